This is an optimization exercise on Yosys and OpenROAD, whose aim is small area, not a production implementation. Where RTL was checked, it was by simulation tests only, not by an equivalence proof against the original. Order is by start time. A run may have started before the one above it ended, and the first run may already hold edits. Some runs may be left out. An edit can pass the tests and still lose a function that they never use. For runs 1 to 5, only the layout was checked, not whether the RTL still works. No activity file was given, so power comes from the tool's default toggle rates. The flow treats the clock pin as an ideal source, which a real chip does not have.

File: constraint.sdc
create_clock -name core_clock -period 10.0 [get_ports {clk}]
set_input_delay 2.0000 -clock core_clock [delete_from_list [all_inputs] [get_ports {clk}]]
set_output_delay 2.0000 -clock core_clock [all_outputs]
set_load 0.01 [all_outputs]
File: run.sh
#!/bin/bash
# synth_recipe.tcl (not shown) runs the flow's synth.tcl, then flattens the netlist and writes it again
# the make line also repeats each setting of config.mk as NAME=value (left out here)
make -C /OpenROAD-flow-scripts/flow DESIGN_CONFIG=/design/flow/config.mk WORK_HOME=/design/flow/orfs CLKGATE_MAP_FILE= SYNTH_SCRIPT=/design/flow/synth_recipe.tcl finish
File: config.mk
export PLATFORM = sky130hd
export DESIGN_NAME = vospi_engine
export DESIGN_NICKNAME = vospi_engine
export VERILOG_FILES = /design/flow/design.v
export SDC_FILE = /design/flow/constraint.sdc
export NUM_CORES = 4
export LEC_CHECK = 0
export CAP_MARGIN = 20
export CORE_MARGIN = 2
export CORE_UTILIZATION = 40
export SLEW_MARGIN = 20
File: design.v
module vospi_crc16 (
    input  wire [15:0] crc_in,
    input  wire [15:0] data,
    output reg  [15:0] crc_out
);
    integer i;
    reg fb;
    always @* begin
        crc_out = crc_in;
        for (i = 15; i >= 0; i = i - 1) begin
            fb      = crc_out[15] ^ data[i];
            crc_out = {crc_out[14:0], 1'b0} ^ (fb ? 16'h1021 : 16'h0000);
        end
    end
endmodule
module vospi_engine #(
    parameter LINE_WIDTH   = 80,
    parameter PPS          = 60,       
    parameter SEGS_MULTI   = 4,        
    parameter MARKER_ID    = 20,
    parameter QUIET_MS     = 200
) (
    input  wire        clk,
    input  wire        rst,
    input  wire        cmd_valid,
    output wire        cmd_ready,
    input  wire [2:0]  cmd_op,
    input  wire [7:0]  cmd_hint,
    input  wire        cfg_ok,
    output reg         cfg_req,
    output reg         rsp_valid,
    output reg  [1:0]  rsp_code,
    output wire        rsp_active,
    input  wire [31:0] now,
    output reg         xfer_start,
    output reg         xfer_abort,
    input  wire        rx_valid,
    output wire        rx_ready,
    input  wire [15:0] rx_data,
    input  wire        pool_avail,
    input  wire [3:0]  pool_slot,
    output wire        acq_take,
    output wire        rel_valid,
    output wire        rel_used,
    output wire [3:0]  rel_slot,
    output wire        mem_we,
    output wire [3:0]  mem_slot,
    output wire [15:0] mem_addr,
    output wire [15:0] mem_wdata
);
    localparam LAST_WORD = 2 + LINE_WIDTH;           
    localparam SEG_WORDS = PPS * LINE_WIDTH;
    localparam INS_LOG   = 4;                        
    localparam INS_STEP  = 1 << INS_LOG;
    localparam INS_N     = LINE_WIDTH / INS_STEP;
    localparam [2:0] OP_INIT = 3'd0, OP_DEINIT = 3'd1, OP_ABORT = 3'd2,
                     OP_RESTART = 3'd3;
    localparam [1:0] RES_OK = 2'd0, RES_ERR_TRANSPORT = 2'd1, RES_ERR_STATE = 2'd2;
    localparam [1:0] S_IDLE = 2'd0, S_COPY = 2'd1, S_DONE = 2'd2;
    reg        initialised;
    reg        multi_segment;
    reg        streaming;
    reg        capturing;
    reg [5:0]  exp_pid;
    reg [1:0]  exp_seg;
    reg        slot_valid;
    reg [3:0]  slot;
    reg [31:0] last_resync;
    reg [1:0]  state;
    reg [6:0]  widx;                   
    reg [6:0]  rpos;                   
    reg [15:0] crc;
    reg        h_skip;                 
    reg        h_rule2;
    reg        h_bad;                  
    reg        hold_valid;
    reg [15:0] hold;
    reg [15:0] ring [0:LINE_WIDTH-1];
    wire idle     = (state == S_IDLE);
    wire last_pos = (rpos == LINE_WIDTH + 1);
    wire [7:0] rdiff   = {1'b0, rpos} - {1'b0, widx};
    wire [6:0] rdist   = rdiff[7] ? rdiff[6:0] + LINE_WIDTH : rdiff[6:0];
    wire       aligned = (rpos[INS_LOG-1:0] == widx[INS_LOG-1:0]);
    wire [6:0] ins_pt  = rdist >> INS_LOG;
    wire   payload    = !(widx == 7'd0 || widx == 7'd1 || widx == LAST_WORD);
    assign cmd_ready  = idle;
    wire   cmd_fire   = cmd_valid && idle;
    assign rx_ready   = idle && !cmd_valid &&
                        (!payload || !hold_valid ||
                         (aligned && widx != LAST_WORD - 1));
    wire   rx_fire    = rx_valid && rx_ready && streaming;
    wire   is_last    = (widx == LAST_WORD);
    wire   ins        = idle && streaming && payload && aligned &&
                        (hold_valid || (rx_valid && !cmd_valid));
    wire [15:0] ins_data = hold_valid ? hold : rx_data;
    assign rsp_active = initialised && streaming && capturing;
    wire [15:0] crc_next;
    vospi_crc16 u_crc (
        .crc_in ((widx == 7'd0) ? 16'h0000 : crc),
        .data   (rx_data),
        .crc_out(crc_next)
    );
    wire crc_ok = (crc_next == 16'h0000);
    wire [11:0] pkt_id  = rx_data[11:0];
    wire [2:0]  seg_raw = rx_data[14:12];
    wire c_dontcare = (pkt_id[11:8] == 4'hF);
    wire c_rule1    = (exp_pid == 6'd0) && (pkt_id != 12'd0);
    wire c_marker   = multi_segment && (pkt_id == MARKER_ID);
    wire c_rule2    = c_marker && (exp_seg == 2'd0) && (seg_raw != 3'd1);
    wire c_bad      = (pkt_id != {6'd0, exp_pid}) ||
                      (c_marker && (seg_raw != {1'b0, exp_seg} + 3'd1));
    wire ev        = rx_fire && is_last && initialised && capturing && !h_skip;
    wire ev_desync = ev && !h_rule2 && (h_bad || !crc_ok);
    wire ev_accept = ev && !h_rule2 && !h_bad && crc_ok;
    wire ev_acq    = ev_accept && !slot_valid && pool_avail;
    wire pid_wrap   = (exp_pid == PPS - 1);
    wire frame_done = pid_wrap && (!multi_segment || exp_seg == SEGS_MULTI - 1);
    wire done       = (state == S_DONE);
    wire   deinit_rel = cmd_fire && initialised && (cmd_op == OP_DEINIT) && slot_valid;
    assign acq_take  = ev_acq || (done && frame_done && pool_avail);
    assign rel_valid = (done && frame_done) || deinit_rel;
    assign rel_used  = !idle;
    assign rel_slot  = slot;
    wire [14:0] waddr = exp_seg * SEG_WORDS + exp_pid * LINE_WIDTH + rpos - 15'd2;
    assign mem_we    = (state == S_COPY);
    assign mem_slot  = slot;
    assign mem_addr  = {waddr, 1'b0};
    assign mem_wdata = ring[LINE_WIDTH-1];
    genvar gi;
    generate
        for (gi = 0; gi < LINE_WIDTH; gi = gi + 1) begin : g_ring
            if (gi % INS_STEP == 0) begin : g_ins
                always @(posedge clk)
                    ring[gi] <= (ins && ins_pt == gi / INS_STEP) ? ins_data
                                                                 : ring[(gi + LINE_WIDTH - 1) % LINE_WIDTH];
            end else begin : g_shift
                always @(posedge clk)
                    ring[gi] <= ring[gi-1];
            end
        end
    endgenerate
    always @(posedge clk) begin
        if (rst || last_pos)
            rpos <= 7'd2;
        else
            rpos <= rpos + 7'd1;
    end
    always @(posedge clk) begin
        cfg_req    <= 1'b0;
        rsp_valid  <= 1'b0;
        xfer_start <= 1'b0;
        xfer_abort <= 1'b0;
        if (rst) begin
            initialised <= 1'b0;
            streaming   <= 1'b0;
            capturing   <= 1'b0;
            state       <= S_IDLE;
            widx        <= 7'd0;
            hold_valid  <= 1'b0;
        end else begin
            if (cmd_fire) begin
                rsp_valid <= 1'b1;
                rsp_code  <= RES_OK;
                case (cmd_op)
                OP_INIT: begin
                    if (initialised) begin
                        rsp_code <= RES_ERR_STATE;
                    end else begin
                        cfg_req <= 1'b1;
                        if (!cfg_ok) begin
                            rsp_code <= RES_ERR_TRANSPORT;
                        end else begin
                            multi_segment <= (cmd_hint > 8'd1);
                            exp_pid       <= 6'd0;
                            exp_seg       <= 2'd0;
                            streaming     <= 1'b0;
                            capturing     <= 1'b0;
                            slot_valid    <= 1'b0;
                            last_resync   <= now;
                            initialised   <= 1'b1;
                        end
                    end
                end
                OP_DEINIT, OP_ABORT: begin
                    if (!initialised) begin
                        rsp_code <= RES_ERR_STATE;
                    end else begin
                        xfer_abort  <= streaming;
                        streaming   <= 1'b0;
                        capturing   <= 1'b0;
                        exp_pid     <= 6'd0;
                        exp_seg     <= 2'd0;
                        last_resync <= now;
                        widx        <= 7'd0;
                        hold_valid  <= 1'b0;
                        if (cmd_op == OP_DEINIT) begin
                            slot_valid  <= 1'b0;
                            initialised <= 1'b0;
                        end
                    end
                end
                OP_RESTART: begin
                    if (initialised) begin
                        capturing <= 1'b1;
                        if (!streaming && (now - last_resync) >= QUIET_MS) begin
                            streaming  <= 1'b1;
                            xfer_start <= 1'b1;
                            widx       <= 7'd0;
                            hold_valid <= 1'b0;
                        end
                    end
                end
                default: ;
                endcase
            end
            if (rx_fire) begin
                crc <= crc_next;
                if (!payload)
                    widx <= is_last ? 7'd0 : widx + 7'd1;
                if (widx == 7'd0) begin
                    h_skip  <= c_dontcare || c_rule1;
                    h_rule2 <= c_rule2;
                    h_bad   <= c_bad;
                end
                if (payload && (hold_valid || !aligned)) begin
                    hold       <= rx_data;
                    hold_valid <= 1'b1;
                end
            end
            if (ins) begin
                widx <= widx + 7'd1;
                if (!rx_fire)
                    hold_valid <= 1'b0;
            end
            if (ev) begin
                if (h_rule2) begin
                    exp_pid <= 6'd0;
                end else if (ev_desync) begin
                    xfer_abort  <= 1'b1;
                    streaming   <= 1'b0;
                    capturing   <= 1'b0;
                    exp_pid     <= 6'd0;
                    exp_seg     <= 2'd0;
                    last_resync <= now;
                end else if (!slot_valid && !pool_avail) begin
                    capturing <= 1'b0;
                end else begin
                    if (!slot_valid) begin
                        slot_valid <= 1'b1;
                        slot       <= pool_slot;
                    end
                    state <= S_COPY;
                    widx  <= 7'd2;
                end
            end
            case (state)
            S_COPY: begin
                widx <= widx + 7'd1;
                if (widx == LINE_WIDTH + 1) begin
                    state <= S_DONE;
                    widx  <= 7'd0;
                end
            end
            S_DONE: begin
                state <= S_IDLE;
                if (pid_wrap) begin
                    exp_pid <= 6'd0;
                    if (multi_segment)
                        exp_seg <= exp_seg + 2'd1;
                    if (frame_done) begin
                        if (pool_avail) begin
                            slot <= pool_slot;
                        end else begin
                            slot_valid <= 1'b0;
                            capturing  <= 1'b0;
                        end
                    end
                end else begin
                    exp_pid <= exp_pid + 6'd1;
                end
            end
            default: ;
            endcase
        end
    end
endmodule
==> flow_metrics.py, run 1 <==
metrics = {
    "power": {
        "p_leak_nw": 17.4,
        "cellPowerDensity_mw_per_mm2": 260,
        "vdd_drop_max_uv": 144,
        "total_power_mw": 11.3,
    },
    "logic_synthesis": {
        "ys_ff_latch": 1387,
        "yosysUniqueCellTypes": 84,
        "synth.area.top_cells": "dfxtp_1, edfxtp_1, mux2_2",
        "netlist.area_leader.share": 0.716,
        "syn_area_mm2": 0.0365,
        "yosysTopAreaCell": "dfxtp_1",
        "synth_edf_count": 83,
        "synthFlopType": "dfxtp_1",
        "async_flop_share": 0,
        "syn-num-nets": 2608,
        "postSynthAreaPerCell_um2": 14.9,
        "ys_seq_area_frac": 0.785,
        "yosys_warnings": 3,
        "syn_inst": 2439,
    },
    "worst_setup_path": {
        "r2r_cells": 10,
        "path_buf_inv": 3,
        "r2r_setup_slack_ns": 5.54,
        "r2r_end": "last_resync[15]",
        "critPathKind": "input pin to output port",
        "path_cells": "clkdlybuf4s50_1, xor2_1, xnor2_1, xor2_1, nand3b_1, a2111oi_0, nand4_1, or2_2, nand2_1, nand2_1, inv_1, clkdlybuf4s50_1",
        "slowest_stage": "clkdlybuf4s50_1",
        "cp_max_fo": 7,
        "r2r_start": "widx[5]",
        "cpLargestDelayFamily": "buffers and inverters",
        "cp-start-kind": "input pin",
        "cp_slowest_stage_delay_ns": 0.88,
        "worstPathArrival_ns": 6.07,
        "end_kind": "output port",
        "worst_ep_required_time_ns": 8.00,
    },
    "route": {
        "viasPerCell": 4.42,
        "drtIter0Drc": 825,
        "wl_per_cell_um": 15.9,
        "num_vias": 17400,
        "postRouteWirelength_mm": 62.5,
        "drt-pass1-iter-count": 5,
        "ant_nets": 0,
        "drc": 0,
    },
    "global_routing": {
        "grt_max_degree": 50,
        "busiest_layer": "met2",
        "grt_pass1_wl_mm": 101,
        "gr-usage-met2": 0.207,
        "met3_usage": 0.0368,
        "antenna_found_initial": 5,
        "grt_pass1_vias": 18200,
        "gr-total-overflow": 0,
        "grt_usage": 0.137,
        "grtUsageMet1": 0.188,
    },
    "die": {
        "ios": 122,
        "core_mm2": 0.0901,
        "die_h_um": 306,
        "dieArea_mm2": 0.0936,
        "rows": 110,
        "initial_core_util": 0.404,
        "die_w_um": 306,
    },
    "cells_and_area": {
        "fillers": 7601,
        "diodes": 0,
        "drive_gt1_frac": 0.138,
        "fin_nets": 2823,
        "syn_to_final_growth_pct": 19.4,
        "fin_cells": 3934,
    },
    "timing": {
        "clock_skew_ns": 0.0427,
        "rsz0062_at_grt": "false",
        "whs_ns": 0.296,
        "maxSlewViolCount": 0,
        "hold_viol": 0,
        "max_freq_mhz": 124,
        "tns_ns": 0,
        "setup_violations": 0,
        "min_period_over_period": 0.807,
        "slew_headroom": 0.288,
        "period_minus_slack_ns": 8.07,
        "worst_pin_slew_ns": 1.06,
    },
    "clock_network": {
        "htree_levels": 4,
        "hold_buffers": 0,
        "postCtsSetupBuffers": 0,
        "cts.sinks": 1387,
        "post_cts_resized": 0,
        "cts_tree": "done",
        "cts_root_buf": "clkbuf_16",
        "clock_latency_ns": 0.73,
        "numCtsBuffers": 131,
        "path_clk_slew_ns": 0.06,
        "clockBufferDepth": 3,
    },
    "place": {
        "dpl.cell_count": 3696,
        "hpwlAfterDp_mm": 39.5,
        "numPortBuffers": 119,
        "gp_congestion": 0.827,
    },
    "outcome": {
        "outcome": "complete, no violations",
    },
    "min_path": {
        "min_from": "ring[53][12]",
        "hp-class": "flip-flop to flip-flop",
        "holdPathEnd": "ring[54][12]",
        "hold_depth": 0,
    },
    "job": {
        "drv_cap": 0,
    },
}
## how the worst max path moves through the flow
stage	start	to	slack, ns	cells past startpoint
final	rx_data[14]	acq_take	1.93	12
after global placement	rx_data[14]	acq_take	1.75	12
after detailed placement	rx_data[14]	acq_take	1.85	12
after CTS	rx_data[14]	acq_take	1.83	12
after global routing	rx_data[14]	acq_take	1.67	12
after floorplan	rx_data[13]	acq_take	3.79	10
## logic make-up after synthesis
kind of cell,count (synthesis),synth area share
buffers and inverters,153,0.0177
AO/OA/AOI/OAI,247,0.0445
flip-flops,1387,0.785
multiplexers,137,0.0422
XOR/XNOR,123,0.0340
AND/OR/NAND/NOR,291,0.0418
adder cells (fa/ha/maj),100,0.0351
other,1,0.000103
## stage by stage
stage | instance area (um2) | utilization | setup slack, ns
6_report | 43500 | 0.483 | 1.93
5_1_grt | 43500 | 0.483 | 1.67
4_1_cts | 43500 | 0.482 | 1.83
3_5_place_dp | 39000 | 0.432 | 1.85
3_3_place_gp | 39000 | 0.432 | 1.75
2_1_floorplan | 36500 | - | 3.79
## synthesized netlist by cell type (all sizes together) (6+ instances only)
cell type  count
dfxtp       1304
mux2         134
inv          105
ha            96
edfxtp        83
xnor2         79
nand2         74
a21oi         69
nor2          61
o21ai         48
xor2          34
buf           32
nor3          26
nand3         23
nand4         21
o21a          19
clkbuf        16
a31oi         15
nor4          12
o211ai        11
a211oi        10
or3           10
a21o           9
xnor3          9
and2           8
nand2b         8
nor2b          8
nor3b          8
o221ai         8
o22ai          7
o21bai         6
o31ai          6
or2            6
## layer usage
layer	up-vias	share of wire
li1	8613	-
met1	8305	0.50
met2	335	0.43
met3	120	0.049
met4	8	0.023
met5	-	0.00072
## final cells by class
cell class	count	area [um2]	area share
clock buffers	183	3740	0.0859
repair buffers	130	1290	0.0297
inverters	105	397	0.00911
clock inverters	54	796	0.0183
well taps	1176	1470	0.0338
flip-flops and latches	1387	28600	0.657
multi-input cells	899	7220	0.166
## sequential cells by signal, indices dropped and copies added, names as in the netlist
name / cells
widx: 7
exp_seg: 2
slot: 4
rpos: 7
rsp_valid: 1
rsp_code: 2
xfer_start: 1
last_resync: 32
crc: 16
exp_pid: 6
capturing: 1
h_skip: 1
state: 2
hold: 16
initialised: 1
h_bad: 1
multi_segment: 1
h_rule2: 1
ring: 1280
streaming: 1
hold_valid: 1
cfg_req: 1
slot_valid: 1
xfer_abort: 1
## cell usage in the layout, fill, tap and decap left out, drive strengths merged, types with 6 or more instances in the layout
master / n
a211oi: 10
a21o: 9
a21oi: 69
a31oi: 15
and2: 8
buf: 11
bufinv: 10
clkbuf: 183
clkdlybuf4s50: 119
clkinv: 33
dfxtp: 1304
edfxtp: 83
ha: 96
inv: 113
mux2: 134
nand2: 74
nand2b: 8
nand3: 23
nand4: 21
nor2: 61
nor2b: 8
nor3: 26
nor3b: 8
nor4: 12
o211ai: 11
o21a: 19
o21ai: 48
o21bai: 6
o221ai: 8
o22ai: 7
o31ai: 6
or2: 6
or3: 10
xnor2: 79
xnor3: 9
xor2: 34
## report_power, final
group	internal [mW]	switching [mW]	leakage (nW)
clock	2.93	2.09	2.21
sequential	5.60	0.0133	11.3
combinational	0.306	0.355	3.88
## worst register-to-register path: stages (launching register included)
cell	delay, ns
dfxtp_1	0.36
nor3_2	0.88
nand2_1	0.54
nor3_1	0.30
a31oi_1	0.08
a222oi_1	0.39
nand4_1	0.29
and2b_1	0.32
nor2_4	0.47
buf_16	0.24
mux2_2	0.37
==> inputs of run 2 (changes only) <==
--- a/config.mk
+++ b/config.mk
@@ -8,4 +8,6 @@
 export CAP_MARGIN = 20
 export CORE_MARGIN = 2
 export CORE_UTILIZATION = 40
+export CTS_BUF_LIST = sky130_fd_sc_hd__clkbuf_2 sky130_fd_sc_hd__clkbuf_4 sky130_fd_sc_hd__clkbuf_8
+export CTS_CLUSTER_SIZE = 30
 export SLEW_MARGIN = 20
==> run 2 against run 1 <==
Still clean on timing, DRC and antenna. Critical path depth did not move. Global-route usage rose by 0.20 points. Sequential cell count did not move. Setup slack improved by 0.012 ns. First-iteration DRC count fell by 2.2%. Critical path type unchanged. Largest power group unchanged. Highest routed layer unchanged.
==> flow_metrics.py, run 2 <==
metrics = {
    "outcome": {
        "outcome": "complete, no violations",
    },
    "global_routing": {
        "antenna_found_initial": 6,
        "grt_pass1_wl_mm": 103,
        "grt_max_degree": 50,
        "grt_usage": 0.139,
        "grt_pass1_vias": 18900,
        "gr-total-overflow": 0,
    },
    "place": {
        "numPortBuffers": 119,
        "hpwlAfterDp_mm": 39.5,
        "dpl-instance-area_mm2": 0.0390,
        "gp_congestion": 0.827,
    },
    "clock_network": {
        "postCtsSetupBuffers": 0,
        "clock_latency_ns": 0.84,
        "hold_buffers": 0,
        "post_cts_resized": 0,
        "htree_levels": 4,
        "cts.sinks": 1387,
        "numCtsBuffers": 199,
        "clockBufferDepth": 3,
        "cts_root_buf": "clkbuf_8",
        "path_clk_slew_ns": 0.06,
        "cts_tree": "done",
    },
    "cells_and_area": {
        "top_register": "ring",
        "multi_input_area_mm2": 0.00722,
        "final_common_cell": "dfxtp_1",
        "fillers": 7691,
        "biggestRegsByFlops": "ring (1280), last_resync (32)",
        "fin_nets": 2891,
        "drive_gt1_frac": 0.180,
        "seqCellArea_mm2": 0.0286,
        "final_core_util": 0.480,
        "mostFrequentLayoutCells": "dfxtp_1, clkbuf_8, mux2_2, clkdlybuf4s50_1, inv_1",
        "stdcell_area_mm2": 0.0432,
        "largest_register_ffs": 1280,
        "syn_to_final_growth_pct": 18.6,
    },
    "logic_synthesis": {
        "yosysTopAreaCell": "dfxtp_1",
        "synth_most_common_cell": "dfxtp_1",
        "syn_inst": 2439,
        "synth_edf_count": 83,
        "async_flop_share": 0,
        "synth-xor-area-share": 0.0340,
        "netlist.area_leader.share": 0.716,
        "synth.mux.area_fraction": 0.0422,
        "postSynthAreaPerCell_um2": 14.9,
        "yosys.area_share.simple": 0.0418,
        "synthFlopType": "dfxtp_1",
        "syn_area_mm2": 0.0365,
        "ys_seq_area_frac": 0.785,
        "synth_comb_area_leader": "compound AO/OA/AOI/OAI gates",
        "synth-compound-area-share": 0.0444,
        "yosysUniqueCellTypes": 84,
        "synth_fa_ha_area_frac": 0.0351,
        "ys_ff_latch": 1387,
        "synth.area.top_cells": "dfxtp_1, edfxtp_1, mux2_2",
        "syn-num-nets": 2608,
        "yosys_warnings": 3,
        "synth_commonest_cells": "dfxtp_1, mux2_2, inv_1",
    },
    "route": {
        "postRouteWirelength_mm": 63.2,
        "drtIter0Drc": 807,
        "viasPerCell": 4.42,
        "wl_per_cell_um": 15.6,
        "drc": 0,
        "drt-pass1-iter-count": 5,
        "ant_nets": 0,
        "num_vias": 17900,
    },
    "worst_setup_path": {
        "cp_max_fo": 7,
        "cp_slowest_stage_delay_ns": 0.90,
        "end_kind": "output port",
        "path_cells": "clkdlybuf4s50_1, xor2_1, xnor2_1, xor2_1, nand3b_1, a2111oi_0, nand4_1, or2_2, nand2_1, nand2_1, inv_1, clkdlybuf4s50_1",
        "r2r_cells": 10,
        "worstPathArrival_ns": 6.05,
        "r2r_setup_slack_ns": 5.52,
        "cp-start-kind": "input pin",
        "critPathKind": "input pin to output port",
        "worst_ep_required_time_ns": 8.00,
        "slowest_stage": "clkdlybuf4s50_1",
        "endpoint": "acq_take",
        "r2r_start": "widx[5]",
        "worstSetupStartpoint": "rx_data[14]",
        "r2r_end": "last_resync[15]",
    },
    "min_path": {
        "hp-class": "flip-flop to flip-flop",
        "hold_depth": 0,
    },
    "timing": {
        "maxSlewViolCount": 0,
        "clock_skew_ns": 0.0503,
        "tns_ns": 0,
        "setup_violations": 0,
        "slew_headroom": 0.275,
        "period_minus_slack_ns": 8.05,
        "hold_viol": 0,
        "rsz0062_at_grt": "false",
        "max_freq_mhz": 124,
        "worst_pin_slew_ns": 1.08,
        "min_period_over_period": 0.805,
    },
    "die": {
        "die_h_um": 306,
        "rows": 110,
        "initial_core_util": 0.404,
        "core_mm2": 0.0901,
        "die_w_um": 306,
        "dieArea_mm2": 0.0936,
        "ios": 122,
    },
    "power": {
        "cellPowerDensity_mw_per_mm2": 251,
        "p_leak_nw": 17.4,
        "vdd_drop_max_uv": 109,
    },
    "job": {
        "drv_cap": 0,
    },
}
-- run 2: cell counts after synthesis --
Identical to the previous run, type by type.
-- run 2: layout make-up --
cell class | instances | share of cell area
flip-flops and latches | 1387 | 0.661
multi-input cells | 899 | 0.167
clock buffers | 292 | 0.0851
well taps | 1176 | 0.0340
repair buffers | 130 | 0.0299
clock inverters | 54 | 0.0132
inverters | 105 | 0.00917
diodes | 2 | 0.000116
-- run 2: cell families (layout without fill, tap and decap cells) --
logic type / count (synthesis) / count (layout)
flops: 1387 / 1387
simple gates: 291 / 291
compound gates: 247 / 247
buf+inv: 153 / 581
mux: 137 / 137
xor+xnor: 123 / 123
fa+ha+maj: 100 / 100
other cells: 1 / 3
-- run 2: worst max-delay path, delay by kind of cell --
kind / cells / cell delay [ns]
xor+xnor: 3 / 0.91
compound gates: 1 / 0.43
simple gates: 5 / 1.08
buf+inv: 3 / 1.63
-- run 2: worst min path at each step --
stage,startpoint,endpoint,slack (ns)
after floorplan,ring[9][0],ring[10][0],0.31
after global placement,ring[64][12],ring[65][12],0.31
after detailed placement,ring[9][9],ring[10][9],0.31
after CTS,ring[78][0],ring[79][0],0.29
after global routing,ring[36][14],ring[37][14],0.29
final,ring[36][14],ring[37][14],0.29
-- run 2: metrics by stage --
stage	instances	hold slack [ns]	setup WS (ns)	total power [mW]
6_report	4045	0.290	1.95	10.9
5_1_grt	4045	0.292	1.67	11.4
4_1_cts	4042	0.289	1.83	11.0
3_5_place_dp	3696	0.312	1.85	6.40
3_3_place_gp	3696	0.311	1.75	6.39
2_1_floorplan	2439	0.310	3.79	6.15
-- run 2: metal layers --
metal	global-route usage	share of wire	vias up
met1	0.188	0.49	8577
met3	0.0432	0.051	121
li1	-	-	8785
met2	0.207	0.43	374
met5	0	0.00074	-
met4	0.0572	0.023	8
-- run 2: report_power, final --
part           leakage, nW  internal, mW  total (mW)  switching, mW
Sequential            11.3          5.60        5.62         0.0133
Clock                 2.26          2.56        4.60           2.03
Combinational         3.88         0.307       0.660          0.354
Total                 17.4          8.47        10.9           2.40
==> inputs of run 3 (changes only) <==
--- a/config.mk
+++ b/config.mk
@@ -8,6 +8,5 @@
 export CAP_MARGIN = 20
 export CORE_MARGIN = 2
 export CORE_UTILIZATION = 40
-export CTS_BUF_LIST = sky130_fd_sc_hd__clkbuf_2 sky130_fd_sc_hd__clkbuf_4 sky130_fd_sc_hd__clkbuf_8
-export CTS_CLUSTER_SIZE = 30
+export CTS_BUF_LIST = sky130_fd_sc_hd__clkbuf_4
 export SLEW_MARGIN = 20
==> run 3 against run 2 <==
Die area did not move. Via count rose by 4.2%. Combinational power barely moved. Hold slack got worse by 0.038 ns.
==> flow_metrics.py, run 3 <==
metrics = {
    "outcome": {
        "outcome": "complete, no violations",
    },
    "logic_synthesis": {
        "synth.area.top_cells": "dfxtp_1, edfxtp_1, mux2_2",
        "syn-num-nets": 2608,
        "syn_area_mm2": 0.0365,
        "yosysUniqueCellTypes": 84,
        "synth_most_common_cell": "dfxtp_1",
        "netlist.area_leader.share": 0.716,
        "synthFlopType": "dfxtp_1",
        "syn_inst": 2439,
        "synth_commonest_cells": "dfxtp_1, mux2_2, inv_1",
        "postSynthAreaPerCell_um2": 14.9,
        "ys_seq_area_frac": 0.785,
        "yosysTopAreaCell": "dfxtp_1",
        "ys_ff_latch": 1387,
        "yosys_warnings": 3,
        "synth_edf_count": 83,
        "async_flop_share": 0,
    },
    "global_routing": {
        "grt_max_degree": 50,
        "grt_pass1_vias": 20100,
        "antenna_found_initial": 8,
        "grt_usage": 0.142,
        "gr-total-overflow": 0,
        "grt_pass1_wl_mm": 105,
    },
    "power": {
        "total_power_mw": 10.6,
        "vdd_drop_max_uv": 134,
        "p_leak_nw": 17.6,
        "cellPowerDensity_mw_per_mm2": 246,
    },
    "cells_and_area": {
        "final_common_cell": "dfxtp_1",
        "largest_register_ffs": 1280,
        "mostFrequentLayoutCells": "dfxtp_1, clkbuf_4, mux2_2, clkdlybuf4s50_1, inv_1",
        "syn_to_final_growth_pct": 18.3,
        "fin_cells": 4283,
        "multi_input_area_mm2": 0.00722,
        "drive_gt1_frac": 0.221,
        "top_register": "ring",
        "seqCellArea_mm2": 0.0286,
        "fillers": 7910,
        "fin_nets": 3032,
        "biggestRegsByFlops": "ring (1280), last_resync (32)",
    },
    "die": {
        "dieArea_mm2": 0.0936,
        "die_w_um": 306,
        "initial_core_util": 0.404,
        "ios": 122,
        "die_h_um": 306,
        "core_mm2": 0.0901,
        "rows": 110,
    },
    "place": {
        "dpl.cell_count": 3696,
        "gp_congestion": 0.827,
        "hpwlAfterDp_mm": 39.5,
        "preCtsSetupSlack_ns": 1.85,
        "numPortBuffers": 119,
    },
    "timing": {
        "finalWorstSetupSlack_ns": 1.93,
        "worst_pin_slew_ns": 1.09,
        "hold_viol": 0,
        "whs_ns": 0.252,
        "maxSlewViolCount": 0,
        "setup_violations": 0,
        "rsz0062_at_grt": "false",
        "tns_ns": 0,
        "slew_headroom": 0.269,
        "period_minus_slack_ns": 8.07,
        "clock_skew_ns": 0.0987,
        "max_freq_mhz": 124,
        "min_period_over_period": 0.807,
    },
    "worst_setup_path": {
        "path_buf_inv": 3,
        "critPathKind": "input pin to output port",
        "r2r_setup_slack_ns": 5.51,
        "r2r_start": "widx[5]",
        "worst_ep_required_time_ns": 8.00,
        "worstPathArrival_ns": 6.07,
        "cpLargestDelayFamily": "buffers and inverters",
        "cp-start-kind": "input pin",
        "path_cells": "clkdlybuf4s50_1, xor2_1, xnor2_1, xor2_1, nand3b_1, a2111oi_0, nand4_1, or2_2, nand2_1, nand2_1, inv_1, clkdlybuf4s50_1",
        "slowest_stage": "clkdlybuf4s50_1",
        "end_kind": "output port",
        "cp_slowest_stage_delay_ns": 0.90,
        "worstSetupStartpoint": "rx_data[14]",
        "cp_max_fo": 7,
    },
    "route": {
        "num_vias": 18600,
        "postRouteWirelength_mm": 64.5,
        "drtIter0Drc": 783,
        "wl_per_cell_um": 15.0,
        "ant_nets": 0,
        "drc": 0,
        "viasPerCell": 4.35,
        "drt-pass1-iter-count": 5,
    },
    "clock_network": {
        "clock_latency_ns": 1.12,
        "postCtsSetupBuffers": 0,
        "post_cts_resized": 0,
        "path_clk_slew_ns": 0.06,
        "clockBufferDepth": 4,
        "cts_tree": "done",
        "numCtsBuffers": 340,
        "hold_buffers": 0,
        "cts_root_buf": "clkbuf_4",
        "htree_levels": 5,
        "cts.sinks": 1387,
    },
    "min_path": {
        "min_from": "ring[10][7]",
        "hp-class": "flip-flop to flip-flop",
    },
    "job": {
        "drv_cap": 0,
    },
}
[run 3: cells by family after synthesis]
kind of cell,synth area share
fa+ha+maj,0.0351
simple gates,0.0418
compound gates,0.0445
mux,0.0422
flops,0.785
buf+inv,0.0177
other cells,0.000103
xor+xnor,0.0340
[run 3: layout make-up]
class,instances,share of cell area
multi-input combinational,899,0.168
sequential,1387,0.663
clock inverter,85,0.00914
clock buffer,495,0.0862
antenna,6,0.000348
inverter,105,0.00920
tap,1176,0.0341
timing repair buffer,130,0.0300
[run 3: routing by layer]
metal,vias up,track usage,wire [um]
met3,102,0.0533,3680
li1,9241,-,-
met4,8,0.0597,1080
met1,8836,0.185,31300
met2,424,0.212,28400
met5,-,0,46
[run 3: power breakdown]
part,switching [mW],leakage (nW),internal [mW]
sequential,0.0134,11.3,5.60
clock,2.03,2.47,2.32
combinational,0.355,3.88,0.307
[run 3: worst paths after layout]
path,to,cells after the start
max,acq_take,12
max reg2reg,last_resync[28],10
min,ring[11][7],0
min reg2reg,ring[11][7],0
[run 3: worst reg2reg max path: cells and delay by family, from the launching register on]
kind / cells / cell delay, ns
and+or+nand+nor: 7 / 3.10
DFF: 1 / 0.36
muxes: 2 / 0.52
buffers and inverters: 1 / 0.24
[run 3: metrics by stage]
step                cell area [um2]  utilization
detailed placement            39000        0.432
CTS                           43100        0.478
global route                  43100        0.478
global placement              39000        0.432
finish                        43100        0.478
floorplan                     36500            -
==> inputs of run 4 (changes only) <==
--- a/design.v
+++ b/design.v
@@ -48,7 +48,7 @@
     output wire [15:0] mem_addr,
     output wire [15:0] mem_wdata
 );
-    localparam LAST_WORD = 2 + LINE_WIDTH;           
+    localparam [6:0] W_CRC = LINE_WIDTH, W_HDR0 = LINE_WIDTH + 1, W_HDR1 = LINE_WIDTH + 2;
     localparam SEG_WORDS = PPS * LINE_WIDTH;
     localparam INS_LOG   = 4;                        
     localparam INS_STEP  = 1 << INS_LOG;
@@ -77,26 +77,40 @@
     reg [15:0] hold;
     reg [15:0] ring [0:LINE_WIDTH-1];
     wire idle     = (state == S_IDLE);
-    wire last_pos = (rpos == LINE_WIDTH + 1);
+    wire last_pos = (rpos == LINE_WIDTH - 1);
     wire [7:0] rdiff   = {1'b0, rpos} - {1'b0, widx};
     wire [6:0] rdist   = rdiff[7] ? rdiff[6:0] + LINE_WIDTH : rdiff[6:0];
     wire       aligned = (rpos[INS_LOG-1:0] == widx[INS_LOG-1:0]);
     wire [6:0] ins_pt  = rdist >> INS_LOG;
-    wire   payload    = !(widx == 7'd0 || widx == 7'd1 || widx == LAST_WORD);
+    wire   payload    = (widx < LINE_WIDTH);
     assign cmd_ready  = idle;
     wire   cmd_fire   = cmd_valid && idle;
     assign rx_ready   = idle && !cmd_valid &&
                         (!payload || !hold_valid ||
-                         (aligned && widx != LAST_WORD - 1));
+                         (aligned && widx != LINE_WIDTH - 1));
     wire   rx_fire    = rx_valid && rx_ready && streaming;
-    wire   is_last    = (widx == LAST_WORD);
+    wire   is_last    = (widx == W_CRC);
     wire   ins        = idle && streaming && payload && aligned &&
                         (hold_valid || (rx_valid && !cmd_valid));
     wire [15:0] ins_data = hold_valid ? hold : rx_data;
     assign rsp_active = initialised && streaming && capturing;
+    wire [8:0]  el_lo   = {1'b0, now[7:0]} - {1'b0, last_resync[7:0]};
+    wire        el_brw  = el_lo[8];
+    wire        lo_lt   = !(el_lo[7] && el_lo[6] && (el_lo[5] || el_lo[4] || el_lo[3]));
+    wire [23:0] hi_x    = now[31:8] ^ last_resync[31:8];
+    reg  [23:0] hi_ones;                 
+    integer b;
+    always @* begin
+        hi_ones[0] = 1'b1;
+        for (b = 1; b < 24; b = b + 1)
+            hi_ones[b] = hi_ones[b-1] & last_resync[8+b-1];
+    end
+    wire        hi_same = (hi_x == 24'd0);
+    wire        hi_next = (hi_x == hi_ones);   
+    wire        quiet_ok = !(lo_lt && (el_brw ? hi_next : hi_same));
     wire [15:0] crc_next;
     vospi_crc16 u_crc (
-        .crc_in ((widx == 7'd0) ? 16'h0000 : crc),
+        .crc_in ((widx == W_HDR0) ? 16'h0000 : crc),
         .data   (rx_data),
         .crc_out(crc_next)
     );
@@ -121,7 +135,8 @@
     assign rel_valid = (done && frame_done) || deinit_rel;
     assign rel_used  = !idle;
     assign rel_slot  = slot;
-    wire [14:0] waddr = exp_seg * SEG_WORDS + exp_pid * LINE_WIDTH + rpos - 15'd2;
+    wire [10:0] wline = exp_seg * (SEG_WORDS / 16) + exp_pid * (LINE_WIDTH / 16) + rpos[6:4];
+    wire [14:0] waddr = {wline, rpos[3:0]};
     assign mem_we    = (state == S_COPY);
     assign mem_slot  = slot;
     assign mem_addr  = {waddr, 1'b0};
@@ -141,7 +156,7 @@
     endgenerate
     always @(posedge clk) begin
         if (rst || last_pos)
-            rpos <= 7'd2;
+            rpos <= 7'd0;
         else
             rpos <= rpos + 7'd1;
     end
@@ -155,7 +170,7 @@
             streaming   <= 1'b0;
             capturing   <= 1'b0;
             state       <= S_IDLE;
-            widx        <= 7'd0;
+            widx        <= W_HDR0;
             hold_valid  <= 1'b0;
         end else begin
             if (cmd_fire) begin
@@ -191,7 +206,7 @@
                         exp_pid     <= 6'd0;
                         exp_seg     <= 2'd0;
                         last_resync <= now;
-                        widx        <= 7'd0;
+                        widx        <= W_HDR0;
                         hold_valid  <= 1'b0;
                         if (cmd_op == OP_DEINIT) begin
                             slot_valid  <= 1'b0;
@@ -202,10 +217,10 @@
                 OP_RESTART: begin
                     if (initialised) begin
                         capturing <= 1'b1;
-                        if (!streaming && (now - last_resync) >= QUIET_MS) begin
+                        if (!streaming && quiet_ok) begin
                             streaming  <= 1'b1;
                             xfer_start <= 1'b1;
-                            widx       <= 7'd0;
+                            widx       <= W_HDR0;
                             hold_valid <= 1'b0;
                         end
                     end
@@ -216,8 +231,8 @@
             if (rx_fire) begin
                 crc <= crc_next;
                 if (!payload)
-                    widx <= is_last ? 7'd0 : widx + 7'd1;
-                if (widx == 7'd0) begin
+                    widx <= (widx == W_HDR1) ? 7'd0 : widx + 7'd1;
+                if (widx == W_HDR0) begin
                     h_skip  <= c_dontcare || c_rule1;
                     h_rule2 <= c_rule2;
                     h_bad   <= c_bad;
@@ -250,15 +265,15 @@
                         slot       <= pool_slot;
                     end
                     state <= S_COPY;
-                    widx  <= 7'd2;
+                    widx  <= 7'd0;
                 end
             end
             case (state)
             S_COPY: begin
                 widx <= widx + 7'd1;
-                if (widx == LINE_WIDTH + 1) begin
+                if (widx == LINE_WIDTH - 1) begin
                     state <= S_DONE;
-                    widx  <= 7'd0;
+                    widx  <= W_HDR0;
                 end
             end
             S_DONE: begin
--- a/config.mk
+++ b/config.mk
@@ -8,5 +8,7 @@
 export CAP_MARGIN = 20
 export CORE_MARGIN = 2
 export CORE_UTILIZATION = 40
-export CTS_BUF_LIST = sky130_fd_sc_hd__clkbuf_4
+export CTS_BUF_LIST = sky130_fd_sc_hd__clkbuf_16
+export CTS_CLUSTER_DIAMETER = 80
+export CTS_CLUSTER_SIZE = 30
 export SLEW_MARGIN = 20
==> run 4 against run 3 <==
Wire length is 13% lower. Clock power is 37% lower. Core utilization is 2.5 points lower. Die area is 3.3% lower. Setup slack worse by 0.0051 ns. Sequential cell count stayed put. Clock skew is 0.070 ns lower. Synthesized cell count is 6.8% lower. Combinational power is 44% lower. Hold slack better by 0.068 ns.
==> flow_metrics.py, run 4 <==
metrics = {
    "worst_setup_path": {
        "end_kind": "output port",
        "slowest_stage": "clkdlybuf4s50_1",
        "path_cells": "clkdlybuf4s50_1, xnor2_1, xor2_1, or4_1, a32o_1, or3_1, a211o_1, o21ai_0, nand2_1, inv_1, clkdlybuf4s50_1",
        "r2r_end": "last_resync[10]",
        "r2r_cells": 10,
        "cp_max_fo": 11,
        "path_buf_inv": 3,
        "critPathKind": "input pin to output port",
        "worstPathArrival_ns": 6.07,
        "r2r_setup_slack_ns": 5.52,
        "cpMostUsedCell": "clkdlybuf4s50_1",
        "cpLargestDelayFamily": "buffers and inverters",
        "cp_slowest_stage_delay_ns": 0.73,
        "r2r_start": "widx[0]",
        "cp-start-kind": "input pin",
        "worst_ep_required_time_ns": 8.00,
    },
    "timing": {
        "clock_skew_ns": 0.0287,
        "setup_violations": 0,
        "period_minus_slack_ns": 8.07,
        "worst_pin_slew_ns": 1.01,
        "min_period_over_period": 0.807,
        "rsz0062_at_grt": "false",
        "hold_viol": 0,
        "max_freq_mhz": 124,
        "whs_ns": 0.321,
        "tns_ns": 0,
        "maxSlewViolCount": 0,
        "slew_headroom": 0.328,
    },
    "cells_and_area": {
        "largest_register_ffs": 1280,
        "seqCellArea_mm2": 0.0286,
        "biggestRegsByFlops": "ring (1280), last_resync (32)",
        "syn_to_final_growth_pct": 12.0,
        "top_register": "ring",
        "fin_nets": 2539,
        "multi_input_area_mm2": 0.00615,
        "mostFrequentLayoutCells": "dfxtp_1, mux2_2, clkdlybuf4s50_1, edfxtp_1, inv_1",
        "fillers": 7563,
        "final_common_cell": "dfxtp_1",
        "drive_gt1_frac": 0.0961,
    },
    "clock_network": {
        "postCtsSetupBuffers": 0,
        "cts_root_buf": "clkbuf_16",
        "numCtsBuffers": 57,
        "hold_buffers": 0,
        "cts.sinks": 1387,
        "post_cts_resized": 0,
        "cts_tree": "done",
        "clockBufferDepth": 3,
        "clock_latency_ns": 0.65,
        "path_clk_slew_ns": 0.10,
        "htree_levels": 2,
    },
    "route": {
        "postRouteWirelength_mm": 55.8,
        "ant_nets": 0,
        "drtIter0Drc": 889,
        "drt-pass1-iter-count": 5,
        "viasPerCell": 4.37,
        "drc": 0,
        "wl_per_cell_um": 15.5,
        "num_vias": 15700,
    },
    "global_routing": {
        "antenna_found_initial": 6,
        "grt_usage": 0.123,
        "grt_pass1_vias": 15800,
        "gr-total-overflow": 0,
        "grt_max_degree": 45,
        "grt_pass1_wl_mm": 88.7,
    },
    "min_path": {
        "min_from": "ring[68][3]",
        "hold_depth": 0,
        "holdPathEnd": "ring[69][3]",
        "hp-class": "flip-flop to flip-flop",
    },
    "die": {
        "die_w_um": 301,
        "dieArea_mm2": 0.0905,
        "core_mm2": 0.0870,
        "die_h_um": 301,
        "initial_core_util": 0.405,
        "ios": 122,
        "rows": 108,
    },
    "logic_synthesis": {
        "synthFlopType": "dfxtp_1",
        "async_flop_share": 0,
        "yosysUniqueCellTypes": 84,
        "synth_edf_count": 83,
        "ys_seq_area_frac": 0.811,
        "yosysTopAreaCell": "dfxtp_1",
        "syn_inst": 2273,
        "synth_most_common_cell": "dfxtp_1",
        "synth.area.top_cells": "dfxtp_1, edfxtp_1, mux2_2",
        "syn_area_mm2": 0.0352,
        "syn-num-nets": 2400,
        "synth_commonest_cells": "dfxtp_1, mux2_2, edfxtp_1",
        "netlist.area_leader.share": 0.741,
        "yosys_warnings": 3,
        "ys_ff_latch": 1387,
        "postSynthAreaPerCell_um2": 15.5,
    },
    "power": {
        "pwr-share-clk": 0.315,
        "vdd_drop_max_uv": 129,
        "switching_share": 0.213,
        "cellPowerDensity_mw_per_mm2": 222,
        "p_seq_frac": 0.643,
        "total_power_mw": 8.74,
        "p_comb_frac": 0.042,
        "p_switching_mw": 1.86,
        "p_leak_nw": 15.4,
        "intPower_mw": 6.88,
    },
    "outcome": {
        "outcome": "complete, no violations",
    },
    "place": {
        "gp_congestion": 0.840,
        "numPortBuffers": 119,
        "hpwlAfterDp_mm": 35.2,
    },
    "job": {
        "drv_cap": 0,
    },
}
run 4: how the worst max path moves through the flow:
stage | startpoint | end | slack [ns] | cells past startpoint
3_5_place_dp | rx_data[14] | acq_take | 1.95 | 11
2_1_floorplan | rx_data[14] | acq_take | 3.71 | 10
6_report | rx_data[14] | acq_take | 1.93 | 11
3_3_place_gp | rx_data[14] | acq_take | 1.95 | 11
4_1_cts | rx_data[14] | acq_take | 1.94 | 11
5_1_grt | rx_data[14] | acq_take | 1.74 | 11
run 4: kinds of logic after synthesis:
family,count (synthesis),share of synthesized area
muxes,125,0.0399
adders and majority gates,58,0.0219
buffers and inverters,119,0.0143
and+or+nand+nor,282,0.0432
DFF,1387,0.811
AOI/OAI and AO/OA,164,0.0317
xor gates and xnor gates,137,0.0375
other,1,0.000106
run 4: routing by layer:
layer,track usage,part of all wire,vias to the layer above
li1,-,-,7771
met1,0.178,0.50,7509
met2,0.185,0.42,289
met3,0.0253,0.049,101
met4,0.0373,0.025,12
met5,0,0.0013,-
run 4: worst reg2reg max path, stage by stage (launching register included):
cell and delay (ns):
dfxtp_1 0.61, ha_1 0.24, and4bb_2 0.27, nand2_1 0.33
a2111o_1 0.50, a32o_1 0.22, or3_1 0.37, a211o_1 0.37
nand3b_1 0.21, nand2_2 0.58, mux2_2 0.54
run 4: area by class of cell:
type | count | share of cell area
sequential | 1387 | 0.725
inverter | 73 | 0.00694
tap | 1155 | 0.0366
timing repair buffer | 126 | 0.0315
clock inverter | 25 | 0.00796
multi-input combinational | 767 | 0.156
antenna | 1 | 0.0000634
clock buffer | 57 | 0.0361
run 4: power groups by stage:
stage	registers, mW	clock network, mW	logic, mW
floorplan	5.74	0	0.231
global placement	5.74	0	0.366
detailed placement	5.75	0	0.371
CTS	5.62	2.86	0.376
global route	5.62	3.05	0.408
finish	5.62	2.75	0.368
run 4: stage by stage:
step / area [um2] / util / setup slack, ns / instances
after floorplan: 35200 / - / 3.71 / 2273
after global placement: 37700 / 0.433 / 1.95 / 3508
after detailed placement: 37700 / 0.433 / 1.95 / 3508
after CTS: 39500 / 0.453 / 1.94 / 3590
after global routing: 39500 / 0.453 / 1.74 / 3590
final: 39500 / 0.453 / 1.93 / 3591
==> inputs of run 5 (changes only) <==
--- a/config.mk
+++ b/config.mk
@@ -9,6 +9,6 @@
 export CORE_MARGIN = 2
 export CORE_UTILIZATION = 40
 export CTS_BUF_LIST = sky130_fd_sc_hd__clkbuf_16
-export CTS_CLUSTER_DIAMETER = 80
-export CTS_CLUSTER_SIZE = 30
+export CTS_CLUSTER_DIAMETER = 60
+export CTS_CLUSTER_SIZE = 24
 export SLEW_MARGIN = 20
==> run 5 against run 4 <==
Still clean on timing, DRC and antenna. Synthesized cell count unchanged. Hold slack got worse by 0.0083 ns. Non-clock buffer count unchanged. Core utilization increased by 0.72 points. Combinational power about the same. Critical endpoint unchanged. Highest routed layer unchanged.
==> flow_metrics.py, run 5 <==
metrics = {
    "logic_synthesis": {
        "yosys_warnings": 3,
        "synthFlopType": "dfxtp_1",
        "ys_ff_latch": 1387,
        "synth.area.top_cells": "dfxtp_1, edfxtp_1, mux2_2",
        "synth_most_common_cell": "dfxtp_1",
        "synth_edf_count": 83,
        "ys_seq_area_frac": 0.811,
        "yosysUniqueCellTypes": 84,
        "syn_inst": 2273,
        "syn_area_mm2": 0.0352,
        "synth_commonest_cells": "dfxtp_1, mux2_2, edfxtp_1",
        "netlist.area_leader.share": 0.741,
        "syn-num-nets": 2400,
        "yosysTopAreaCell": "dfxtp_1",
        "async_flop_share": 0,
        "postSynthAreaPerCell_um2": 15.5,
    },
    "global_routing": {
        "grt_max_degree": 45,
        "antenna_found_initial": 6,
        "grt_pass1_wl_mm": 89.1,
        "grt_usage": 0.124,
        "gr-total-overflow": 0,
        "grt_pass1_vias": 16000,
    },
    "min_path": {
        "hp-class": "flip-flop to flip-flop",
        "min_from": "ring[41][4]",
        "hold_depth": 0,
        "holdPathEnd": "ring[42][4]",
    },
    "cells_and_area": {
        "fin_nets": 2558,
        "diodes": 0,
        "largest_register_ffs": 1280,
        "fillers": 7517,
        "stdcell_area_mm2": 0.0401,
        "final_common_cell": "dfxtp_1",
        "drive_gt1_frac": 0.107,
        "fin_cells": 3621,
        "seqCellArea_mm2": 0.0286,
        "mostFrequentLayoutCells": "dfxtp_1, mux2_2, clkdlybuf4s50_1, edfxtp_1, inv_1",
        "biggestRegsByFlops": "ring (1280), last_resync (32)",
        "top_register": "ring",
        "syn_to_final_growth_pct": 13.7,
        "multi_input_area_mm2": 0.00615,
    },
    "clock_network": {
        "cts.sinks": 1387,
        "cts_tree": "done",
        "numCtsBuffers": 76,
        "htree_levels": 3,
        "hold_buffers": 0,
        "path_clk_slew_ns": 0.08,
        "postCtsSetupBuffers": 0,
        "post_cts_resized": 0,
        "clock_latency_ns": 0.64,
        "cts_root_buf": "clkbuf_16",
        "clockBufferDepth": 3,
    },
    "worst_setup_path": {
        "cp-start-kind": "input pin",
        "worstPathArrival_ns": 6.09,
        "worst_ep_required_time_ns": 8.00,
        "worstSetupStartpoint": "rx_data[14]",
        "r2r_cells": 10,
        "r2r_end": "last_resync[12]",
        "end_kind": "output port",
        "cp_max_fo": 11,
        "critPathKind": "input pin to output port",
        "r2r_start": "widx[0]",
        "r2r_setup_slack_ns": 5.56,
    },
    "timing": {
        "rsz0062_at_grt": "false",
        "setup_violations": 0,
        "maxSlewViolCount": 0,
        "worst_pin_slew_ns": 0.987,
        "slew_headroom": 0.340,
        "max_freq_mhz": 124,
        "period_minus_slack_ns": 8.09,
        "finalWorstSetupSlack_ns": 1.91,
        "tns_ns": 0,
        "clock_skew_ns": 0.0339,
        "whs_ns": 0.312,
        "min_period_over_period": 0.809,
        "hold_viol": 0,
    },
    "place": {
        "preCtsSetupSlack_ns": 1.95,
        "dpl-instance-area_mm2": 0.0377,
        "gp_congestion": 0.840,
        "dpl.cell_count": 3508,
        "hpwlAfterDp_mm": 35.2,
        "numPortBuffers": 119,
    },
    "job": {
        "drv_cap": 0,
    },
    "die": {
        "initial_core_util": 0.405,
        "die_h_um": 301,
        "core_mm2": 0.0870,
        "die_w_um": 301,
        "rows": 108,
        "dieArea_mm2": 0.0905,
        "ios": 122,
    },
    "power": {
        "intPower_mw": 7.28,
        "p_seq_frac": 0.606,
        "switching_share": 0.213,
        "p_switching_mw": 1.98,
        "p_comb_frac": 0.040,
        "vdd_drop_max_uv": 122,
        "cellPowerDensity_mw_per_mm2": 231,
        "p_leak_nw": 15.7,
        "pwr-share-clk": 0.354,
    },
    "outcome": {
        "outcome": "complete, no violations",
    },
    "route": {
        "ant_nets": 0,
        "num_vias": 15800,
        "postRouteWirelength_mm": 55.9,
        "drc": 0,
        "wl_per_cell_um": 15.4,
        "drt-pass1-iter-count": 5,
        "viasPerCell": 4.37,
        "drtIter0Drc": 875,
    },
}
[run 5: worst max path at each step]
stage,end,slack (ns)
after floorplan,acq_take,3.71
after global placement,acq_take,1.95
after detailed placement,acq_take,1.95
after CTS,acq_take,1.94
after global routing,acq_take,1.74
final,acq_take,1.91
[run 5: stage by stage]
step,power (mW),utilization
3_5_place_dp,6.12,0.433
6_report,9.26,0.461
4_1_cts,9.40,0.461
5_1_grt,9.63,0.461
3_3_place_gp,6.11,0.433
2_1_floorplan,5.97,-
[run 5: worst max-delay path, stage by stage]
cell,delay (ns)
clkdlybuf4s50_1,0.74
xnor2_1,0.67
xor2_1,0.12
or4_1,0.43
a32o_1,0.27
or3_1,0.37
a211o_1,0.36
o21ai_0,0.28
nand2_1,0.22
inv_1,0.10
clkdlybuf4s50_1,0.53
[run 5: logic make-up (layout without fill, tap and decap cells)]
logic type,count (synthesis),in the layout,share of synthesized area
other,1,1,0.000106
DFF,1387,1387,0.811
xor gates and xnor gates,137,137,0.0375
AOI/OAI and AO/OA,164,164,0.0317
and+or+nand+nor,282,282,0.0432
buffers and inverters,119,312,0.0143
muxes,125,125,0.0399
adders and majority gates,58,58,0.0219
[run 5: layer usage]
| metal | vias up | global-route usage | routed length, um |
|---|---|---|---|
| met5 | - | 0 | 74 |
| met4 | 12 | 0.0455 | 1370 |
| met3 | 95 | 0.0272 | 2910 |
| met2 | 298 | 0.186 | 23700 |
| met1 | 7588 | 0.177 | 27900 |
| li1 | 7841 | - | - |
[run 5: power groups by stage]
stage          Clock [mW]  Combinational (mW)  Sequential, mW
2_1_floorplan           0               0.231            5.74
3_3_place_gp            0               0.366            5.74
3_5_place_dp            0               0.371            5.75
4_1_cts              3.41               0.374            5.62
5_1_grt              3.60               0.407            5.62
6_report             3.28               0.368            5.62
[run 5: final cells by class]
| cell class | count | share of cell area |
|---|---|---|
| inverter | 73 | 0.00684 |
| tap | 1155 | 0.0360 |
| sequential | 1387 | 0.713 |
| multi-input combinational | 767 | 0.154 |
| clock inverter | 36 | 0.0111 |
| clock buffer | 77 | 0.0481 |
| timing repair buffer | 126 | 0.0310 |
==> inputs of run 6 (changes only) <==
--- a/design.v
+++ b/design.v
@@ -48,15 +48,14 @@
     output wire [15:0] mem_addr,
     output wire [15:0] mem_wdata
 );
-    localparam [6:0] W_CRC = LINE_WIDTH, W_HDR0 = LINE_WIDTH + 1, W_HDR1 = LINE_WIDTH + 2;
     localparam SEG_WORDS = PPS * LINE_WIDTH;
-    localparam INS_LOG   = 4;                        
-    localparam INS_STEP  = 1 << INS_LOG;
-    localparam INS_N     = LINE_WIDTH / INS_STEP;
+    localparam HALF      = LINE_WIDTH / 2;           
+    localparam [7:0] NEG_HALF = 256 - HALF;          
+    localparam [6:0] W_CRC = LINE_WIDTH, W_HDR0 = LINE_WIDTH + 1, W_HDR1 = LINE_WIDTH + 2;
     localparam [2:0] OP_INIT = 3'd0, OP_DEINIT = 3'd1, OP_ABORT = 3'd2,
                      OP_RESTART = 3'd3;
     localparam [1:0] RES_OK = 2'd0, RES_ERR_TRANSPORT = 2'd1, RES_ERR_STATE = 2'd2;
-    localparam [1:0] S_IDLE = 2'd0, S_COPY = 2'd1, S_DONE = 2'd2;
+    localparam [1:0] S_IDLE = 2'd0, S_COPY = 2'd1, S_DONE = 2'd2, S_SER = 2'd3;
     reg        initialised;
     reg        multi_segment;
     reg        streaming;
@@ -65,7 +64,7 @@
     reg [1:0]  exp_seg;
     reg        slot_valid;
     reg [3:0]  slot;
-    reg [31:0] last_resync;
+    reg [31:0] last_resync;            
     reg [1:0]  state;
     reg [6:0]  widx;                   
     reg [6:0]  rpos;                   
@@ -76,12 +75,18 @@
     reg        hold_valid;
     reg [15:0] hold;
     reg [15:0] ring [0:LINE_WIDTH-1];
+    reg [4:0]  bit_k;                  
+    reg        ser_run;                
+    reg        ser_cmp;                
+    reg        ser_rsp;                
+    reg        el_brw;                 
+    reg        el_acc;                 
     wire idle     = (state == S_IDLE);
     wire last_pos = (rpos == LINE_WIDTH - 1);
     wire [7:0] rdiff   = {1'b0, rpos} - {1'b0, widx};
-    wire [6:0] rdist   = rdiff[7] ? rdiff[6:0] + LINE_WIDTH : rdiff[6:0];
-    wire       aligned = (rpos[INS_LOG-1:0] == widx[INS_LOG-1:0]);
-    wire [6:0] ins_pt  = rdist >> INS_LOG;
+    wire       at_tail = (rpos == widx);
+    wire       at_half = (rdiff == HALF) || (rdiff == NEG_HALF);
+    wire       aligned = at_tail || at_half;
     wire   payload    = (widx < LINE_WIDTH);
     assign cmd_ready  = idle;
     wire   cmd_fire   = cmd_valid && idle;
@@ -90,24 +95,29 @@
                          (aligned && widx != LINE_WIDTH - 1));
     wire   rx_fire    = rx_valid && rx_ready && streaming;
     wire   is_last    = (widx == W_CRC);
-    wire   ins        = idle && streaming && payload && aligned &&
+    wire   ins        = idle && streaming && payload &&
                         (hold_valid || (rx_valid && !cmd_valid));
     wire [15:0] ins_data = hold_valid ? hold : rx_data;
     assign rsp_active = initialised && streaming && capturing;
-    wire [8:0]  el_lo   = {1'b0, now[7:0]} - {1'b0, last_resync[7:0]};
-    wire        el_brw  = el_lo[8];
-    wire        lo_lt   = !(el_lo[7] && el_lo[6] && (el_lo[5] || el_lo[4] || el_lo[3]));
-    wire [23:0] hi_x    = now[31:8] ^ last_resync[31:8];
-    reg  [23:0] hi_ones;                 
-    integer b;
-    always @* begin
-        hi_ones[0] = 1'b1;
-        for (b = 1; b < 24; b = b + 1)
-            hi_ones[b] = hi_ones[b-1] & last_resync[8+b-1];
+    wire ser_end  = (state == S_SER) && ser_run && (bit_k == 5'd31);
+    wire n_bit    = now[bit_k];
+    wire l_bit    = last_resync[0];
+    wire brw_in   = (bit_k != 5'd0) && el_brw;
+    wire d_bit    = n_bit ^ l_bit ^ brw_in;
+    wire acc_next = (bit_k < 5'd3) ? 1'b0 :
+                    (bit_k == 5'd6 || bit_k == 5'd7) ? (el_acc && d_bit) :
+                    (el_acc || d_bit);
+    wire quiet_ok = acc_next;          
+    wire ser_load = (state == S_SER) && ser_run && !ser_cmp;
+    always @(posedge clk) begin
+        if (rst)
+            bit_k <= 5'd0;
+        else
+            bit_k <= bit_k + 5'd1;
+        last_resync <= {ser_load ? n_bit : l_bit, last_resync[31:1]};
+        el_brw      <= (!n_bit && l_bit) || (!(n_bit ^ l_bit) && brw_in);
+        el_acc      <= acc_next;
     end
-    wire        hi_same = (hi_x == 24'd0);
-    wire        hi_next = (hi_x == hi_ones);   
-    wire        quiet_ok = !(lo_lt && (el_brw ? hi_next : hi_same));
     wire [15:0] crc_next;
     vospi_crc16 u_crc (
         .crc_in ((widx == W_HDR0) ? 16'h0000 : crc),
@@ -136,18 +146,19 @@
     assign rel_used  = !idle;
     assign rel_slot  = slot;
     wire [10:0] wline = exp_seg * (SEG_WORDS / 16) + exp_pid * (LINE_WIDTH / 16) + rpos[6:4];
-    wire [14:0] waddr = {wline, rpos[3:0]};
     assign mem_we    = (state == S_COPY);
     assign mem_slot  = slot;
-    assign mem_addr  = {waddr, 1'b0};
+    assign mem_addr  = {wline, rpos[3:0], 1'b0};
     assign mem_wdata = ring[LINE_WIDTH-1];
     genvar gi;
     generate
         for (gi = 0; gi < LINE_WIDTH; gi = gi + 1) begin : g_ring
-            if (gi % INS_STEP == 0) begin : g_ins
+            if (gi == 0) begin : g_ins0
                 always @(posedge clk)
-                    ring[gi] <= (ins && ins_pt == gi / INS_STEP) ? ins_data
-                                                                 : ring[(gi + LINE_WIDTH - 1) % LINE_WIDTH];
+                    ring[gi] <= (ins && at_tail) ? ins_data : ring[LINE_WIDTH-1];
+            end else if (gi == HALF) begin : g_ins1
+                always @(posedge clk)
+                    ring[gi] <= (ins && at_half) ? ins_data : ring[gi-1];
             end else begin : g_shift
                 always @(posedge clk)
                     ring[gi] <= ring[gi-1];
@@ -176,6 +187,9 @@
             if (cmd_fire) begin
                 rsp_valid <= 1'b1;
                 rsp_code  <= RES_OK;
+                ser_run   <= 1'b0;
+                ser_cmp   <= 1'b0;
+                ser_rsp   <= 1'b1;
                 case (cmd_op)
                 OP_INIT: begin
                     if (initialised) begin
@@ -191,8 +205,9 @@
                             streaming     <= 1'b0;
                             capturing     <= 1'b0;
                             slot_valid    <= 1'b0;
-                            last_resync   <= now;
                             initialised   <= 1'b1;
+                            rsp_valid     <= 1'b0;
+                            state         <= S_SER;
                         end
                     end
                 end
@@ -205,23 +220,23 @@
                         capturing   <= 1'b0;
                         exp_pid     <= 6'd0;
                         exp_seg     <= 2'd0;
-                        last_resync <= now;
                         widx        <= W_HDR0;
                         hold_valid  <= 1'b0;
                         if (cmd_op == OP_DEINIT) begin
                             slot_valid  <= 1'b0;
                             initialised <= 1'b0;
                         end
+                        rsp_valid   <= 1'b0;
+                        state       <= S_SER;
                     end
                 end
                 OP_RESTART: begin
                     if (initialised) begin
                         capturing <= 1'b1;
-                        if (!streaming && quiet_ok) begin
-                            streaming  <= 1'b1;
-                            xfer_start <= 1'b1;
-                            widx       <= W_HDR0;
-                            hold_valid <= 1'b0;
+                        if (!streaming) begin
+                            ser_cmp   <= 1'b1;
+                            rsp_valid <= 1'b0;
+                            state     <= S_SER;
                         end
                     end
                 end
@@ -242,7 +257,7 @@
                     hold_valid <= 1'b1;
                 end
             end
-            if (ins) begin
+            if (ins && aligned) begin
                 widx <= widx + 7'd1;
                 if (!rx_fire)
                     hold_valid <= 1'b0;
@@ -256,7 +271,10 @@
                     capturing   <= 1'b0;
                     exp_pid     <= 6'd0;
                     exp_seg     <= 2'd0;
-                    last_resync <= now;
+                    ser_run     <= 1'b0;
+                    ser_cmp     <= 1'b0;
+                    ser_rsp     <= 1'b0;
+                    state       <= S_SER;
                 end else if (!slot_valid && !pool_avail) begin
                     capturing <= 1'b0;
                 end else begin
@@ -294,6 +312,20 @@
                     exp_pid <= exp_pid + 6'd1;
                 end
             end
+            S_SER: begin
+                if (bit_k == 5'd31)
+                    ser_run <= 1'b1;
+                if (ser_end) begin
+                    state     <= S_IDLE;
+                    rsp_valid <= ser_rsp;
+                    if (ser_cmp && quiet_ok) begin
+                        streaming  <= 1'b1;
+                        xfer_start <= 1'b1;
+                        widx       <= W_HDR0;
+                        hold_valid <= 1'b0;
+                    end
+                end
+            end
             default: ;
             endcase
         end
--- a/config.mk
+++ b/config.mk
@@ -9,6 +9,6 @@
 export CORE_MARGIN = 2
 export CORE_UTILIZATION = 40
 export CTS_BUF_LIST = sky130_fd_sc_hd__clkbuf_16
-export CTS_CLUSTER_DIAMETER = 60
-export CTS_CLUSTER_SIZE = 24
+export CTS_CLUSTER_DIAMETER = 80
+export CTS_CLUSTER_SIZE = 30
 export SLEW_MARGIN = 20
==> run 6 against run 5 <==
Global-route usage decreased by 1.7 points. Count of clock-buffer cells in the layout decreased by 21. Critical endpoint unchanged. Synthesized cell count shrank 9.4%. Area after synthesis down 5.5%. Sequential cell count increased by 10. Non-clock buffer count down 4. Highest routed layer unchanged. Largest cell class unchanged.
==> flow_metrics.py, run 6 <==
metrics = {
    "logic_synthesis": {
        "synth-compound-area-share": 0.0303,
        "synth_most_common_cell": "dfxtp_1",
        "ys_seq_area_frac": 0.856,
        "async_flop_share": 0,
        "syn-num-nets": 2181,
        "yosysTopAreaCell": "dfxtp_1",
        "netlist.area_leader.share": 0.807,
        "synth_commonest_cells": "dfxtp_1, nor2_1, nand2_1",
        "yosys.area_share.simple": 0.0329,
        "synth_fa_ha_area_frac": 0.0211,
        "synth_comb_area_leader": "XOR/XNOR gates",
        "yosys_warnings": 3,
        "ys_ff_latch": 1397,
        "yosysUniqueCellTypes": 82,
        "synth_edf_count": 54,
        "synth-xor-area-share": 0.0333,
        "syn_area_mm2": 0.0333,
        "synthFlopType": "dfxtp_1",
        "synth.mux.area_fraction": 0.0146,
        "synth.area.top_cells": "dfxtp_1, edfxtp_1, ha_1",
        "syn_inst": 2060,
        "postSynthAreaPerCell_um2": 16.2,
    },
    "route": {
        "drc": 0,
        "drt-pass1-iter-count": 5,
        "drtIter0Drc": 691,
        "postRouteWirelength_mm": 45.4,
        "num_vias": 13800,
        "ant_nets": 0,
        "wl_per_cell_um": 13.8,
        "viasPerCell": 4.19,
    },
    "clock_network": {
        "postCtsSetupBuffers": 0,
        "clockBufferDepth": 3,
        "post_cts_resized": 0,
        "htree_levels": 2,
        "numCtsBuffers": 56,
        "path_clk_slew_ns": 0.10,
        "cts_tree": "done",
        "clock_latency_ns": 0.66,
        "cts_root_buf": "clkbuf_16",
        "hold_buffers": 0,
        "cts.sinks": 1397,
    },
    "cells_and_area": {
        "mostFrequentLayoutCells": "dfxtp_1, clkdlybuf4s50_1, nor2_1, nand2_1, clkbuf_16",
        "syn_to_final_growth_pct": 12.0,
        "fin_nets": 2320,
        "drive_gt1_frac": 0.0506,
        "top_register": "ring",
        "largest_register_ffs": 1280,
        "fin_cells": 3283,
        "fillers": 7124,
        "biggestRegsByFlops": "ring (1280), last_resync (32)",
        "final_common_cell": "dfxtp_1",
    },
    "die": {
        "initial_core_util": 0.405,
        "core_mm2": 0.0822,
        "die_w_um": 293,
        "dieArea_mm2": 0.0856,
        "rows": 105,
        "ios": 122,
        "die_h_um": 293,
    },
    "timing": {
        "hold_viol": 0,
        "tns_ns": 0,
        "min_period_over_period": 0.760,
        "max_freq_mhz": 132,
        "finalWorstSetupSlack_ns": 2.40,
        "setup_violations": 0,
        "period_minus_slack_ns": 7.60,
        "rsz0062_at_grt": "false",
        "slew_headroom": 0.300,
        "clock_skew_ns": 0.0327,
        "worst_pin_slew_ns": 1.05,
        "maxSlewViolCount": 0,
    },
    "power": {
        "p_leak_nw": 14.5,
        "vdd_drop_max_uv": 144,
        "cellPowerDensity_mw_per_mm2": 230,
        "total_power_mw": 8.60,
    },
    "outcome": {
        "outcome": "complete, no violations",
    },
    "global_routing": {
        "antenna_found_initial": 3,
        "gr-total-overflow": 0,
        "grt_pass1_wl_mm": 74.0,
        "grt_pass1_vias": 14000,
        "grt_max_degree": 40,
        "grt_usage": 0.107,
    },
    "place": {
        "hpwlAfterDp_mm": 29.1,
        "dpl.cell_count": 3211,
        "gp_congestion": 0.822,
        "preCtsSetupSlack_ns": 2.40,
        "numPortBuffers": 119,
    },
    "worst_setup_path": {
        "end_kind": "output port",
        "worstPathArrival_ns": 5.60,
        "cp-start-kind": "input pin",
        "worst_ep_required_time_ns": 8.00,
        "cp_max_fo": 7,
        "critPathKind": "input pin to output port",
    },
    "job": {
        "drv_cap": 0,
    },
    "min_path": {
        "hp-class": "flip-flop to flip-flop",
    },
}
==> run 6: cell types whose count changed in the layout (fill, tap and decap cells not counted), moves of 23 or more <==
| cell | change |
|---|---|
| inv_1 | -28 |
| mux2_2 | -123 |
| dfxtp_1 | +39 |
| xor2_1 | -23 |
| edfxtp_1 | -29 |
==> run 6: final timing paths <==
| kind | end | slack (ns) | start | cells past startpoint |
|---|---|---|---|---|
| worst max-delay path | acq_take | 2.40 | rx_data[13] | 11 |
| worst min-delay path | ring[24][5] | 0.32 | ring[23][5] | 0 |
| worst max register to register | widx[1] | 5.71 | bit_k[0] | 9 |
| worst min register to register | ring[24][5] | 0.32 | ring[23][5] | 0 |
==> run 6: worst max-delay path, cell delays in order <==
cell	delay, ns
clkdlybuf4s50_1	0.83
xor2_4	0.35
xnor2_4	0.15
xor2_2	0.23
xnor2_4	0.29
xor2_2	0.24
mux2i_1	0.37
nand2_2	0.20
nor2_2	0.17
o21a_4	0.20
clkdlybuf4s50_1	0.55
==> run 6: layout make-up <==
cell class              count  area, um2  share of cell area
flip-flops and latches   1397      28500               0.764
multi-input cells         571       4430               0.119
clock buffers              56       1400              0.0375
well taps                1070       1340              0.0359
repair buffers            122       1210              0.0325
clock inverters            15        243             0.00650
inverters                  51        191             0.00513
diodes                      1       2.50           0.0000670
==> run 6: cell families after synthesis <==
logic type,Yosys count
AOI/OAI and AO/OA,157
xor gates and xnor gates,101
adders and majority gates,52
buffers and inverters,92
DFF,1397
muxes,34
other,1
and+or+nand+nor,226
==> run 6: per-layer routing <==
metal | GRT usage | vias up | wire length (um)
met5 | 0 | - | 14
met4 | 0.0356 | 2 | 1260
met3 | 0.0220 | 91 | 2270
met2 | 0.158 | 285 | 18400
met1 | 0.157 | 6506 | 23500
li1 | - | 6880 | -
==> run 6: stage by stage <==
stage | util | hold slack (ns) | area (um2)
2_1_floorplan | - | 0.310 | 33300
3_3_place_gp | 0.434 | 0.310 | 35700
3_5_place_dp | 0.434 | 0.312 | 35700
4_1_cts | 0.454 | 0.310 | 37300
5_1_grt | 0.454 | 0.318 | 37300
6_report | 0.454 | 0.315 | 37300
==> run 6: report_power, final <==
part / internal [mW] / switching (mW)
clock: 1.06 / 1.61
combinational: 0.154 / 0.151
sequential: 5.61 / 0.0152
total: 6.82 / 1.77
==> inputs of run 7 (changes only) <==
--- a/config.mk
+++ b/config.mk
@@ -9,6 +9,6 @@
 export CORE_MARGIN = 2
 export CORE_UTILIZATION = 40
 export CTS_BUF_LIST = sky130_fd_sc_hd__clkbuf_16
-export CTS_CLUSTER_DIAMETER = 80
-export CTS_CLUSTER_SIZE = 30
+export CTS_CLUSTER_DIAMETER = 70
+export CTS_CLUSTER_SIZE = 36
 export SLEW_MARGIN = 20
==> run 7 against run 6 <==
Synthesized cell count unchanged. Setup slack better by 0.012 ns. Critical path depth unchanged.
==> flow_metrics.py, run 7 <==
metrics = {
    "logic_synthesis": {
        "synth_edf_count": 54,
        "syn_inst": 2060,
        "synthFlopType": "dfxtp_1",
        "yosysTopAreaCell": "dfxtp_1",
        "postSynthAreaPerCell_um2": 16.2,
        "yosys_warnings": 3,
        "ys_seq_area_frac": 0.856,
        "ys_ff_latch": 1397,
        "syn_area_mm2": 0.0333,
        "yosysUniqueCellTypes": 82,
        "synth_most_common_cell": "dfxtp_1",
        "synth_commonest_cells": "dfxtp_1, nor2_1, nand2_1",
        "synth.area.top_cells": "dfxtp_1, edfxtp_1, ha_1",
        "async_flop_share": 0,
        "netlist.area_leader.share": 0.807,
        "syn-num-nets": 2181,
    },
    "power": {
        "cellPowerDensity_mw_per_mm2": 229,
        "vdd_drop_max_uv": 135,
        "p_leak_nw": 14.5,
    },
    "cells_and_area": {
        "largest_register_ffs": 1280,
        "biggestRegsByFlops": "ring (1280), last_resync (32)",
        "fillers": 7111,
        "seqCellArea_mm2": 0.0285,
        "stdcell_area_mm2": 0.0373,
        "syn_to_final_growth_pct": 11.8,
        "drive_gt1_frac": 0.0493,
        "fin_cells": 3285,
        "mostFrequentLayoutCells": "dfxtp_1, clkdlybuf4s50_1, nor2_1, nand2_1",
        "final_core_util": 0.453,
        "final_common_cell": "dfxtp_1",
        "multi_input_area_mm2": 0.00443,
        "top_register": "ring",
        "fin_nets": 2314,
    },
    "global_routing": {
        "gr-total-overflow": 0,
        "antenna_found_initial": 3,
        "gr-usage-met2": 0.156,
        "grt_usage": 0.106,
        "grt_pass1_wl_mm": 73.2,
        "busiest_layer": "met1",
        "grt_pass1_vias": 13900,
        "grtUsageMet1": 0.157,
        "met3_usage": 0.0210,
        "grt_max_degree": 40,
    },
    "clock_network": {
        "hold_buffers": 0,
        "cts.sinks": 1397,
        "htree_levels": 2,
        "clockBufferDepth": 3,
        "numCtsBuffers": 50,
        "path_clk_slew_ns": 0.11,
        "clock_latency_ns": 0.63,
        "post_cts_resized": 0,
        "cts_root_buf": "clkbuf_16",
        "postCtsSetupBuffers": 0,
        "cts_tree": "done",
    },
    "place": {
        "gp_congestion": 0.822,
        "hpwlAfterDp_mm": 29.1,
        "dpl.cell_count": 3211,
        "preCtsSetupSlack_ns": 2.40,
        "dpl-instance-area_mm2": 0.0357,
        "numPortBuffers": 119,
    },
    "worst_setup_path": {
        "slowest_stage": "clkdlybuf4s50_1",
        "end_kind": "output port",
        "path_buf_inv": 2,
        "worstPathArrival_ns": 5.59,
        "cpLargestDelayFamily": "buffers and inverters",
        "worst_ep_required_time_ns": 8.00,
        "cp-start-kind": "input pin",
        "cp_max_fo": 7,
        "critPathKind": "input pin to output port",
        "path_cells": "clkdlybuf4s50_1, xor2_4, xnor2_4, xor2_2, xnor2_4, xor2_2, mux2i_1, nand2_2, nor2_2, o21a_4, clkdlybuf4s50_1",
        "cp_slowest_stage_delay_ns": 0.82,
    },
    "die": {
        "die_h_um": 293,
        "rows": 105,
        "die_w_um": 293,
        "ios": 122,
        "core_mm2": 0.0822,
        "initial_core_util": 0.405,
        "dieArea_mm2": 0.0856,
    },
    "route": {
        "drtIter0Drc": 750,
        "drt-pass1-iter-count": 5,
        "wl_per_cell_um": 13.7,
        "num_vias": 13700,
        "postRouteWirelength_mm": 45.1,
        "viasPerCell": 4.18,
        "drc": 0,
        "ant_nets": 0,
    },
    "timing": {
        "worst_pin_slew_ns": 1.03,
        "maxSlewViolCount": 0,
        "clock_skew_ns": 0.0296,
        "min_period_over_period": 0.759,
        "period_minus_slack_ns": 7.59,
        "finalWorstSetupSlack_ns": 2.41,
        "max_freq_mhz": 132,
        "hold_viol": 0,
        "slew_headroom": 0.310,
        "rsz0062_at_grt": "false",
        "tns_ns": 0,
        "setup_violations": 0,
    },
    "min_path": {
        "hp-class": "flip-flop to flip-flop",
    },
    "outcome": {
        "outcome": "complete, no violations",
    },
    "job": {
        "drv_cap": 0,
    },
}
## run 7: cell counts after synthesis
No cell type changed its count.
## run 7: cell families (layout without fill, tap and decap cells)
kind of cell    Yosys count  in the layout  synth area share
buf+inv                  92            243            0.0119
other cells               1              5          0.000113
xor+xnor                101            101            0.0333
mux                      34             34            0.0146
simple gates            226            226            0.0329
flops                  1397           1397             0.856
fa+ha+maj                52             52            0.0211
compound gates          157            157            0.0303
## run 7: power by group
part | leakage [nW] | internal, mW | switching (mW) | total, mW
sequential | 11.3 | 5.61 | 0.0153 | 5.63
clock | 0.765 | 0.988 | 1.60 | 2.59
combinational | 2.39 | 0.154 | 0.150 | 0.304
total | 14.5 | 6.75 | 1.77 | 8.52
## run 7: path summary, 6_finish.rpt
check               from     endpoint  slack [ns]  cells after the start
max          rx_data[13]     acq_take        2.41                     11
min          ring[63][2]  ring[64][2]        0.31                      0
max reg2reg     bit_k[0]      widx[2]        5.74                      9
min reg2reg  ring[63][2]  ring[64][2]        0.31                      0
## run 7: layout make-up
type / instances / share of cell area
antenna: 4 / 0.000269
clock buffer: 51 / 0.0343
clock inverter: 19 / 0.00789
inverter: 51 / 0.00514
multi-input combinational: 571 / 0.119
sequential: 1397 / 0.765
tap: 1070 / 0.0359
timing repair buffer: 122 / 0.0326
## run 7: stage by stage
| stage | power (mW) | hold slack (ns) |
|---|---|---|
| final | 8.52 | 0.313 |
| after global routing | 8.86 | 0.321 |
| after CTS | 8.64 | 0.314 |
| after detailed placement | 6.06 | 0.312 |
| after global placement | 6.06 | 0.310 |
| after floorplan | 5.94 | 0.310 |
## run 7: routing by layer
| layer | routed length (um) | vias up |
|---|---|---|
| met5 | 14 | - |
| met4 | 1250 | 2 |
| li1 | - | 6880 |
| met3 | 2220 | 81 |
| met2 | 18100 | 306 |
| met1 | 23500 | 6478 |
==> inputs of run 8 (changes only) <==
--- a/design.v
+++ b/design.v
@@ -27,13 +27,13 @@
     input  wire [2:0]  cmd_op,
     input  wire [7:0]  cmd_hint,
     input  wire        cfg_ok,
-    output reg         cfg_req,
+    output wire        cfg_req,
     output reg         rsp_valid,
     output reg  [1:0]  rsp_code,
     output wire        rsp_active,
     input  wire [31:0] now,
-    output reg         xfer_start,
-    output reg         xfer_abort,
+    output wire        xfer_start,
+    output wire        xfer_abort,
     input  wire        rx_valid,
     output wire        rx_ready,
     input  wire [15:0] rx_data,
@@ -64,7 +64,7 @@
     reg [1:0]  exp_seg;
     reg        slot_valid;
     reg [3:0]  slot;
-    reg [31:0] last_resync;            
+    reg [15:0] lr_lo, lr_hi;           
     reg [1:0]  state;
     reg [6:0]  widx;                   
     reg [6:0]  rpos;                   
@@ -75,8 +75,8 @@
     reg        hold_valid;
     reg [15:0] hold;
     reg [15:0] ring [0:LINE_WIDTH-1];
-    reg [4:0]  bit_k;                  
     reg        ser_run;                
+    reg        ser_hi;                 
     reg        ser_cmp;                
     reg        ser_rsp;                
     reg        el_brw;                 
@@ -99,9 +99,14 @@
                         (hold_valid || (rx_valid && !cmd_valid));
     wire [15:0] ins_data = hold_valid ? hold : rx_data;
     assign rsp_active = initialised && streaming && capturing;
-    wire ser_end  = (state == S_SER) && ser_run && (bit_k == 5'd31);
-    wire n_bit    = now[bit_k];
-    wire l_bit    = last_resync[0];
+    wire [3:0] bit_j = rpos[3:0];
+    wire [4:0] bit_k = {ser_hi, bit_j};
+    wire turn_end = (state == S_SER) && ser_run && (bit_j == 4'd15);
+    wire ser_end  = turn_end && (ser_hi || !ser_cmp);
+    wire n_lo     = now[bit_j];
+    wire n_hi     = now[16 + bit_j];
+    wire n_bit    = ser_hi ? n_hi : n_lo;
+    wire l_bit    = ser_hi ? lr_hi[0] : lr_lo[0];
     wire brw_in   = (bit_k != 5'd0) && el_brw;
     wire d_bit    = n_bit ^ l_bit ^ brw_in;
     wire acc_next = (bit_k < 5'd3) ? 1'b0 :
@@ -110,13 +115,10 @@
     wire quiet_ok = acc_next;          
     wire ser_load = (state == S_SER) && ser_run && !ser_cmp;
     always @(posedge clk) begin
-        if (rst)
-            bit_k <= 5'd0;
-        else
-            bit_k <= bit_k + 5'd1;
-        last_resync <= {ser_load ? n_bit : l_bit, last_resync[31:1]};
-        el_brw      <= (!n_bit && l_bit) || (!(n_bit ^ l_bit) && brw_in);
-        el_acc      <= acc_next;
+        lr_lo  <= {ser_load ? n_lo : lr_lo[0], lr_lo[15:1]};
+        lr_hi  <= {ser_load ? n_hi : lr_hi[0], lr_hi[15:1]};
+        el_brw <= (!n_bit && l_bit) || (!(n_bit ^ l_bit) && brw_in);
+        el_acc <= acc_next;
     end
     wire [15:0] crc_next;
     vospi_crc16 u_crc (
@@ -140,6 +142,10 @@
     wire pid_wrap   = (exp_pid == PPS - 1);
     wire frame_done = pid_wrap && (!multi_segment || exp_seg == SEGS_MULTI - 1);
     wire done       = (state == S_DONE);
+    assign cfg_req    = cmd_fire && (cmd_op == OP_INIT) && !initialised;
+    assign xfer_abort = (cmd_fire && initialised && streaming &&
+                         (cmd_op == OP_DEINIT || cmd_op == OP_ABORT)) || ev_desync;
+    assign xfer_start = ser_end && ser_cmp && quiet_ok;
     wire   deinit_rel = cmd_fire && initialised && (cmd_op == OP_DEINIT) && slot_valid;
     assign acq_take  = ev_acq || (done && frame_done && pool_avail);
     assign rel_valid = (done && frame_done) || deinit_rel;
@@ -172,10 +178,7 @@
             rpos <= rpos + 7'd1;
     end
     always @(posedge clk) begin
-        cfg_req    <= 1'b0;
         rsp_valid  <= 1'b0;
-        xfer_start <= 1'b0;
-        xfer_abort <= 1'b0;
         if (rst) begin
             initialised <= 1'b0;
             streaming   <= 1'b0;
@@ -188,6 +191,7 @@
                 rsp_valid <= 1'b1;
                 rsp_code  <= RES_OK;
                 ser_run   <= 1'b0;
+                ser_hi    <= 1'b0;
                 ser_cmp   <= 1'b0;
                 ser_rsp   <= 1'b1;
                 case (cmd_op)
@@ -195,7 +199,6 @@
                     if (initialised) begin
                         rsp_code <= RES_ERR_STATE;
                     end else begin
-                        cfg_req <= 1'b1;
                         if (!cfg_ok) begin
                             rsp_code <= RES_ERR_TRANSPORT;
                         end else begin
@@ -215,7 +218,6 @@
                     if (!initialised) begin
                         rsp_code <= RES_ERR_STATE;
                     end else begin
-                        xfer_abort  <= streaming;
                         streaming   <= 1'b0;
                         capturing   <= 1'b0;
                         exp_pid     <= 6'd0;
@@ -266,12 +268,12 @@
                 if (h_rule2) begin
                     exp_pid <= 6'd0;
                 end else if (ev_desync) begin
-                    xfer_abort  <= 1'b1;
                     streaming   <= 1'b0;
                     capturing   <= 1'b0;
                     exp_pid     <= 6'd0;
                     exp_seg     <= 2'd0;
                     ser_run     <= 1'b0;
+                    ser_hi      <= 1'b0;
                     ser_cmp     <= 1'b0;
                     ser_rsp     <= 1'b0;
                     state       <= S_SER;
@@ -313,14 +315,15 @@
                 end
             end
             S_SER: begin
-                if (bit_k == 5'd31)
+                if (bit_j == 4'd15)
                     ser_run <= 1'b1;
+                if (turn_end)
+                    ser_hi <= 1'b1;
                 if (ser_end) begin
                     state     <= S_IDLE;
                     rsp_valid <= ser_rsp;
                     if (ser_cmp && quiet_ok) begin
                         streaming  <= 1'b1;
-                        xfer_start <= 1'b1;
                         widx       <= W_HDR0;
                         hold_valid <= 1'b0;
                     end
==> run 8 against run 7 <==
Non-clock buffer count grew 3. Combinational power grew 7.2%. Sequential cell count shrank 7. Via count grew 2.0%.
==> flow_metrics.py, run 8 <==
metrics = {
    "outcome": {
        "outcome": "complete, no violations",
    },
    "route": {
        "drt-pass1-iter-count": 6,
        "viasPerCell": 4.24,
        "wl_per_cell_um": 14.6,
        "ant_nets": 0,
        "drc": 0,
        "drtIter0Drc": 746,
        "num_vias": 14000,
        "postRouteWirelength_mm": 48.2,
    },
    "timing": {
        "setup_violations": 0,
        "slew_headroom": 0.284,
        "rsz0062_at_grt": "false",
        "clock_skew_ns": 0.0429,
        "max_freq_mhz": 124,
        "period_minus_slack_ns": 8.09,
        "min_period_over_period": 0.809,
        "worst_pin_slew_ns": 1.07,
        "whs_ns": 0.296,
        "hold_viol": 0,
        "tns_ns": 0,
        "maxSlewViolCount": 0,
    },
    "logic_synthesis": {
        "synth_most_common_cell": "dfxtp_1",
        "yosysTopAreaCell": "dfxtp_1",
        "syn_inst": 2092,
        "yosys.area_share.simple": 0.0360,
        "ys_ff_latch": 1390,
        "ys_seq_area_frac": 0.853,
        "synth_commonest_cells": "dfxtp_1, nor2_1, nand2_1",
        "synth.mux.area_fraction": 0.0157,
        "synth-compound-area-share": 0.0327,
        "synthFlopType": "dfxtp_1",
        "yosys_warnings": 3,
        "synth.area.top_cells": "dfxtp_1, edfxtp_1, ha_1",
        "async_flop_share": 0,
        "yosysUniqueCellTypes": 72,
        "syn-num-nets": 2211,
        "synth_fa_ha_area_frac": 0.0204,
        "netlist.area_leader.share": 0.803,
        "syn_area_mm2": 0.0333,
        "synth-xor-area-share": 0.0295,
        "synth_comb_area_leader": "simple AND/OR/NAND/NOR gates",
        "synth_edf_count": 55,
        "postSynthAreaPerCell_um2": 15.9,
    },
    "global_routing": {
        "grt_pass1_wl_mm": 76.6,
        "grt_max_degree": 38,
        "grt_usage": 0.112,
        "antenna_found_initial": 0,
        "grt_pass1_vias": 14100,
        "gr-total-overflow": 0,
    },
    "min_path": {
        "hold_depth": 0,
        "holdPathEnd": "ring[29][3]",
        "min_from": "ring[28][3]",
        "hp-class": "flip-flop to flip-flop",
    },
    "place": {
        "numPortBuffers": 119,
        "hpwlAfterDp_mm": 31.3,
        "dpl-instance-area_mm2": 0.0356,
        "gp_congestion": 0.825,
    },
    "die": {
        "initial_core_util": 0.405,
        "ios": 122,
        "die_w_um": 292,
        "core_mm2": 0.0822,
        "die_h_um": 292,
        "rows": 105,
        "dieArea_mm2": 0.0855,
    },
    "clock_network": {
        "clock_latency_ns": 0.66,
        "htree_levels": 2,
        "clockBufferDepth": 3,
        "numCtsBuffers": 51,
        "cts.sinks": 1390,
        "post_cts_resized": 0,
        "path_clk_slew_ns": 0.12,
        "postCtsSetupBuffers": 0,
        "cts_tree": "done",
        "hold_buffers": 0,
        "cts_root_buf": "clkbuf_16",
    },
    "worst_setup_path": {
        "critPathKind": "input pin to output port",
        "worstPathArrival_ns": 6.09,
        "worst_ep_required_time_ns": 8.00,
        "path_cells": "clkdlybuf4s50_1, xnor3_1, xnor2_1, xnor2_1, xnor2_1, a2111oi_1, nand4_2, nor3_2, o21ai_2, inv_1, clkdlybuf4s50_1",
        "slowest_stage": "clkdlybuf4s50_1",
        "cpMostUsedCell": "xnor2_1",
        "cp-start-kind": "input pin",
        "path_buf_inv": 3,
        "cp_slowest_stage_delay_ns": 0.84,
        "r2r_cells": 11,
        "cpLargestDelayFamily": "buffers and inverters",
        "r2r_end": "h_bad",
        "r2r_setup_slack_ns": 5.71,
        "cp_max_fo": 12,
        "end_kind": "output port",
        "r2r_start": "rpos[0]",
    },
    "cells_and_area": {
        "final_common_cell": "dfxtp_1",
        "fin_nets": 2339,
        "stdcell_area_mm2": 0.0372,
        "fillers": 7123,
        "drive_gt1_frac": 0.0487,
        "top_register": "ring",
        "largest_register_ffs": 1280,
        "syn_to_final_growth_pct": 11.9,
        "mostFrequentLayoutCells": "dfxtp_1, clkdlybuf4s50_1, nor2_1, nand2_1, xnor2_1",
    },
    "power": {
        "p_leak_nw": 14.5,
        "vdd_drop_max_uv": 156,
        "cellPowerDensity_mw_per_mm2": 230,
        "total_power_mw": 8.56,
    },
    "job": {
        "drv_cap": 0,
    },
}
[run 8: changes by cell type in the layout (fill, tap and decap cells not counted), moves of 5 or more]
| cell | change |
|---|---|
| dfxtp_1 | -8 |
| nand2_1 | +8 |
| nand4_1 | +8 |
| nor2_1 | +8 |
| a21o_1 | +5 |
| o21ai_0 | -5 |
[run 8: how the worst max path moves through the flow]
stage / to / depth (start not counted) / from
floorplan: acq_take / 9 / rx_data[13]
global placement: acq_take / 11 / rx_data[14]
detailed placement: acq_take / 11 / rx_data[14]
CTS: acq_take / 11 / rx_data[14]
global route: acq_take / 11 / rx_data[14]
finish: acq_take / 11 / rx_data[14]
[run 8: routing by layer]
layer	up-vias	wire length (um)	part of all wire	global-route usage
met5	-	0	0	0
met4	0	1710	0.035	0.0443
met3	98	1900	0.039	0.0192
met2	292	19500	0.40	0.163
met1	6644	25200	0.52	0.166
li1	6993	-	-	-
[run 8: kinds of logic after synthesis]
| family | after synthesis |
|---|---|
| AO/OA/AOI/OAI | 165 |
| AND/OR/NAND/NOR | 247 |
| other | 1 |
| XOR/XNOR | 98 |
| multiplexers | 37 |
| buffers and inverters | 104 |
| adder cells (fa/ha/maj) | 50 |
| flip-flops | 1390 |
[run 8: worst reg2reg max path: cells and delay by family (launching register included)]
family / cells / cell delay, ns
compound gates: 5 / 1.53
simple gates: 4 / 1.08
flops: 1 / 0.80
buf+inv: 1 / 0.27
fa+ha+maj: 1 / 0.27
[run 8: power breakdown]
| part | leakage (nW) | internal [mW] | total (mW) | switching [mW] |
|---|---|---|---|---|
| logic | 2.46 | 0.161 | 0.326 | 0.165 |
| registers | 11.3 | 5.59 | 5.61 | 0.0204 |
| clock network | 0.776 | 1.01 | 2.63 | 1.62 |
[run 8: layout make-up]
type / count / area, um2 / share of cell area
Sequential cell: 1390 / 28400 / 0.762
Multi-Input combinational cell: 598 / 4480 / 0.120
Tap cell: 1070 / 1340 / 0.0359
Clock buffer: 52 / 1300 / 0.0349
Timing Repair Buffer: 125 / 1240 / 0.0332
Clock inverter: 17 / 299 / 0.00803
Inverter: 54 / 203 / 0.00544
Antenna cell: 1 / 2.50 / 0.0000672
[run 8: stage by stage]
| step | setup WS [ns] | util | cells |
|---|---|---|---|
| 3_3_place_gp | 1.91 | 0.433 | 3237 |
| 6_report | 1.91 | 0.453 | 3307 |
| 4_1_cts | 1.87 | 0.453 | 3306 |
| 3_5_place_dp | 1.89 | 0.433 | 3237 |
| 2_1_floorplan | 3.77 | - | 2092 |
| 5_1_grt | 1.70 | 0.453 | 3306 |
==> inputs of run 9 (changes only) <==
==> flow/run.sh (new file) <==
#!/bin/bash
set -euo pipefail
export BUFFER_PORTS_ARGS="-buffer_cell sky130_fd_sc_hd__buf_1"
export CTS_ARGS="-sink_clustering_enable -repair_clock_nets -sink_clustering_size 36 -sink_clustering_max_diameter 70 -buf_list sky130_fd_sc_hd__clkbuf_16 -dont_use_dummy_load"
bash standard.sh > flow.log 2>&1
==> standard.sh (new file) <==
#!/bin/bash
# synth_recipe.tcl (not shown) runs the flow's synth.tcl, then flattens the netlist and writes it again
# the make line also repeats each setting of config.mk as NAME=value (left out here)
make -C /OpenROAD-flow-scripts/flow DESIGN_CONFIG=/design/flow/config.mk WORK_HOME=/design/flow/orfs CLKGATE_MAP_FILE= SYNTH_SCRIPT=/design/flow/synth_recipe.tcl "${@:-finish}"
removed: run.sh
==> run 9 against run 8 <==
Hold slack lost 0.037 ns. Clock power fell by 9.5%. Cell count down 0.51%. Critical path depth unchanged. Sequential power about the same. Count of clock-buffer cells in the layout shrank 1. Area after synthesis stayed put.
==> flow_metrics.py, run 9 <==
metrics = {
    "power": {
        "intPower_mw": 6.62,
        "cellPowerDensity_mw_per_mm2": 229,
        "p_seq_frac": 0.677,
        "vdd_drop_max_uv": 149,
        "p_comb_frac": 0.034,
        "pwr-share-clk": 0.288,
        "switching_share": 0.200,
        "p_switching_mw": 1.65,
        "p_leak_nw": 14.0,
    },
    "clock_network": {
        "cts_root_buf": "clkbuf_16",
        "post_cts_resized": 0,
        "postCtsSetupBuffers": 0,
        "hold_buffers": 0,
        "numCtsBuffers": 51,
        "cts.sinks": 1390,
        "clock_latency_ns": 0.65,
        "path_clk_slew_ns": 0.11,
        "cts_tree": "done",
        "clockBufferDepth": 3,
        "htree_levels": 2,
    },
    "cells_and_area": {
        "final_common_cell": "dfxtp_1",
        "syn_to_final_growth_pct": 8.71,
        "largest_register_ffs": 1280,
        "fin_nets": 2340,
        "fillers": 7376,
        "top_register": "ring",
        "mostFrequentLayoutCells": "dfxtp_1, buf_1, nor2_1, nand2_1, xnor2_1",
        "drive_gt1_frac": 0.0428,
        "final_core_util": 0.440,
    },
    "logic_synthesis": {
        "syn-num-nets": 2211,
        "synth_commonest_cells": "dfxtp_1, nor2_1, nand2_1",
        "yosysUniqueCellTypes": 72,
        "synth_most_common_cell": "dfxtp_1",
        "postSynthAreaPerCell_um2": 15.9,
        "netlist.area_leader.share": 0.803,
        "syn_inst": 2092,
        "yosysTopAreaCell": "dfxtp_1",
        "ys_seq_area_frac": 0.853,
        "synthFlopType": "dfxtp_1",
        "syn_area_mm2": 0.0333,
        "ys_ff_latch": 1390,
        "synth.area.top_cells": "dfxtp_1, edfxtp_1, ha_1",
        "synth_edf_count": 55,
        "async_flop_share": 0,
        "yosys_warnings": 3,
    },
    "job": {
        "drv_cap": 0,
    },
    "timing": {
        "tns_ns": 0,
        "worst_pin_slew_ns": 0.942,
        "max_freq_mhz": 136,
        "period_minus_slack_ns": 7.35,
        "slew_headroom": 0.364,
        "rsz0062_at_grt": "false",
        "setup_violations": 0,
        "maxSlewViolCount": 0,
        "whs_ns": 0.259,
        "hold_viol": 0,
        "min_period_over_period": 0.735,
        "clock_skew_ns": 0.0894,
    },
    "route": {
        "drtIter0Drc": 676,
        "viasPerCell": 4.27,
        "wl_per_cell_um": 14.5,
        "num_vias": 14000,
        "drt-pass1-iter-count": 5,
        "drc": 0,
        "postRouteWirelength_mm": 47.7,
        "ant_nets": 0,
    },
    "die": {
        "ios": 122,
        "dieArea_mm2": 0.0855,
        "initial_core_util": 0.405,
        "core_mm2": 0.0822,
        "die_w_um": 292,
        "rows": 105,
        "die_h_um": 292,
    },
    "place": {
        "numPortBuffers": 119,
        "gp_congestion": 0.834,
        "hpwlAfterDp_mm": 31.1,
    },
    "worst_setup_path": {
        "end_kind": "output port",
        "worstPathArrival_ns": 5.35,
        "worst_ep_required_time_ns": 8.00,
        "cp_max_fo": 12,
        "critPathKind": "input pin to output port",
        "cp-start-kind": "input pin",
    },
    "global_routing": {
        "gr-total-overflow": 0,
        "grt_max_degree": 37,
        "grt_pass1_vias": 13800,
        "grt_usage": 0.111,
        "grt_pass1_wl_mm": 75.9,
        "met3_usage": 0.0203,
        "gr-usage-met2": 0.160,
        "antenna_found_initial": 3,
        "grtUsageMet1": 0.169,
        "busiest_layer": "met1",
    },
    "min_path": {
        "hp-class": "flip-flop to flip-flop",
    },
    "outcome": {
        "outcome": "complete, no violations",
    },
}
run 9: cell counts after synthesis:
Identical to the previous run, type by type.
run 9: power by group through the flow:
stage | registers (mW) | logic (mW) | clock network [mW]
finish | 5.61 | 0.285 | 2.38
global route | 5.61 | 0.318 | 2.66
CTS | 5.61 | 0.289 | 2.47
detailed placement | 5.73 | 0.288 | 0
global placement | 5.73 | 0.284 | 0
floorplan | 5.72 | 0.209 | 0
run 9: area by class of cell:
class / instances / area, um2 / share of cell area
Multi-Input combinational cell: 598 / 4480 / 0.124
Sequential cell: 1390 / 28400 / 0.784
Clock buffer: 51 / 1280 / 0.0353
Inverter: 54 / 203 / 0.00560
Antenna cell: 1 / 2.50 / 0.0000692
Timing Repair Buffer: 126 / 499 / 0.0138
Tap cell: 1070 / 1340 / 0.0370
run 9: cell families after synthesis:
logic type	synth area share
DFF	0.853
and+or+nand+nor	0.0360
AOI/OAI and AO/OA	0.0327
buffers and inverters	0.0130
xor gates and xnor gates	0.0295
adders and majority gates	0.0204
muxes	0.0157
other	0.000113
run 9: critical path, stage by stage:
cell and delay, ns:
buf_1 0.51, xnor3_1 0.60, xnor2_1 0.30, xnor2_1 0.14, xnor2_1 0.16, a2111oi_1 0.65
nand4_2 0.32, nor3_2 0.26, o21ai_2 0.16, inv_1 0.09, buf_1 0.15
run 9: final timing paths:
check | start | endpoint | slack, ns | depth (start not counted)
max reg2reg | rpos[0] | hold[2] | 5.67 | 12
max | rx_data[14] | acq_take | 2.65 | 11
min | ring[25][3] | ring[26][3] | 0.26 | 0
min reg2reg | ring[25][3] | ring[26][3] | 0.26 | 0
run 9: layer usage:
layer	up-vias	part of all wire
met5	-	0
met2	294	0.40
met4	0	0.025
met1	6685	0.52
met3	72	0.047
li1	6984	-
run 9: metrics by stage:
stage          power [mW]  cell area (um2)  instances  setup slack (ns)
6_report             8.28            36200       3290              2.65
2_1_floorplan        5.93            33300       2092              3.77
4_1_cts              8.37            36200       3289              2.62
5_1_grt              8.59            36200       3289              2.37
3_3_place_gp         6.02            34900       3238              2.65
3_5_place_dp         6.02            34900       3238              2.65
==> inputs of run 10 (changes only) <==
==> flow/run.sh (replaced) <==
#!/bin/bash
set -euo pipefail
export BUFFER_PORTS_ARGS="-buffer_cell sky130_fd_sc_hd__buf_1"
export CTS_ARGS="-sink_clustering_enable -repair_clock_nets -sink_clustering_size 40 -sink_clustering_max_diameter 45 -buf_list sky130_fd_sc_hd__clkbuf_16 -dont_use_dummy_load"
bash standard.sh > flow.log 2>&1
--- a/config.mk
+++ b/config.mk
@@ -7,8 +7,6 @@
 export LEC_CHECK = 0
 export CAP_MARGIN = 20
 export CORE_MARGIN = 2
-export CORE_UTILIZATION = 40
-export CTS_BUF_LIST = sky130_fd_sc_hd__clkbuf_16
-export CTS_CLUSTER_DIAMETER = 70
-export CTS_CLUSTER_SIZE = 36
+export CORE_UTILIZATION = 70
+export PLACE_DENSITY = 0.8
 export SLEW_MARGIN = 20
==> run 10 against run 9 <==
Still clean on timing, DRC and antenna. Hold slack got worse by 0.010 ns. Core utilization increased by 34 points. Count of clock-buffer cells in the layout up 30. Critical path type unchanged. Largest power group unchanged.
==> flow_metrics.py, run 10 <==
metrics = {
    "global_routing": {
        "grt_pass1_vias": 15600,
        "grt_max_degree": 39,
        "gr-total-overflow": 0,
        "grt_usage": 0.242,
        "antenna_found_initial": 1,
        "grt_pass1_wl_mm": 90.5,
    },
    "timing": {
        "slew_headroom": 0.266,
        "max_freq_mhz": 134,
        "rsz0062_at_grt": "false",
        "hold_viol": 0,
        "maxSlewViolCount": 0,
        "min_period_over_period": 0.745,
        "clock_skew_ns": 0.0903,
        "whs_ns": 0.249,
        "worst_pin_slew_ns": 1.09,
        "setup_violations": 0,
        "period_minus_slack_ns": 7.45,
        "tns_ns": 0,
    },
    "logic_synthesis": {
        "yosys_warnings": 3,
        "synth.mux.area_fraction": 0.0157,
        "ys_ff_latch": 1390,
        "synth-compound-area-share": 0.0327,
        "syn_inst": 2092,
        "synth_commonest_cells": "dfxtp_1, nor2_1, nand2_1",
        "synth_fa_ha_area_frac": 0.0204,
        "yosys.area_share.simple": 0.0360,
        "syn_area_mm2": 0.0333,
        "synthFlopType": "dfxtp_1",
        "ys_seq_area_frac": 0.853,
        "async_flop_share": 0,
        "postSynthAreaPerCell_um2": 15.9,
        "synth-xor-area-share": 0.0295,
        "yosysUniqueCellTypes": 72,
        "synth_edf_count": 55,
        "synth.area.top_cells": "dfxtp_1, edfxtp_1, ha_1",
        "netlist.area_leader.share": 0.803,
        "syn-num-nets": 2211,
        "synth_comb_area_leader": "simple AND/OR/NAND/NOR gates",
        "yosysTopAreaCell": "dfxtp_1",
        "synth_most_common_cell": "dfxtp_1",
    },
    "worst_setup_path": {
        "critPathKind": "input pin to output port",
        "end_kind": "output port",
        "worstSetupStartpoint": "rx_data[14]",
        "worstPathArrival_ns": 5.45,
        "cpMostUsedCell": "xnor2_1",
        "cp_max_fo": 12,
        "worst_ep_required_time_ns": 8.00,
        "cp-start-kind": "input pin",
        "r2r_cells": 12,
        "path_buf_inv": 3,
        "cp.depth": 11,
        "r2r_start": "rpos[0]",
        "slowest_stage": "a2111oi_1",
        "path_cells": "buf_1, xnor3_1, xnor2_1, xnor2_1, xnor2_1, a2111oi_1, nand4_2, nor3_2, o21ai_2, inv_1, buf_1",
        "cpLargestDelayFamily": "XOR/XNOR gates",
        "cp_slowest_stage_delay_ns": 0.69,
    },
    "power": {
        "cellPowerDensity_mw_per_mm2": 247,
        "p_leak_nw": 14.4,
        "vdd_drop_max_uv": 189,
    },
    "min_path": {
        "min_from": "ring[8][3]",
        "hold_depth": 0,
        "hp-class": "flip-flop to flip-flop",
    },
    "cells_and_area": {
        "drive_gt1_frac": 0.0551,
        "fin_nets": 2370,
        "final_common_cell": "dfxtp_1",
        "mostFrequentLayoutCells": "dfxtp_1, buf_1, clkbuf_16, nor2_1, nand2_1",
        "top_register": "ring",
        "largest_register_ffs": 1280,
        "diodes": 0,
        "stdcell_area_mm2": 0.0363,
        "syn_to_final_growth_pct": 9.21,
    },
    "die": {
        "initial_core_util": 0.712,
        "core_mm2": 0.0468,
        "die_w_um": 222,
        "dieArea_mm2": 0.0493,
        "die_h_um": 222,
        "ios": 122,
        "rows": 79,
    },
    "clock_network": {
        "cts.sinks": 1390,
        "cts_root_buf": "clkbuf_16",
        "clockBufferDepth": 3,
        "numCtsBuffers": 81,
        "htree_levels": 3,
        "clock_latency_ns": 0.65,
        "postCtsSetupBuffers": 0,
        "cts_tree": "done",
        "hold_buffers": 0,
        "path_clk_slew_ns": 0.09,
        "post_cts_resized": 0,
    },
    "route": {
        "wl_per_cell_um": 20.3,
        "drtIter0Drc": 1107,
        "drt-pass1-iter-count": 5,
        "num_vias": 14600,
        "viasPerCell": 5.12,
        "ant_nets": 0,
        "drc": 0,
        "postRouteWirelength_mm": 57.9,
    },
    "place": {
        "hpwlAfterDp_mm": 32.8,
        "gp_congestion": 0.869,
        "dpl-instance-area_mm2": 0.0343,
        "numPortBuffers": 119,
    },
    "job": {
        "drv_cap": 0,
    },
    "outcome": {
        "outcome": "complete, no violations",
    },
}
==> run 10: metal layers <==
metal,share of wire,vias up,GRT usage
li1,-,7032,-
met1,0.44,7065,0.320
met2,0.50,415,0.417
met3,0.041,107,0.0358
met4,0.021,2,0.0724
met5,0.00022,-,0
==> run 10: kinds of logic (layout without fill, tap and decap cells) <==
logic type / count (synthesis) / after routing
other: 1 / 1
xor gates and xnor gates: 98 / 98
DFF: 1390 / 1390
muxes: 37 / 37
AOI/OAI and AO/OA: 165 / 165
buffers and inverters: 104 / 261
and+or+nand+nor: 247 / 247
adders and majority gates: 50 / 50
==> run 10: metrics by stage <==
step / total power, mW / std cells / setup WS (ns) / util
floorplan: 5.93 / 2092 / 3.77 / -
global placement: 5.99 / 2775 / 2.59 / 0.734
detailed placement: 6.01 / 2775 / 2.58 / 0.734
CTS: 9.02 / 2856 / 2.59 / 0.777
global route: 9.23 / 2856 / 2.29 / 0.777
finish: 8.97 / 2856 / 2.55 / 0.777
==> run 10: power by group <==
part	total (mW)	switching, mW	internal, mW
Clock	3.09	1.65	1.44
Sequential	5.60	0.0184	5.58
Combinational	0.279	0.163	0.116
Total	8.97	1.83	7.14
==> run 10: final timing paths <==
path                 to  slack, ns
max            acq_take       2.55
min          ring[9][3]       0.25
max reg2reg     hold[8]       5.76
min reg2reg  ring[9][3]       0.25
==> run 10: layout make-up <==
cell class                      count  area, um2
Tap cell                          607        759
Timing Repair Buffer              126        499
Multi-Input combinational cell    598       4480
Fill cell                        2499      10400
Inverter                           54        203
Sequential cell                  1390      28400
Clock buffer                       81       2030
==> run 10: worst register-to-register path, delay by kind of cell, from the launching register on <==
family                     cells  cell delay (ns)
buffers and inverters          2             0.50
and+or+nand+nor                4             0.87
AOI/OAI and AO/OA              5             1.55
DFF                            1             0.73
adders and majority gates      1             0.25
==> inputs of run 11 (changes only) <==
==> flow/run.sh (replaced) <==
#!/bin/bash
set -euo pipefail
export BUFFER_PORTS_ARGS="-buffer_cell sky130_fd_sc_hd__buf_1"
export CTS_ARGS="-sink_clustering_enable -repair_clock_nets -sink_clustering_size 44 -sink_clustering_max_diameter 50 -buf_list sky130_fd_sc_hd__clkbuf_16 -dont_use_dummy_load"
bash standard.sh > flow.log 2>&1
--- a/config.mk
+++ b/config.mk
@@ -7,6 +7,5 @@
 export LEC_CHECK = 0
 export CAP_MARGIN = 20
 export CORE_MARGIN = 2
-export CORE_UTILIZATION = 70
-export PLACE_DENSITY = 0.8
+export CORE_UTILIZATION = 60
 export SLEW_MARGIN = 20
==> run 11 against run 10 <==
First-iteration DRC count is 35% lower. Still clean. Clock skew up 0.0096 ns. Global-route usage fell by 7.3 points. Total power fell by 2.9%. Non-clock buffer count increased by 1. Combinational power fell by 3%. Largest power group unchanged. Sequential power hardly changed. Cell count up 4.7%. Sequential share of layout area about the same. Synthesized cell count is the same. Highest routed layer is now met4.
==> flow_metrics.py, run 11 <==
metrics = {
    "route": {
        "drc": 0,
        "drt-pass1-iter-count": 7,
        "drtIter0Drc": 721,
        "num_vias": 14000,
        "viasPerCell": 4.69,
        "wl_per_cell_um": 15.7,
        "ant_nets": 0,
        "postRouteWirelength_mm": 47.1,
    },
    "logic_synthesis": {
        "synth_commonest_cells": "dfxtp_1, nor2_1, nand2_1",
        "synth.mux.area_fraction": 0.0157,
        "synth-compound-area-share": 0.0327,
        "netlist.area_leader.share": 0.803,
        "yosys_warnings": 3,
        "synth.area.top_cells": "dfxtp_1, edfxtp_1, ha_1",
        "yosysTopAreaCell": "dfxtp_1",
        "async_flop_share": 0,
        "syn_area_mm2": 0.0333,
        "postSynthAreaPerCell_um2": 15.9,
        "yosys.area_share.simple": 0.0360,
        "ys_ff_latch": 1390,
        "synth-xor-area-share": 0.0295,
        "yosysUniqueCellTypes": 72,
        "synth_edf_count": 55,
        "synth_most_common_cell": "dfxtp_1",
        "syn_inst": 2092,
        "synth_fa_ha_area_frac": 0.0204,
        "ys_seq_area_frac": 0.853,
        "syn-num-nets": 2211,
        "synthFlopType": "dfxtp_1",
        "synth_comb_area_leader": "simple AND/OR/NAND/NOR gates",
    },
    "global_routing": {
        "grt_usage": 0.169,
        "gr-total-overflow": 0,
        "grt_pass1_vias": 14100,
        "grt_pass1_wl_mm": 74.8,
        "antenna_found_initial": 1,
        "grt_max_degree": 38,
    },
    "worst_setup_path": {
        "path_buf_inv": 3,
        "cp_slowest_stage_delay_ns": 0.66,
        "slowest_stage": "a2111oi_1",
        "cp-start-kind": "input pin",
        "worst_ep_required_time_ns": 8.00,
        "cpLargestDelayFamily": "XOR/XNOR gates",
        "path_cells": "buf_1, xnor3_1, xnor2_1, xnor2_1, xnor2_1, a2111oi_1, nand4_2, nor3_2, o21ai_2, inv_1, buf_1",
        "end_kind": "output port",
        "critPathKind": "input pin to output port",
        "cpMostUsedCell": "xnor2_1",
        "cp_max_fo": 12,
        "worstPathArrival_ns": 5.56,
    },
    "clock_network": {
        "clock_latency_ns": 0.63,
        "cts_tree": "done",
        "htree_levels": 3,
        "numCtsBuffers": 73,
        "cts.sinks": 1390,
        "cts_root_buf": "clkbuf_16",
        "postCtsSetupBuffers": 0,
        "clockBufferDepth": 3,
        "path_clk_slew_ns": 0.09,
        "post_cts_resized": 0,
        "hold_buffers": 0,
    },
    "place": {
        "hpwlAfterDp_mm": 29.1,
        "numPortBuffers": 119,
        "gp_congestion": 0.838,
    },
    "cells_and_area": {
        "seqCellArea_mm2": 0.0284,
        "syn_to_final_growth_pct": 9.17,
        "top_register": "ring",
        "final_common_cell": "dfxtp_1",
        "largest_register_ffs": 1280,
        "fillers": 3950,
        "multi_input_area_mm2": 0.00448,
        "drive_gt1_frac": 0.0522,
        "fin_nets": 2363,
        "mostFrequentLayoutCells": "dfxtp_1, buf_1, clkbuf_16, nor2_1, nand2_1",
    },
    "timing": {
        "period_minus_slack_ns": 7.56,
        "maxSlewViolCount": 0,
        "rsz0062_at_grt": "false",
        "clock_skew_ns": 0.100,
        "hold_viol": 0,
        "setup_violations": 0,
        "max_freq_mhz": 132,
        "min_period_over_period": 0.756,
        "tns_ns": 0,
        "slew_headroom": 0.343,
        "worst_pin_slew_ns": 0.985,
    },
    "die": {
        "dieArea_mm2": 0.0574,
        "die_h_um": 240,
        "rows": 86,
        "die_w_um": 240,
        "core_mm2": 0.0550,
        "initial_core_util": 0.605,
        "ios": 122,
    },
    "power": {
        "vdd_drop_max_uv": 164,
        "cellPowerDensity_mw_per_mm2": 240,
        "p_leak_nw": 14.3,
        "total_power_mw": 8.71,
    },
    "job": {
        "drv_cap": 0,
    },
    "min_path": {
        "hp-class": "flip-flop to flip-flop",
    },
    "outcome": {
        "outcome": "complete, no violations",
    },
}
==> run 11: cell counts after synthesis <==
Identical to the previous run, type by type.
==> run 11: area by class of cell <==
class / instances / area share
diodes: 1 / 0.0000689
clock buffers: 73 / 0.0503
inverters: 54 / 0.00558
multi-input cells: 598 / 0.123
flip-flops and latches: 1390 / 0.781
well taps: 748 / 0.0258
repair buffers: 127 / 0.0139
==> run 11: cell families (layout without fill, tap and decap cells) <==
group / count (synthesis) / after routing
other: 1 / 2
AND/OR/NAND/NOR: 247 / 247
adder cells (fa/ha/maj): 50 / 50
multiplexers: 37 / 37
buffers and inverters: 104 / 254
AO/OA/AOI/OAI: 165 / 165
XOR/XNOR: 98 / 98
flip-flops: 1390 / 1390
==> run 11: worst reg2reg max path, cell delays in order, from the launching register on <==
cell and delay [ns]:
dfxtp_1 0.76, inv_1 0.24, ha_1 0.26, nor2b_1 0.23, o21ai_0 0.15, a21o_1 0.23, and2_1 0.18, o311a_1 0.37
o31a_1 0.44, o211a_1 0.30, or2_1 0.27, nor3_1 0.44
==> run 11: routing by layer <==
layer	vias up	GRT usage	part of all wire
li1	7032	-	-
met1	6664	0.245	0.51
met2	245	0.255	0.42
met3	88	0.0339	0.038
met4	0	0.0587	0.027
met5	-	0	0
==> run 11: path summary, 6_finish.rpt <==
check / startpoint / end / slack, ns / cells past startpoint
hold reg to reg: ring[8][3] / ring[9][3] / 0.25 / 0
hold / removal: ring[8][3] / ring[9][3] / 0.25 / 0
setup reg to reg: rpos[0] / h_bad / 5.73 / 11
setup / recovery: rx_data[14] / acq_take / 2.44 / 11
==> run 11: report_power, final <==
part	internal, mW	total, mW	switching, mW
Sequential	5.58	5.60	0.0185
Combinational	0.116	0.272	0.157
Clock	1.30	2.83	1.53
==> run 11: through the flow <==
step	worst slack, ns	instance area [um2]	util	hold slack [ns]	std cells
after floorplan	3.77	33300	-	0.310	2092
after detailed placement	2.45	34500	0.628	0.312	2917
final	2.44	36300	0.661	0.253	2991
after global routing	2.08	36300	0.661	0.253	2990
after global placement	2.50	34500	0.628	0.310	2917
after CTS	2.44	36300	0.661	0.259	2990
==> inputs of run 12 (changes only) <==
--- a/design.v
+++ b/design.v
@@ -64,7 +64,6 @@
     reg [1:0]  exp_seg;
     reg        slot_valid;
     reg [3:0]  slot;
-    reg [15:0] lr_lo, lr_hi;           
     reg [1:0]  state;
     reg [6:0]  widx;                   
     reg [6:0]  rpos;                   
@@ -76,7 +75,6 @@
     reg [15:0] hold;
     reg [15:0] ring [0:LINE_WIDTH-1];
     reg        ser_run;                
-    reg        ser_hi;                 
     reg        ser_cmp;                
     reg        ser_rsp;                
     reg        el_brw;                 
@@ -99,14 +97,10 @@
                         (hold_valid || (rx_valid && !cmd_valid));
     wire [15:0] ins_data = hold_valid ? hold : rx_data;
     assign rsp_active = initialised && streaming && capturing;
-    wire [3:0] bit_j = rpos[3:0];
-    wire [4:0] bit_k = {ser_hi, bit_j};
-    wire turn_end = (state == S_SER) && ser_run && (bit_j == 4'd15);
-    wire ser_end  = turn_end && (ser_hi || !ser_cmp);
-    wire n_lo     = now[bit_j];
-    wire n_hi     = now[16 + bit_j];
-    wire n_bit    = ser_hi ? n_hi : n_lo;
-    wire l_bit    = ser_hi ? lr_hi[0] : lr_lo[0];
+    wire [4:0] bit_k = rpos[4:0];      
+    wire ser_end  = (state == S_SER) && ser_run && (rpos == 7'd31);
+    wire n_bit    = now[bit_k];
+    wire l_bit    = ring[LINE_WIDTH-1][0];
     wire brw_in   = (bit_k != 5'd0) && el_brw;
     wire d_bit    = n_bit ^ l_bit ^ brw_in;
     wire acc_next = (bit_k < 5'd3) ? 1'b0 :
@@ -115,8 +109,6 @@
     wire quiet_ok = acc_next;          
     wire ser_load = (state == S_SER) && ser_run && !ser_cmp;
     always @(posedge clk) begin
-        lr_lo  <= {ser_load ? n_lo : lr_lo[0], lr_lo[15:1]};
-        lr_hi  <= {ser_load ? n_hi : lr_hi[0], lr_hi[15:1]};
         el_brw <= (!n_bit && l_bit) || (!(n_bit ^ l_bit) && brw_in);
         el_acc <= acc_next;
     end
@@ -126,7 +118,7 @@
         .data   (rx_data),
         .crc_out(crc_next)
     );
-    wire crc_ok = (crc_next == 16'h0000);
+    wire crc_ok = (((widx == W_HDR0) ? 16'h0000 : crc) == rx_data);
     wire [11:0] pkt_id  = rx_data[11:0];
     wire [2:0]  seg_raw = rx_data[14:12];
     wire c_dontcare = (pkt_id[11:8] == 4'hF);
@@ -160,8 +152,9 @@
     generate
         for (gi = 0; gi < LINE_WIDTH; gi = gi + 1) begin : g_ring
             if (gi == 0) begin : g_ins0
+                wire [15:0] r0_in = (ins && at_tail) ? ins_data : ring[LINE_WIDTH-1];
                 always @(posedge clk)
-                    ring[gi] <= (ins && at_tail) ? ins_data : ring[LINE_WIDTH-1];
+                    ring[gi] <= {r0_in[15:1], ser_load ? n_bit : r0_in[0]};
             end else if (gi == HALF) begin : g_ins1
                 always @(posedge clk)
                     ring[gi] <= (ins && at_half) ? ins_data : ring[gi-1];
@@ -191,7 +184,6 @@
                 rsp_valid <= 1'b1;
                 rsp_code  <= RES_OK;
                 ser_run   <= 1'b0;
-                ser_hi    <= 1'b0;
                 ser_cmp   <= 1'b0;
                 ser_rsp   <= 1'b1;
                 case (cmd_op)
@@ -273,7 +265,6 @@
                     exp_pid     <= 6'd0;
                     exp_seg     <= 2'd0;
                     ser_run     <= 1'b0;
-                    ser_hi      <= 1'b0;
                     ser_cmp     <= 1'b0;
                     ser_rsp     <= 1'b0;
                     state       <= S_SER;
@@ -315,10 +306,8 @@
                 end
             end
             S_SER: begin
-                if (bit_j == 4'd15)
+                if (last_pos)
                     ser_run <= 1'b1;
-                if (turn_end)
-                    ser_hi <= 1'b1;
                 if (ser_end) begin
                     state     <= S_IDLE;
                     rsp_valid <= ser_rsp;
==> flow/run.sh (replaced) <==
#!/bin/bash
set -euo pipefail
export BUFFER_PORTS_ARGS="-buffer_cell sky130_fd_sc_hd__buf_1"
export CTS_ARGS="-sink_clustering_enable -repair_clock_nets -sink_clustering_size 36 -sink_clustering_max_diameter 70 -buf_list sky130_fd_sc_hd__clkbuf_16 -dont_use_dummy_load"
bash standard.sh > flow.log 2>&1
--- a/config.mk
+++ b/config.mk
@@ -7,5 +7,8 @@
 export LEC_CHECK = 0
 export CAP_MARGIN = 20
 export CORE_MARGIN = 2
-export CORE_UTILIZATION = 60
+export CORE_UTILIZATION = 40
+export CTS_BUF_LIST = sky130_fd_sc_hd__clkbuf_16
+export CTS_CLUSTER_DIAMETER = 70
+export CTS_CLUSTER_SIZE = 36
 export SLEW_MARGIN = 20
==> run 12 against run 11 <==
Still clean on timing, DRC and antenna. Sequential share of layout area up 0.42 points. Global-route usage down 5.5 points. Cell count up 8.7%. Setup slack better by 0.74 ns. Hold slack better by 0.0058 ns. Wire length down 0.69%. Combinational power down 16%. Synthesized cell count down 0.96%. Total power down 7.3%. Final area down 2.9%. Maximum frequency up 11%. Sequential cell count down 33. Largest power group unchanged. Highest routed layer is now met5.
==> flow_metrics.py, run 12 <==
metrics = {
    "timing": {
        "hold_viol": 0,
        "setup_violations": 0,
        "slew_headroom": 0.324,
        "max_freq_mhz": 147,
        "tns_ns": 0,
        "period_minus_slack_ns": 6.82,
        "min_period_over_period": 0.682,
        "maxSlewViolCount": 0,
        "worst_pin_slew_ns": 1.01,
        "finalWorstSetupSlack_ns": 3.18,
        "rsz0062_at_grt": "false",
        "clock_skew_ns": 0.0814,
    },
    "clock_network": {
        "cts_tree": "done",
        "postCtsSetupBuffers": 0,
        "clock_latency_ns": 0.64,
        "cts.sinks": 1357,
        "post_cts_resized": 0,
        "numCtsBuffers": 52,
        "cts_root_buf": "clkbuf_16",
        "hold_buffers": 0,
        "clockBufferDepth": 3,
        "htree_levels": 2,
        "path_clk_slew_ns": 0.11,
    },
    "logic_synthesis": {
        "syn-num-nets": 2191,
        "syn_inst": 2072,
        "synthFlopType": "dfxtp_1",
        "synth_edf_count": 54,
        "async_flop_share": 0,
        "synth_commonest_cells": "dfxtp_1, nand2_1, nor2_1",
        "yosys.area_share.simple": 0.0416,
        "yosysUniqueCellTypes": 61,
        "ys_seq_area_frac": 0.855,
        "synth_most_common_cell": "dfxtp_1",
        "synth_fa_ha_area_frac": 0.0209,
        "synth.mux.area_fraction": 0.0144,
        "ys_ff_latch": 1357,
        "synth.area.top_cells": "dfxtp_1, edfxtp_1, xnor2_1",
        "netlist.area_leader.share": 0.805,
        "yosys_warnings": 3,
        "synth_comb_area_leader": "simple AND/OR/NAND/NOR gates",
        "synth-xor-area-share": 0.0246,
        "postSynthAreaPerCell_um2": 15.6,
        "synth-compound-area-share": 0.0285,
        "yosysTopAreaCell": "dfxtp_1",
        "syn_area_mm2": 0.0324,
    },
    "worst_setup_path": {
        "worst_ep_required_time_ns": 8.00,
        "critPathKind": "input pin to output port",
        "cp_max_fo": 10,
        "worstPathArrival_ns": 4.82,
        "cp-start-kind": "input pin",
        "end_kind": "output port",
    },
    "die": {
        "initial_core_util": 0.403,
        "die_w_um": 289,
        "core_mm2": 0.0804,
        "dieArea_mm2": 0.0833,
        "rows": 104,
        "die_h_um": 289,
        "ios": 122,
    },
    "cells_and_area": {
        "biggestRegsByFlops": "ring (1280), crc (16), hold (16)",
        "largest_register_ffs": 1280,
        "syn_to_final_growth_pct": 8.87,
        "fillers": 7092,
        "multi_input_area_mm2": 0.00424,
        "fin_nets": 2311,
        "seqCellArea_mm2": 0.0277,
        "mostFrequentLayoutCells": "dfxtp_1, buf_1, nand2_1, nor2_1, xnor2_1",
        "top_register": "ring",
        "drive_gt1_frac": 0.0420,
        "final_common_cell": "dfxtp_1",
        "final_core_util": 0.439,
    },
    "global_routing": {
        "antenna_found_initial": 3,
        "grt_max_degree": 37,
        "gr-total-overflow": 0,
        "grt_pass1_wl_mm": 74.9,
        "grt_pass1_vias": 13800,
        "grt_usage": 0.114,
    },
    "min_path": {
        "hp-class": "flip-flop to flip-flop",
    },
    "power": {
        "cellPowerDensity_mw_per_mm2": 229,
        "p_leak_nw": 13.6,
        "vdd_drop_max_uv": 153,
    },
    "outcome": {
        "outcome": "complete, no violations",
    },
    "route": {
        "viasPerCell": 4.23,
        "wl_per_cell_um": 14.4,
        "postRouteWirelength_mm": 46.8,
        "num_vias": 13700,
        "drtIter0Drc": 658,
        "drt-pass1-iter-count": 5,
        "ant_nets": 0,
        "drc": 0,
    },
    "place": {
        "numPortBuffers": 119,
        "preCtsSetupSlack_ns": 3.14,
        "hpwlAfterDp_mm": 29.1,
        "gp_congestion": 0.772,
    },
    "job": {
        "drv_cap": 0,
    },
}
run 12: cell types whose count changed in the layout (fill, tap and decap cells not counted), sizes merged, moves of 5 or more:
cell    delta
dfxtp     -32
clkbuf    -21
nand2     +21
nor2b      -6
o21ai     +20
xnor2      +6
a31oi      +7
xnor3      -8
o32ai      +5
a21oi     -17
run 12: metal layers:
metal  vias up  GRT usage  share of wire
li1       6871          -              -
met1      6525      0.167           0.51
met2       252      0.168           0.41
met3        87     0.0223          0.047
met4         4     0.0354          0.026
met5         -          0        0.00058
run 12: worst paths after layout:
path / from / end / slack (ns) / cells past startpoint
setup reg to reg: rpos[0] / crc[13] / 5.42 / 11
hold / removal: ring[71][15] / ring[72][15] / 0.26 / 0
setup / recovery: rx_data[14] / acq_take / 3.18 / 10
hold reg to reg: ring[71][15] / ring[72][15] / 0.26 / 0
run 12: worst max-delay path, stage by stage:
cell	delay [ns]
buf_1	0.49
xnor2_1	0.19
nand3_1	0.09
o32ai_1	0.37
o2111ai_1	0.26
or4_1	0.76
o31ai_4	0.33
nand2_4	0.12
inv_1	0.07
buf_1	0.14
run 12: report_power, final:
part	internal, mW	switching (mW)	total [mW]
registers	5.45	0.0138	5.47
clock network	0.935	1.44	2.38
logic	0.0958	0.132	0.228
run 12: kinds of logic (layout without fill, tap and decap cells):
| logic type | Yosys count | count (layout) |
|---|---|---|
| flops | 1357 | 1357 |
| compound gates | 150 | 150 |
| other cells | 1 | 2 |
| xor+xnor | 91 | 91 |
| buf+inv | 117 | 235 |
| mux | 32 | 32 |
| fa+ha+maj | 50 | 50 |
| simple gates | 274 | 274 |
run 12: cell type report:
| class | instances | area share |
|---|---|---|
| multi-input cells | 598 | 0.120 |
| well taps | 1060 | 0.0376 |
| clock buffers | 52 | 0.0369 |
| flip-flops and latches | 1357 | 0.785 |
| inverters | 57 | 0.00606 |
| repair buffers | 126 | 0.0141 |
| diodes | 1 | 0.0000709 |
run 12: metrics by stage:
step	hold WS, ns	cell area [um2]	total power, mW	instances
3_3_place_gp	0.310	34000	5.82	3198
6_report	0.259	35300	8.07	3251
2_1_floorplan	0.310	32400	5.75	2072
3_5_place_dp	0.312	34000	5.82	3198
4_1_cts	0.256	35300	8.19	3250
5_1_grt	0.255	35300	8.39	3250
==> inputs of run 13 (changes only) <==
==> run.sh (new file) <==
#!/bin/bash
# synth_recipe.tcl (not shown) runs the flow's synth.tcl, then flattens the netlist and writes it again
# the make line also repeats each setting of config.mk as NAME=value (left out here)
make -C /OpenROAD-flow-scripts/flow DESIGN_CONFIG=/design/flow/config.mk WORK_HOME=/design/flow/orfs CLKGATE_MAP_FILE= SYNTH_SCRIPT=/design/flow/synth_recipe.tcl finish
removed: flow/run.sh
removed: standard.sh
==> run 13 against run 12 <==
Still clean. Clock power up 8%. Cell count is 0.49% higher. Non-clock buffer count decreased by 2. Synthesized cell count stayed put. Critical endpoint unchanged.
==> flow_metrics.py, run 13 <==
metrics = {
    "global_routing": {
        "grt_pass1_wl_mm": 74.7,
        "grt_pass1_vias": 13700,
        "grt_usage": 0.112,
        "grt_max_degree": 38,
        "gr-total-overflow": 0,
        "antenna_found_initial": 5,
    },
    "place": {
        "numPortBuffers": 119,
        "gp_congestion": 0.750,
        "hpwlAfterDp_mm": 28.6,
        "dpl.cell_count": 3196,
    },
    "cells_and_area": {
        "final_common_cell": "dfxtp_1",
        "top_register": "ring",
        "fin_nets": 2306,
        "final_core_util": 0.451,
        "drive_gt1_frac": 0.0467,
        "biggestRegsByFlops": "ring (1280), crc (16), hold (16)",
        "syn_to_final_growth_pct": 12.0,
        "fin_cells": 3267,
        "largest_register_ffs": 1280,
        "mostFrequentLayoutCells": "dfxtp_1, clkdlybuf4s50_1, nand2_1, nor2_1, xnor2_1",
        "diodes": 0,
    },
    "clock_network": {
        "postCtsSetupBuffers": 0,
        "cts_tree": "done",
        "cts.sinks": 1357,
        "clock_latency_ns": 0.64,
        "cts_root_buf": "clkbuf_16",
        "path_clk_slew_ns": 0.12,
        "numCtsBuffers": 49,
        "clockBufferDepth": 3,
        "htree_levels": 2,
        "post_cts_resized": 0,
        "hold_buffers": 0,
    },
    "logic_synthesis": {
        "syn-num-nets": 2191,
        "synth_commonest_cells": "dfxtp_1, nand2_1, nor2_1",
        "yosysTopAreaCell": "dfxtp_1",
        "postSynthAreaPerCell_um2": 15.6,
        "yosys_warnings": 3,
        "syn_inst": 2072,
        "netlist.area_leader.share": 0.805,
        "yosysUniqueCellTypes": 61,
        "async_flop_share": 0,
        "ys_ff_latch": 1357,
        "synth_most_common_cell": "dfxtp_1",
        "ys_seq_area_frac": 0.855,
        "synth.area.top_cells": "dfxtp_1, edfxtp_1, xnor2_1",
        "synth_edf_count": 54,
        "syn_area_mm2": 0.0324,
        "synthFlopType": "dfxtp_1",
    },
    "worst_setup_path": {
        "worst_ep_required_time_ns": 8.00,
        "cp_slowest_stage_delay_ns": 0.82,
        "r2r_end": "widx[2]",
        "r2r_start": "rpos[0]",
        "path_cells": "clkdlybuf4s50_1, xnor2_1, nand3_1, o32ai_1, o2111ai_1, or4_1, o31ai_4, nand2_4, inv_1, clkdlybuf4s50_1",
        "cpMostUsedCell": "clkdlybuf4s50_1",
        "r2r_cells": 11,
        "r2r_setup_slack_ns": 5.58,
        "cp_max_fo": 10,
        "end_kind": "output port",
        "cp-start-kind": "input pin",
        "critPathKind": "input pin to output port",
        "worstPathArrival_ns": 5.47,
        "slowest_stage": "clkdlybuf4s50_1",
    },
    "timing": {
        "worst_pin_slew_ns": 1.14,
        "period_minus_slack_ns": 7.47,
        "hold_viol": 0,
        "max_freq_mhz": 134,
        "setup_violations": 0,
        "min_period_over_period": 0.747,
        "slew_headroom": 0.235,
        "tns_ns": 0,
        "rsz0062_at_grt": "false",
        "clock_skew_ns": 0.0385,
        "maxSlewViolCount": 0,
    },
    "die": {
        "dieArea_mm2": 0.0833,
        "die_h_um": 289,
        "core_mm2": 0.0804,
        "die_w_um": 289,
        "ios": 122,
        "rows": 104,
        "initial_core_util": 0.403,
    },
    "route": {
        "drc": 0,
        "wl_per_cell_um": 14.1,
        "ant_nets": 0,
        "drtIter0Drc": 643,
        "num_vias": 13600,
        "postRouteWirelength_mm": 46.2,
        "drt-pass1-iter-count": 5,
        "viasPerCell": 4.18,
    },
    "min_path": {
        "holdPathEnd": "ring[19][13]",
        "hp-class": "flip-flop to flip-flop",
        "min_from": "ring[18][13]",
        "hold_depth": 0,
    },
    "job": {
        "drv_cap": 0,
    },
    "power": {
        "cellPowerDensity_mw_per_mm2": 229,
        "p_leak_nw": 14.0,
        "total_power_mw": 8.32,
        "vdd_drop_max_uv": 166,
    },
    "outcome": {
        "outcome": "complete, no violations",
    },
}
==> run 13: cell counts after synthesis <==
Identical to the previous run, type by type.
==> run 13: how the worst max path moves through the flow <==
stage | from | endpoint | slack (ns) | cells after the start
2_1_floorplan | now[31] | xfer_start | 3.75 | 8
3_3_place_gp | rx_data[14] | acq_take | 2.54 | 10
3_5_place_dp | rx_data[14] | acq_take | 2.54 | 10
4_1_cts | rx_data[14] | acq_take | 2.53 | 10
5_1_grt | rx_data[14] | acq_take | 2.37 | 10
6_report | rx_data[14] | acq_take | 2.53 | 10
==> run 13: cells by family (layout without fill, tap and decap cells) <==
logic type	Yosys count	after routing	share of synthesized area
DFF	1357	1357	0.855
and+or+nand+nor	274	274	0.0416
AOI/OAI and AO/OA	150	150	0.0285
buffers and inverters	117	252	0.0151
xor gates and xnor gates	91	91	0.0246
adders and majority gates	50	50	0.0209
muxes	32	32	0.0144
other	1	1	0.000116
==> run 13: area by class of cell <==
cell class	instances	area, um2
Fill cell	7014	44100
Sequential cell	1357	27700
Multi-Input combinational cell	598	4230
Tap cell	1060	1330
Clock buffer	50	1250
Timing Repair Buffer	124	1230
Clock inverter	21	334
Inverter	57	214
==> run 13: metrics by stage <==
step                      hold WS, ns  setup WS, ns  cell area (um2)
final                           0.316          2.53            36300
after detailed placement        0.312          2.54            34700
after CTS                       0.314          2.53            36300
after floorplan                 0.310          3.75            32400
after global placement          0.310          2.54            34700
after global routing            0.317          2.37            36300
==> run 13: critical path, delay by kind of cell <==
family,cells,cell delay (ns)
buffers and inverters,3,1.41
AND/OR/NAND/NOR,3,0.97
AO/OA/AOI/OAI,3,0.89
XOR/XNOR,1,0.18
==> run 13: where the power goes <==
group	internal, mW	leakage [nW]	total, mW	switching, mW
sequential	5.45	11.0	5.47	0.0138
combinational	0.136	2.24	0.269	0.133
clock	1.00	0.768	2.58	1.58
total	6.59	14.0	8.32	1.73
==> run 13: metal layers <==
metal / vias to the layer above / wire [um] / GRT usage
met5: - / 53 / 0
met4: 8 / 1190 / 0.0345
met3: 83 / 2130 / 0.0242
met2: 219 / 18800 / 0.165
met1: 6475 / 24000 / 0.165
li1: 6858 / - / -
==> inputs of run 14 (changes only) <==
==> flow/run.sh (new file) <==
#!/bin/bash
set -euo pipefail
export BUFFER_PORTS_ARGS="-buffer_cell sky130_fd_sc_hd__buf_1"
export CTS_ARGS="-sink_clustering_enable -repair_clock_nets -sink_clustering_size 20 -sink_clustering_max_diameter 50 -buf_list sky130_fd_sc_hd__clkbuf_8 -dont_use_dummy_load"
bash standard.sh > flow.log 2>&1
==> standard.sh (new file) <==
#!/bin/bash
# synth_recipe.tcl (not shown) runs the flow's synth.tcl, then flattens the netlist and writes it again
# the make line also repeats each setting of config.mk as NAME=value (left out here)
make -C /OpenROAD-flow-scripts/flow DESIGN_CONFIG=/design/flow/config.mk WORK_HOME=/design/flow/orfs CLKGATE_MAP_FILE= SYNTH_SCRIPT=/design/flow/synth_recipe.tcl "${@:-finish}"
removed: run.sh
==> run 14 against run 13 <==
Setup slack better by 0.62 ns. Synthesized cell count unchanged. Count of clock-buffer cells in the layout grew 44. Register-to-register slack got worse by 0.06 ns. Final area is 2.8% lower. Cell count is 0.80% higher.
==> flow_metrics.py, run 14 <==
metrics = {
    "job": {
        "drv_cap": 0,
    },
    "power": {
        "p_leak_nw": 13.6,
        "cellPowerDensity_mw_per_mm2": 227,
        "vdd_drop_max_uv": 98.5,
        "total_power_mw": 8.00,
    },
    "logic_synthesis": {
        "async_flop_share": 0,
        "synthFlopType": "dfxtp_1",
        "yosysUniqueCellTypes": 61,
        "synth.area.top_cells": "dfxtp_1, edfxtp_1, xnor2_1",
        "ys_seq_area_frac": 0.855,
        "netlist.area_leader.share": 0.805,
        "synth_commonest_cells": "dfxtp_1, nand2_1, nor2_1",
        "yosys_warnings": 3,
        "yosysTopAreaCell": "dfxtp_1",
        "syn-num-nets": 2191,
        "synth_edf_count": 54,
        "ys_ff_latch": 1357,
        "synth_most_common_cell": "dfxtp_1",
        "syn_area_mm2": 0.0324,
        "syn_inst": 2072,
        "postSynthAreaPerCell_um2": 15.6,
    },
    "clock_network": {
        "cts.sinks": 1357,
        "postCtsSetupBuffers": 0,
        "cts_tree": "done",
        "htree_levels": 3,
        "clock_latency_ns": 0.72,
        "path_clk_slew_ns": 0.11,
        "cts_root_buf": "clkbuf_8",
        "clockBufferDepth": 3,
        "post_cts_resized": 0,
        "hold_buffers": 0,
        "numCtsBuffers": 94,
    },
    "worst_setup_path": {
        "worst_ep_required_time_ns": 8.00,
        "critPathKind": "input pin to output port",
        "cp_max_fo": 10,
        "end_kind": "output port",
        "worstPathArrival_ns": 4.85,
        "worstSetupStartpoint": "rx_data[14]",
        "r2r_start": "rpos[0]",
        "cp-start-kind": "input pin",
    },
    "timing": {
        "rsz0062_at_grt": "false",
        "worst_pin_slew_ns": 0.993,
        "min_period_over_period": 0.685,
        "tns_ns": 0,
        "max_freq_mhz": 146,
        "maxSlewViolCount": 0,
        "clock_skew_ns": 0.103,
        "period_minus_slack_ns": 6.85,
        "hold_viol": 0,
        "setup_violations": 0,
        "slew_headroom": 0.337,
    },
    "global_routing": {
        "grt_pass1_vias": 14200,
        "gr-total-overflow": 0,
        "grt_max_degree": 35,
        "grt_usage": 0.116,
        "antenna_found_initial": 3,
        "grt_pass1_wl_mm": 76.1,
    },
    "cells_and_area": {
        "mostFrequentLayoutCells": "dfxtp_1, buf_1, clkbuf_8, nand2_1, nor2_1",
        "multi_input_area_mm2": 0.00424,
        "largest_register_ffs": 1280,
        "top_register": "ring",
        "final_common_cell": "dfxtp_1",
        "syn_to_final_growth_pct": 8.84,
        "fillers": 7111,
        "seqCellArea_mm2": 0.0277,
        "biggestRegsByFlops": "ring (1280), crc (16), hold (16)",
        "final_core_util": 0.439,
        "fin_cells": 3293,
        "drive_gt1_frac": 0.0600,
        "fin_nets": 2353,
    },
    "route": {
        "ant_nets": 0,
        "wl_per_cell_um": 14.3,
        "drc": 0,
        "drtIter0Drc": 645,
        "viasPerCell": 4.23,
        "postRouteWirelength_mm": 47.1,
        "num_vias": 13900,
        "drt-pass1-iter-count": 5,
    },
    "min_path": {
        "min_from": "ring[60][4]",
        "hp-class": "flip-flop to flip-flop",
    },
    "die": {
        "rows": 104,
        "die_w_um": 289,
        "ios": 122,
        "die_h_um": 289,
        "dieArea_mm2": 0.0833,
        "core_mm2": 0.0804,
        "initial_core_util": 0.403,
    },
    "outcome": {
        "outcome": "complete, no violations",
    },
    "place": {
        "dpl.cell_count": 3198,
        "numPortBuffers": 119,
        "gp_congestion": 0.772,
        "hpwlAfterDp_mm": 29.1,
    },
}
-- run 14: cell type report --
| class | instances | area share |
|---|---|---|
| Sequential cell | 1357 | 0.785 |
| Multi-Input combinational cell | 598 | 0.120 |
| Tap cell | 1060 | 0.0376 |
| Clock buffer | 94 | 0.0367 |
| Timing Repair Buffer | 126 | 0.0142 |
| Inverter | 57 | 0.00606 |
| Antenna cell | 1 | 0.0000709 |
-- run 14: kinds of logic after synthesis --
logic type / synth area share
AO/OA/AOI/OAI: 0.0285
XOR/XNOR: 0.0246
adder cells (fa/ha/maj): 0.0209
buffers and inverters: 0.0151
flip-flops: 0.855
multiplexers: 0.0144
other: 0.000116
AND/OR/NAND/NOR: 0.0416
-- run 14: path summary, 6_finish.rpt --
check	end	slack, ns	depth (start not counted)
worst max register to register	crc[13]	5.52	11
worst min-delay path	ring[61][4]	0.26	0
worst min register to register	ring[61][4]	0.26	0
worst max-delay path	acq_take	3.15	10
-- run 14: metal layers --
| layer | wire, um | global-route usage |
|---|---|---|
| met1 | 23800 | 0.167 |
| met5 | 28 | 0 |
| met3 | 2500 | 0.0295 |
| met2 | 19500 | 0.169 |
| met4 | 1270 | 0.0380 |
-- run 14: critical path, cell delays in order --
cell       delay (ns)
buf_1            0.48
xnor2_1          0.19
nand3_1          0.09
o32ai_1          0.38
o2111ai_1        0.27
or4_1            0.78
o31ai_4          0.33
nand2_4          0.11
inv_1            0.07
buf_1            0.14
-- run 14: power breakdown --
group          switching, mW  internal [mW]
Clock                   1.47          0.843
Sequential            0.0138           5.45
Combinational          0.132         0.0958
-- run 14: through the flow --
stage / hold WS [ns] / worst slack, ns / cell area [um2]
floorplan: 0.310 / 3.75 / 32400
global placement: 0.310 / 3.17 / 34000
detailed placement: 0.312 / 3.14 / 34000
CTS: 0.274 / 3.12 / 35300
global route: 0.263 / 2.95 / 35300
finish: 0.265 / 3.15 / 35300
==> inputs of run 15 (changes only) <==
==> flow/run.sh (replaced) <==
#!/bin/bash
set -euo pipefail
export BUFFER_PORTS_ARGS="-buffer_cell sky130_fd_sc_hd__buf_1"
export CTS_ARGS="-sink_clustering_enable -repair_clock_nets -sink_clustering_size 34 -sink_clustering_max_diameter 100 -buf_list sky130_fd_sc_hd__clkbuf_16 -dont_use_dummy_load"
bash standard.sh > flow.log 2>&1
==> run 15 against run 14 <==
Final area is 0.33% lower. Critical endpoint unchanged. Cell count is 1.4% lower. Register-to-register slack worse by 0.09 ns. Setup slack better by 0.036 ns. Largest cell class unchanged. Synthesized cell count stayed put.
==> flow_metrics.py, run 15 <==
metrics = {
    "min_path": {
        "hp-class": "flip-flop to flip-flop",
    },
    "die": {
        "dieArea_mm2": 0.0833,
        "initial_core_util": 0.403,
        "rows": 104,
        "core_mm2": 0.0804,
        "ios": 122,
        "die_h_um": 289,
        "die_w_um": 289,
    },
    "timing": {
        "min_period_over_period": 0.681,
        "rsz0062_at_grt": "false",
        "slew_headroom": 0.317,
        "maxSlewViolCount": 0,
        "whs_ns": 0.283,
        "tns_ns": 0,
        "setup_violations": 0,
        "hold_viol": 0,
        "finalWorstSetupSlack_ns": 3.19,
        "clock_skew_ns": 0.102,
        "max_freq_mhz": 147,
        "period_minus_slack_ns": 6.81,
        "worst_pin_slew_ns": 1.02,
    },
    "route": {
        "drtIter0Drc": 668,
        "viasPerCell": 4.21,
        "ant_nets": 0,
        "postRouteWirelength_mm": 46.8,
        "drc": 0,
        "drt-pass1-iter-count": 5,
        "num_vias": 13700,
        "wl_per_cell_um": 14.4,
    },
    "outcome": {
        "outcome": "complete, no violations",
    },
    "clock_network": {
        "clock_latency_ns": 0.64,
        "path_clk_slew_ns": 0.11,
        "clockBufferDepth": 3,
        "numCtsBuffers": 47,
        "cts_tree": "done",
        "cts.sinks": 1357,
        "htree_levels": 2,
        "postCtsSetupBuffers": 0,
        "cts_root_buf": "clkbuf_16",
        "post_cts_resized": 0,
        "hold_buffers": 0,
    },
    "place": {
        "numPortBuffers": 119,
        "hpwlAfterDp_mm": 29.1,
        "gp_congestion": 0.772,
        "preCtsSetupSlack_ns": 3.14,
    },
    "worst_setup_path": {
        "worstPathArrival_ns": 4.81,
        "path_cells": "buf_1, xnor2_1, nand3_1, o32ai_1, o2111ai_1, or4_1, o31ai_4, nand2_4, inv_1, buf_1",
        "end_kind": "output port",
        "cp_max_fo": 10,
        "cp_slowest_stage_delay_ns": 0.76,
        "cpMostUsedCell": "buf_1",
        "cp-start-kind": "input pin",
        "worst_ep_required_time_ns": 8.00,
        "slowest_stage": "or4_1",
        "critPathKind": "input pin to output port",
    },
    "global_routing": {
        "gr-total-overflow": 0,
        "grt_pass1_wl_mm": 75.2,
        "grt_usage": 0.114,
        "grt_pass1_vias": 13800,
        "antenna_found_initial": 3,
        "grt_max_degree": 35,
    },
    "logic_synthesis": {
        "yosys_warnings": 3,
        "synth_most_common_cell": "dfxtp_1",
        "synth_commonest_cells": "dfxtp_1, nand2_1, nor2_1",
        "postSynthAreaPerCell_um2": 15.6,
        "synth.area.top_cells": "dfxtp_1, edfxtp_1, xnor2_1",
        "syn_area_mm2": 0.0324,
        "netlist.area_leader.share": 0.805,
        "syn_inst": 2072,
        "yosysUniqueCellTypes": 61,
        "async_flop_share": 0,
        "yosysTopAreaCell": "dfxtp_1",
        "syn-num-nets": 2191,
        "ys_ff_latch": 1357,
        "synthFlopType": "dfxtp_1",
        "ys_seq_area_frac": 0.855,
        "synth_edf_count": 54,
    },
    "cells_and_area": {
        "final_common_cell": "dfxtp_1",
        "syn_to_final_growth_pct": 8.48,
        "mostFrequentLayoutCells": "dfxtp_1, buf_1, nand2_1, nor2_1, xnor2_1",
        "largest_register_ffs": 1280,
        "fillers": 7101,
        "fin_nets": 2306,
        "drive_gt1_frac": 0.0398,
        "biggestRegsByFlops": "ring (1280), crc (16), hold (16)",
        "top_register": "ring",
    },
    "power": {
        "cellPowerDensity_mw_per_mm2": 227,
        "vdd_drop_max_uv": 116,
        "p_leak_nw": 13.5,
    },
    "job": {
        "drv_cap": 0,
    },
}
[run 15: metal layers]
layer | routed length, um | up-vias | global-route usage
met1 | 24200 | 6509 | 0.168
li1 | - | 6843 | -
met3 | 2280 | 65 | 0.0259
met5 | 28 | - | 0
met4 | 916 | 4 | 0.0289
met2 | 19400 | 242 | 0.170
[run 15: cells by family (layout without fill, tap and decap cells)]
family / Yosys count / after routing / share of synthesized area
flops: 1357 / 1357 / 0.855
simple gates: 274 / 274 / 0.0416
compound gates: 150 / 150 / 0.0285
buf+inv: 117 / 230 / 0.0151
xor+xnor: 91 / 91 / 0.0246
fa+ha+maj: 50 / 50 / 0.0209
mux: 32 / 32 / 0.0144
other cells: 1 / 2 / 0.000116
[run 15: worst max-delay path, delay by kind of cell]
family | cells | cell delay [ns]
and+or+nand+nor | 3 | 0.97
AOI/OAI and AO/OA | 3 | 0.95
buffers and inverters | 3 | 0.69
xor gates and xnor gates | 1 | 0.19
[run 15: cell type report]
class / instances / area (um2) / share of cell area
inverter: 57 / 214 / 0.00608
antenna: 1 / 2.50 / 0.0000712
sequential: 1357 / 27700 / 0.788
clock buffer: 47 / 1180 / 0.0334
tap: 1060 / 1330 / 0.0377
timing repair buffer: 126 / 499 / 0.0142
multi-input combinational: 598 / 4240 / 0.121
[run 15: final timing paths]
kind | startpoint | end | slack (ns) | cells after the start
hold / removal | ring[9][5] | ring[10][5] | 0.28 | 0
setup reg to reg | rpos[0] | crc[13] | 5.43 | 11
setup / recovery | rx_data[14] | acq_take | 3.19 | 10
hold reg to reg | ring[9][5] | ring[10][5] | 0.28 | 0
[run 15: through the flow]
| stage | std cells | total power [mW] | utilization | cell area, um2 |
|---|---|---|---|---|
| after floorplan | 2072 | 5.75 | - | 32400 |
| after global placement | 3198 | 5.82 | 0.423 | 34000 |
| after detailed placement | 3198 | 5.82 | 0.423 | 34000 |
| after CTS | 3245 | 8.08 | 0.437 | 35200 |
| after global routing | 3245 | 8.29 | 0.437 | 35200 |
| final | 3246 | 7.98 | 0.437 | 35200 |
[run 15: report_power, final]
part | switching, mW | leakage (nW) | total (mW) | internal (mW)
combinational | 0.133 | 1.94 | 0.228 | 0.0958
clock | 1.44 | 0.579 | 2.29 | 0.854
sequential | 0.0139 | 11.0 | 5.47 | 5.45
total | 1.58 | 13.5 | 7.98 | 6.40
==> inputs of run 16 (changes only) <==
==> flow/run.sh (replaced) <==
#!/bin/bash
set -euo pipefail
export BUFFER_PORTS_ARGS="-buffer_cell sky130_fd_sc_hd__buf_1"
export CTS_ARGS="-sink_clustering_enable -repair_clock_nets -sink_clustering_size 36 -sink_clustering_max_diameter 90 -buf_list sky130_fd_sc_hd__clkbuf_16 -dont_use_dummy_load"
bash standard.sh > flow.log 2>&1
==> run 16 against run 15 <==
Sequential power about the same. Maximum frequency about the same. Critical path depth is the same. Wire length is 0.24% higher. Register-to-register slack gained 0.02 ns. Largest power group unchanged. Area after synthesis is the same. Core utilization about the same.
==> flow_metrics.py, run 16 <==
metrics = {
    "place": {
        "dpl.cell_count": 3198,
        "gp_congestion": 0.772,
        "numPortBuffers": 119,
        "hpwlAfterDp_mm": 29.1,
    },
    "clock_network": {
        "post_cts_resized": 0,
        "postCtsSetupBuffers": 0,
        "clockBufferDepth": 3,
        "hold_buffers": 0,
        "cts_root_buf": "clkbuf_16",
        "clock_latency_ns": 0.65,
        "htree_levels": 2,
        "path_clk_slew_ns": 0.12,
        "numCtsBuffers": 48,
        "cts.sinks": 1357,
        "cts_tree": "done",
    },
    "timing": {
        "slew_headroom": 0.305,
        "tns_ns": 0,
        "worst_pin_slew_ns": 1.04,
        "clock_skew_ns": 0.106,
        "min_period_over_period": 0.681,
        "setup_violations": 0,
        "maxSlewViolCount": 0,
        "max_freq_mhz": 147,
        "period_minus_slack_ns": 6.81,
        "rsz0062_at_grt": "false",
        "hold_viol": 0,
    },
    "cells_and_area": {
        "top_register": "ring",
        "fin_cells": 3247,
        "final_common_cell": "dfxtp_1",
        "drive_gt1_frac": 0.0403,
        "largest_register_ffs": 1280,
        "mostFrequentLayoutCells": "dfxtp_1, buf_1, nand2_1, nor2_1, xnor2_1",
        "biggestRegsByFlops": "ring (1280), crc (16), hold (16)",
        "syn_to_final_growth_pct": 8.56,
        "fin_nets": 2307,
    },
    "global_routing": {
        "antenna_found_initial": 3,
        "grt_max_degree": 37,
        "grt_pass1_vias": 13800,
        "grt_usage": 0.113,
        "gr-total-overflow": 0,
        "grt_pass1_wl_mm": 74.8,
    },
    "route": {
        "num_vias": 13700,
        "topRoutingLayerUsed": "met5",
        "wl_per_cell_um": 14.4,
        "drtIter0Drc": 638,
        "postRouteWirelength_mm": 46.9,
        "drt-pass1-iter-count": 5,
        "wl_met1_mm": 24.2,
        "wl_met2_mm": 19.4,
        "ant_nets": 0,
        "wl_met3_mm": 2.17,
        "drc": 0,
        "viasPerCell": 4.21,
    },
    "worst_setup_path": {
        "cp-start-kind": "input pin",
        "worst_ep_required_time_ns": 8.00,
        "cp_max_fo": 10,
        "worstPathArrival_ns": 4.81,
        "r2r_end": "crc[1]",
        "slowest_stage": "or4_1",
        "worstSetupStartpoint": "rx_data[14]",
        "critPathKind": "input pin to output port",
        "r2r_setup_slack_ns": 5.45,
        "cp_slowest_stage_delay_ns": 0.77,
        "cpMostUsedCell": "buf_1",
        "r2r_cells": 11,
        "path_cells": "buf_1, xnor2_1, nand3_1, o32ai_1, o2111ai_1, or4_1, o31ai_4, nand2_4, inv_1, buf_1",
        "path_buf_inv": 3,
        "r2r_start": "rpos[0]",
        "cpLargestDelayFamily": "simple AND/OR/NAND/NOR gates",
        "end_kind": "output port",
    },
    "power": {
        "cellPowerDensity_mw_per_mm2": 228,
        "p_leak_nw": 13.5,
        "total_power_mw": 8.01,
        "vdd_drop_max_uv": 114,
    },
    "logic_synthesis": {
        "synth_fa_ha_area_frac": 0.0209,
        "yosysTopAreaCell": "dfxtp_1",
        "synth.area.top_cells": "dfxtp_1, edfxtp_1, xnor2_1",
        "synth_comb_area_leader": "simple AND/OR/NAND/NOR gates",
        "synth_edf_count": 54,
        "synth_most_common_cell": "dfxtp_1",
        "syn_inst": 2072,
        "synth-xor-area-share": 0.0246,
        "async_flop_share": 0,
        "yosys.area_share.simple": 0.0416,
        "postSynthAreaPerCell_um2": 15.6,
        "syn_area_mm2": 0.0324,
        "synth.mux.area_fraction": 0.0144,
        "yosys_warnings": 3,
        "syn-num-nets": 2191,
        "synth_commonest_cells": "dfxtp_1, nand2_1, nor2_1",
        "yosysUniqueCellTypes": 61,
        "ys_seq_area_frac": 0.855,
        "synth-compound-area-share": 0.0285,
        "ys_ff_latch": 1357,
        "netlist.area_leader.share": 0.805,
        "synthFlopType": "dfxtp_1",
    },
    "die": {
        "ios": 122,
        "rows": 104,
        "core_mm2": 0.0804,
        "dieArea_mm2": 0.0833,
        "die_w_um": 289,
        "initial_core_util": 0.403,
        "die_h_um": 289,
    },
    "min_path": {
        "hold_depth": 0,
        "min_from": "ring[21][5]",
        "hp-class": "flip-flop to flip-flop",
        "holdPathEnd": "ring[22][5]",
    },
    "job": {
        "drv_cap": 0,
    },
    "outcome": {
        "outcome": "complete, no violations",
    },
}
## run 16: cell counts after synthesis
No cell type changed its count.
## run 16: worst register-to-register path, cell delays in order, from the launching register on
cell and delay [ns]:
dfxtp_1 0.80, inv_1 0.22, ha_1 0.26, nand2b_1 0.16
a21oi_1 0.38, nor3_1 0.10, nor4b_1 0.45, a21oi_1 0.15
o21bai_1 0.26, a21o_1 0.23, nand4_1 0.23, nor2_2 0.88
## run 16: through the flow
step,setup WS (ns),utilization,cell area (um2),hold WS [ns]
after floorplan,3.75,-,32400,0.310
after detailed placement,3.14,0.423,34000,0.312
final,3.19,0.438,35200,0.277
after global placement,3.17,0.423,34000,0.310
after CTS,3.12,0.437,35200,0.280
after global routing,2.95,0.438,35200,0.277
## run 16: worst max-delay path by stage
stage	endpoint	slack (ns)	cells past startpoint
global route	acq_take	2.95	10
CTS	acq_take	3.12	10
floorplan	xfer_start	3.75	8
detailed placement	acq_take	3.14	10
global placement	acq_take	3.17	10
finish	acq_take	3.19	10
## run 16: kinds of logic (layout without fill, tap and decap cells)
group	count (synthesis)	count (layout)
AO/OA/AOI/OAI	150	150
XOR/XNOR	91	91
adder cells (fa/ha/maj)	50	50
buffers and inverters	117	231
flip-flops	1357	1357
multiplexers	32	32
other	1	2
AND/OR/NAND/NOR	274	274
## run 16: layout make-up
class | instances | area [um2]
timing repair buffer | 126 | 499
inverter | 57 | 214
fill | 7110 | 45200
antenna | 1 | 2.50
clock buffer | 48 | 1200
multi-input combinational | 598 | 4240
sequential | 1357 | 27700
tap | 1060 | 1330
## run 16: power breakdown
group,switching [mW],internal [mW],leakage [nW]
clock network,1.44,0.870,0.592
registers,0.0137,5.45,11.0
logic,0.132,0.0958,1.94
total,1.59,6.42,13.5
## run 16: metal layers
layer	up-vias	global-route usage
li1	6853	-
met1	6514	0.167
met2	241	0.169
met3	73	0.0215
met4	4	0.0332
met5	-	0
==> inputs of run 17 (changes only) <==
==> flow/run.sh (replaced) <==
#!/bin/bash
# The standard layout (standard.sh), with two changes:
#  - each port gets the smallest buffer, sky130_fd_sc_hd__buf_1;
#  - clock tree synthesis with its own clustering settings and no dummy
#    loads added to balance the tree.
# The make output goes to flow.log in the work folder; ORFS's own per-step
# logs stay under orfs/logs.
set -euo pipefail
export BUFFER_PORTS_ARGS="-buffer_cell sky130_fd_sc_hd__buf_1"
export CTS_ARGS="-sink_clustering_enable -repair_clock_nets -sink_clustering_size 34 -sink_clustering_max_diameter 100 -buf_list sky130_fd_sc_hd__clkbuf_16 -dont_use_dummy_load"
bash standard.sh > flow.log 2>&1
==> run 17 against run 16 <==
Still clean on timing, DRC and antenna. Setup slack worse by 0.0056 ns. Via count down 0.16%. Clock power hardly changed. Maximum frequency hardly changed. Critical path type unchanged. Largest power group unchanged. Highest routed layer unchanged.
==> flow_metrics.py, run 17 <==
metrics = {
    "outcome": {
        "outcome": "complete, no violations",
    },
    "logic_synthesis": {
        "synthFlopType": "dfxtp_1",
        "yosys_warnings": 3,
        "netlist.area_leader.share": 0.805,
        "synth_edf_count": 54,
        "ys_ff_latch": 1357,
        "postSynthAreaPerCell_um2": 15.6,
        "syn_inst": 2072,
        "synth.area.top_cells": "dfxtp_1, edfxtp_1, xnor2_1",
        "yosysUniqueCellTypes": 61,
        "syn_area_mm2": 0.0324,
        "synth_most_common_cell": "dfxtp_1",
        "yosysTopAreaCell": "dfxtp_1",
        "async_flop_share": 0,
        "syn-num-nets": 2191,
        "ys_seq_area_frac": 0.855,
        "synth_commonest_cells": "dfxtp_1, nand2_1, nor2_1",
    },
    "clock_network": {
        "cts_tree": "done",
        "postCtsSetupBuffers": 0,
        "clock_latency_ns": 0.64,
        "hold_buffers": 0,
        "cts_root_buf": "clkbuf_16",
        "htree_levels": 2,
        "numCtsBuffers": 47,
        "clockBufferDepth": 3,
        "cts.sinks": 1357,
        "path_clk_slew_ns": 0.11,
        "post_cts_resized": 0,
    },
    "route": {
        "ant_nets": 0,
        "drtIter0Drc": 668,
        "wl_per_cell_um": 14.4,
        "num_vias": 13700,
        "viasPerCell": 4.21,
        "postRouteWirelength_mm": 46.8,
        "drc": 0,
        "drt-pass1-iter-count": 5,
    },
    "timing": {
        "period_minus_slack_ns": 6.81,
        "whs_ns": 0.283,
        "clock_skew_ns": 0.102,
        "tns_ns": 0,
        "hold_viol": 0,
        "rsz0062_at_grt": "false",
        "worst_pin_slew_ns": 1.02,
        "maxSlewViolCount": 0,
        "max_freq_mhz": 147,
        "slew_headroom": 0.317,
        "min_period_over_period": 0.681,
        "setup_violations": 0,
    },
    "place": {
        "gp_congestion": 0.772,
        "numPortBuffers": 119,
        "hpwlAfterDp_mm": 29.1,
        "dpl.cell_count": 3198,
    },
    "die": {
        "die_w_um": 289,
        "core_mm2": 0.0804,
        "die_h_um": 289,
        "ios": 122,
        "rows": 104,
        "dieArea_mm2": 0.0833,
        "initial_core_util": 0.403,
    },
    "global_routing": {
        "grt_pass1_vias": 13800,
        "antenna_found_initial": 3,
        "grt_max_degree": 35,
        "grt_pass1_wl_mm": 75.2,
        "gr-total-overflow": 0,
        "grt_usage": 0.114,
    },
    "worst_setup_path": {
        "worst_ep_required_time_ns": 8.00,
        "critPathKind": "input pin to output port",
        "cp-start-kind": "input pin",
        "slowest_stage": "or4_1",
        "cp_max_fo": 10,
        "worstPathArrival_ns": 4.81,
        "cpMostUsedCell": "buf_1",
        "cp_slowest_stage_delay_ns": 0.76,
        "path_cells": "buf_1, xnor2_1, nand3_1, o32ai_1, o2111ai_1, or4_1, o31ai_4, nand2_4, inv_1, buf_1",
        "path_buf_inv": 3,
        "end_kind": "output port",
        "cpLargestDelayFamily": "simple AND/OR/NAND/NOR gates",
    },
    "job": {
        "drv_cap": 0,
    },
    "cells_and_area": {
        "fin_cells": 3246,
        "largest_register_ffs": 1280,
        "drive_gt1_frac": 0.0398,
        "fin_nets": 2306,
        "mostFrequentLayoutCells": "dfxtp_1, buf_1, nand2_1, nor2_1, xnor2_1",
        "biggestRegsByFlops": "ring (1280), crc (16), hold (16)",
        "top_register": "ring",
        "final_common_cell": "dfxtp_1",
        "final_core_util": 0.437,
        "syn_to_final_growth_pct": 8.48,
    },
    "min_path": {
        "hp-class": "flip-flop to flip-flop",
    },
    "power": {
        "p_leak_nw": 13.5,
        "cellPowerDensity_mw_per_mm2": 227,
        "vdd_drop_max_uv": 116,
    },
}
==> run 17: cell count changes in the layout (fill, tap and decap cells not counted) <==
cell / previous run / this run
clkbuf_16: 48 / 47
==> run 17: cell families (layout without fill, tap and decap cells) <==
kind of cell | Yosys count | in the layout | synth area share
flip-flops | 1357 | 1357 | 0.855
AND/OR/NAND/NOR | 274 | 274 | 0.0416
AO/OA/AOI/OAI | 150 | 150 | 0.0285
buffers and inverters | 117 | 230 | 0.0151
XOR/XNOR | 91 | 91 | 0.0246
adder cells (fa/ha/maj) | 50 | 50 | 0.0209
multiplexers | 32 | 32 | 0.0144
other | 1 | 2 | 0.000116
==> run 17: path summary, 6_finish.rpt <==
kind | start | to | slack, ns | depth (start not counted)
setup / recovery | rx_data[14] | acq_take | 3.19 | 10
hold / removal | ring[9][5] | ring[10][5] | 0.28 | 0
setup reg to reg | rpos[0] | crc[13] | 5.43 | 11
hold reg to reg | ring[9][5] | ring[10][5] | 0.28 | 0
==> run 17: final cells by class <==
| class | count | area, um2 |
|---|---|---|
| Antenna cell | 1 | 2.50 |
| Clock buffer | 47 | 1180 |
| Fill cell | 7101 | 45300 |
| Inverter | 57 | 214 |
| Multi-Input combinational cell | 598 | 4240 |
| Sequential cell | 1357 | 27700 |
| Tap cell | 1060 | 1330 |
| Timing Repair Buffer | 126 | 499 |
==> run 17: power by group <==
part | switching, mW | leakage [nW] | internal [mW]
sequential | 0.0139 | 11.0 | 5.45
clock | 1.44 | 0.579 | 0.854
combinational | 0.133 | 1.94 | 0.0958
total | 1.58 | 13.5 | 6.40
==> run 17: per-layer routing <==
layer | wire length (um) | GRT usage | vias up
li1 | - | - | 6843
met1 | 24200 | 0.168 | 6509
met2 | 19400 | 0.170 | 242
met3 | 2280 | 0.0259 | 65
met4 | 916 | 0.0289 | 4
met5 | 28 | 0 | -
==> run 17: through the flow <==
step                      cell area [um2]  worst slack, ns  power, mW
after floorplan                     32400             3.75       5.75
after global placement              34000             3.17       5.82
after detailed placement            34000             3.14       5.82
after CTS                           35200             3.12       8.08
after global routing                35200             2.95       8.29
final                               35200             3.19       7.98
==> inputs of run 18 (changes only) <==
==> flow/run.sh (replaced) <==
#!/bin/bash
set -euo pipefail
export BUFFER_PORTS_ARGS="-buffer_cell sky130_fd_sc_hd__buf_1"
export CTS_ARGS="-sink_clustering_enable -repair_clock_nets -sink_clustering_size 35 -sink_clustering_max_diameter 120 -buf_list sky130_fd_sc_hd__clkbuf_16 -dont_use_dummy_load"
bash standard.sh > flow.log 2>&1
==> run 18 against run 17 <==
Critical path depth is the same. Die area is the same. Clock power is essentially flat. Wire length grew 0.15%. Total power shrank 0.42%. Critical path type unchanged. Synthesized cell count is the same.
==> flow_metrics.py, run 18 <==
metrics = {
    "timing": {
        "hold_viol": 0,
        "slew_headroom": 0.334,
        "max_freq_mhz": 147,
        "period_minus_slack_ns": 6.79,
        "clock_skew_ns": 0.0616,
        "min_period_over_period": 0.679,
        "rsz0062_at_grt": "false",
        "setup_violations": 0,
        "maxSlewViolCount": 0,
        "worst_pin_slew_ns": 0.998,
        "tns_ns": 0,
    },
    "cells_and_area": {
        "biggestRegsByFlops": "ring (1280), crc (16), hold (16)",
        "fillers": 7103,
        "fin_nets": 2304,
        "top_register": "ring",
        "fin_cells": 3244,
        "largest_register_ffs": 1280,
        "final_core_util": 0.437,
        "drive_gt1_frac": 0.0389,
        "final_common_cell": "dfxtp_1",
        "mostFrequentLayoutCells": "dfxtp_1, buf_1, nand2_1, nor2_1, xnor2_1",
        "syn_to_final_growth_pct": 8.33,
    },
    "logic_synthesis": {
        "ys_ff_latch": 1357,
        "synth_most_common_cell": "dfxtp_1",
        "netlist.area_leader.share": 0.805,
        "yosys_warnings": 3,
        "synth_commonest_cells": "dfxtp_1, nand2_1, nor2_1",
        "yosysTopAreaCell": "dfxtp_1",
        "syn-num-nets": 2191,
        "synth.area.top_cells": "dfxtp_1, edfxtp_1, xnor2_1",
        "yosysUniqueCellTypes": 61,
        "syn_area_mm2": 0.0324,
        "ys_seq_area_frac": 0.855,
        "postSynthAreaPerCell_um2": 15.6,
        "synth_edf_count": 54,
        "async_flop_share": 0,
        "syn_inst": 2072,
        "synthFlopType": "dfxtp_1",
    },
    "clock_network": {
        "cts_tree": "done",
        "postCtsSetupBuffers": 0,
        "clock_latency_ns": 0.62,
        "cts_root_buf": "clkbuf_16",
        "path_clk_slew_ns": 0.12,
        "htree_levels": 2,
        "numCtsBuffers": 45,
        "post_cts_resized": 0,
        "hold_buffers": 0,
        "clockBufferDepth": 3,
        "cts.sinks": 1357,
    },
    "global_routing": {
        "grt_max_degree": 36,
        "gr-total-overflow": 0,
        "grt_pass1_vias": 13800,
        "antenna_found_initial": 3,
        "grt_usage": 0.113,
        "grt_pass1_wl_mm": 75.0,
    },
    "min_path": {
        "hp-class": "flip-flop to flip-flop",
    },
    "die": {
        "rows": 104,
        "die_w_um": 289,
        "dieArea_mm2": 0.0833,
        "core_mm2": 0.0804,
        "initial_core_util": 0.403,
        "die_h_um": 289,
        "ios": 122,
    },
    "power": {
        "p_leak_nw": 13.5,
        "cellPowerDensity_mw_per_mm2": 226,
        "vdd_drop_max_uv": 110,
    },
    "route": {
        "drtIter0Drc": 712,
        "ant_nets": 0,
        "postRouteWirelength_mm": 46.9,
        "drc": 0,
        "num_vias": 13700,
        "viasPerCell": 4.22,
        "drt-pass1-iter-count": 5,
        "wl_per_cell_um": 14.4,
    },
    "worst_setup_path": {
        "path_cells": "buf_1, xnor2_1, nand3_1, o32ai_1, o2111ai_1, or4_1, o31ai_4, nand2_4, inv_1, buf_1",
        "end_kind": "output port",
        "critPathKind": "input pin to output port",
        "cp_slowest_stage_delay_ns": 0.76,
        "slowest_stage": "or4_1",
        "worstPathArrival_ns": 4.79,
        "worst_ep_required_time_ns": 8.00,
        "cp-start-kind": "input pin",
        "cp_max_fo": 10,
        "cpMostUsedCell": "buf_1",
    },
    "place": {
        "dpl.cell_count": 3198,
        "hpwlAfterDp_mm": 29.1,
        "numPortBuffers": 119,
        "gp_congestion": 0.772,
    },
    "job": {
        "drv_cap": 0,
    },
    "outcome": {
        "outcome": "complete, no violations",
    },
}
==> run 18: worst paths after layout <==
path / startpoint / end / slack, ns / cells after the start
worst max-delay path: rx_data[14] / acq_take / 3.21 / 10
worst min-delay path: ring[14][5] / ring[15][5] / 0.29 / 0
worst max register to register: rpos[0] / crc[1] / 5.46 / 11
worst min register to register: ring[14][5] / ring[15][5] / 0.29 / 0
==> run 18: layout make-up <==
cell class / instances / area (um2) / share of cell area
Sequential cell: 1357 / 27700 / 0.789
Multi-Input combinational cell: 598 / 4240 / 0.121
Tap cell: 1060 / 1330 / 0.0378
Clock buffer: 45 / 1130 / 0.0321
Timing Repair Buffer: 126 / 499 / 0.0142
Inverter: 57 / 214 / 0.00609
Antenna cell: 1 / 2.50 / 0.0000713
==> run 18: where the power goes <==
part           total [mW]  internal [mW]  switching [mW]
clock                2.26          0.821            1.44
combinational       0.228         0.0958           0.132
sequential           5.47           5.45          0.0138
total                7.95           6.37            1.58
==> run 18: critical path, delay by kind of cell <==
kind | cells | cell delay (ns)
and+or+nand+nor | 3 | 0.96
AOI/OAI and AO/OA | 3 | 0.94
buffers and inverters | 3 | 0.69
xor gates and xnor gates | 1 | 0.19
==> run 18: logic make-up (layout without fill, tap and decap cells) <==
| family | after synthesis | count (layout) | synth area share |
|---|---|---|---|
| compound gates | 150 | 150 | 0.0285 |
| xor+xnor | 91 | 91 | 0.0246 |
| fa+ha+maj | 50 | 50 | 0.0209 |
| buf+inv | 117 | 228 | 0.0151 |
| flops | 1357 | 1357 | 0.855 |
| mux | 32 | 32 | 0.0144 |
| other cells | 1 | 2 | 0.000116 |
| simple gates | 274 | 274 | 0.0416 |
==> run 18: metrics by stage <==
stage | hold WS, ns | setup WS [ns] | power [mW] | instance area (um2)
2_1_floorplan | 0.310 | 3.75 | 5.75 | 32400
3_3_place_gp | 0.310 | 3.17 | 5.82 | 34000
3_5_place_dp | 0.312 | 3.14 | 5.82 | 34000
4_1_cts | 0.296 | 3.12 | 8.05 | 35100
5_1_grt | 0.304 | 2.95 | 8.25 | 35100
6_report | 0.289 | 3.21 | 7.95 | 35100
==> run 18: layer usage <==
layer / share of wire / wire, um / track usage / vias to the layer above
met5: 0.00060 / 28 / 0 / -
met4: 0.021 / 986 / 0.0313 / 4
met3: 0.048 / 2240 / 0.0222 / 70
met2: 0.41 / 19400 / 0.169 / 262
met1: 0.52 / 24200 / 0.168 / 6522
li1: - / - / - / 6837

## afterwards: timing with drivers on the ports
The results above use ideal ports. As a check the final layouts listed here were re-extracted and re-timed, cells and wires unchanged.
Step 1, drivers: a clkbuf_16 drives clk and a buf_2 each remaining input, both assumed.
Step 2 also shifts input and output timing later by t, the mid clock arrival at the registers, as if the neighbouring blocks saw the same clock.
Slacks: no drivers / after step 1 / after step 2; pairs: no drivers / after step 1.
run	t, ns	setup slack, ns	worst hold slack (ns)	worst slew at a driven data input, ns	cell pins on the clock port's net
run 1	0.768	1.934 / 1.905 / 1.905	0.296 / 0.296 / 0.296	0.13	1
run 2	0.872	1.947 / 1.918 / 1.918	0.290 / 0.290 / 0.290	0.11	1
run 3	1.122	1.933 / 1.905 / 1.905	0.252 / 0.252 / 0.252	0.12	1
run 4	0.704	1.928 / 1.864 / 1.864	0.321 / 0.321 / 0.321	0.14	1
run 5	0.690	1.908 / 1.846 / 1.846	0.312 / 0.312 / 0.312	0.11	1
run 6	0.701	2.402 / 2.375 / 2.375	0.315 / 0.315 / 0.315	0.06	1
run 7	0.673	2.414 / 2.389 / 2.389	0.313 / 0.313 / 0.313	0.06	1
run 8	0.694	1.912 / 1.874 / 1.874	0.296 / 0.296 / 0.296	0.06	1
run 9	0.650	2.655 / 2.610 / 2.610	0.259 / 0.259 / 0.259	0.05	1
run 10	0.663	2.548 / 2.522 / 2.522	0.249 / 0.249 / 0.249	0.12	1
run 11	0.642	2.440 / 2.416 / 2.416	0.253 / 0.253 / 0.253	0.12	1
run 12	0.659	3.176 / 3.079 / 3.079	0.259 / 0.259 / 0.259	0.12	1
run 13	0.682	2.532 / 2.439 / 2.439	0.316 / 0.316 / 0.316	0.12	1
run 14	0.726	3.152 / 3.054 / 3.054	0.265 / 0.265 / 0.265	0.13	1
run 15	0.657	3.189 / 3.081 / 3.081	0.283 / 0.283 / 0.283	0.13	1
run 16	0.656	3.194 / 3.098 / 3.098	0.277 / 0.277 / 0.277	0.12	1
run 17	0.657	3.189 / 3.081 / 3.081	0.283 / 0.283 / 0.283	0.13	1
run 18	0.649	3.206 / 3.105 / 3.105	0.289 / 0.289 / 0.289	0.13	1
After both steps every run listed still meets setup and hold.
